This design comes from an exercise in tuning for small area, a short achievable clock period and few clock cycles on the open sky130 flow, not from production work. RTL that was checked went through simulation tests only; none was proved equivalent to the original. The runs stand in the order in which they began. Some may have run side by side, so a run need not build on the results above it, and the first need not be the original design. Not every run is shown, and edits may drop behaviour that the tests do not exercise. Function not checked in runs 2 to 5 and 10: the RTL went through the layout flow alone.

## flow/design.v

```verilog
module frame_tx (
    input  wire        clk,
    input  wire        rst,           
    input  wire        cmd_valid,
    output wire        cmd_ready,
    input  wire [7:0]  cmd_type,
    input  wire [15:0] cmd_len,
    input  wire        pl_valid,
    output wire        pl_ready,
    input  wire [7:0]  pl_byte,
    output wire        tx_valid,
    input  wire        tx_ready,
    output wire [7:0]  tx_byte
);
    localparam [2:0] S_IDLE = 3'd0;    
    localparam [2:0] S_FILL = 3'd1;    
    localparam [2:0] S_CODE = 3'd2;    
    localparam [2:0] S_DATA = 3'd3;    
    localparam [2:0] S_TERM = 3'd4;    
    function [15:0] crc_step;
        input [15:0] acc_in;
        input [7:0]  b;
        reg   [15:0] acc;
        integer      k;
        begin
            acc = acc_in ^ {b, 8'h00};
            for (k = 0; k < 8; k = k + 1)
                acc = acc[15] ? ({acc[14:0], 1'b0} ^ 16'h1021) : {acc[14:0], 1'b0};
            crc_step = acc;
        end
    endfunction
    reg [2:0]  state;
    reg [7:0]  seq_next;
    reg [7:0]  f_type, f_seq;
    reg [15:0] f_len;
    reg [16:0] ridx;         
    reg        raw_done;     
    reg        final_grp;    
    reg [15:0] crc;
    reg [7:0]  gbuf [0:253];   
    reg [7:0]  cnt;            
    reg [7:0]  flen;           
    reg [7:0]  code;           
    reg [7:0]  rd;             
    wire [16:0] pay_end = {1'b0, f_len} + 17'd6;
    wire        at_pay  = (ridx >= 17'd6) && (ridx < pay_end);
    reg  [7:0]  raw;
    always @(*) begin
        case (ridx)
            17'd0:   raw = 8'hA5;
            17'd1:   raw = 8'h01;
            17'd2:   raw = f_type;
            17'd3:   raw = f_seq;
            17'd4:   raw = f_len[7:0];
            17'd5:   raw = f_len[15:8];
            default: begin
                if (at_pay)               raw = pl_byte;
                else if (ridx == pay_end) raw = crc[7:0];
                else                      raw = crc[15:8];
            end
        endcase
    end
    wire raw_take = (state == S_FILL) && !raw_done && (!at_pay || pl_valid);
    wire raw_last = (ridx == pay_end + 17'd1);
    assign cmd_ready = (state == S_IDLE);
    assign pl_ready  = (state == S_FILL) && !raw_done && at_pay;
    assign tx_valid  = (state == S_CODE) || (state == S_DATA) || (state == S_TERM);
    assign tx_byte   = (state == S_CODE) ? code :
                       (state == S_DATA) ? gbuf[rd] : 8'h00;
    always @(posedge clk) begin
        if (rst) begin
            state     <= S_IDLE;
            seq_next  <= 8'd0;
            ridx      <= 17'd0;
            raw_done  <= 1'b0;
            final_grp <= 1'b0;
            cnt       <= 8'd0;
            flen      <= 8'd0;
            code      <= 8'd0;
            rd        <= 8'd0;
            crc       <= 16'hFFFF;
        end else begin
            case (state)
                S_IDLE: begin
                    if (cmd_valid) begin
                        f_type    <= cmd_type;
                        f_len     <= cmd_len;
                        f_seq     <= seq_next;
                        seq_next  <= seq_next + 8'd1;
                        ridx      <= 17'd0;
                        raw_done  <= 1'b0;
                        final_grp <= 1'b0;
                        cnt       <= 8'd0;
                        crc       <= 16'hFFFF;
                        state     <= S_FILL;
                    end
                end
                S_FILL: begin
                    if (raw_done) begin
                        flen      <= cnt;
                        code      <= cnt + 8'd1;
                        final_grp <= 1'b1;
                        state     <= S_CODE;
                    end else if (raw_take) begin
                        ridx <= ridx + 17'd1;
                        if (raw_last)
                            raw_done <= 1'b1;
                        if (ridx >= 17'd1 && ridx < pay_end)
                            crc <= crc_step(crc, raw);
                        if (raw == 8'h00) begin
                            flen  <= cnt;
                            code  <= cnt + 8'd1;
                            state <= S_CODE;
                        end else begin
                            gbuf[cnt] <= raw;
                            if (cnt == 8'd253) begin
                                flen  <= 8'd254;
                                code  <= 8'hFF;
                                state <= S_CODE;
                            end else begin
                                cnt <= cnt + 8'd1;
                            end
                        end
                    end
                end
                S_CODE: begin
                    if (tx_ready) begin
                        rd <= 8'd0;
                        if (flen != 8'd0)
                            state <= S_DATA;
                        else begin
                            cnt   <= 8'd0;
                            state <= final_grp ? S_TERM : S_FILL;
                        end
                    end
                end
                S_DATA: begin
                    if (tx_ready) begin
                        rd <= rd + 8'd1;
                        if (rd + 8'd1 == flen) begin
                            cnt   <= 8'd0;
                            state <= final_grp ? S_TERM : S_FILL;
                        end
                    end
                end
                S_TERM: begin
                    if (tx_ready)
                        state <= S_IDLE;
                end
                default: state <= S_IDLE;
            endcase
        end
    end
endmodule
```

## flow/config.mk

```make
export PLATFORM = sky130hd
export DESIGN_NAME = frame_tx
export DESIGN_NICKNAME = frame_tx
export VERILOG_FILES = /design/flow/design.v
export SDC_FILE = /design/flow/constraint.sdc
export NUM_CORES = 4
export LEC_CHECK = 0
export CAP_MARGIN = 20
export CORE_MARGIN = 2
export CORE_UTILIZATION = 40
export PLACE_DENSITY = 0.6
export SLEW_MARGIN = 20
```

## flow/constraint.sdc

```tcl
create_clock -name core_clock -period 7.0 [get_ports {clk}]
set_input_delay 1.4000 -clock core_clock [delete_from_list [all_inputs] [get_ports {clk}]]
set_output_delay 1.4000 -clock core_clock [all_outputs]
set_load 0.01 [all_outputs]
```

## flow/run.sh

```bash
#!/bin/bash
# synth_recipe.tcl (not shown) runs the flow's synth.tcl, then flattens the netlist and writes it again
# the make line also repeats each setting of config.mk as NAME=value (left out here)
make -C /OpenROAD-flow-scripts/flow DESIGN_CONFIG=/design/flow/config.mk WORK_HOME=/design/flow/orfs CLKGATE_MAP_FILE= SYNTH_SCRIPT=/design/flow/synth_recipe.tcl finish
```

==> metrics.log, run 1 <==
[metrics] vias: 41100
[metrics] pin count of the biggest net entering global routing: 251
[metrics] H-tree level count: 4
[metrics] first-pass GRT wire length: 306000 microns
[metrics] setup violators final: 0
[metrics] placed standard-cell area: 90600 sq um
[metrics] antenna diode instance count: 0
[metrics] TritonCTS clock tree: built
[metrics] summed area of non-filler cells in the final layout: 97700 sq um
[metrics] post-synthesis instance area: 85500 sq um
[metrics] slowest stage cell on the critical path: clkdlybuf4s50_1
[metrics] setup repair after global routing missed its margin: false
[metrics] DR pass1 iterations: 6
[metrics] initial core utilization: 0.403
[metrics] DRT antenna net count: 0
[metrics] number of remaining DRC errors: 0
[metrics] buffers from clock root to sink, at most: 3
[metrics] Die Width: 466 microns
[metrics] area of the core region: 212000 sq um
[metrics] Slew HR: 0.237
[metrics] dominant register cell in the synthesized netlist: edfxtp_1
[metrics] hold_ws: 0.459 ns
[metrics] number of buffers created by CTS: 211
[metrics] delay of the slowest critical-path stage: 0.61 ns
[metrics] type of element launching the critical path: flop
[metrics] endpoint kind of the worst setup timing path: output pin
[metrics] number of buffer cells added on primary ports: 47
[metrics] mean cell area of the mapped netlist: 21.1 sq um
[metrics] outcome: no timing/DRC/antenna violations
[metrics] sinks on the clock net: 2150
[metrics] final routed wire length divided by cell count: 28.9 microns
[metrics] number of flops mapped to enable cells by yosys: 2064
[metrics] total die area: 217000 sq um
[metrics] share of the core filled with cells in the final layout: 0.460
[metrics] Worst Max-Slew Pin Slew: 1.14 ns
[metrics] kind of critical path: flop to output pin
[metrics] post-detailed-routing wire length: 209000 microns
[metrics] Final GP Congestion: 0.846
[metrics] total of hold buffers inserted after clock tree synthesis: 0
[metrics] Gate Count Post-Synth: 4043
[metrics] antenna violations before repair: 7
[metrics] number of distinct standard cells referenced by the synthesized netlist: 78
[metrics] number of pins with negative max-slew slack in the final report: 0
[metrics] Clk Latency, worst-skew pair: 0.87 ns
[metrics] Yosys Warn Count: 1
[metrics] sequential fraction of the synthesis area: 0.745
[metrics] Max Clk Rate: 0.147 GHz
[metrics] cell with the most instances on the worst path: buf_12
[metrics] Final Hold Vio Count: 0
[metrics] Setup Skew: 0.0607 ns
[metrics] floorplan row count: 169
[metrics] total I/O pin count: 48
[metrics] critical path data required time: 5.60 ns
[metrics] Layout area overhead: 14.3%
[metrics] hpwl dp: 128000 microns
[metrics] via count of the first global-routing pass: 42000
[metrics] root buf cell: clkbuf_16
[metrics] final global-route overflow total: 0
[metrics] worst hold path type: flop to flop
[metrics] worst-path maximum fanout: 31
[metrics] height of the die: 466 microns
[metrics] synthesized flop and latch total: 2150
[metrics] Post-synth ARST share: 0
[metrics] via density per instance: 5.69
[metrics] final clock period utilization by the worst path: 0.971
[metrics] critical path, cell by cell: buf_12 -> buf_12 -> buf_12 -> buf_4 -> mux4_2 -> mux4_2 -> mux2i_1 -> a21oi_1 -> mux2_2 -> a21oi_1 -> o21ai_0 -> clkdlybuf4s50_1
[metrics] Max Cap Violations: 0
[metrics] clock-pin slew reported for the worst setup and hold paths after clock tree synthesis: 0.06 ns
[metrics] data arrival at the endpoint of the critical path: 5.39 ns
[metrics] synthesized netlist net count: 4109
[metrics] share of final-layout standard cells stronger than drive strength 1: 0.296
[metrics] final critical path time including I/O delays and setup: 6.79 ns
[metrics] combined global-route utilization of all metal layers: 0.193
[metrics] count of routing violations after the opening detailed-route iteration: 4766
[metrics] layout net count: 4284
placed cells by master (no fill, tap or decap), types with 13 or more instances in the layout:
master / Yosys / layout
nor3_1: 17 / 15
dfxtp_1: 86 / 80
nor2b_1: 18 / 18
clkbuf_16: 0 / 211
nor2_2: 0 / 49
clkdlybuf4s50_1: 0 / 47
buf_12: 0 / 36
inv_1: 20 / 19
xnor2_1: 40 / 40
nor2_1: 336 / 251
nor2_4: 0 / 36
mux4_2: 659 / 659
mux2i_1: 20 / 18
edfxtp_1: 2064 / 2064
nand2_1: 75 / 68
o21ai_0: 35 / 33
clkinv_2: 0 / 47
mux2_2: 18 / 17
clkinv_1: 2 / 46
nand3_1: 31 / 27
nand4_1: 28 / 28
xor2_1: 50 / 50
o221a_2: 13 / 13
buf_4: 3 / 112
ha_1: 29 / 27
clkbuf_1: 128 / 40
bufinv_16: 0 / 18
clkinvlp_4: 0 / 14
a21oi_1: 56 / 53
logic make-up after synthesis:
logic type	count (synthesis)	synth area share
compound gates	224	0.0186
simple gates	595	0.0319
mux	697	0.178
buf+inv	258	0.0121
xor+xnor	90	0.00922
fa+ha+maj	29	0.00425
flops	2150	0.745
cell usage after synthesis, drive strengths merged, types with 10 or more instances:
| master | instances | area [sq um] |
|---|---|---|
| nand2 | 76 | 288 |
| nor2 | 336 | 1260 |
| xor2 | 50 | 438 |
| o221a | 13 | 146 |
| o21ai | 41 | 209 |
| mux2i | 20 | 200 |
| mux4 | 659 | 14800 |
| nand3 | 39 | 235 |
| nand4 | 28 | 175 |
| buf | 106 | 464 |
| a211oi | 11 | 82.6 |
| nor3 | 18 | 95.1 |
| and3 | 10 | 62.6 |
| mux2 | 18 | 203 |
| a21oi | 56 | 280 |
| clkbuf | 130 | 490 |
| inv | 20 | 75.1 |
| edfxtp | 2064 | 62000 |
| and2 | 14 | 87.6 |
| nor2b | 18 | 113 |
| dfxtp | 86 | 1720 |
| xnor2 | 40 | 350 |
| nor4 | 10 | 68.8 |
| ha | 29 | 363 |
metal layers:
layer	share of wire	routed length, microns	GRT usage	vias up
met5	0	0	0	-
met2	0.48	101000	0.309	1513
met1	0.43	89700	0.276	22100
met3	0.066	13700	0.0321	269
met4	0.023	4790	0.0501	0
li1	-	-	-	17200
flip-flops by register name, summed over array words and instances (netlist names), 3 cells and up, named ones only:
signal,cells
f_seq,8
rd,8
code,8
cnt,8
flen,8
ridx,17
state,3
f_type,8
gbuf,2032
seq_next,8
crc,16
f_len,16
metrics by stage:
step                setup TNS (ns)  setup slack, ns  std cells
floorplan                   -22.67           -0.646       4043
global placement                 0            0.304       6819
detailed placement               0            0.499       6820
CTS                              0            0.128       7223
global route                     0           0.0678       7224
finish                           0            0.206       7224
critical path: cells and delay by family (launching register included):
family,cells,cell delay (ns)
mux,4,1.89
buf+inv,5,1.49
compound gates,3,0.60
flops,1,0.50
path summary, 6_finish.rpt:
path,cells after the start,slack [ns],endpoint,startpoint
setup / recovery,12,0.21,tx_byte[0],flop
hold / removal,0,0.46,f_seq[7],seq_next[7]
setup reg to reg,16,0.68,gbuf[99][1],f_len[5]
hold reg to reg,0,0.46,f_seq[7],seq_next[7]
layout make-up:
type	instances	area, sq um
Multi-Input combinational cell	1635	21300
Sequential cell	2150	63700
Fill cell	17600	115000
Tap cell	2821	3530
Inverter	22	82.6
Clock inverter	146	1500
Clock buffer	252	5440
Timing Repair Buffer	198	2100
what timing repair did:
action / 4_1_cts / 5_1_grt
setup endpoints to repair: 4 / 0
hold endpoints to repair: 0 / 0
gates resized for setup: 2 / 0
setup buffers: 5 / 0
Testbench counts, summed over its fixed seeds: cycles 298,080.
Power of run 1 is not shown: the default activity estimate is doubtful for this run.
==> inputs of run 2 (changes only) <==
==> flow/design.v (replaced) <==
module frame_tx (
    input  wire        clk,
    input  wire        rst,           
    input  wire        cmd_valid,
    output wire        cmd_ready,
    input  wire [7:0]  cmd_type,
    input  wire [15:0] cmd_len,
    input  wire        pl_valid,
    output wire        pl_ready,
    input  wire [7:0]  pl_byte,
    output wire        tx_valid,
    input  wire        tx_ready,
    output wire [7:0]  tx_byte
);
    localparam integer N = 257;            
    function [15:0] crc_step;
        input [15:0] acc_in;
        input [7:0]  b;
        reg   [15:0] acc;
        integer      k;
        begin
            acc = acc_in ^ {b, 8'h00};
            for (k = 0; k < 8; k = k + 1)
                acc = acc[15] ? ({acc[14:0], 1'b0} ^ 16'h1021) : {acc[14:0], 1'b0};
            crc_step = acc;
        end
    endfunction
    reg  [8*N-1:0] ring;                   
    wire [7:0]     tap = ring[8*N-1 -: 8];   
    wire [7:0]     head_in;
    always @(posedge clk)
        ring <= {ring[8*(N-1)-1:0], head_in};
    localparam integer K = 64;
    wire [63:0] z;
    genvar gp;
    generate
        for (gp = 0; gp < 64; gp = gp + 1) begin : g_z
            if (gp < 63) begin : g_s
                assign z[gp] = ~|ring[8*(192+gp) +: 8];
            end else begin : g_n
                assign z[gp] = 1'b0;
            end
        end
    endgenerate
    wire [63:0]  sv [0:6];
    wire [383:0] si [0:6];
    assign sv[0] = z;
    assign si[0] = 384'd0;
    genvar gl, gj;
    generate
        for (gl = 1; gl <= 6; gl = gl + 1) begin : g_lvl
            for (gj = 0; gj < (64 >> gl); gj = gj + 1) begin : g_node
                wire vh = sv[gl-1][2*gj+1];
                wire vl = sv[gl-1][2*gj];
                wire [5:0] ih = si[gl-1][6*(2*gj+1) +: 6];
                wire [5:0] il = si[gl-1][6*(2*gj) +: 6];
                assign sv[gl][gj] = vh | vl;
                assign si[gl][6*gj +: 6] = vh ? (ih | (6'd1 << (gl-1))) : il;
            end
            for (gj = (64 >> gl); gj < 64; gj = gj + 1) begin : g_pad
                assign sv[gl][gj] = 1'b0;
                assign si[gl][6*gj +: 6] = 6'd0;
            end
        end
    endgenerate
    reg  [5:0] scode;        
    reg        scode_ok;     
    always @(posedge clk) begin
        scode    <= ~si[6][5:0];
        scode_ok <= sv[6][0];
    end
    reg  [7:0] lq [0:3];
    reg  [1:0] lq_wp, lq_rp;
    reg  [2:0] lq_n;
    wire [7:0] lcode = lq[lq_rp];
    wire       lq_ok = (lq_n != 3'd0);
    wire [7:0] dcode = scode_ok ? {2'b00, scode} : lcode;
    wire       dcode_ok = scode_ok || lq_ok;
    reg  [8:0] occ;
    reg  [8:0] off;
    wire       occ_zero = (occ == 9'd0);
    wire       occ_full = (occ == N);
    wire       at_e     = (off == 9'd0);
    wire       pend     = (off < occ);
    localparam [2:0] R_S = 3'd0, R_H = 3'd1, R_P = 3'd2, R_C0 = 3'd3, R_C1 = 3'd4, R_T = 3'd5;
    reg  [2:0]  rs;
    reg  [2:0]  hidx;
    reg  [15:0] rem;
    reg         nv;          
    reg  [7:0]  o0, o1;      
    reg         o0v, o1v;
    wire is_b   = (tap == 8'h00);
    wire is_v   = is_b && nv;
    wire is_t   = is_b && !is_v && (rs == R_T);
    wire need_d = is_b && !is_t;
    wire consume = at_e && !occ_zero && !o1v && (!need_d || dcode_ok);
    wire [7:0] ob = !is_b ? tap : (is_t ? 8'h00 : dcode);
    wire [7:0] rb = tap;     
    localparam [3:0] W_S = 4'd0, W_H0 = 4'd1, W_H1 = 4'd2, W_H2 = 4'd3, W_H3 = 4'd4,
                     W_H4 = 4'd5, W_H5 = 4'd6, W_P = 4'd7, W_C0 = 4'd8, W_C1 = 4'd9,
                     W_T = 4'd10;
    reg  [3:0]  ws;
    reg  [7:0]  wrun;        
    reg  [15:0] crc;
    reg  [7:0]  seq;
    reg  [15:0] plen;
    reg  [7:0]  ctype;
    reg         cmd_full;
    reg         cmd_rdy;
    reg  [7:0]  q0, q1;      
    reg  [1:0]  fcnt;
    reg         pl_rdy;
    wire vins = (wrun == 8'd254);
    reg  [7:0] wsel;
    always @(*) begin
        case (ws)
            W_H0:    wsel = 8'hA5;
            W_H1:    wsel = 8'h01;
            W_H2:    wsel = ctype;
            W_H3:    wsel = seq;
            W_H4:    wsel = plen[7:0];
            W_H5:    wsel = plen[15:8];
            W_P:     wsel = q0;
            W_C0:    wsel = crc[7:0];
            W_C1:    wsel = crc[15:8];
            default: wsel = 8'h00;
        endcase
    end
    wire [7:0] wbyte = vins ? 8'h00 : wsel;
    wire has_data = vins || (ws == W_S ? cmd_full : (ws == W_P ? (fcnt != 2'd0) : 1'b1));
    wire canw = occ_zero || (off == occ) || (occ_full && at_e && consume);
    wire wr = has_data && canw;
    wire keep = pend && !consume;
    assign head_in = wr ? wbyte : (keep ? tap : 8'hFF);
    wire crc_en = (ws >= W_H1) && (ws <= W_P);
    wire closes = vins || (wsel == 8'h00 && ws != W_S);    
    wire lq_push = wr && closes && (wrun >= 8'd63);
    wire lq_pop  = consume && need_d && !scode_ok;
    wire pop  = wr && !vins && (ws == W_P);
    wire push = pl_valid && pl_rdy;
    wire cmd_take = cmd_valid && cmd_rdy;
    wire pay_end = wr && !vins && ((ws == W_H5 && plen == 16'd0) || (ws == W_P && plen == 16'd1));
    assign cmd_ready = cmd_rdy;
    assign pl_ready  = pl_rdy;
    assign tx_valid  = o0v;
    assign tx_byte   = o0;
    wire tx_pop = o0v && tx_ready;
    reg  [1:0] fcnt_n;
    reg        cmd_full_n;
    always @(*) begin
        fcnt_n = fcnt + {1'b0, push} - {1'b0, pop};
        cmd_full_n = cmd_take ? 1'b1 : (pay_end ? 1'b0 : cmd_full);
    end
    always @(posedge clk) begin
        if (rst) begin
            occ      <= 9'd0;
            off      <= 9'd0;
            rs       <= R_S;
            hidx     <= 3'd0;
            nv       <= 1'b0;
            lq_n     <= 3'd0;
            lq_wp    <= 2'd0;
            lq_rp    <= 2'd0;
            o0v      <= 1'b0;
            o1v      <= 1'b0;
            ws       <= W_S;
            wrun     <= 8'd0;
            crc      <= 16'hFFFF;
            seq      <= 8'd0;
            cmd_full <= 1'b0;
            cmd_rdy  <= 1'b1;
            fcnt     <= 2'd0;
            pl_rdy   <= 1'b0;
        end else begin
            occ <= occ + {8'd0, wr} - {8'd0, consume};
            if (consume)
                off <= 9'd0;
            else if (occ_zero && wr)
                off <= 9'd1;
            else if (off == N - 1)
                off <= 9'd0;
            else
                off <= off + 9'd1;
            if (consume) begin
                if (is_b)
                    nv <= need_d && (dcode == 8'hFF);
                if (!is_v) begin
                    case (rs)
                        R_S: begin
                            rs   <= R_H;
                            hidx <= 3'd0;
                        end
                        R_H: begin
                            hidx <= hidx + 3'd1;
                            if (hidx == 3'd4)
                                rem[7:0] <= rb;
                            if (hidx == 3'd5) begin
                                rem[15:8] <= rb;
                                rs <= ({rb, rem[7:0]} == 16'd0) ? R_C0 : R_P;
                            end
                        end
                        R_P: begin
                            rem <= rem - 16'd1;
                            if (rem == 16'd1)
                                rs <= R_C0;
                        end
                        R_C0: rs <= R_C1;
                        R_C1: rs <= R_T;
                        default: rs <= R_S;      
                    endcase
                end
            end
            if (lq_push) begin
                lq[lq_wp] <= wrun + 8'd1;
                lq_wp <= lq_wp + 2'd1;
            end
            if (lq_pop)
                lq_rp <= lq_rp + 2'd1;
            lq_n <= lq_n + {2'd0, lq_push} - {2'd0, lq_pop};
            if (tx_pop) begin
                if (o1v) begin
                    o0  <= o1;
                    o1  <= ob;
                    o1v <= consume;
                end else begin
                    o0  <= ob;
                    o0v <= consume;
                end
            end else if (!o0v) begin
                o0  <= ob;
                o0v <= consume;
            end else if (!o1v) begin
                o1  <= ob;
                o1v <= consume;
            end
            cmd_full <= cmd_full_n;
            cmd_rdy  <= !cmd_full_n;
            if (cmd_take) begin
                ctype <= cmd_type;
                plen  <= cmd_len;
            end
            fcnt   <= fcnt_n;
            pl_rdy <= (fcnt_n != 2'd2);
            if (push && pop) begin
                if (fcnt == 2'd2) begin
                    q0 <= q1;
                    q1 <= pl_byte;
                end else
                    q0 <= pl_byte;
            end else if (pop)
                q0 <= q1;
            else if (push) begin
                if (fcnt == 2'd0)
                    q0 <= pl_byte;
                else
                    q1 <= pl_byte;
            end
            if (wr) begin
                if (vins)
                    wrun <= 8'd0;
                else begin
                    wrun <= (wsel == 8'h00) ? 8'd0 : wrun + 8'd1;
                    if (crc_en)
                        crc <= crc_step(crc, wsel);
                    case (ws)
                        W_S:  begin crc <= 16'hFFFF; ws <= W_H0; end
                        W_H3: begin seq <= seq + 8'd1; ws <= W_H4; end
                        W_H5: ws <= (plen == 16'd0) ? W_C0 : W_P;
                        W_P:  begin
                            plen <= plen - 16'd1;
                            if (plen == 16'd1)
                                ws <= W_C0;
                        end
                        W_T:  ws <= W_S;
                        default: ws <= ws + 4'd1;
                    endcase
                end
            end
        end
    end
endmodule
--- a/flow/config.mk
+++ b/flow/config.mk
@@ -6,7 +6,10 @@
 export NUM_CORES = 4
 export LEC_CHECK = 0
+export ABC_CLOCK_PERIOD_IN_PS = 2800
 export CAP_MARGIN = 20
 export CORE_MARGIN = 2
-export CORE_UTILIZATION = 40
-export PLACE_DENSITY = 0.6
+export CORE_UTILIZATION = 50
+export CTS_BUF_LIST = sky130_fd_sc_hd__clkbuf_4 sky130_fd_sc_hd__clkbuf_8
+export PLACE_DENSITY = 0.65
+export SETUP_SLACK_MARGIN = 4.2
 export SLEW_MARGIN = 20
==> run 2 against run 1 <==
  * Still clean
  * Routed wire length decreased by 63%
  * Core utilization increased by 14 points
  * Hold slack got worse by 0.16 ns
  * Setup slack improved by 3.0 ns
  * Cell count decreased by 25%
  * Synthesized cell count decreased by 17%
  * Global-route usage decreased by 4.8 points
  * Critical path depth unchanged
  * Largest cell class unchanged
==> metrics.log, run 2 <==
[metrics] Layout area overhead: 19.6%
[metrics] number of pins with negative max-slew slack in the final report: 0 (unchanged)
[metrics] Max Clk Rate: 0.265 GHz (+80%)
[metrics] area of the core region: 105000 sq um (-50%)
[metrics] final critical path time including I/O delays and setup: 3.78 ns (-3.02 ns)
[metrics] root buf cell: clkbuf_8
[metrics] Reg area: 46000 sq um (-28%)
[metrics] Gate Count Post-Synth: 3372 (-17%)
[metrics] Synth area leaders: dfxtp_1, edfxtp_1, nor4_1
[metrics] mean cell area of the mapped netlist: 15.8 sq um (-25%)
[metrics] antenna violations before repair: 2 (-5)
[metrics] met2 GRT Util: 0.207 (-0.102)
[metrics] global-route layer with the greatest usage: met2
[metrics] sinks on the clock net: 2244 (+4.4%)
[metrics] Final Hold Vio Count: 0 (unchanged)
[metrics] buffering stage count on the worst path with inverters included: 1 (-4)
[metrics] via density per instance: 4.57 (-20%)
[metrics] clock-pin slew reported for the worst setup and hold paths after clock tree synthesis: 0.06 ns (about the same)
[metrics] share of final-layout standard cells stronger than drive strength 1: 0.202 (-0.0932)
[metrics] number of flops mapped to enable cells by yosys: 104 (-95%)
[metrics] largest registers in the final layout: ring (2056), lq (32)
[metrics] total die area: 109000 sq um (-50%)
[metrics] dominant cell type by area after synthesis: dfxtp_1
[metrics] Worst Max-Slew Pin Slew: 0.976 ns (-0.163 ns)
[metrics] most frequently used cell type in the post-synthesis netlist: dfxtp_1
[metrics] top library cells by usage in the layout, fill and taps aside: dfxtp_1, clkbuf_8, nor2_1, nand2_1, nor4_1
[metrics] setup repair after global routing missed its margin: true
[metrics] type of element launching the critical path: flop
[metrics] Synth top area share: 0.807 (+0.0813)
[metrics] DR pass1 iterations: 6 (unchanged)
[metrics] combined global-route utilization of all metal layers: 0.145 (-0.0475)
[metrics] Post-synth ARST share: 0 (unchanged)
[metrics] Die Width: 330 microns (-29%)
[metrics] synthesized netlist net count: 3458 (-16%)
[metrics] H-tree level count: 5 (+1)
[metrics] post-detailed-routing wire length: 77200 microns (-63%)
[metrics] most common library cell in the layout ignoring fill and taps: dfxtp_1
[metrics] final global-route overflow total: 0 (unchanged)
[metrics] Yosys Warn Count: 1 (unchanged)
[metrics] final clock period utilization by the worst path: 0.540 (-0.431)
[metrics] total of fill cells in the finished design: 7855 (-55%)
[metrics] final routed wire length divided by cell count: 14.3 microns (-51%)
[metrics] initial core utilization: 0.505 (+0.102)
[metrics] sequential fraction of the synthesis area: 0.865 (+0.120)
[metrics] floorplan row count: 119 (-30%)
[metrics] dominant register cell in the synthesized netlist: dfxtp_1
[metrics] Multi-input gate area: 7470 sq um (-65%)
[metrics] Clk Latency, worst-skew pair: 0.93 ns (+0.06 ns)
[metrics] number of buffers created by CTS: 332 (+57%)
[metrics] vias: 24700 (-40%)
[metrics] hpwl dp: 42700 microns (-67%)
[metrics] height of the die: 330 microns (-29%)
[metrics] slowest stage cell on the critical path: dfxtp_4
[metrics] buffers from clock root to sink, at most: 4 (+1)
[metrics] data arrival at the endpoint of the critical path: 4.58 ns (-0.81 ns)
[metrics] synthesized flop and latch total: 2244 (+4.4%)
[metrics] number of flip-flops under the largest register name: 2056 (+1.2%)
[metrics] Final GP Congestion: 0.856 (+1.2%)
[metrics] critical path, cell by cell: nor2b_1 -> a22o_1 -> a32o_1 -> or4_4 -> or3_4 -> o31a_1 -> or2_4 -> ha_4 -> inv_2 -> ha_4 -> fa_2 -> nor2b_1
[metrics] layout net count: 3877 (-9.5%)
[metrics] delay of the slowest critical-path stage: 0.53 ns (-0.08 ns)
[metrics] DRT antenna net count: 0 (unchanged)
[metrics] list of most frequent post-synthesis cells: dfxtp_1, nor2_1, nand2_1
[metrics] hold_ws: 0.297 ns (-0.162 ns)
[metrics] worst-path maximum fanout: 30 (-3.2%)
[metrics] pin count of the biggest net entering global routing: 50 (-80%)
[metrics] met3 Usage GRT: 0.0365 (+0.00440)
[metrics] TritonCTS clock tree: built
[metrics] critical path data required time: 7.80 ns (+2.20 ns)
[metrics] endpoint kind of the worst setup timing path: flop
[metrics] cell family with the largest share of critical-path delay: simple AND/OR/NAND/NOR gates
[metrics] setup violators final: 0 (unchanged)
[metrics] largest register by flop count: ring
[metrics] number of distinct standard cells referenced by the synthesized netlist: 86 (+10%)
[metrics] via count of the first global-routing pass: 25200 (-40%)
[metrics] outcome: no timing/DRC/antenna violations
[metrics] count of routing violations after the opening detailed-route iteration: 1365 (-71%)
[metrics] worst hold path type: flop to flop
[metrics] number of buffer cells added on primary ports: 47 (unchanged)
[metrics] post-synthesis instance area: 53100 sq um (-38%)
[metrics] total I/O pin count: 48 (unchanged)
[metrics] Max Cap Violations: 0 (unchanged)
[metrics] number of remaining DRC errors: 0 (unchanged)
[metrics] fraction of met1 tracks used by global routing: 0.206 (-0.0702)
[metrics] first-pass GRT wire length: 128000 microns (-58%)
[metrics] Sum Neg Setup Slack: 0 ns (unchanged)
[metrics] Setup Skew: 0.0525 ns (-0.00818 ns)
[metrics] kind of critical path: flop to flop
[metrics] Slew HR: 0.341 (+0.103)
run 2: cell types whose count changed after synthesis, moves of 28 or more:
cell and change:
buf_2 -39, dfxtp_1 +2054, mux4_2 -651, nor4_1 +105
nand2_1 +44, edfxtp_1 -1960, inv_1 +28, a21oi_1 +34
buf_1 -53, nor2_1 -196, clkbuf_1 -89
run 2: repair_timing:
| action | in CTS | in global routing |
|---|---|---|
| hold buffers | 0 | 0 |
| cloned | 6 | 0 |
| pin swaps | 29 | 31 |
| gates resized for setup | 148 | 64 |
| endpoints found under the setup margin | 169 | 178 |
| setup buffers | 57 | 18 |
| endpoints found under the hold margin | 0 | 0 |
run 2: layout make-up:
type                       instances  area share
antenna                            2   0.0000788
timing repair inverter             2    0.000394
inverter                          50     0.00331
multi-input combinational       1028       0.118
tap                             1391      0.0274
clock inverter                    48     0.00766
sequential                      2244       0.724
clock buffer                     505      0.0994
timing repair buffer             133      0.0199
run 2: per-layer routing:
layer	part of all wire	vias up
met2	0.42	566
li1	-	12300
met4	0.031	0
met1	0.50	11600
met3	0.046	214
met5	0	-
run 2: cells by family after synthesis:
kind of cell | count (synthesis) | synth area share
AOI/OAI and AO/OA | 288 | 0.0374
DFF | 2244 | 0.865
muxes | 33 | 0.00841
adders and majority gates | 49 | 0.0118
and+or+nand+nor | 598 | 0.0592
xor gates and xnor gates | 58 | 0.0103
buffers and inverters | 102 | 0.00747
run 2: worst paths after layout:
kind / endpoint / cells past startpoint / slack (ns) / start
worst min-delay path: ring[978] / 0 / 0.30 / ring[970]
worst min register to register: ring[978] / 0 / 0.30 / ring[970]
worst max-delay path: lq_n[1] / 12 / 3.22 / ws[3]
worst max register to register: lq_n[1] / 12 / 3.22 / ws[3]
run 2: metrics by stage:
step	util	setup WS, ns	std cells	cell area (sq um)
6_report	0.603	3.22	5403	63500
5_1_grt	0.603	3.06	5403	63500
4_1_cts	0.600	3.27	5383	63100
3_5_place_dp	0.526	2.42	4767	55400
3_3_place_gp	0.526	2.49	4767	55400
2_1_floorplan	-	3.10	3372	53400
Power of run 2 is not shown: the default activity estimate is doubtful for this run.
==> inputs of run 3 (changes only) <==
--- a/flow/design.v
+++ b/flow/design.v
@@ -26,10 +26,12 @@
         end
     endfunction
-    reg  [8*N-1:0] ring;                   
+    reg  [8*N-1:0] ring;                     
     wire [7:0]     tap = ring[8*N-1 -: 8];   
     wire [7:0]     head_in;
     always @(posedge clk)
         ring <= {ring[8*(N-1)-1:0], head_in};
-    localparam integer K = 64;
+    reg tap_zero;                            
+    always @(posedge clk)
+        tap_zero <= (ring[8*(N-1)-1 -: 8] == 8'h00);
     wire [63:0] z;
     genvar gp;
@@ -74,13 +76,13 @@
     reg  [2:0] lq_n;
     wire [7:0] lcode = lq[lq_rp];
-    wire       lq_ok = (lq_n != 3'd0);
     wire [7:0] dcode = scode_ok ? {2'b00, scode} : lcode;
-    wire       dcode_ok = scode_ok || lq_ok;
+    wire       dcode_ok = scode_ok || (lq_n != 3'd0);
     reg  [8:0] occ;
     reg  [8:0] off;
-    wire       occ_zero = (occ == 9'd0);
-    wire       occ_full = (occ == N);
-    wire       at_e     = (off == 9'd0);
-    wire       pend     = (off < occ);
+    reg        f_ate;        
+    reg        f_oz;         
+    reg        f_of;         
+    reg        f_pend;       
+    reg        f_weq;        
     localparam [2:0] R_S = 3'd0, R_H = 3'd1, R_P = 3'd2, R_C0 = 3'd3, R_C1 = 3'd4, R_T = 3'd5;
     reg  [2:0]  rs;
@@ -90,9 +92,8 @@
     reg  [7:0]  o0, o1;      
     reg         o0v, o1v;
-    wire is_b   = (tap == 8'h00);
-    wire is_v   = is_b && nv;
-    wire is_t   = is_b && !is_v && (rs == R_T);
-    wire need_d = is_b && !is_t;
-    wire consume = at_e && !occ_zero && !o1v && (!need_d || dcode_ok);
+    wire is_b    = tap_zero;
+    wire is_v    = is_b && nv;
+    wire is_t    = is_b && !nv && (rs == R_T);
+    wire consume = f_ate && !f_oz && !o1v && (!is_b || (!nv && rs == R_T) || dcode_ok);
     wire [7:0] ob = !is_b ? tap : (is_t ? 8'h00 : dcode);
     wire [7:0] rb = tap;     
@@ -102,4 +103,5 @@
     reg  [3:0]  ws;
     reg  [7:0]  wrun;        
+    reg         vins;        
     reg  [15:0] crc;
     reg  [7:0]  seq;
@@ -111,5 +113,4 @@
     reg  [1:0]  fcnt;
     reg         pl_rdy;
-    wire vins = (wrun == 8'd254);
     reg  [7:0] wsel;
     always @(*) begin
@@ -129,16 +130,19 @@
     wire [7:0] wbyte = vins ? 8'h00 : wsel;
     wire has_data = vins || (ws == W_S ? cmd_full : (ws == W_P ? (fcnt != 2'd0) : 1'b1));
-    wire canw = occ_zero || (off == occ) || (occ_full && at_e && consume);
+    wire canw = f_oz || f_weq || (f_of && consume);
     wire wr = has_data && canw;
-    wire keep = pend && !consume;
+    wire keep = f_pend && !consume;
     assign head_in = wr ? wbyte : (keep ? tap : 8'hFF);
-    wire crc_en = (ws >= W_H1) && (ws <= W_P);
-    wire closes = vins || (wsel == 8'h00 && ws != W_S);    
+    wire crc_en  = (ws >= W_H1) && (ws <= W_P);
+    wire w_zero  = (wsel == 8'h00);
+    wire closes  = vins || (w_zero && ws != W_S);    
     wire lq_push = wr && closes && (wrun >= 8'd63);
-    wire lq_pop  = consume && need_d && !scode_ok;
+    wire lq_pop  = consume && is_b && !is_t && !scode_ok;
+    wire plen_is0 = (plen == 16'd0);
+    wire plen_is1 = (plen == 16'd1);
     wire pop  = wr && !vins && (ws == W_P);
     wire push = pl_valid && pl_rdy;
     wire cmd_take = cmd_valid && cmd_rdy;
-    wire pay_end = wr && !vins && ((ws == W_H5 && plen == 16'd0) || (ws == W_P && plen == 16'd1));
+    wire pay_end = wr && !vins && ((ws == W_H5 && plen_is0) || (ws == W_P && plen_is1));
     assign cmd_ready = cmd_rdy;
     assign pl_ready  = pl_rdy;
@@ -146,14 +150,32 @@
     assign tx_byte   = o0;
     wire tx_pop = o0v && tx_ready;
-    reg  [1:0] fcnt_n;
-    reg        cmd_full_n;
+    wire [1:0] fcnt_n = fcnt + {1'b0, push} - {1'b0, pop};
+    wire cmd_full_n = cmd_take ? 1'b1 : (pay_end ? 1'b0 : cmd_full);
+    reg  [3:0] ws_w;
     always @(*) begin
-        fcnt_n = fcnt + {1'b0, push} - {1'b0, pop};
-        cmd_full_n = cmd_take ? 1'b1 : (pay_end ? 1'b0 : cmd_full);
+        case (ws)
+            W_H5:    ws_w = plen_is0 ? W_C0 : W_P;
+            W_P:     ws_w = plen_is1 ? W_C0 : W_P;
+            W_T:     ws_w = W_S;
+            default: ws_w = ws + 4'd1;
+        endcase
     end
+    wire [7:0] wrun_w = (vins || w_zero) ? 8'd0 : wrun + 8'd1;
+    wire [8:0] off_inc = (off == N - 1) ? 9'd0 : off + 9'd1;
+    wire       occ_is1 = (occ == 9'd1);
+    wire       occ_nm1 = (occ == N - 1);
+    wire       lt0 = (off_inc <  occ);
+    wire       le0 = (off_inc <= occ);
+    wire       eq0 = (off_inc == occ);
+    wire       eq1 = (off_inc == occ + 9'd1);
     always @(posedge clk) begin
         if (rst) begin
             occ      <= 9'd0;
             off      <= 9'd0;
+            f_ate    <= 1'b1;
+            f_oz     <= 1'b1;
+            f_of     <= 1'b0;
+            f_pend   <= 1'b0;
+            f_weq    <= 1'b1;
             rs       <= R_S;
             hidx     <= 3'd0;
@@ -166,4 +188,5 @@
             ws       <= W_S;
             wrun     <= 8'd0;
+            vins     <= 1'b0;
             crc      <= 16'hFFFF;
             seq      <= 8'd0;
@@ -174,15 +197,29 @@
         end else begin
             occ <= occ + {8'd0, wr} - {8'd0, consume};
-            if (consume)
-                off <= 9'd0;
-            else if (occ_zero && wr)
-                off <= 9'd1;
-            else if (off == N - 1)
-                off <= 9'd0;
-            else
-                off <= off + 9'd1;
+            if (consume) begin
+                off    <= 9'd0;
+                f_ate  <= 1'b1;
+                f_oz   <= 1'b0 | (!wr && occ_is1);
+                f_of   <= wr && f_of;
+                f_pend <= wr || !occ_is1;
+                f_weq  <= !wr && occ_is1;
+            end else if (f_oz && wr) begin
+                off    <= 9'd1;
+                f_ate  <= 1'b0;
+                f_oz   <= 1'b0;
+                f_of   <= 1'b0;
+                f_pend <= 1'b0;
+                f_weq  <= 1'b1;
+            end else begin
+                off    <= off_inc;
+                f_ate  <= (off == N - 1);
+                f_oz   <= !wr && f_oz;
+                f_of   <= wr ? occ_nm1 : f_of;
+                f_pend <= wr ? le0 : lt0;
+                f_weq  <= wr ? eq1 : eq0;
+            end
             if (consume) begin
                 if (is_b)
-                    nv <= need_d && (dcode == 8'hFF);
+                    nv <= !is_t && (dcode == 8'hFF);
                 if (!is_v) begin
                     case (rs)
@@ -221,6 +258,5 @@
                 if (o1v) begin
                     o0  <= o1;
-                    o1  <= ob;
-                    o1v <= consume;
+                    o1v <= 1'b0;
                 end else begin
                     o0  <= ob;
@@ -257,22 +293,16 @@
             end
             if (wr) begin
-                if (vins)
-                    wrun <= 8'd0;
-                else begin
-                    wrun <= (wsel == 8'h00) ? 8'd0 : wrun + 8'd1;
+                wrun <= wrun_w;
+                vins <= (wrun_w == 8'd254);
+                if (!vins) begin
+                    ws <= ws_w;
                     if (crc_en)
                         crc <= crc_step(crc, wsel);
-                    case (ws)
-                        W_S:  begin crc <= 16'hFFFF; ws <= W_H0; end
-                        W_H3: begin seq <= seq + 8'd1; ws <= W_H4; end
-                        W_H5: ws <= (plen == 16'd0) ? W_C0 : W_P;
-                        W_P:  begin
-                            plen <= plen - 16'd1;
-                            if (plen == 16'd1)
-                                ws <= W_C0;
-                        end
-                        W_T:  ws <= W_S;
-                        default: ws <= ws + 4'd1;
-                    endcase
+                    if (ws == W_S)
+                        crc <= 16'hFFFF;
+                    if (ws == W_H3)
+                        seq <= seq + 8'd1;
+                    if (ws == W_P)
+                        plen <= plen - 16'd1;
                 end
             end
==> run 3 against run 2 <==
  * Still clean
  * Die area rose by 0.52%
  * Via count barely moved
  * Routed wire length fell by 0.83%
  * Maximum frequency rose by 14%
  * Cell area rose by 0.23%
  * Setup slack improved by 0.46 ns
  * Register-to-register slack improved by 0.46 ns
  * Sequential share of layout area barely moved
  * Non-clock buffer count fell by 20
  * Critical path depth rose by 4
  * Cell count rose by 0.30%
  * Critical path type unchanged
  * Critical endpoint is now lq_n[2]
  * Largest cell class unchanged
==> metrics.log, run 3 <==
[metrics] outcome: no timing/DRC/antenna violations
[metrics] share of the core filled with cells in the final layout: 0.603 (about the same)
[metrics] Max Clk Rate: 0.302 GHz (+14%)
[metrics] Reg area: 46100 sq um (+0.30%)
[metrics] first-pass GRT wire length: 125000 microns (-2.0%)
[metrics] Gate Count Post-Synth: 3393 (+0.62%)
[metrics] Yosys Warn Count: 1 (unchanged)
[metrics] hold_ws: 0.273 ns (-0.0241 ns)
[metrics] placed standard-cell area: 55600 sq um (+0.42%)
[metrics] final critical path time including I/O delays and setup: 3.32 ns (-0.463 ns)
[metrics] Final GP Congestion: 0.823 (-3.8%)
[metrics] worst min-delay path endpoint: ring[1410]
[metrics] dominant register cell in the synthesized netlist: dfxtp_1
[metrics] summed area of non-filler cells in the final layout: 63700 sq um (+0.23%)
[metrics] slowest stage cell on the critical path: dfxtp_4
[metrics] delay of the slowest critical-path stage: 0.39 ns (-0.14 ns)
[metrics] type of element launching the critical path: flop
[metrics] Clk Latency, worst-skew pair: 0.89 ns (-0.04 ns)
[metrics] Sum Neg Setup Slack: 0 ns (unchanged)
[metrics] number of buffer cells added on primary ports: 47 (unchanged)
[metrics] setup violators final: 0 (unchanged)
[metrics] number of distinct standard cells referenced by the synthesized netlist: 84 (-2.3%)
[metrics] initial core utilization: 0.506 (+0.00124)
[metrics] share of final-layout standard cells stronger than drive strength 1: 0.199 (-0.00354)
[metrics] count of routing violations after the opening detailed-route iteration: 1322 (-3.2%)
[metrics] root buf cell: clkbuf_8
[metrics] total die area: 109000 sq um (+0.52%)
[metrics] critical path, cell by cell: inv_6 -> ha_4 -> a222oi_1 -> a211oi_2 -> a311oi_2 -> nand4_1 -> nor3_2 -> o21ai_2 -> ha_1 -> inv_2 -> ha_4 -> inv_2 -> fa_2 -> xor2_1 -> xnor2_1 -> nor2_1
[metrics] worst setup path startpoint: ws[0]
[metrics] combined global-route utilization of all metal layers: 0.142 (-0.00355)
[metrics] via count of the first global-routing pass: 25000 (-0.92%)
[metrics] Die Width: 331 microns (+0.26%)
[metrics] top library cells by usage in the layout, fill and taps aside: dfxtp_1, clkbuf_8, nand2_1, nor2_1
[metrics] via density per instance: 4.55 (-0.31%)
[metrics] H-tree level count: 5 (unchanged)
[metrics] buffers from clock root to sink, at most: 4 (unchanged)
[metrics] HP Start: ring[1402]
[metrics] antenna violations before repair: 1 (-1)
[metrics] dominant cell type by area after synthesis: dfxtp_1
[metrics] kind of critical path: flop to flop
[metrics] data arrival at the endpoint of the critical path: 4.03 ns (-0.55 ns)
[metrics] hpwl dp: 42500 microns (-0.40%)
[metrics] largest register by flop count: ring
[metrics] number of flops mapped to enable cells by yosys: 104 (unchanged)
[metrics] total of hold buffers inserted after clock tree synthesis: 0 (unchanged)
[metrics] most frequently used cell type in the post-synthesis netlist: dfxtp_1
[metrics] vias: 24700 (-0.016%)
[metrics] largest registers in the final layout: ring (2056), lq (32)
[metrics] floorplan row count: 119 (unchanged)
[metrics] TritonCTS clock tree: built
[metrics] buffering stage count on the worst path with inverters included: 3 (+2)
[metrics] number of buffers created by CTS: 337 (+1.5%)
[metrics] Worst Hold Depth: 0 (unchanged)
[metrics] worst-path maximum fanout: 5 (-83%)
[metrics] endpoint of the worst-slack reg-to-reg timing path: lq_n[2]
[metrics] synthesized netlist net count: 3488 (+0.87%)
[metrics] number of flip-flops under the largest register name: 2056 (unchanged)
[metrics] list of most frequent post-synthesis cells: dfxtp_1, nand2_1, nor2_1
[metrics] pin count of the biggest net entering global routing: 61 (+22%)
[metrics] Synth area leaders: dfxtp_1, edfxtp_1, nor4_1
[metrics] number of remaining DRC errors: 0 (unchanged)
[metrics] Setup Skew: 0.0520 ns (-0.000505 ns)
[metrics] Multi-input gate area: 7480 sq um (+0.22%)
[metrics] number of pins with negative max-slew slack in the final report: 0 (unchanged)
[metrics] setup repair after global routing missed its margin: true
[metrics] final routed wire length divided by cell count: 14.1 microns (-1.1%)
[metrics] Max Cap Violations: 0 (unchanged)
[metrics] endpoint kind of the worst setup timing path: flop
[metrics] Final Hold Vio Count: 0 (unchanged)
[metrics] post-synthesis instance area: 53400 sq um (+0.53%)
[metrics] Worst Max-Slew Pin Slew: 0.891 ns (-0.0859 ns)
[metrics] clock-pin slew reported for the worst setup and hold paths after clock tree synthesis: 0.06 ns (about the same)
[metrics] critical path data required time: 7.72 ns (-0.08 ns)
[metrics] beginning of the worst register-to-register path: ws[0]
[metrics] worst reg-to-reg setup slack: 3.68 ns (+0.46 ns)
[metrics] layout net count: 3896 (+0.49%)
[metrics] post-detailed-routing wire length: 76500 microns (-0.83%)
[metrics] Slew HR: 0.405 (+0.0640)
[metrics] synthesized flop and latch total: 2251 (+0.31%)
[metrics] most common library cell in the layout ignoring fill and taps: dfxtp_1
[metrics] total of fill cells in the finished design: 7825 (-0.38%)
[metrics] final clock period utilization by the worst path: 0.474 (-0.0661)
[metrics] area of the core region: 106000 sq um (+0.28%)
[metrics] Layout area overhead: 19.2%
[metrics] sequential fraction of the synthesis area: 0.863 (-0.00194)
[metrics] Synth top area share: 0.805 (-0.00163)
[metrics] mean cell area of the mapped netlist: 15.7 sq um (about the same)
[metrics] r2r worst-path depth: 16 (+4)
[metrics] final global-route overflow total: 0 (unchanged)
[metrics] Post-synth ARST share: 0 (unchanged)
[metrics] sinks on the clock net: 2251 (+0.31%)
[metrics] worst hold path type: flop to flop
[metrics] height of the die: 331 microns (+0.26%)
[metrics] cell family with the largest share of critical-path delay: adder cells
[metrics] DR pass1 iterations: 6 (unchanged)
[metrics] total I/O pin count: 48 (unchanged)
[metrics] DRT antenna net count: 0 (unchanged)
==> run 3: routing by layer <==
metal | GRT usage | share of wire | vias up
li1 | - | - | 12300
met1 | 0.209 | 0.52 | 11600
met4 | 0.0766 | 0.034 | 0
met2 | 0.189 | 0.40 | 578
met3 | 0.0375 | 0.050 | 212
met5 | 0 | 0 | -
==> run 3: repair_timing <==
item / 4_1_cts / 5_1_grt
resized for setup: 127 / 70
pin swaps: 34 / 41
cloned: 4 / 1
setup endpoints to repair: 139 / 126
setup buffers: 41 / 17
==> run 3: cell families (layout without fill, tap and decap cells) <==
family,Yosys count,count (layout),synth area share
flip-flops,2251,2251,0.863
multiplexers,47,47,0.0113
XOR/XNOR,81,81,0.0135
AND/OR/NAND/NOR,583,584,0.0563
buffers and inverters,110,742,0.00853
other,0,2,0
adder cells (fa/ha/maj),58,58,0.0139
AO/OA/AOI/OAI,263,263,0.0330
==> run 3: worst max-delay path by stage <==
stage / to / cells after the start
3_5_place_dp: q1[5] / 10
4_1_cts: lq_n[2] / 16
5_1_grt: lq_n[2] / 16
2_1_floorplan: occ[8] / 22
6_report: lq_n[2] / 16
3_3_place_gp: q1[0] / 10
==> run 3: cell type report <==
cell class / instances / share of cell area
antenna: 2 / 0.0000786
sequential: 2251 / 0.725
multi-input combinational: 1033 / 0.118
timing repair inverter: 2 / 0.000236
clock buffer: 526 / 0.102
tap: 1391 / 0.0273
inverter: 63 / 0.00411
clock inverter: 38 / 0.00696
timing repair buffer: 113 / 0.0169
==> run 3: metrics by stage <==
step                setup slack [ns]  cells
detailed placement              2.77   4790
floorplan                       3.58   3393
global placement                2.87   4790
finish                          3.68   5419
global route                    3.47   5418
CTS                             3.65   5399
==> run 3: worst reg2reg max path, cell delays in order (launching register included) <==
cell,delay (ns)
dfxtp_4,0.39
inv_6,0.05
ha_4,0.17
a222oi_1,0.38
a211oi_2,0.15
a311oi_2,0.29
nand4_1,0.18
nor3_2,0.21
o21ai_2,0.10
ha_1,0.31
inv_2,0.07
ha_4,0.12
inv_2,0.03
fa_2,0.33
xor2_1,0.17
xnor2_1,0.14
nor2_1,0.05
Power of run 3 is not shown: the default activity estimate is doubtful for this run.
==> inputs of run 4 (changes only) <==
--- a/flow/design.v
+++ b/flow/design.v
@@ -92,4 +92,5 @@
     reg  [7:0]  o0, o1;      
     reg         o0v, o1v;
+    reg  [7:0]  txb;         
     wire is_b    = tap_zero;
     wire is_v    = is_b && nv;
@@ -148,7 +149,8 @@
     assign pl_ready  = pl_rdy;
     assign tx_valid  = o0v;
-    assign tx_byte   = o0;
+    assign tx_byte   = txb;
     wire tx_pop = o0v && tx_ready;
-    wire [1:0] fcnt_n = fcnt + {1'b0, push} - {1'b0, pop};
+    wire [7:0] o0_n = (tx_pop && o1v) ? o1 : ((tx_pop || !o0v) ? ob : o0);
+    wire [1:0] fcnt_n = (push == pop) ? fcnt : (push ? fcnt + 2'd1 : fcnt - 2'd1);
     wire cmd_full_n = cmd_take ? 1'b1 : (pay_end ? 1'b0 : cmd_full);
     reg  [3:0] ws_w;
@@ -163,4 +165,6 @@
     wire [7:0] wrun_w = (vins || w_zero) ? 8'd0 : wrun + 8'd1;
     wire [8:0] off_inc = (off == N - 1) ? 9'd0 : off + 9'd1;
+    wire [8:0] occ_p1  = occ + 9'd1;
+    wire [8:0] occ_m1  = occ - 9'd1;
     wire       occ_is1 = (occ == 9'd1);
     wire       occ_nm1 = (occ == N - 1);
@@ -196,5 +200,5 @@
             pl_rdy   <= 1'b0;
         end else begin
-            occ <= occ + {8'd0, wr} - {8'd0, consume};
+            occ <= (wr == consume) ? occ : (wr ? occ_p1 : occ_m1);
             if (consume) begin
                 off    <= 9'd0;
@@ -254,17 +258,15 @@
             if (lq_pop)
                 lq_rp <= lq_rp + 2'd1;
-            lq_n <= lq_n + {2'd0, lq_push} - {2'd0, lq_pop};
+            lq_n <= (lq_push == lq_pop) ? lq_n : (lq_push ? lq_n + 3'd1 : lq_n - 3'd1);
+            o0  <= o0_n;
+            txb <= o0_n;
             if (tx_pop) begin
-                if (o1v) begin
-                    o0  <= o1;
+                if (o1v)
                     o1v <= 1'b0;
-                end else begin
-                    o0  <= ob;
+                else
                     o0v <= consume;
-                end
-            end else if (!o0v) begin
-                o0  <= ob;
+            end else if (!o0v)
                 o0v <= consume;
-            end else if (!o1v) begin
+            else if (!o1v) begin
                 o1  <= ob;
                 o1v <= consume;
@@ -277,5 +279,5 @@
             end
             fcnt   <= fcnt_n;
-            pl_rdy <= (fcnt_n != 2'd2);
+            pl_rdy <= (push == pop) ? (fcnt != 2'd2) : !push || (fcnt == 2'd0);
             if (push && pop) begin
                 if (fcnt == 2'd2) begin
@@ -294,5 +296,5 @@
             if (wr) begin
                 wrun <= wrun_w;
-                vins <= (wrun_w == 8'd254);
+                vins <= !vins && !w_zero && (wrun == 8'd253);
                 if (!vins) begin
                     ws <= ws_w;
==> flow/config.mk (replaced) <==
export PLATFORM = sky130hd
export DESIGN_NAME = frame_tx
export DESIGN_NICKNAME = frame_tx
export VERILOG_FILES = /design/flow/design.v
export SDC_FILE = /design/flow/constraint.sdc
export NUM_CORES = 4
export LEC_CHECK = 0
export ABC_CLOCK_PERIOD_IN_PS = 2500
export CAP_MARGIN = 20
export CORE_MARGIN = 2
export CORE_UTILIZATION = 50
export CTS_BUF_LIST = sky130_fd_sc_hd__clkbuf_8 sky130_fd_sc_hd__clkbuf_16
export CTS_CLUSTER_DIAMETER = 80
export CTS_CLUSTER_SIZE = 20
export PLACE_DENSITY = 0.65
export SETUP_SLACK_MARGIN = 4.4
export SLEW_MARGIN = 20
==> run 4 against run 3 <==
  * Still clean
  * Synthesized cell count about the same
  * Via count fell by 3.2%
  * Maximum frequency shrank 12%
  * Area after synthesis about the same
  * Setup slack worse by 0.44 ns
  * Non-clock buffer count grew 55
  * Critical path type unchanged
==> metrics.log, run 4 <==
[metrics] Final Hold Vio Count: 0 (unchanged)
[metrics] top library cells by usage in the layout, fill and taps aside: dfxtp_1, nand2_1, clkbuf_16, nor4_1, edfxtp_1
[metrics] Worst Hold Depth: 0 (unchanged)
[metrics] vias: 23900 (-3.2%)
[metrics] antenna violations before repair: 0 (-1)
[metrics] Synth top area share: 0.804 (about the same)
[metrics] number of flip-flops under the largest register name: 2056 (unchanged)
[metrics] number of buffers created by CTS: 132 (-61%)
[metrics] critical path, cell by cell: inv_4 -> ha_4 -> a222oi_1 -> nand3_1 -> a311oi_2 -> nand4_1 -> o31ai_4 -> nand2_4 -> fa_2 -> or4_1 -> mux2_4 -> o31ai_4 -> o21ai_1 -> nor3b_1
[metrics] critical path data required time: 7.64 ns (-0.08 ns)
[metrics] sinks on the clock net: 2251 (unchanged)
[metrics] first-pass GRT wire length: 120000 microns (-4.0%)
[metrics] Max Cap Violations: 0 (unchanged)
[metrics] share of the core filled with cells in the final layout: 0.578 (-0.0248)
[metrics] buffers from clock root to sink, at most: 3 (-1)
[metrics] DR pass1 iterations: 5 (-1)
[metrics] Setup Skew: 0.0287 ns (-0.0233 ns)
[metrics] floorplan row count: 119 (unchanged)
[metrics] endpoint kind of the worst setup timing path: flop
[metrics] post-synthesis instance area: 53400 sq um (about the same)
[metrics] worst hold path type: flop to flop
[metrics] Clk Latency, worst-skew pair: 0.75 ns (-0.14 ns)
[metrics] Post-synth ARST share: 0 (unchanged)
[metrics] initial core utilization: 0.505 (about the same)
[metrics] total die area: 110000 sq um (about the same)
[metrics] root buf cell: clkbuf_16
[metrics] area of the core region: 106000 sq um (+0.14%)
[metrics] total I/O pin count: 48 (unchanged)
[metrics] type of element launching the critical path: flop
[metrics] setup repair after global routing missed its margin: true
[metrics] number of remaining DRC errors: 0 (unchanged)
[metrics] clock-pin slew reported for the worst setup and hold paths after clock tree synthesis: 0.08 ns (+0.02 ns)
[metrics] largest registers in the final layout: ring (2056), lq (32)
[metrics] final critical path time including I/O delays and setup: 3.75 ns (+0.436 ns)
[metrics] number of flops mapped to enable cells by yosys: 104 (unchanged)
[metrics] list of most frequent post-synthesis cells: dfxtp_1, nand2_1, nor4_1
[metrics] via count of the first global-routing pass: 23400 (-6.5%)
[metrics] Gate Count Post-Synth: 3396 (+0.088%)
[metrics] count of routing violations after the opening detailed-route iteration: 1367 (+3.4%)
[metrics] delay of the slowest critical-path stage: 0.45 ns (+0.06 ns)
[metrics] kind of critical path: flop to flop
[metrics] TritonCTS clock tree: built
[metrics] data arrival at the endpoint of the critical path: 4.39 ns (+0.36 ns)
[metrics] number of distinct standard cells referenced by the synthesized netlist: 91 (+8.3%)
[metrics] slowest stage cell on the critical path: a222oi_1
[metrics] setup violators final: 0 (unchanged)
[metrics] Synth area leaders: dfxtp_1, edfxtp_1, nor4_1
[metrics] DRT antenna net count: 0 (unchanged)
[metrics] post-detailed-routing wire length: 74300 microns (-2.9%)
[metrics] Layout area overhead: 14.4%
[metrics] dominant cell type by area after synthesis: dfxtp_1
[metrics] layout net count: 3730 (-4.3%)
[metrics] largest register by flop count: ring
[metrics] mean cell area of the mapped netlist: 15.7 sq um (about the same)
[metrics] Max Clk Rate: 0.267 GHz (-12%)
[metrics] outcome: no timing/DRC/antenna violations
[metrics] Final GP Congestion: 0.830 (+0.88%)
[metrics] worst setup path startpoint: ws[1]
[metrics] beginning of the worst register-to-register path: ws[1]
[metrics] share of final-layout standard cells stronger than drive strength 1: 0.120 (-0.0787)
[metrics] synthesized flop and latch total: 2251 (unchanged)
[metrics] combined global-route utilization of all metal layers: 0.136 (-0.00577)
[metrics] height of the die: 331 microns (about the same)
[metrics] r2r worst-path depth: 14 (-2)
[metrics] hpwl dp: 42000 microns (-1.2%)
[metrics] H-tree level count: 4 (-1)
[metrics] Sum Neg Setup Slack: 0 ns (unchanged)
[metrics] final global-route overflow total: 0 (unchanged)
[metrics] worst-path maximum fanout: 7 (+2)
[metrics] synthesized netlist net count: 3471 (-0.49%)
[metrics] most common library cell in the layout ignoring fill and taps: dfxtp_1
[metrics] pin count of the biggest net entering global routing: 42 (-31%)
[metrics] Worst Max-Slew Pin Slew: 1.18 ns (+0.286 ns)
[metrics] HP Start: ring[540]
[metrics] Yosys Warn Count: 1 (unchanged)
[metrics] dominant register cell in the synthesized netlist: dfxtp_1
[metrics] Die Width: 331 microns (about the same)
[metrics] most frequently used cell type in the post-synthesis netlist: dfxtp_1
[metrics] cell with the most instances on the worst path: o31ai_4
[metrics] Slew HR: 0.209 (-0.196)
[metrics] sequential fraction of the synthesis area: 0.863 (about the same)
[metrics] antenna diode instance count: 0 (-2)
[metrics] number of buffer cells added on primary ports: 47 (unchanged)
[metrics] final clock period utilization by the worst path: 0.536 (+0.0623)
[metrics] final routed wire length divided by cell count: 14.7 microns (+3.7%)
[metrics] via density per instance: 4.71 (+3.4%)
[metrics] number of pins with negative max-slew slack in the final report: 0 (unchanged)
==> run 4: worst max-delay path, delay by kind of cell (launching register included) <==
family	cells	cell delay [ns]
mux	1	0.30
flops	1	0.40
buf+inv	1	0.06
compound gates	5	1.21
fa+ha+maj	2	0.58
simple gates	5	1.06
==> run 4: timing repair <==
item | in CTS | in global routing
cloned | 1 | 3
pin swaps | 27 | 56
hold buffers | 0 | 0
setup endpoints to repair | 162 | 151
setup buffers | 65 | 47
resized for setup | 125 | 129
==> run 4: final cells by class <==
type                            count  area (sq um)
Fill cell                        8189         44600
Multi-Input combinational cell   1053          7650
Clock buffer                      135          3380
Inverter                           48           219
Sequential cell                  2251         46100
Timing Repair inverter              1          8.76
Timing Repair Buffer              168          1680
Tap cell                         1391          1740
Clock inverter                     27           312
==> run 4: final timing paths <==
| kind | slack (ns) | end |
|---|---|---|
| setup / recovery | 3.25 | lq_n[2] |
| hold / removal | 0.31 | ring[548] |
| setup reg to reg | 3.25 | lq_n[2] |
| hold reg to reg | 0.31 | ring[548] |
==> run 4: cell families (layout without fill, tap and decap cells) <==
| family | count (synthesis) | in the layout | synth area share |
|---|---|---|---|
| AOI/OAI and AO/OA | 279 | 279 | 0.0355 |
| xor gates and xnor gates | 82 | 82 | 0.0134 |
| adders and majority gates | 38 | 38 | 0.00904 |
| buffers and inverters | 95 | 379 | 0.00766 |
| DFF | 2251 | 2251 | 0.863 |
| muxes | 41 | 41 | 0.0100 |
| and+or+nand+nor | 610 | 613 | 0.0616 |
==> run 4: metrics by stage <==
| step | cells | cell area [sq um] | hold slack, ns | worst slack [ns] |
|---|---|---|---|---|
| 6_report | 5074 | 61100 | 0.314 | 3.25 |
| 2_1_floorplan | 3396 | 53600 | 0.310 | 3.46 |
| 5_1_grt | 5074 | 61100 | 0.321 | 3.12 |
| 3_3_place_gp | 4796 | 55600 | 0.310 | 2.81 |
| 3_5_place_dp | 4796 | 55600 | 0.312 | 2.74 |
| 4_1_cts | 5024 | 60200 | 0.313 | 3.47 |
==> run 4: per-layer routing <==
layer  wire, microns  global-route usage  up-vias
met4            2690              0.0667        0
met3            3560              0.0293      179
met2           30200               0.189      475
met1           37900               0.201    11300
met5               0                   0        -
li1                -                   -    11900
Power of run 4 is not shown: the default activity estimate is doubtful for this run.
==> inputs of run 5 (changes only) <==
==> flow/flow/run.sh (new file) <==
#!/bin/bash
set -euo pipefail
export CTS_ARGS="-sink_clustering_enable -repair_clock_nets -dont_use_dummy_load -sink_clustering_size 20 -sink_clustering_max_diameter 80 -buf_list {sky130_fd_sc_hd__clkbuf_8 sky130_fd_sc_hd__clkbuf_16}"
bash standard.sh > standard_flow.log 2>&1
==> flow/standard.sh (new file) <==
#!/bin/bash
# synth_recipe.tcl (not shown) runs the flow's synth.tcl, then flattens the netlist and writes it again
# the make line also repeats each setting of config.mk as NAME=value (left out here)
make -C /OpenROAD-flow-scripts/flow DESIGN_CONFIG=/design/flow/config.mk WORK_HOME=/design/flow/orfs CLKGATE_MAP_FILE= SYNTH_SCRIPT=/design/flow/synth_recipe.tcl "${@:-finish}"
removed: flow/run.sh
==> run 5 against run 4 <==
  * Still clean on timing, DRC and antenna
  * Sequential share of layout area increased by 0.62 points
  * Via count about the same
  * Area after synthesis unchanged
  * Critical path depth unchanged
  * Non-clock buffer count decreased by 6
  * Setup slack improved by 0.022 ns
  * Maximum frequency increased by 0.60%
  * Hold slack got worse by 0.030 ns
  * Critical path type unchanged
  * Critical endpoint unchanged
==> metrics.log, run 5 <==
[metrics] final routed wire length divided by cell count: 14.7 microns (+0.65%)
[metrics] total of hold buffers inserted after clock tree synthesis: 0 (unchanged)
[metrics] initial core utilization: 0.505 (unchanged)
[metrics] sequential fraction of the synthesis area: 0.863 (unchanged)
[metrics] DRT antenna net count: 0 (unchanged)
[metrics] list of most frequent post-synthesis cells: dfxtp_1, nand2_1, nor4_1
[metrics] root buf cell: clkbuf_16
[metrics] synthesized netlist net count: 3471 (unchanged)
[metrics] number of flip-flops under the largest register name: 2056 (unchanged)
[metrics] Final GP Congestion: 0.830 (unchanged)
[metrics] mean cell area of the mapped netlist: 15.7 sq um (unchanged)
[metrics] outcome: no timing/DRC/antenna violations
[metrics] first-pass GRT wire length: 120000 microns (-0.37%)
[metrics] worst hold path type: flop to flop
[metrics] Synth area leaders: dfxtp_1, edfxtp_1, nor4_1
[metrics] worst-path maximum fanout: 7 (unchanged)
[metrics] final critical path time including I/O delays and setup: 3.73 ns (-0.0224 ns)
[metrics] final clock period utilization by the worst path: 0.533 (-0.00321)
[metrics] via density per instance: 4.74 (+0.67%)
[metrics] setup repair after global routing missed its margin: true
[metrics] total of fill cells in the finished design: 8238 (+0.60%)
[metrics] via count of the first global-routing pass: 23200 (-0.58%)
[metrics] total die area: 110000 sq um (unchanged)
[metrics] Yosys Warn Count: 1 (unchanged)
[metrics] Layout area overhead: 13.5%
[metrics] Sum Neg Setup Slack: 0 ns (unchanged)
[metrics] H-tree level count: 4 (unchanged)
[metrics] Worst Max-Slew Pin Slew: 1.13 ns (-0.0481 ns)
[metrics] number of buffer cells added on primary ports: 47 (unchanged)
[metrics] Worst Hold Depth: 0 (unchanged)
[metrics] antenna violations before repair: 0 (unchanged)
[metrics] area of the core region: 106000 sq um (unchanged)
[metrics] dominant register cell in the synthesized netlist: dfxtp_1
[metrics] Gate Count Post-Synth: 3396 (unchanged)
[metrics] placed standard-cell area: 55600 sq um (unchanged)
[metrics] worst min-delay path endpoint: ring[899]
[metrics] Multi-input gate area: 7610 sq um (-0.60%)
[metrics] final global-route overflow total: 0 (unchanged)
[metrics] post-detailed-routing wire length: 74300 microns (about the same)
[metrics] most common library cell in the layout ignoring fill and taps: dfxtp_1
[metrics] Synth top area share: 0.804 (unchanged)
[metrics] number of flops mapped to enable cells by yosys: 104 (unchanged)
[metrics] Clk Latency, worst-skew pair: 0.73 ns (-0.02 ns)
[metrics] synthesized flop and latch total: 2251 (unchanged)
[metrics] hpwl dp: 42000 microns (unchanged)
[metrics] critical path data required time: 7.62 ns (-0.02 ns)
[metrics] number of remaining DRC errors: 0 (unchanged)
[metrics] Setup Skew: 0.0686 ns (+0.0399 ns)
[metrics] total I/O pin count: 48 (unchanged)
[metrics] post-synthesis instance area: 53400 sq um (unchanged)
[metrics] vias: 23900 (-0.029%)
[metrics] Max Clk Rate: 0.268 GHz (+0.60%)
[metrics] buffers from clock root to sink, at most: 3 (unchanged)
[metrics] share of final-layout standard cells stronger than drive strength 1: 0.112 (-0.00789)
[metrics] Final Hold Vio Count: 0 (unchanged)
[metrics] summed area of non-filler cells in the final layout: 60600 sq um (-0.81%)
[metrics] Reg area: 46100 sq um (unchanged)
[metrics] setup violators final: 0 (unchanged)
[metrics] antenna diode instance count: 0 (unchanged)
[metrics] count of routing violations after the opening detailed-route iteration: 1277 (-6.6%)
[metrics] Max Cap Violations: 0 (unchanged)
[metrics] dominant cell type by area after synthesis: dfxtp_1
[metrics] HP Start: ring[891]
[metrics] data arrival at the endpoint of the critical path: 4.35 ns (-0.04 ns)
[metrics] height of the die: 331 microns (unchanged)
[metrics] endpoint kind of the worst setup timing path: flop
[metrics] number of distinct standard cells referenced by the synthesized netlist: 91 (unchanged)
[metrics] number of buffers created by CTS: 132 (unchanged)
[metrics] top library cells by usage in the layout, fill and taps aside: dfxtp_1, nand2_1, clkbuf_16, nor4_1, edfxtp_1
[metrics] combined global-route utilization of all metal layers: 0.136 (-0.000288)
[metrics] TritonCTS clock tree: built
[metrics] Die Width: 331 microns (unchanged)
[metrics] type of element launching the critical path: flop
[metrics] most frequently used cell type in the post-synthesis netlist: dfxtp_1
[metrics] number of pins with negative max-slew slack in the final report: 0 (unchanged)
[metrics] worst reg-to-reg setup slack: 3.27 ns (+0.02 ns)
[metrics] sinks on the clock net: 2251 (unchanged)
[metrics] endpoint of the worst-slack reg-to-reg timing path: lq_n[2]
[metrics] layout net count: 3725 (-0.13%)
[metrics] Post-synth ARST share: 0 (unchanged)
[metrics] beginning of the worst register-to-register path: ws[1]
[metrics] floorplan row count: 119 (unchanged)
[metrics] Slew HR: 0.241 (+0.0324)
[metrics] largest register by flop count: ring
[metrics] kind of critical path: flop to flop
[metrics] clock-pin slew reported for the worst setup and hold paths after clock tree synthesis: 0.08 ns (about the same)
[metrics] pin count of the biggest net entering global routing: 42 (unchanged)
[metrics] largest registers in the final layout: ring (2056), lq (32)
[metrics] r2r worst-path depth: 14 (unchanged)
[metrics] DR pass1 iterations: 5 (unchanged)
==> run 5: cell counts after synthesis <==
No cell type changed its count.
==> run 5: worst max-delay path by stage <==
stage               startpoint        to  cells after the start
finish                   ws[1]   lq_n[2]                     14
global route             ws[0]   lq_n[2]                     14
CTS                      ws[0]   lq_n[2]                     14
detailed placement       ws[3]  lq[0][5]                      8
global placement         ws[2]   lq_n[2]                     12
floorplan                ws[0]   lq_n[2]                     14
==> run 5: metrics by stage <==
| stage | hold WS (ns) | instances | worst slack (ns) | utilization |
|---|---|---|---|---|
| floorplan | 0.310 | 3396 | 3.46 | - |
| global placement | 0.310 | 4796 | 2.81 | 0.526 |
| detailed placement | 0.312 | 4796 | 2.74 | 0.526 |
| CTS | 0.279 | 4990 | 3.47 | 0.565 |
| global route | 0.289 | 5039 | 3.20 | 0.574 |
| finish | 0.284 | 5039 | 3.27 | 0.574 |
==> run 5: final cells by class <==
cell class | instances | share of cell area
sequential | 2251 | 0.761
tap | 1391 | 0.0287
clock buffer | 132 | 0.0545
timing repair buffer | 162 | 0.0267
multi-input combinational | 1054 | 0.125
inverter | 48 | 0.00361
timing repair inverter | 1 | 0.000144
==> run 5: worst max-delay path, stage by stage (launching register included) <==
cell and delay (ns):
dfxtp_4 0.40, inv_4 0.06, ha_4 0.19, a222oi_1 0.40, nand3_1 0.18, a311oi_2 0.31, nand4_1 0.25, o31ai_4 0.31
nand2_4 0.09, fa_2 0.41, or4_1 0.42, mux2_4 0.30, o31ai_4 0.06, nor3_1 0.08, nor3b_1 0.20
==> run 5: metal layers <==
layer | vias to the layer above | track usage | part of all wire
li1 | 11900 | - | -
met1 | 11300 | 0.201 | 0.51
met2 | 525 | 0.189 | 0.40
met3 | 187 | 0.0302 | 0.051
met4 | 0 | 0.0642 | 0.035
met5 | - | 0 | 0
==> run 5: logic make-up (layout without fill, tap and decap cells) <==
group,count (synthesis),in the layout,share of synthesized area
compound gates,279,280,0.0355
xor+xnor,82,82,0.0134
fa+ha+maj,38,38,0.00904
buf+inv,95,343,0.00766
flops,2251,2251,0.863
mux,41,41,0.0100
simple gates,610,613,0.0616
==> run 5: what timing repair did <==
item,in CTS,in global routing
pin swaps,27,42
cloned,1,4
setup buffers,61,45
endpoints found under the setup margin,162,149
endpoints found under the hold margin,0,0
gates resized for setup,126,108
Power of run 5 is not shown: the default activity estimate is doubtful for this run.
==> inputs of run 6 (changes only) <==
==> flow/design.v (replaced) <==
module frame_tx (
    input  wire        clk,
    input  wire        rst,           
    input  wire        cmd_valid,
    output wire        cmd_ready,
    input  wire [7:0]  cmd_type,
    input  wire [15:0] cmd_len,
    input  wire        pl_valid,
    output wire        pl_ready,
    input  wire [7:0]  pl_byte,
    output wire        tx_valid,
    input  wire        tx_ready,
    output wire [7:0]  tx_byte
);
    localparam integer N = 258;            
    function [15:0] crc_step;
        input [15:0] acc_in;
        input [7:0]  b;
        reg   [15:0] acc;
        integer      k;
        begin
            acc = acc_in ^ {b, 8'h00};
            for (k = 0; k < 8; k = k + 1)
                acc = acc[15] ? ({acc[14:0], 1'b0} ^ 16'h1021) : {acc[14:0], 1'b0};
            crc_step = acc;
        end
    endfunction
    reg  [8*N-1:0] ring;                     
    wire [7:0]     tap = ring[8*N-1 -: 8];   
    wire [7:0]     head_in;
    always @(posedge clk)
        ring <= {ring[8*(N-1)-1:0], head_in};
    reg tz1, tap_zero;                       
    always @(posedge clk) begin
        tz1      <= (ring[8*(N-2)-1 -: 8] == 8'h00);
        tap_zero <= tz1;
    end
    wire [63:0] z;
    genvar gp;
    generate
        for (gp = 0; gp < 64; gp = gp + 1) begin : g_z
            if (gp < 63) begin : g_s
                assign z[gp] = ~|ring[8*(192+gp) +: 8];
            end else begin : g_n
                assign z[gp] = 1'b0;
            end
        end
    endgenerate
    wire [63:0]  sv [0:6];
    wire [383:0] si [0:6];
    assign sv[0] = z;
    assign si[0] = 384'd0;
    genvar gl, gj;
    generate
        for (gl = 1; gl <= 6; gl = gl + 1) begin : g_lvl
            for (gj = 0; gj < (64 >> gl); gj = gj + 1) begin : g_node
                wire vh = sv[gl-1][2*gj+1];
                wire vl = sv[gl-1][2*gj];
                wire [5:0] ih = si[gl-1][6*(2*gj+1) +: 6];
                wire [5:0] il = si[gl-1][6*(2*gj) +: 6];
                assign sv[gl][gj] = vh | vl;
                assign si[gl][6*gj +: 6] = vh ? (ih | (6'd1 << (gl-1))) : il;
            end
            for (gj = (64 >> gl); gj < 64; gj = gj + 1) begin : g_pad
                assign sv[gl][gj] = 1'b0;
                assign si[gl][6*gj +: 6] = 6'd0;
            end
        end
    endgenerate
    reg  [5:0] scode1, scode;    
    reg        sok1, scode_ok;   
    always @(posedge clk) begin
        scode1   <= ~si[6][5:0];
        sok1     <= sv[6][0];
        scode    <= scode1;
        scode_ok <= sok1;
    end
    reg         rd, wr;      
    reg  [8:0]  occ, off;
    reg         f_ate;       
    reg         f_oz;        
    reg         f_of;        
    reg         f_pend;      
    reg         f_weq;       
    localparam [2:0] R_S = 3'd0, R_H = 3'd1, R_P = 3'd2, R_C0 = 3'd3, R_C1 = 3'd4, R_T = 3'd5;
    reg  [2:0]  rs;
    reg  [2:0]  hidx;
    reg  [15:0] rem;
    reg         nv;          
    reg  [7:0]  o0, o1;      
    reg         o0v, o1v;
    reg  [7:0]  txb;         
    reg  [8:0]  lq [0:3];
    reg  [1:0]  lq_wp, lq_rp;
    reg  [2:0]  lq_n;
    reg         lq_ge1, lq_ge2;
    localparam [3:0] W_S = 4'd0, W_H0 = 4'd1, W_H1 = 4'd2, W_H2 = 4'd3, W_H3 = 4'd4,
                     W_H4 = 4'd5, W_H5 = 4'd6, W_P = 4'd7, W_C0 = 4'd8, W_C1 = 4'd9,
                     W_T = 4'd10;
    reg  [3:0]  ws;
    reg  [7:0]  wrun;        
    reg         vins;        
    reg  [15:0] crc;
    reg  [7:0]  seq;
    reg  [15:0] plen;
    reg  [7:0]  ctype;
    reg         ctype_z, plo_z, phi_z;
    reg         cmd_full;
    reg         cmd_rdy;
    reg  [7:0]  q0, q1;      
    reg         q0_z, q1_z;
    reg  [1:0]  fcnt;
    reg         pl_rdy;
    assign cmd_ready = cmd_rdy;
    assign pl_ready  = pl_rdy;
    assign tx_valid  = o0v;
    assign tx_byte   = txb;
    wire is_b = tap_zero;
    wire is_v = is_b && nv;
    wire is_t = is_b && !nv && (rs == R_T);
    wire [8:0] lhead = lq[lq_rp];
    wire [7:0] dcode = scode_ok ? {2'b00, scode} : lhead[7:0];
    wire [7:0] ob = !is_b ? tap : (is_t ? 8'h00 : dcode);
    wire [7:0] rb = tap;     
    reg  [7:0] wsel;
    reg        w_zero;
    always @(*) begin
        case (ws)
            W_H0:    begin wsel = 8'hA5;      w_zero = 1'b0;    end
            W_H1:    begin wsel = 8'h01;      w_zero = 1'b0;    end
            W_H2:    begin wsel = ctype;      w_zero = ctype_z; end
            W_H3:    begin wsel = seq;        w_zero = (seq == 8'd0); end
            W_H4:    begin wsel = plen[7:0];  w_zero = plo_z;   end
            W_H5:    begin wsel = plen[15:8]; w_zero = phi_z;   end
            W_P:     begin wsel = q0;         w_zero = q0_z;    end
            W_C0:    begin wsel = crc[7:0];   w_zero = (crc[7:0] == 8'd0);  end
            W_C1:    begin wsel = crc[15:8];  w_zero = (crc[15:8] == 8'd0); end
            default: begin wsel = 8'h00;      w_zero = 1'b1;    end
        endcase
    end
    wire [7:0] wbyte = vins ? 8'h00 : wsel;
    wire keep = f_pend && !rd;
    assign head_in = wr ? wbyte : (keep ? tap : 8'hFF);
    wire wr_raw   = wr && !vins;                             
    wire crc_en   = (ws >= W_H1) && (ws <= W_P);
    wire closes   = vins || (w_zero && ws != W_S);           
    wire lq_push  = wr && closes && (wrun >= 8'd63);          
    wire lq_pop   = rd && is_b && !is_t && !scode_ok;
    wire plen_is0 = plo_z && phi_z;
    wire plen_is1 = (plen == 16'd1);
    wire pop      = wr_raw && (ws == W_P);
    wire push     = pl_valid && pl_rdy;
    wire cmd_take = cmd_valid && cmd_rdy;
    wire pay_end  = wr_raw && ((ws == W_H5 && plen_is0) || (ws == W_P && plen_is1));
    wire tx_pop   = o0v && tx_ready;
    wire ld_new   = tx_pop || !o0v;                        
    wire [7:0] nb = (tx_pop && o1v) ? o1 : ob;
    wire [8:0] off_inc = (off == N - 1) ? 9'd0 : off + 9'd1;
    wire       occ_is1 = (occ == 9'd1);
    reg  [8:0] occ_d, off_d;
    reg        ate_d, oz_d, of_d, pend_d, weq_d;
    always @(*) begin
        occ_d = (wr == rd) ? occ : (wr ? occ + 9'd1 : occ - 9'd1);
        if (rd) begin
            off_d  = 9'd0;
            ate_d  = 1'b1;
            oz_d   = !wr && occ_is1;
            of_d   = wr && f_of;
            pend_d = wr || !occ_is1;
            weq_d  = !wr && occ_is1;
        end else if (f_oz && wr) begin
            off_d  = 9'd1;
            ate_d  = 1'b0;
            oz_d   = 1'b0;
            of_d   = 1'b0;
            pend_d = 1'b0;
            weq_d  = 1'b1;
        end else begin
            off_d  = off_inc;
            ate_d  = (off == N - 1);
            oz_d   = !wr && f_oz;
            of_d   = wr ? (occ == N - 1) : f_of;
            pend_d = wr ? (off_inc <= occ) : (off_inc < occ);
            weq_d  = wr ? (off_inc == occ + 9'd1) : (off_inc == occ);
        end
    end
    reg  [2:0] rs_d;
    always @(*) begin
        rs_d = rs;
        if (rd && !is_v) begin
            case (rs)
                R_S:  rs_d = R_H;
                R_H:  if (hidx == 3'd5) rs_d = ({rb, rem[7:0]} == 16'd0) ? R_C0 : R_P;
                R_P:  if (rem == 16'd1) rs_d = R_C0;
                R_C0: rs_d = R_C1;
                R_C1: rs_d = R_T;
                default: rs_d = R_S;
            endcase
        end
    end
    wire nv_d   = (rd && is_b) ? (!is_t && !scode_ok && lhead[8]) : nv;
    wire rst_d  = (rd && !is_v) ? (rs == R_C1) : (rs == R_T);    
    wire o1v_d  = !tx_pop && o0v && (o1v || rd);
    wire lqne_d = lq_pop ? lq_ge2 : lq_ge1;    
    reg  [3:0] ws_w;
    always @(*) begin
        case (ws)
            W_H5:    ws_w = plen_is0 ? W_C0 : W_P;
            W_P:     ws_w = plen_is1 ? W_C0 : W_P;
            W_T:     ws_w = W_S;
            default: ws_w = ws + 4'd1;
        endcase
    end
    wire [3:0] ws_d   = wr_raw ? ws_w : ws;
    wire       vins_d = wr ? (!vins && !w_zero && (wrun == 8'd253)) : vins;
    wire       cmd_full_d = cmd_take ? 1'b1 : (pay_end ? 1'b0 : cmd_full);
    wire [1:0] fcnt_d = (push == pop) ? fcnt : (push ? fcnt + 2'd1 : fcnt - 2'd1);
    wire       hd_d   = vins_d || (ws_d == W_S ? cmd_full_d : (ws_d == W_P ? (fcnt_d != 2'd0) : 1'b1));
    wire rd_d = ate_d && !oz_d && !o1v_d && (!tz1 || (!nv_d && rst_d) || sok1 || lqne_d);
    wire wr_d = hd_d && (oz_d || weq_d || (of_d && rd_d));
    always @(posedge clk) begin
        if (rst) begin
            rd       <= 1'b0;
            wr       <= 1'b0;
            occ      <= 9'd0;
            off      <= 9'd0;
            f_ate    <= 1'b1;
            f_oz     <= 1'b1;
            f_of     <= 1'b0;
            f_pend   <= 1'b0;
            f_weq    <= 1'b1;
            rs       <= R_S;
            hidx     <= 3'd0;
            nv       <= 1'b0;
            lq_n     <= 3'd0;
            lq_ge1   <= 1'b0;
            lq_ge2   <= 1'b0;
            lq_wp    <= 2'd0;
            lq_rp    <= 2'd0;
            o0v      <= 1'b0;
            o1v      <= 1'b0;
            ws       <= W_S;
            wrun     <= 8'd0;
            vins     <= 1'b0;
            crc      <= 16'hFFFF;
            seq      <= 8'd0;
            cmd_full <= 1'b0;
            cmd_rdy  <= 1'b1;
            fcnt     <= 2'd0;
            pl_rdy   <= 1'b0;
        end else begin
            rd       <= rd_d;
            wr       <= wr_d;
            occ      <= occ_d;
            off      <= off_d;
            f_ate    <= ate_d;
            f_oz     <= oz_d;
            f_of     <= of_d;
            f_pend   <= pend_d;
            f_weq    <= weq_d;
            rs       <= rs_d;
            nv       <= nv_d;
            o0v      <= tx_pop ? (o1v || rd) : (o0v || rd);
            o1v      <= o1v_d;
            ws       <= ws_d;
            vins     <= vins_d;
            cmd_full <= cmd_full_d;
            cmd_rdy  <= !cmd_full_d;
            fcnt     <= fcnt_d;
            pl_rdy   <= (fcnt_d != 2'd2);
            if (rd && !is_v && rs == R_S)
                hidx <= 3'd0;
            if (rd && !is_v && rs == R_H) begin
                hidx <= hidx + 3'd1;
                if (hidx == 3'd4)
                    rem[7:0] <= rb;
                if (hidx == 3'd5)
                    rem[15:8] <= rb;
            end
            if (rd && !is_v && rs == R_P)
                rem <= rem - 16'd1;
            if (lq_push) begin
                lq[lq_wp] <= {wrun == 8'd254, wrun + 8'd1};
                lq_wp <= lq_wp + 2'd1;
            end
            if (lq_pop)
                lq_rp <= lq_rp + 2'd1;
            if (lq_push != lq_pop) begin
                lq_n   <= lq_push ? lq_n + 3'd1 : lq_n - 3'd1;
                lq_ge1 <= lq_push || (lq_n >= 3'd2);
                lq_ge2 <= lq_push ? (lq_n >= 3'd1) : (lq_n >= 3'd3);
            end
            if (wr) begin
                wrun <= (vins || w_zero) ? 8'd0 : wrun + 8'd1;
                if (!vins) begin
                    if (crc_en)
                        crc <= crc_step(crc, wsel);
                    if (ws == W_S)
                        crc <= 16'hFFFF;
                    if (ws == W_H3)
                        seq <= seq + 8'd1;
                end
            end
        end
        if (ld_new && (o1v || rd))
            o0 <= nb;
        txb <= ld_new ? nb : o0;
        if (!tx_pop && o0v && !o1v)
            o1 <= ob;
        if (cmd_take) begin
            ctype   <= cmd_type;
            ctype_z <= (cmd_type == 8'd0);
            plen    <= cmd_len;
            plo_z   <= (cmd_len[7:0] == 8'd0);
            phi_z   <= (cmd_len[15:8] == 8'd0);
        end else if (pop)
            plen <= plen - 16'd1;
        if (push && (fcnt == 2'd0 || (pop && fcnt == 2'd1))) begin
            q0   <= pl_byte;
            q0_z <= (pl_byte == 8'd0);
        end else if (pop) begin
            q0   <= q1;
            q0_z <= q1_z;
        end
        if (push && ((fcnt == 2'd1 && !pop) || fcnt == 2'd2)) begin
            q1   <= pl_byte;
            q1_z <= (pl_byte == 8'd0);
        end
    end
endmodule
==> flow/run.sh (new file) <==
#!/bin/bash
# synth_recipe.tcl (not shown) runs the flow's synth.tcl, then flattens the netlist and writes it again
# the make line also repeats each setting of config.mk as NAME=value (left out here)
make -C /OpenROAD-flow-scripts/flow DESIGN_CONFIG=/design/flow/config.mk WORK_HOME=/design/flow/orfs CLKGATE_MAP_FILE= SYNTH_SCRIPT=/design/flow/synth_recipe.tcl finish
removed: flow/flow/run.sh
removed: flow/standard.sh
==> run 6 against run 5 <==
  * Critical endpoint is now tx_byte[0]
  * Highest routed layer is now met5
  * Register-to-register slack improved by 1.1 ns
  * Largest cell class unchanged
  * Area after synthesis up 1.4%
  * Count of clock-buffer cells in the layout rose by 6
  * Critical path type is now flop to output pin
  * Still clean
  * Cell count grew 0.32%
  * Hold slack improved by 0.030 ns
  * Synthesized cell count is 1.6% higher
  * Cell area about the same
==> metrics.log, run 6 <==
[metrics] outcome: no timing/DRC/antenna violations
[metrics] dominant cell type by area after synthesis: dfxtp_1
[metrics] slowest stage cell on the critical path: dfxtp_4
[metrics] number of buffers created by CTS: 132 (unchanged)
[metrics] Worst Max-Slew Pin Slew: 0.772 ns (-0.356 ns)
[metrics] critical path data required time: 5.60 ns (-2.02 ns)
[metrics] Multi-input gate area: 7220 sq um (-5.1%)
[metrics] final global-route overflow total: 0 (unchanged)
[metrics] initial core utilization: 0.505 (about the same)
[metrics] number of remaining DRC errors: 0 (unchanged)
[metrics] sinks on the clock net: 2286 (+1.6%)
[metrics] data arrival at the endpoint of the critical path: 1.26 ns (-3.09 ns)
[metrics] Reg area: 47000 sq um (+1.8%)
[metrics] Layout area overhead: 11.9%
[metrics] Post-synth ARST share: 0 (unchanged)
[metrics] cell family with the largest share of critical-path delay: flip-flops
[metrics] count of routing violations after the opening detailed-route iteration: 1441 (+13%)
[metrics] top library cells by usage in the layout, fill and taps aside: dfxtp_1, nand2_1, clkbuf_16, nor4_1, edfxtp_1
[metrics] kind of critical path: flop to output pin
[metrics] number of pins with negative max-slew slack in the final report: 0 (unchanged)
[metrics] pin count of the biggest net entering global routing: 62 (+48%)
[metrics] sequential fraction of the synthesis area: 0.866 (+0.00284)
[metrics] Synth top area share: 0.803 (-0.00135)
[metrics] most frequently used cell type in the post-synthesis netlist: dfxtp_1
[metrics] via density per instance: 4.65 (-2.0%)
[metrics] total of hold buffers inserted after clock tree synthesis: 0 (unchanged)
[metrics] via count of the first global-routing pass: 23600 (+1.6%)
[metrics] total die area: 111000 sq um (+1.4%)
[metrics] clock-pin slew reported for the worst setup and hold paths after clock tree synthesis: 0.08 ns (about the same)
[metrics] endpoint kind of the worst setup timing path: output pin
[metrics] type of element launching the critical path: flop
[metrics] list of most frequent post-synthesis cells: dfxtp_1, nand2_1, nor4_1
[metrics] post-detailed-routing wire length: 72000 microns (-3.2%)
[metrics] Gate Count Post-Synth: 3452 (+1.6%)
[metrics] layout net count: 3700 (-0.67%)
[metrics] antenna violations before repair: 4 (+4)
[metrics] DR pass1 iterations: 6 (+1)
[metrics] dominant register cell in the synthesized netlist: dfxtp_1
[metrics] share of final-layout standard cells stronger than drive strength 1: 0.0896 (-0.0228)
[metrics] Final Hold Vio Count: 0 (unchanged)
[metrics] Setup Skew: 0.0203 ns (-0.0483 ns)
[metrics] Die Width: 333 microns (+0.68%)
[metrics] combined global-route utilization of all metal layers: 0.131 (-0.00422)
[metrics] number of distinct standard cells referenced by the synthesized netlist: 76 (-16%)
[metrics] buffering stage count on the worst path with inverters included: 1 (unchanged)
[metrics] worst hold path type: flop to flop
[metrics] largest register by flop count: ring
[metrics] total I/O pin count: 48 (unchanged)
[metrics] final critical path time including I/O delays and setup: 2.66 ns (-1.07 ns)
[metrics] largest registers in the final layout: ring (2064), lq (36)
[metrics] synthesized flop and latch total: 2286 (+1.6%)
[metrics] Sum Neg Setup Slack: 0 ns (unchanged)
[metrics] total of fill cells in the finished design: 8465 (+2.8%)
[metrics] number of flip-flops under the largest register name: 2064 (+0.39%)
[metrics] Max Clk Rate: 0.375 GHz (+40%)
[metrics] H-tree level count: 4 (unchanged)
[metrics] mean cell area of the mapped netlist: 15.7 sq um (-0.26%)
[metrics] number of buffer cells added on primary ports: 47 (unchanged)
[metrics] post-synthesis instance area: 54200 sq um (+1.4%)
[metrics] setup violators final: 0 (unchanged)
[metrics] critical path, cell by cell: buf_6
[metrics] vias: 23500 (-1.6%)
[metrics] Final GP Congestion: 0.857 (+3.2%)
[metrics] delay of the slowest critical-path stage: 0.41 ns (about the same)
[metrics] root buf cell: clkbuf_16
[metrics] worst-path maximum fanout: 1 (-6)
[metrics] setup repair after global routing missed its margin: true
[metrics] synthesized netlist net count: 3530 (+1.7%)
[metrics] first-pass GRT wire length: 119000 microns (-0.47%)
[metrics] Clk Latency, worst-skew pair: 0.73 ns (about the same)
[metrics] number of flops mapped to enable cells by yosys: 113 (+8.7%)
[metrics] height of the die: 333 microns (+0.68%)
[metrics] floorplan row count: 120 (+0.84%)
[metrics] buffers from clock root to sink, at most: 3 (unchanged)
[metrics] Slew HR: 0.482 (+0.241)
[metrics] TritonCTS clock tree: built
[metrics] area of the core region: 107000 sq um (+1.4%)
[metrics] final clock period utilization by the worst path: 0.380 (-0.152)
[metrics] Synth area leaders: dfxtp_1, edfxtp_1, nor4_1
[metrics] final routed wire length divided by cell count: 14.2 microns (-3.5%)
[metrics] most common library cell in the layout ignoring fill and taps: dfxtp_1
[metrics] Max Cap Violations: 0 (unchanged)
[metrics] hpwl dp: 42500 microns (+1.1%)
[metrics] DRT antenna net count: 0 (unchanged)
[metrics] Yosys Warn Count: 1 (unchanged)
[run 6: cell types whose count changed after synthesis, sizes merged, moves of 11 or more]
cell | previous run | this run
xnor2 | 54 | 67
o31ai | 14 | 1
nand3 | 35 | 47
inv | 48 | 59
nor3b | 15 | 2
buf | 24 | 6
dfxtp | 2147 | 2173
clkbuf | 23 | 42
[run 6: cell type report]
cell class | count | share of cell area
diodes | 1 | 0.0000413
clock buffers | 138 | 0.0570
clock inverters | 25 | 0.00357
inverters | 60 | 0.00378
multi-input cells | 1057 | 0.119
flip-flops and latches | 2286 | 0.775
well taps | 1403 | 0.0290
repair buffers | 85 | 0.0126
[run 6: layer usage]
metal,global-route usage,part of all wire
met1,0.194,0.53
met2,0.183,0.39
met3,0.0367,0.052
met4,0.0497,0.027
met5,0,0.00029
[run 6: logic make-up after synthesis]
logic type                 after synthesis  share of synthesized area
xor gates and xnor gates                94                     0.0152
muxes                                   47                     0.0114
and+or+nand+nor                        618                     0.0601
buffers and inverters                  109                    0.00804
adders and majority gates               42                    0.00965
AOI/OAI and AO/OA                      256                     0.0300
DFF                                   2286                      0.866
[run 6: what timing repair did]
item                       in CTS  in global routing
setup buffers                  13                 19
hold endpoints to repair        0                  0
setup endpoints to repair      84                 87
gates resized for setup       128                 31
pin swaps                      19                 10
[run 6: through the flow]
| step | std cells | util | hold WS, ns | cell area (sq um) | setup slack (ns) |
|---|---|---|---|---|---|
| 2_1_floorplan | 3452 | - | 0.310 | 54200 | 4.41 |
| 3_3_place_gp | 4859 | 0.525 | 0.311 | 56300 | 3.02 |
| 3_5_place_dp | 4859 | 0.525 | 0.312 | 56300 | 2.96 |
| 4_1_cts | 5035 | 0.563 | 0.313 | 60300 | 4.24 |
| 5_1_grt | 5054 | 0.565 | 0.320 | 60600 | 4.25 |
| 6_report | 5055 | 0.565 | 0.314 | 60600 | 4.34 |
[run 6: final timing paths]
kind | start | to | slack, ns | depth (start not counted)
worst max-delay path | txb[0] | tx_byte[0] | 4.34 | 1
worst max register to register | off[5] | f_pend | 4.34 | 11
worst min register to register | ring[143] | ring[151] | 0.31 | 0
worst min-delay path | ring[143] | ring[151] | 0.31 | 0
Testbench counts for the RTL of run 6, summed over its fixed seeds: cycles 150,617.
Power of run 6 is not shown: the default activity estimate is doubtful for this run.
==> inputs of run 7 (changes only) <==
--- a/flow/config.mk
+++ b/flow/config.mk
@@ -10,8 +10,8 @@
 export CORE_MARGIN = 2
 export CORE_UTILIZATION = 50
-export CTS_BUF_LIST = sky130_fd_sc_hd__clkbuf_8 sky130_fd_sc_hd__clkbuf_16
-export CTS_CLUSTER_DIAMETER = 80
-export CTS_CLUSTER_SIZE = 20
+export CTS_BUF_LIST = sky130_fd_sc_hd__clkbuf_4 sky130_fd_sc_hd__clkbuf_8
+export CTS_CLUSTER_DIAMETER = 50
+export CTS_CLUSTER_SIZE = 14
 export PLACE_DENSITY = 0.65
-export SETUP_SLACK_MARGIN = 4.4
+export SETUP_SLACK_MARGIN = 4.35
 export SLEW_MARGIN = 20
==> run 7 against run 6 <==
  * Still clean on timing, DRC and antenna
  * Die area unchanged
  * Cell area decreased by 1.1%
  * Non-clock buffer count decreased by 20
  * Clock skew increased by 0.012 ns
  * Sequential cell count unchanged
  * Routed wire length about the same
  * Synthesized cell count unchanged
  * Critical path depth unchanged
  * Maximum frequency decreased by 4.8%
  * Hold slack got worse by 0.017 ns
  * Critical path type unchanged
  * Largest cell class unchanged
==> metrics.log, run 7 <==
[metrics] combined global-route utilization of all metal layers: 0.131 (-0.000237)
[metrics] share of final-layout standard cells stronger than drive strength 1: 0.107 (+0.0173)
[metrics] DR pass1 iterations: 5 (-1)
[metrics] total die area: 111000 sq um (unchanged)
[metrics] kind of critical path: flop to output pin
[metrics] Multi-input gate area: 7150 sq um (-0.99%)
[metrics] Layout area overhead: 10.6%
[metrics] cell depth of the worst setup path: 1 (unchanged)
[metrics] Slew HR: 0.475 (-0.00659)
[metrics] Clk Latency, worst-skew pair: 0.86 ns (+0.13 ns)
[metrics] critical path data required time: 5.60 ns (about the same)
[metrics] final routed wire length divided by cell count: 14.0 microns (-1.3%)
[metrics] area of the core region: 107000 sq um (unchanged)
[metrics] setup violators final: 0 (unchanged)
[metrics] Final GP Congestion: 0.854 (-0.29%)
[metrics] post-detailed-routing wire length: 71900 microns (about the same)
[metrics] setup repair after global routing missed its margin: true
[metrics] final clock period utilization by the worst path: 0.400 (+0.0192)
[metrics] number of buffers created by CTS: 191 (+45%)
[metrics] height of the die: 333 microns (unchanged)
[metrics] synthesized flop and latch total: 2286 (unchanged)
[metrics] Synth top area share: 0.803 (unchanged)
[metrics] number of flip-flops under the largest register name: 2064 (unchanged)
[metrics] count of routing violations after the opening detailed-route iteration: 1197 (-17%)
[metrics] Max Clk Rate: 0.357 GHz (-4.8%)
[metrics] Reg area: 46900 sq um (about the same)
[metrics] cell family with the largest share of critical-path delay: flip-flops
[metrics] number of distinct standard cells referenced by the synthesized netlist: 76 (unchanged)
[metrics] largest register by flop count: ring
[metrics] endpoint of the worst-slack reg-to-reg timing path: wr
[metrics] slowest stage cell on the critical path: dfxtp_4
[metrics] worst-path maximum fanout: 1 (unchanged)
[metrics] buffering stage count on the worst path with inverters included: 1 (unchanged)
[metrics] number of pins with negative max-slew slack in the final report: 0 (unchanged)
[metrics] critical path, cell by cell: buf_6
[metrics] number of flops mapped to enable cells by yosys: 113 (unchanged)
[metrics] dominant register cell in the synthesized netlist: dfxtp_1
[metrics] pin count of the biggest net entering global routing: 54 (-13%)
[metrics] largest registers in the final layout: ring (2064), lq (36)
[metrics] worst setup path startpoint: txb[0]
[metrics] beginning of the worst register-to-register path: plen[5]
[metrics] hpwl dp: 42500 microns (+0.13%)
[metrics] TritonCTS clock tree: built
[metrics] Max Cap Violations: 0 (unchanged)
[metrics] vias: 23800 (+1.5%)
[metrics] number of remaining DRC errors: 0 (unchanged)
[metrics] Post-synth ARST share: 0 (unchanged)
[metrics] via density per instance: 4.66 (+0.19%)
[metrics] post-synthesis instance area: 54200 sq um (unchanged)
[metrics] list of most frequent post-synthesis cells: dfxtp_1, nand2_1, nor4_1
[metrics] Final Hold Vio Count: 0 (unchanged)
[metrics] number of buffer cells added on primary ports: 47 (unchanged)
[metrics] sinks on the clock net: 2286 (unchanged)
[metrics] mean cell area of the mapped netlist: 15.7 sq um (unchanged)
[metrics] final global-route overflow total: 0 (unchanged)
[metrics] r2r worst-path depth: 8 (-3)
[metrics] total I/O pin count: 48 (unchanged)
[metrics] root buf cell: clkbuf_8
[metrics] top library cells by usage in the layout, fill and taps aside: dfxtp_1, clkbuf_8, nand2_1, nor4_1, edfxtp_1
[metrics] floorplan row count: 120 (unchanged)
[metrics] end of the critical path: tx_byte[0]
[metrics] most frequently used cell type in the post-synthesis netlist: dfxtp_1
[metrics] worst hold path type: flop to flop
[metrics] most common library cell in the layout ignoring fill and taps: dfxtp_1
[metrics] total of fill cells in the finished design: 8524 (+0.70%)
[metrics] H-tree level count: 4 (unchanged)
[metrics] sequential fraction of the synthesis area: 0.866 (unchanged)
[metrics] endpoint kind of the worst setup timing path: output pin
[metrics] DRT antenna net count: 0 (unchanged)
[metrics] Yosys Warn Count: 1 (unchanged)
[metrics] first-pass GRT wire length: 119000 microns (-0.14%)
[metrics] initial core utilization: 0.505 (unchanged)
[metrics] Synth area leaders: dfxtp_1, edfxtp_1, nor4_1
[metrics] worst reg-to-reg setup slack: 4.29 ns (-0.05 ns)
[metrics] antenna violations before repair: 5 (+1)
[metrics] minimum setup slack in the final design: 4.20 ns (-0.134 ns)
[metrics] Worst Max-Slew Pin Slew: 0.788 ns (+0.0154 ns)
[metrics] layout net count: 3740 (+1.1%)
[metrics] Die Width: 333 microns (unchanged)
[metrics] Gate Count Post-Synth: 3452 (unchanged)
[metrics] data arrival at the endpoint of the critical path: 1.40 ns (+0.14 ns)
[metrics] final critical path time including I/O delays and setup: 2.80 ns (+0.134 ns)
[metrics] synthesized netlist net count: 3530 (unchanged)
[metrics] Sum Neg Setup Slack: 0 ns (unchanged)
[metrics] dominant cell type by area after synthesis: dfxtp_1
[metrics] pre-CTS WS: 2.93 ns (-0.0289 ns)
[metrics] clock-pin slew reported for the worst setup and hold paths after clock tree synthesis: 0.09 ns (about the same)
[metrics] Setup Skew: 0.0324 ns (+0.0121 ns)
[metrics] delay of the slowest critical-path stage: 0.41 ns (about the same)
[metrics] type of element launching the critical path: flop
[metrics] via count of the first global-routing pass: 23600 (-0.055%)
[metrics] outcome: no timing/DRC/antenna violations
[metrics] buffers from clock root to sink, at most: 3 (unchanged)
## run 7: cell count changes in the layout (fill, tap and decap cells not counted), sizes merged
cell      before  now
clkinv         6   11
bufinv         1    4
diode          1    2
inv           77   74
buf           50   30
and3b          7    8
clkinvlp       1    7
clkbuf       138  210
## run 7: routing by layer
metal | up-vias | share of wire | global-route usage | wire length, microns
li1 | 11900 | - | - | -
met1 | 11300 | 0.53 | 0.195 | 37900
met2 | 447 | 0.39 | 0.177 | 28000
met3 | 196 | 0.049 | 0.0354 | 3510
met4 | 4 | 0.035 | 0.0595 | 2500
met5 | - | 0.00038 | 0 | 27
## run 7: final cells by class
class	count	area share
flip-flops and latches	2286	0.783
clock buffers	210	0.0467
clock inverters	36	0.00720
inverters	60	0.00376
multi-input cells	1058	0.119
repair buffers	65	0.0103
diodes	2	0.0000835
well taps	1403	0.0293
## run 7: cell families (layout without fill, tap and decap cells)
family	Yosys count	after routing	synth area share
fa+ha+maj	42	42	0.00965
other cells	0	2	0
simple gates	618	619	0.0601
xor+xnor	94	94	0.0152
compound gates	256	256	0.0300
flops	2286	2286	0.866
buf+inv	109	371	0.00804
mux	47	47	0.0114
## run 7: worst register-to-register path, delay by kind of cell (launching register included)
| kind | cells | cell delay (ns) |
|---|---|---|
| AND/OR/NAND/NOR | 5 | 1.42 |
| AO/OA/AOI/OAI | 3 | 0.64 |
| flip-flops | 1 | 0.52 |
## run 7: through the flow
stage	util	area, sq um	hold WS (ns)	cells
global placement	0.525	56300	0.310	4858
floorplan	-	54200	0.310	3452
global route	0.559	59900	0.298	5120
finish	0.559	59900	0.297	5120
CTS	0.557	59800	0.300	5113
detailed placement	0.525	56300	0.312	4858
## run 7: worst min path at each step
stage / start / end / slack (ns) / cells past startpoint
6_report: ring[193] / ring[201] / 0.30 / 0
5_1_grt: ring[294] / ring[302] / 0.30 / 0
4_1_cts: ring[357] / ring[365] / 0.30 / 0
3_5_place_dp: ring[98] / ring[106] / 0.31 / 0
3_3_place_gp: ring[355] / ring[363] / 0.31 / 0
2_1_floorplan: ring[992] / ring[1000] / 0.31 / 0
## run 7: timing repair
| item | 4_1_cts | 5_1_grt |
|---|---|---|
| pin swaps | 19 | 8 |
| gates resized for setup | 115 | 27 |
| hold buffers | 0 | 0 |
| cloned | 0 | 1 |
| setup buffers | 9 | 4 |
| setup endpoints to repair | 77 | 79 |
Power of run 7 is not shown: the default activity estimate is doubtful for this run.
==> inputs of run 8 (changes only) <==
==> flow/config.mk (replaced) <==
export PLATFORM = sky130hd
export DESIGN_NAME = frame_tx
export DESIGN_NICKNAME = frame_tx
export VERILOG_FILES = /design/flow/design.v
export SDC_FILE = /design/flow/constraint.sdc
export NUM_CORES = 4
export LEC_CHECK = 0
export ABC_CLOCK_PERIOD_IN_PS = 2500
export CAP_MARGIN = 20
export CORE_MARGIN = 2
export CORE_UTILIZATION = 65
export CTS_BUF_LIST = sky130_fd_sc_hd__clkbuf_8 sky130_fd_sc_hd__clkbuf_16
export CTS_CLUSTER_DIAMETER = 80
export CTS_CLUSTER_SIZE = 20
export PLACE_DENSITY = 0.75
export SETUP_SLACK_MARGIN = 4.4
export SLEW_MARGIN = 20
==> run 8 against run 7 <==
  * Hold slack improved by 0.012 ns
  * Register-to-register slack better by 0.02 ns
  * Critical endpoint is now wr
  * Sequential cell count stayed put
  * Still clean
  * Core utilization increased by 17 points
  * Cell area up 0.53%
  * First-iteration DRC count rose by 11%
==> metrics.log, run 8 <==
[metrics] outcome: no timing/DRC/antenna violations
[metrics] Worst Max-Slew Pin Slew: 0.817 ns (+0.0297 ns)
[metrics] Final Hold Vio Count: 0 (unchanged)
[metrics] sinks on the clock net: 2286 (unchanged)
[metrics] most frequently used cell type in the post-synthesis netlist: dfxtp_1
[metrics] buffers from clock root to sink, at most: 3 (unchanged)
[metrics] Worst Hold Depth: 0 (unchanged)
[metrics] worst setup path startpoint: tx_ready
[metrics] via density per instance: 5.16 (+11%)
[metrics] endpoint of the worst-slack reg-to-reg timing path: wr
[metrics] top library cells by usage in the layout, fill and taps aside: dfxtp_1, nand2_1, clkbuf_16, nor4_1, edfxtp_1
[metrics] Sum Neg Setup Slack: 0 ns (unchanged)
[metrics] Multi-input gate area: 7240 sq um (+1.2%)
[metrics] first-pass GRT wire length: 140000 microns (+18%)
[metrics] sequential fraction of the synthesis area: 0.866 (unchanged)
[metrics] Top Metal Used: met4
[metrics] number of buffers created by CTS: 133 (-30%)
[metrics] beginning of the worst register-to-register path: off[5]
[metrics] synthesized flop and latch total: 2286 (unchanged)
[metrics] list of most frequent post-synthesis cells: dfxtp_1, nand2_1, nor4_1
[metrics] share of final-layout standard cells stronger than drive strength 1: 0.0907 (-0.0161)
[metrics] final routed wire length divided by cell count: 18.6 microns (+32%)
[metrics] type of element launching the critical path: primary input
[metrics] met3 wire length: 3560 microns (+1.3%)
[metrics] TritonCTS clock tree: built
[metrics] Gate Count Post-Synth: 3452 (unchanged)
[metrics] final global-route overflow total: 0 (unchanged)
[metrics] via count of the first global-routing pass: 26100 (+10%)
[metrics] Synth top area share: 0.803 (unchanged)
[metrics] Layout area overhead: 11.2%
[metrics] Max Clk Rate: 0.353 GHz (-1.2%)
[metrics] initial core utilization: 0.659 (+0.153)
[metrics] Post-synth ARST share: 0 (unchanged)
[metrics] Reg area: 46900 sq um (about the same)
[metrics] placed standard-cell area: 55900 sq um (-0.70%)
[metrics] number of pins with negative max-slew slack in the final report: 0 (unchanged)
[metrics] DRT antenna net count: 0 (unchanged)
[metrics] number of distinct standard cells referenced by the synthesized netlist: 76 (unchanged)
[metrics] vias: 24400 (+2.2%)
[metrics] Clk Latency, worst-skew pair: 0.75 ns (-0.11 ns)
[metrics] largest registers in the final layout: ring (2064), lq (36)
[metrics] dominant register cell in the synthesized netlist: dfxtp_1
[metrics] Setup Skew: 0.0370 ns (+0.00462 ns)
[metrics] total die area: 85700 sq um (-23%)
[metrics] DR pass1 iterations: 5 (unchanged)
[metrics] height of the die: 293 microns (-12%)
[metrics] Slew HR: 0.451 (-0.0237)
[metrics] Synth area leaders: dfxtp_1, edfxtp_1, nor4_1
[metrics] worst reg-to-reg setup slack: 4.31 ns (+0.02 ns)
[metrics] mean cell area of the mapped netlist: 15.7 sq um (unchanged)
[metrics] H-tree level count: 4 (unchanged)
[metrics] setup repair after global routing missed its margin: true
[metrics] total of fill cells in the finished design: 4816 (-44%)
[metrics] final critical path time including I/O delays and setup: 2.83 ns (+0.0326 ns)
[metrics] number of flip-flops under the largest register name: 2064 (unchanged)
[metrics] area of the core region: 82200 sq um (-23%)
[metrics] most common library cell in the layout ignoring fill and taps: dfxtp_1
[metrics] share of the core filled with cells in the final layout: 0.732 (+0.173)
[metrics] layout net count: 3695 (-1.2%)
[metrics] Final GP Congestion: 0.861 (+0.78%)
[metrics] combined global-route utilization of all metal layers: 0.206 (+0.0751)
[metrics] end of the critical path: wr
[metrics] post-detailed-routing wire length: 87700 microns (+22%)
[metrics] total I/O pin count: 48 (unchanged)
[metrics] largest register by flop count: ring
[metrics] worst-path maximum fanout: 10 (+9)
[metrics] number of remaining DRC errors: 0 (unchanged)
[metrics] number of flops mapped to enable cells by yosys: 113 (unchanged)
[metrics] antenna diode instance count: 0 (-2)
[metrics] data arrival at the endpoint of the critical path: 3.44 ns (+2.04 ns)
[metrics] summed area of non-filler cells in the final layout: 60200 sq um (+0.53%)
[metrics] endpoint kind of the worst setup timing path: flop
[metrics] post-synthesis instance area: 54200 sq um (unchanged)
[metrics] final clock period utilization by the worst path: 0.404 (+0.00466)
[metrics] count of routing violations after the opening detailed-route iteration: 1334 (+11%)
[metrics] number of buffer cells added on primary ports: 47 (unchanged)
[metrics] hpwl dp: 47600 microns (+12%)
[metrics] Die Width: 293 microns (-12%)
[metrics] Routed met1 length: 39400 microns (+3.9%)
[metrics] hold_ws: 0.308 ns (+0.0118 ns)
[metrics] total of hold buffers inserted after clock tree synthesis: 0 (unchanged)
[metrics] dominant cell type by area after synthesis: dfxtp_1
[metrics] floorplan row count: 105 (-13%)
[metrics] Max Cap Violations: 0 (unchanged)
[metrics] synthesized netlist net count: 3530 (unchanged)
[metrics] worst hold path type: flop to flop
[metrics] setup violators final: 0 (unchanged)
[metrics] clock-pin slew reported for the worst setup and hold paths after clock tree synthesis: 0.09 ns (about the same)
[metrics] r2r worst-path depth: 8 (unchanged)
[metrics] critical path data required time: 7.61 ns (+2.01 ns)
[metrics] antenna violations before repair: 0 (-5)
[metrics] pin count of the biggest net entering global routing: 50 (-7.4%)
[metrics] metal2 WL: 42600 microns (+52%)
[metrics] kind of critical path: primary input to flop
[metrics] Yosys Warn Count: 1 (unchanged)
[metrics] root buf cell: clkbuf_16
-- run 8: repair_timing --
action | CTS | global route
setup endpoints to repair | 112 | 82
resized for setup | 112 | 40
setup buffers | 13 | 14
pin swaps | 15 | 15
cloned | 0 | 1
-- run 8: layout make-up --
type / count / share of cell area
Tap cell: 1070 / 0.0222
Sequential cell: 2286 / 0.779
Multi-Input combinational cell: 1058 / 0.120
Clock buffer: 134 / 0.0557
Clock inverter: 32 / 0.00700
Timing Repair Buffer: 78 / 0.0120
Inverter: 60 / 0.00374
-- run 8: critical path, stage by stage --
cell             delay (ns)
clkdlybuf4s50_1        0.52
nor2b_4                0.33
o21ai_1                0.30
o211ai_1               0.28
o21bai_1               0.15
a2111oi_2              0.39
nor4_2                 0.06
-- run 8: how the worst min path moves through the flow --
stage / endpoint / from / slack [ns]
after floorplan: ring[1000] / ring[992] / 0.31
after global placement: ring[1168] / ring[1160] / 0.31
after detailed placement: ring[1495] / ring[1487] / 0.31
after CTS: ring[957] / ring[949] / 0.31
after global routing: ring[599] / ring[591] / 0.31
final: ring[635] / ring[627] / 0.31
-- run 8: layer usage --
metal | vias up | track usage
met2 | 536 | 0.343
met5 | - | 0
met1 | 11900 | 0.276
met4 | 0 | 0.0695
met3 | 154 | 0.0375
li1 | 11800 | -
-- run 8: metrics by stage --
stage | setup slack (ns) | instances
detailed placement | 2.75 | 4524
finish | 4.17 | 4718
global placement | 2.82 | 4524
global route | 4.19 | 4718
CTS | 4.15 | 4703
floorplan | 4.41 | 3452
-- run 8: kinds of logic (layout without fill, tap and decap cells) --
family          after synthesis  after routing  synth area share
flops                      2286           2286             0.866
simple gates                618            619            0.0601
compound gates              256            256            0.0300
buf+inv                     109            304           0.00804
xor+xnor                     94             94            0.0152
mux                          47             47            0.0114
fa+ha+maj                    42             42           0.00965
Power of run 8 is not shown: the default activity estimate is doubtful for this run.
==> inputs of run 9 (changes only) <==
==> flow/flow/run.sh (new file) <==
#!/bin/bash
set -euo pipefail
export CTS_ARGS="-sink_clustering_enable -repair_clock_nets -dont_use_dummy_load -root_buf sky130_fd_sc_hd__clkbuf_16 -sink_clustering_buffer sky130_fd_sc_hd__clkbuf_8 -sink_clustering_size 16 -sink_clustering_max_diameter 50 -buf_list {sky130_fd_sc_hd__clkbuf_8 sky130_fd_sc_hd__clkbuf_16}"
bash standard.sh > standard_flow.log 2>&1
==> flow/standard.sh (new file) <==
#!/bin/bash
# synth_recipe.tcl (not shown) runs the flow's synth.tcl, then flattens the netlist and writes it again
# the make line also repeats each setting of config.mk as NAME=value (left out here)
make -C /OpenROAD-flow-scripts/flow DESIGN_CONFIG=/design/flow/config.mk WORK_HOME=/design/flow/orfs CLKGATE_MAP_FILE= SYNTH_SCRIPT=/design/flow/synth_recipe.tcl "${@:-finish}"
==> flow/config.mk (replaced) <==
export PLATFORM = sky130hd
export DESIGN_NAME = frame_tx
export DESIGN_NICKNAME = frame_tx
export VERILOG_FILES = /design/flow/design.v
export SDC_FILE = /design/flow/constraint.sdc
export NUM_CORES = 4
export LEC_CHECK = 0
export ABC_CLOCK_PERIOD_IN_PS = 2500
export CAP_MARGIN = 20
export CORE_MARGIN = 2
export CORE_UTILIZATION = 50
export PLACE_DENSITY = 0.65
export SETUP_SLACK_MARGIN = 4.35
export SLEW_MARGIN = 20
removed: flow/run.sh
==> run 9 against run 8 <==
  * Global-route usage shrank 7.5 points
  * Register-to-register slack gained 0.05 ns
  * Sequential cell count is the same
  * Core utilization shrank 18 points
  * Critical path type is now flop to flop
  * Still clean on timing, DRC and antenna
  * Setup slack gained 0.19 ns
==> metrics.log, run 9 <==
[metrics] number of buffers created by CTS: 172 (+29%)
[metrics] count of routing violations after the opening detailed-route iteration: 1305 (-2.2%)
[metrics] Slew HR: 0.317 (-0.134)
[metrics] synthesized flop and latch total: 2286 (unchanged)
[metrics] outcome: no timing/DRC/antenna violations
[metrics] sinks on the clock net: 2286 (unchanged)
[metrics] H-tree level count: 4 (unchanged)
[metrics] list of most frequent post-synthesis cells: dfxtp_1, nand2_1, nor4_1
[metrics] Sum Neg Setup Slack: 0 ns (unchanged)
[metrics] final global-route overflow total: 0 (unchanged)
[metrics] clock-pin slew reported for the worst setup and hold paths after clock tree synthesis: 0.09 ns (about the same)
[metrics] final routed wire length divided by cell count: 14.2 microns (-24%)
[metrics] Synth top area share: 0.803 (unchanged)
[metrics] Post-synth ARST share: 0 (unchanged)
[metrics] final critical path time including I/O delays and setup: 2.64 ns (-0.185 ns)
[metrics] synthesized netlist net count: 3530 (unchanged)
[metrics] Gate Count Post-Synth: 3452 (unchanged)
[metrics] first-pass GRT wire length: 119000 microns (-15%)
[metrics] dominant cell type by area after synthesis: dfxtp_1
[metrics] DRT antenna net count: 0 (unchanged)
[metrics] initial core utilization: 0.505 (-0.153)
[metrics] data arrival at the endpoint of the critical path: 3.23 ns (-0.21 ns)
[metrics] largest register by flop count: ring
[metrics] final clock period utilization by the worst path: 0.378 (-0.0265)
[metrics] Max Clk Rate: 0.378 GHz (+7.0%)
[metrics] most frequently used cell type in the post-synthesis netlist: dfxtp_1
[metrics] number of pins with negative max-slew slack in the final report: 0 (unchanged)
[metrics] total die area: 111000 sq um (+30%)
[metrics] kind of critical path: flop to flop
[metrics] number of remaining DRC errors: 0 (unchanged)
[metrics] pin count of the biggest net entering global routing: 54 (+8.0%)
[metrics] largest registers in the final layout: ring (2064), lq (36)
[metrics] post-synthesis instance area: 54200 sq um (unchanged)
[metrics] Multi-input gate area: 7200 sq um (-0.50%)
[metrics] number of buffer cells added on primary ports: 47 (unchanged)
[metrics] DR pass1 iterations: 5 (unchanged)
[metrics] most common library cell in the layout ignoring fill and taps: dfxtp_1
[metrics] floorplan row count: 120 (+14%)
[metrics] setup repair after global routing missed its margin: true
[metrics] antenna violations before repair: 4 (+4)
[metrics] Max Cap Violations: 0 (unchanged)
[metrics] setup violators final: 0 (unchanged)
[metrics] Synth area leaders: dfxtp_1, edfxtp_1, nor4_1
[metrics] layout net count: 3735 (+1.1%)
[metrics] total I/O pin count: 48 (unchanged)
[metrics] combined global-route utilization of all metal layers: 0.131 (-0.0755)
[metrics] via density per instance: 4.68 (-9.4%)
[metrics] top library cells by usage in the layout, fill and taps aside: dfxtp_1, clkbuf_8, nand2_1, nor4_1, edfxtp_1
[metrics] mean cell area of the mapped netlist: 15.7 sq um (unchanged)
[metrics] buffers from clock root to sink, at most: 3 (unchanged)
[metrics] number of flip-flops under the largest register name: 2064 (unchanged)
[metrics] number of distinct standard cells referenced by the synthesized netlist: 76 (unchanged)
[metrics] critical path data required time: 7.58 ns (-0.03 ns)
[metrics] dominant register cell in the synthesized netlist: dfxtp_1
[metrics] Layout area overhead: 9.66%
[metrics] share of final-layout standard cells stronger than drive strength 1: 0.0944 (+0.00366)
[metrics] Yosys Warn Count: 1 (unchanged)
[metrics] via count of the first global-routing pass: 23400 (-10%)
[metrics] type of element launching the critical path: flop
[metrics] worst-path maximum fanout: 2 (-8)
[metrics] Reg area: 46900 sq um (about the same)
[metrics] antenna diode instance count: 0 (unchanged)
[metrics] area of the core region: 107000 sq um (+30%)
[metrics] Setup Skew: 0.0740 ns (+0.0370 ns)
[metrics] Final Hold Vio Count: 0 (unchanged)
[metrics] root buf cell: clkbuf_16
[metrics] hold_ws: 0.256 ns (-0.0519 ns)
[metrics] hpwl dp: 42500 microns (-11%)
[metrics] TritonCTS clock tree: built
[metrics] endpoint kind of the worst setup timing path: flop
[metrics] Worst Max-Slew Pin Slew: 1.02 ns (+0.206 ns)
[metrics] vias: 23700 (-2.9%)
[metrics] total of fill cells in the finished design: 8550 (+78%)
[metrics] Die Width: 333 microns (+14%)
[metrics] sequential fraction of the synthesis area: 0.866 (unchanged)
[metrics] Final GP Congestion: 0.854 (-0.78%)
[metrics] height of the die: 333 microns (+14%)
[metrics] worst hold path type: flop to flop
[metrics] Clk Latency, worst-skew pair: 0.72 ns (-0.03 ns)
[metrics] number of flops mapped to enable cells by yosys: 113 (unchanged)
[metrics] post-detailed-routing wire length: 71800 microns (-18%)
run 9: cell families (layout without fill, tap and decap cells):
group / after synthesis / count (layout) / share of synthesized area
buf+inv: 109 / 311 / 0.00804
mux: 47 / 47 / 0.0114
fa+ha+maj: 42 / 42 / 0.00965
xor+xnor: 94 / 94 / 0.0152
simple gates: 618 / 619 / 0.0601
flops: 2286 / 2286 / 0.866
compound gates: 256 / 256 / 0.0300
run 9: final timing paths:
kind,start,endpoint,slack [ns],depth (start not counted)
worst max-delay path,off[5],f_pend,4.36,12
worst min-delay path,ring[193],ring[201],0.26,0
worst max register to register,off[5],f_pend,4.36,12
worst min register to register,ring[193],ring[201],0.26,0
run 9: routing by layer:
layer	global-route usage	part of all wire	vias up
met1	0.196	0.53	11200
met5	0	0.00057	-
met3	0.0319	0.049	180
met2	0.178	0.39	444
li1	-	-	11800
met4	0.0600	0.032	6
run 9: cell type report:
type                    count  share of cell area
repair buffers             79              0.0121
clock buffers             172              0.0431
flip-flops and latches   2286               0.790
well taps                1403              0.0296
multi-input cells        1058               0.121
inverters                  60             0.00392
run 9: timing repair:
action	CTS	global route
cloned	0	1
pin swaps	19	12
gates resized for setup	122	35
setup buffers	12	15
setup endpoints to repair	103	79
hold buffers	0	0
run 9: metrics by stage:
| step | cell area [sq um] | std cells | util | worst slack [ns] |
|---|---|---|---|---|
| global placement | 56300 | 4858 | 0.525 | 2.99 |
| global route | 59400 | 5058 | 0.554 | 4.24 |
| floorplan | 54200 | 3452 | - | 4.19 |
| finish | 59400 | 5058 | 0.554 | 4.36 |
| CTS | 59100 | 5042 | 0.552 | 4.26 |
| detailed placement | 56300 | 4858 | 0.525 | 2.93 |
run 9: worst max-delay path, stage by stage (launching register included):
cell and delay (ns):
dfxtp_2 0.33, or4_4 0.56, buf_6 0.15, o41ai_4 0.27, inv_2 0.09, ha_4 0.29
o21a_1 0.11, o21ai_1 0.05, nand2b_1 0.10, a21oi_2 0.06, maj3_2 0.31, o21ai_2 0.15
a21oi_1 0.08
Power of run 9 is not shown: the default activity estimate is doubtful for this run.
==> inputs of run 10 (changes only) <==
--- a/flow/design.v
+++ b/flow/design.v
@@ -13,5 +13,5 @@
     output wire [7:0]  tx_byte
 );
-    localparam integer N = 258;            
+    localparam integer N = 257;            
     function [15:0] crc_step;
         input [15:0] acc_in;
@@ -41,5 +41,5 @@
         for (gp = 0; gp < 64; gp = gp + 1) begin : g_z
             if (gp < 63) begin : g_s
-                assign z[gp] = ~|ring[8*(192+gp) +: 8];
+                assign z[gp] = ~|ring[8*(N-66+gp) +: 8];
             end else begin : g_n
                 assign z[gp] = 1'b0;
@@ -78,4 +78,6 @@
     reg         rd, wr;      
     reg  [8:0]  occ, off;
+    reg  signed [9:0] dlt;
+    reg         f_wrap;      
     reg         f_ate;       
     reg         f_oz;        
@@ -156,12 +158,19 @@
     wire ld_new   = tx_pop || !o0v;                        
     wire [7:0] nb = (tx_pop && o1v) ? o1 : ob;
-    wire [8:0] off_inc = (off == N - 1) ? 9'd0 : off + 9'd1;
     wire       occ_is1 = (occ == 9'd1);
+    wire       occ_nm1 = (occ == N - 1);
+    wire       dgt1    = (dlt > 10'sd1);
+    wire       deq1    = (dlt == 10'sd1);
+    wire [8:0] occ_w   = wr ? occ + 9'd1 : occ;
+    wire [8:0] occ_rw  = wr ? occ : occ - 9'd1;
+    wire signed [9:0] dlt_w = wr ? dlt : dlt - 10'sd1;
     reg  [8:0] occ_d, off_d;
-    reg        ate_d, oz_d, of_d, pend_d, weq_d;
+    reg  signed [9:0] dlt_d;
+    reg        ate_d, oz_d, of_d, pend_d, weq_d, wrap_d;
     always @(*) begin
-        occ_d = (wr == rd) ? occ : (wr ? occ + 9'd1 : occ - 9'd1);
         if (rd) begin
+            occ_d  = occ_rw;
             off_d  = 9'd0;
+            dlt_d  = {1'b0, occ_rw};
             ate_d  = 1'b1;
             oz_d   = !wr && occ_is1;
@@ -169,6 +178,9 @@
             pend_d = wr || !occ_is1;
             weq_d  = !wr && occ_is1;
+            wrap_d = 1'b0;
         end else if (f_oz && wr) begin
+            occ_d  = 9'd1;
             off_d  = 9'd1;
+            dlt_d  = 10'sd0;
             ate_d  = 1'b0;
             oz_d   = 1'b0;
@@ -176,11 +188,25 @@
             pend_d = 1'b0;
             weq_d  = 1'b1;
+            wrap_d = 1'b0;
+        end else if (f_wrap) begin
+            occ_d  = occ_w;
+            off_d  = 9'd0;
+            dlt_d  = {1'b0, occ_w};
+            ate_d  = 1'b1;
+            oz_d   = !wr && f_oz;
+            of_d   = wr ? occ_nm1 : f_of;
+            pend_d = wr || !f_oz;
+            weq_d  = !wr && f_oz;
+            wrap_d = 1'b0;
         end else begin
-            off_d  = off_inc;
-            ate_d  = (off == N - 1);
+            occ_d  = occ_w;
+            off_d  = off + 9'd1;
+            dlt_d  = dlt_w;
+            ate_d  = 1'b0;
             oz_d   = !wr && f_oz;
-            of_d   = wr ? (occ == N - 1) : f_of;
-            pend_d = wr ? (off_inc <= occ) : (off_inc < occ);
-            weq_d  = wr ? (off_inc == occ + 9'd1) : (off_inc == occ);
+            of_d   = wr ? occ_nm1 : f_of;
+            pend_d = wr ? f_pend : dgt1;
+            weq_d  = wr ? f_weq : deq1;
+            wrap_d = (off == N - 2);
         end
     end
@@ -225,4 +251,6 @@
             occ      <= 9'd0;
             off      <= 9'd0;
+            dlt      <= 10'sd0;
+            f_wrap   <= 1'b0;
             f_ate    <= 1'b1;
             f_oz     <= 1'b1;
@@ -254,4 +282,6 @@
             occ      <= occ_d;
             off      <= off_d;
+            dlt      <= dlt_d;
+            f_wrap   <= wrap_d;
             f_ate    <= ate_d;
             f_oz     <= oz_d;
==> flow/flow/run.sh (replaced) <==
#!/bin/bash
set -euo pipefail
export BUFFER_PORTS_ARGS="-buffer_cell sky130_fd_sc_hd__buf_4"
export CTS_ARGS="-sink_clustering_enable -repair_clock_nets -dont_use_dummy_load -root_buf sky130_fd_sc_hd__clkbuf_16 -sink_clustering_buffer sky130_fd_sc_hd__clkbuf_8 -sink_clustering_size 16 -sink_clustering_max_diameter 50 -buf_list {sky130_fd_sc_hd__clkbuf_8 sky130_fd_sc_hd__clkbuf_16}"
bash standard.sh > standard_flow.log 2>&1
==> run 10 against run 9 <==
  * Still clean on timing, DRC and antenna
  * Sequential cell count is 4 higher
  * First-iteration DRC count is 0.69% higher
  * Setup slack worse by 0.015 ns
  * Cell count is 0.77% higher
  * Register-to-register slack better by 0.04 ns
  * Synthesized cell count is 1.2% higher
  * Maximum frequency is 0.55% lower
  * Critical path type is now flop to output pin
==> metrics.log, run 10 <==
[metrics] antenna diode instance count: 0 (unchanged)
[metrics] kind of critical path: flop to output pin
[metrics] most frequently used cell type in the post-synthesis netlist: dfxtp_1
[metrics] largest registers in the final layout: ring (2056), lq (36)
[metrics] synthesized netlist net count: 3567 (+1.0%)
[metrics] vias: 23900 (+0.81%)
[metrics] xor/xnor cell area share of the yosys netlist: 0.0171 (+0.00192)
[metrics] sequential fraction of the synthesis area: 0.861 (-0.00419)
[metrics] list of most frequent post-synthesis cells: dfxtp_1, nand2_1, nor2_1
[metrics] count of routing violations after the opening detailed-route iteration: 1314 (+0.69%)
[metrics] post-synthesis instance area: 54500 sq um (+0.66%)
[metrics] setup repair after global routing missed its margin: true
[metrics] buffering stage count on the worst path with inverters included: 1 (-1)
[metrics] combined global-route utilization of all metal layers: 0.133 (+0.00236)
[metrics] Final GP Congestion: 0.829 (-3.0%)
[metrics] delay of the slowest critical-path stage: 0.43 ns (-0.13 ns)
[metrics] critical path, cell by cell: buf_6
[metrics] dominant register cell in the synthesized netlist: dfxtp_1
[metrics] height of the die: 334 microns (+0.32%)
[metrics] final routed wire length divided by cell count: 14.3 microns (+0.76%)
[metrics] clock-pin slew reported for the worst setup and hold paths after clock tree synthesis: 0.09 ns (about the same)
[metrics] H-tree level count: 4 (unchanged)
[metrics] Post-synth ARST share: 0 (unchanged)
[metrics] layout net count: 3759 (+0.64%)
[metrics] TritonCTS clock tree: built
[metrics] pin count of the biggest net entering global routing: 47 (-13%)
[metrics] DRT antenna net count: 0 (unchanged)
[metrics] floorplan row count: 121 (+0.83%)
[metrics] data arrival at the endpoint of the critical path: 1.26 ns (-1.97 ns)
[metrics] Setup Skew: 0.0587 ns (-0.0154 ns)
[metrics] number of flops mapped to enable cells by yosys: 113 (unchanged)
[metrics] share of the core filled with cells in the final layout: 0.548 (-0.00581)
[metrics] Slew HR: 0.318 (+0.000832)
[metrics] Worst Max-Slew Pin Slew: 1.02 ns (-0.000400 ns)
[metrics] total I/O pin count: 48 (unchanged)
[metrics] total of hold buffers inserted after clock tree synthesis: 0 (unchanged)
[metrics] Synth top area share: 0.799 (-0.00378)
[metrics] post-detailed-routing wire length: 73000 microns (+1.5%)
[metrics] number of buffers created by CTS: 175 (+1.7%)
[metrics] total of fill cells in the finished design: 8565 (+0.18%)
[metrics] area of the core region: 109000 sq um (+1.3%)
[metrics] DR pass1 iterations: 6 (+1)
[metrics] endpoint kind of the worst setup timing path: output pin
[metrics] share of synthesized area spent on multiplexers: 0.0119 (+0.000522)
[metrics] cell family with the largest share of critical-path delay: flip-flops
[metrics] number of remaining DRC errors: 0 (unchanged)
[metrics] number of flip-flops under the largest register name: 2056 (-0.39%)
[metrics] buffers from clock root to sink, at most: 3 (unchanged)
[metrics] sinks on the clock net: 2290 (+0.17%)
[metrics] Synth area leaders: dfxtp_1, edfxtp_1, nor4_1
[metrics] Gate Count Post-Synth: 3493 (+1.2%)
[metrics] number of distinct standard cells referenced by the synthesized netlist: 79 (+3.9%)
[metrics] slowest stage cell on the critical path: dfxtp_4
[metrics] dominant cell type by area after synthesis: dfxtp_1
[metrics] via density per instance: 4.68 (about the same)
[metrics] Die Width: 334 microns (+0.32%)
[metrics] Reg area: 47000 sq um (+0.14%)
[metrics] Multi-input gate area: 7380 sq um (+2.4%)
[metrics] share of synthesized cell area in full adder, half adder and majority cells: 0.00849 (-0.00116)
[metrics] root buf cell: clkbuf_16
[metrics] initial core utilization: 0.502 (-0.00299)
[metrics] total die area: 112000 sq um (+0.65%)
[metrics] setup violators final: 0 (unchanged)
[metrics] largest register by flop count: ring
[metrics] critical path data required time: 5.60 ns (-1.98 ns)
[metrics] number of pins with negative max-slew slack in the final report: 0 (unchanged)
[metrics] outcome: no timing/DRC/antenna violations
[metrics] share of final-layout standard cells stronger than drive strength 1: 0.0961 (+0.00173)
[metrics] Sum Neg Setup Slack: 0 ns (unchanged)
[metrics] Final Hold Vio Count: 0 (unchanged)
[metrics] Yosys Warn Count: 1 (unchanged)
[metrics] number of buffer cells added on primary ports: 47 (unchanged)
[metrics] largest family of logic cells by synthesized area: simple AND/OR/NAND/NOR gates
[metrics] first-pass GRT wire length: 121000 microns (+2.1%)
[metrics] Max Clk Rate: 0.376 GHz (-0.55%)
[metrics] Layout area overhead: 9.15%
[metrics] compound-cell area share of the yosys netlist: 0.0304 (+0.000492)
[metrics] worst hold path type: flop to flop
[metrics] final global-route overflow total: 0 (unchanged)
[metrics] final critical path time including I/O delays and setup: 2.66 ns (+0.0145 ns)
[metrics] antenna violations before repair: 0 (-4)
[metrics] worst-path maximum fanout: 1 (-1)
[metrics] mean cell area of the mapped netlist: 15.6 sq um (-0.52%)
[metrics] Max Cap Violations: 0 (unchanged)
[metrics] type of element launching the critical path: flop
[metrics] synthesized flop and latch total: 2290 (+0.17%)
[metrics] top library cells by usage in the layout, fill and taps aside: dfxtp_1, clkbuf_8, nand2_1, nor2_1, nor4_1
[metrics] via count of the first global-routing pass: 23800 (+1.4%)
[metrics] Clk Latency, worst-skew pair: 0.71 ns (about the same)
[metrics] final clock period utilization by the worst path: 0.380 (+0.00208)
[metrics] hpwl dp: 43300 microns (+1.7%)
[metrics] synthesized-area fraction occupied by and/or/nand/nor cells: 0.0634 (+0.00330)
[metrics] most common library cell in the layout ignoring fill and taps: dfxtp_1
run 10: cell type report:
type                    instances  area share
flip-flops and latches       2290       0.790
clock buffers                 175      0.0437
well taps                    1414      0.0297
inverters                      47     0.00296
repair buffers                 70     0.00994
multi-input cells            1101       0.124
run 10: through the flow:
| stage | cells | worst slack [ns] | area, sq um | hold slack [ns] |
|---|---|---|---|---|
| after global routing | 5097 | 4.27 | 59500 | 0.297 |
| final | 5097 | 4.34 | 59500 | 0.293 |
| after floorplan | 3493 | 4.07 | 54500 | 0.310 |
| after CTS | 5086 | 4.27 | 59300 | 0.291 |
| after global placement | 4906 | 3.87 | 56500 | 0.310 |
| after detailed placement | 4906 | 3.81 | 56500 | 0.312 |
run 10: worst paths after layout:
| path | start | endpoint | slack, ns | cells after the start |
|---|---|---|---|---|
| setup / recovery | txb[2] | tx_byte[2] | 4.34 | 1 |
| hold / removal | ring[273] | ring[281] | 0.29 | 0 |
| setup reg to reg | rem[2] | rem[15] | 4.40 | 7 |
| hold reg to reg | ring[273] | ring[281] | 0.29 | 0 |
run 10: cell families (layout without fill, tap and decap cells):
logic type | count (synthesis) | in the layout
buf+inv | 103 | 292
compound gates | 258 | 258
simple gates | 658 | 659
mux | 50 | 50
xor+xnor | 97 | 97
fa+ha+maj | 37 | 37
flops | 2290 | 2290
run 10: layer usage:
layer  GRT usage  vias to the layer above  part of all wire
li1            -                    12000                 -
met1       0.199                    11200              0.52
met2       0.184                      478              0.39
met3      0.0319                      181             0.053
met4      0.0578                        0             0.031
met5           0                        -                 0
run 10: repair_timing:
action | 4_1_cts | 5_1_grt
endpoints found under the setup margin | 80 | 93
gates resized for setup | 37 | 42
pin swaps | 3 | 11
gates cloned | 0 | 2
setup buffers | 5 | 9
Power of run 10 is not shown: the default activity estimate is doubtful for this run.
==> inputs of run 11 (changes only) <==
--- a/flow/design.v
+++ b/flow/design.v
@@ -13,5 +13,5 @@
     output wire [7:0]  tx_byte
 );
-    localparam integer N = 257;            
+    localparam integer N = 258;            
     function [15:0] crc_step;
         input [15:0] acc_in;
@@ -41,5 +41,5 @@
         for (gp = 0; gp < 64; gp = gp + 1) begin : g_z
             if (gp < 63) begin : g_s
-                assign z[gp] = ~|ring[8*(N-66+gp) +: 8];
+                assign z[gp] = ~|ring[8*(192+gp) +: 8];
             end else begin : g_n
                 assign z[gp] = 1'b0;
==> run 11 against run 10 <==
  * Sequential cell count rose by 8
  * Core utilization hardly changed
  * Cell area increased by 0.22%
  * Global-route usage is essentially flat
  * Largest cell class unchanged
  * Critical endpoint is now tx_byte[5]
  * Critical path type unchanged
  * Register-to-register slack improved by 0.05 ns
  * Routed wire length is 0.36% higher
  * Cell count rose by 0.29%
==> metrics.log, run 11 <==
[metrics] outcome: no timing/DRC/antenna violations
[metrics] Gate Count Post-Synth: 3517 (+0.69%)
[metrics] final global-route overflow total: 0 (unchanged)
[metrics] Setup Skew: 0.0789 ns (+0.0203 ns)
[metrics] final routed wire length divided by cell count: 14.3 microns (about the same)
[metrics] final clock period utilization by the worst path: 0.377 (-0.00300)
[metrics] fraction of met1 tracks used by global routing: 0.203 (+0.00355)
[metrics] number of pins with negative max-slew slack in the final report: 0 (unchanged)
[metrics] Sum Neg Setup Slack: 0 ns (unchanged)
[metrics] total of hold buffers inserted after clock tree synthesis: 0 (unchanged)
[metrics] Max Clk Rate: 0.379 GHz (+0.79%)
[metrics] setup violators final: 0 (unchanged)
[metrics] synthesized flop and latch total: 2298 (+0.35%)
[metrics] worst-path maximum fanout: 1 (unchanged)
[metrics] data arrival at the endpoint of the critical path: 1.24 ns (-0.02 ns)
[metrics] number of buffer cells added on primary ports: 47 (unchanged)
[metrics] sequential fraction of the synthesis area: 0.861 (about the same)
[metrics] sinks on the clock net: 2298 (+0.35%)
[metrics] via density per instance: 4.68 (about the same)
[metrics] Synth top area share: 0.799 (about the same)
[metrics] count of routing violations after the opening detailed-route iteration: 1420 (+8.1%)
[metrics] floorplan row count: 121 (unchanged)
[metrics] total I/O pin count: 48 (unchanged)
[metrics] final critical path time including I/O delays and setup: 2.64 ns (-0.0210 ns)
[metrics] slowest stage cell on the critical path: dfxtp_4
[metrics] kind of critical path: flop to output pin
[metrics] Slew HR: 0.390 (+0.0726)
[metrics] number of remaining DRC errors: 0 (unchanged)
[metrics] share of final-layout standard cells stronger than drive strength 1: 0.0903 (-0.00580)
[metrics] Yosys Warn Count: 1 (unchanged)
[metrics] summed area of non-filler cells in the final layout: 59600 sq um (+0.22%)
[metrics] global-route layer with the greatest usage: met1
[metrics] clock-pin slew reported for the worst setup and hold paths after clock tree synthesis: 0.09 ns (about the same)
[metrics] pin count of the biggest net entering global routing: 63 (+34%)
[metrics] area of the core region: 109000 sq um (+0.14%)
[metrics] number of buffers created by CTS: 175 (unchanged)
[metrics] post-synthesis instance area: 54800 sq um (+0.43%)
[metrics] Max Cap Violations: 0 (unchanged)
[metrics] TritonCTS clock tree: built
[metrics] synthesized netlist net count: 3590 (+0.64%)
[metrics] layout net count: 3773 (+0.37%)
[metrics] share of the core filled with cells in the final layout: 0.549 (about the same)
[metrics] list of most frequent post-synthesis cells: dfxtp_1, nand2_1, nor2_1
[metrics] buffering stage count on the worst path with inverters included: 1 (unchanged)
[metrics] met3 Usage GRT: 0.0320 (+0.0000866)
[metrics] hpwl dp: 43500 microns (+0.40%)
[metrics] worst setup path startpoint: txb[5]
[metrics] combined global-route utilization of all metal layers: 0.133 (-0.000219)
[metrics] Clk Latency, worst-skew pair: 0.72 ns (about the same)
[metrics] Layout area overhead: 8.92%
[metrics] initial core utilization: 0.504 (+0.00145)
[metrics] setup repair after global routing missed its margin: true
[metrics] beginning of the worst register-to-register path: ws[0]
[metrics] hold_ws: 0.269 ns (-0.0231 ns)
[metrics] critical path, cell by cell: buf_6
[metrics] total die area: 112000 sq um (+0.43%)
[metrics] Post-synth ARST share: 0 (unchanged)
[metrics] delay of the slowest critical-path stage: 0.42 ns (about the same)
[metrics] largest registers in the final layout: ring (2064), lq (36)
[metrics] buffers from clock root to sink, at most: 3 (unchanged)
[metrics] cell family with the largest share of critical-path delay: flip-flops
[metrics] via count of the first global-routing pass: 24000 (+0.89%)
[metrics] number of flops mapped to enable cells by yosys: 113 (unchanged)
[metrics] DRT antenna net count: 0 (unchanged)
[metrics] number of distinct standard cells referenced by the synthesized netlist: 83 (+5.1%)
[metrics] Synth area leaders: dfxtp_1, edfxtp_1, nor4_1
[metrics] antenna violations before repair: 0 (unchanged)
[metrics] dominant cell type by area after synthesis: dfxtp_1
[metrics] top library cells by usage in the layout, fill and taps aside: dfxtp_1, clkbuf_8, nand2_1, nor2_1, nor4_1
[metrics] dominant register cell in the synthesized netlist: dfxtp_1
[metrics] first-pass GRT wire length: 122000 microns (+0.67%)
[metrics] Worst Max-Slew Pin Slew: 0.913 ns (-0.110 ns)
[metrics] number of flip-flops under the largest register name: 2064 (+0.39%)
[metrics] vias: 23900 (+0.34%)
[metrics] post-detailed-routing wire length: 73200 microns (+0.36%)
[metrics] root buf cell: clkbuf_16
[metrics] Final Hold Vio Count: 0 (unchanged)
[metrics] height of the die: 335 microns (+0.21%)
[metrics] critical path data required time: 5.60 ns (about the same)
[metrics] type of element launching the critical path: flop
[metrics] Final GP Congestion: 0.818 (-1.3%)
[metrics] met2 GRT Util: 0.179 (-0.00433)
[metrics] Die Width: 335 microns (+0.21%)
[metrics] endpoint kind of the worst setup timing path: output pin
[metrics] HP Start: ring[1095]
[metrics] largest register by flop count: ring
[metrics] most frequently used cell type in the post-synthesis netlist: dfxtp_1
[metrics] placed standard-cell area: 56700 sq um (+0.34%)
[metrics] mean cell area of the mapped netlist: 15.6 sq um (-0.26%)
[metrics] H-tree level count: 4 (unchanged)
[metrics] antenna diode instance count: 0 (unchanged)
[metrics] worst hold path type: flop to flop
[metrics] DR pass1 iterations: 7 (+1)
[metrics] most common library cell in the layout ignoring fill and taps: dfxtp_1
run 11: changes by cell type after synthesis, moves of 8 or more:
cell / change
dfxtp_1: +8
o21ai_0: +26
o22ai_1: -10
or4_1: +23
nand2_1: -15
nor4_1: -15
run 11: logic make-up after synthesis:
| group | after synthesis | synth area share |
|---|---|---|
| adders and majority gates | 37 | 0.00841 |
| and+or+nand+nor | 655 | 0.0637 |
| muxes | 50 | 0.0118 |
| DFF | 2298 | 0.861 |
| buffers and inverters | 105 | 0.00727 |
| AOI/OAI and AO/OA | 277 | 0.0328 |
| xor gates and xnor gates | 95 | 0.0153 |
run 11: area by class of cell:
class / count / area (sq um)
Multi-Input combinational cell: 1114 / 7420
Tap cell: 1414 / 1770
Timing Repair Buffer: 62 / 504
Sequential cell: 2298 / 47200
Inverter: 49 / 184
Clock buffer: 175 / 2600
Fill cell: 8678 / 49100
run 11: per-layer routing:
metal  share of wire  vias to the layer above
li1                -                    12100
met1            0.53                    11200
met2            0.39                      446
met3           0.050                      180
met4           0.032                        0
met5               0                        -
run 11: final timing paths:
kind              slack (ns)    endpoint  depth (start not counted)
hold / removal          0.27  ring[1103]                          0
setup reg to reg        4.45          wr                          9
setup / recovery        4.36  tx_byte[5]                          1
hold reg to reg         0.27  ring[1103]                          0
run 11: stage by stage:
step	worst slack [ns]	cells
2_1_floorplan	4.19	3517
3_3_place_gp	3.79	4926
3_5_place_dp	3.63	4926
4_1_cts	4.29	5101
5_1_grt	4.29	5112
6_report	4.36	5112
run 11: repair_timing:
action	in CTS	in global routing
setup endpoints to repair	93	71
gates resized for setup	41	23
pin swaps	3	10
cloned	0	0
setup buffers	0	11
Testbench counts for the RTL of run 11, summed over its fixed seeds: cycles 150,617.
Power of run 11 is not shown: the default activity estimate is doubtful for this run.

==> what the ideal ports hide <==
The results above use ideal ports. As a check the final layouts listed here were re-extracted and re-timed, cells and wires unchanged. Step 1, drivers: a clkbuf_16 drives clk and a buf_2 each remaining input, both assumed. Step 2 times the ports against the registers' clock, not the clock port: input delays grow and output delays shrink by t, the midpoint of the rising clock arrivals with the driver on. Slacks: ideal ports / drivers / drivers and shift; pairs: ideal ports / drivers.
run	t, ns	slack for setup (ns)	worst setup path at the end	slew at the worst register clock pin (ns)	cell pins on the clock port's net
run 1	0.940	0.206 / 0.115 / 0.684	register to register	0.07 / 0.07	1
run 2	0.960	3.221 / 3.221 / 3.221	register to register	0.07 / 0.07	1
run 3	0.938	3.684 / 3.684 / 3.331	input to register	0.07 / 0.07	1
run 4	0.810	3.248 / 3.248 / 3.248	register to register	0.09 / 0.09	1
run 5	0.767	3.271 / 3.271 / 3.271	register to register	0.08 / 0.08	1
run 6	0.794	4.337 / 4.271 / 3.681	input to register	0.09 / 0.09	1
run 7	0.910	4.202 / 4.134 / 3.334	input to register	0.09 / 0.09	1
run 8	0.790	4.170 / 4.195 / 3.405	input to register	0.09 / 0.09	1
run 9	0.750	4.355 / 4.287 / 3.688	input to register	0.10 / 0.10	1
run 10	0.753	4.341 / 4.275 / 3.880	input to register	0.09 / 0.09	1
run 11	0.750	4.362 / 4.289 / 3.835	input to register	0.10 / 0.10	1
After both steps setup and hold are still met in every run listed. The setup slack of run 7, which loses most, moves by -0.068 ns with the drivers and by -0.868 ns with both steps.
